Background: an optimization exercise with open tools, aiming at small area, a short achievable clock period and few clock cycles. Do not read the settings as production practice.
At most, simulation tests tie the RTL to the original design; equivalence was not proved.
Order is by start time. A run may have started before the one above it ended, and the first run may already hold edits.
The series may have gaps, and a smaller design here may also do less where the tests do not look.
Only the layout flow was run in runs 3 to 10, 15 to 19 and 23 to 26; the RTL was not checked for function there.
The clock port is modelled as an ideal driver; clocking choices that lean on that would not hold on a real chip.
No activity file was given, so power comes from the tool's default toggle rates.

**design.v**
```verilog
module cs281_dl_rx (
    input  wire       clk,
    input  wire       rst,         
    input  wire       in_valid,
    input  wire [7:0] in_data,
    output wire       in_ready,
    output wire       ev_valid,
    input  wire       ev_ready,
    output wire [1:0] ev_kind,
    output wire [7:0] ev_data,
    output wire       ev_last,
    output wire [7:0] fault
);
    localparam [7:0] START = 8'h7B;
    localparam [7:0] STOP  = 8'h7D;
    localparam [7:0] ESC   = 8'h5C;
    localparam integer RX_BUF_MAX = 64;
    localparam integer PAY_MAX    = RX_BUF_MAX - 3;
    localparam [7:0] FAULT_NONE     = 8'h00;
    localparam [7:0] FAULT_BAD_START = 8'h20;
    localparam [7:0] FAULT_OVERFLOW = 8'h30;
    localparam [1:0] KIND_BYTE     = 2'd0;
    localparam [1:0] KIND_EMPTY    = 2'd1;
    localparam [1:0] KIND_MISMATCH = 2'd2;
    localparam [1:0] KIND_FRAMING  = 2'd3;
    localparam [2:0] S_RECV  = 3'd0;    
    localparam [2:0] S_WALK  = 3'd1;    
    localparam [2:0] S_CHECK = 3'd2;    
    localparam [2:0] S_EMIT  = 3'd3;    
    localparam [2:0] S_HALT  = 3'd4;    
    reg [7:0] rxbuf [0:RX_BUF_MAX-1];
    reg [6:0] rxlen;                    
    reg [7:0] pbuf [0:PAY_MAX-1];       
    reg [6:0] plen;
    reg [2:0] state;
    reg [7:0] fault_q;
    reg [6:0] widx;                     
    reg       wesc;                     
    reg       wpar;                     
    reg [6:0] eidx;                     
    reg [1:0] ekind;
    reg [7:0] edata;
    wire       accept   = in_valid && in_ready;
    wire [7:0] last_byte = rxbuf[rxlen[5:0] - 6'd1];
    wire       complete = (rxlen >= 7'd1) && (in_data == STOP) && (last_byte != ESC);
    wire [6:0] boundary = rxlen - 7'd2;         
    wire [7:0] wbyte    = rxbuf[widx[5:0]];
    wire [7:0] rc       = rxbuf[boundary[5:0]];
    assign in_ready = (state == S_RECV) && (fault_q == FAULT_NONE);
    assign ev_valid = (state == S_EMIT);
    assign ev_kind  = ekind;
    assign ev_data  = (ekind == KIND_BYTE) ? pbuf[eidx[5:0]] : edata;
    assign ev_last  = (ekind != KIND_BYTE) || (eidx == plen - 7'd1);
    assign fault    = fault_q;
    always @(posedge clk) begin
        if (rst) begin
            state   <= S_RECV;
            rxlen   <= 7'd0;
            plen    <= 7'd0;
            fault_q <= FAULT_NONE;
            widx    <= 7'd0;
            wesc    <= 1'b0;
            wpar    <= 1'b0;
            eidx    <= 7'd0;
            ekind   <= KIND_BYTE;
            edata   <= 8'h00;
        end else begin
            case (state)
            S_RECV: begin
                if (accept) begin
                    if (rxlen == RX_BUF_MAX) begin
                        fault_q <= FAULT_OVERFLOW;
                        state   <= S_HALT;
                    end else begin
                        rxbuf[rxlen[5:0]] <= in_data;
                        rxlen <= rxlen + 7'd1;
                        if (complete) begin
                            if (rxbuf[0] != START) begin
                                ekind   <= KIND_FRAMING;
                                edata   <= rxbuf[0];
                                fault_q <= FAULT_BAD_START;
                                state   <= S_EMIT;
                            end else begin
                                widx  <= 7'd1;
                                wesc  <= 1'b0;
                                wpar  <= 1'b0;
                                plen  <= 7'd0;
                                state <= S_WALK;
                            end
                        end
                    end
                end
            end
            S_WALK: begin
                if (widx < boundary) begin
                    if (wesc) begin
                        pbuf[plen[5:0]] <= wbyte;
                        plen <= plen + 7'd1;
                        wpar <= wpar ^ (^wbyte);
                        wesc <= 1'b0;
                    end else if (wbyte == ESC) begin
                        wesc <= 1'b1;
                    end else begin
                        pbuf[plen[5:0]] <= wbyte;
                        plen <= plen + 7'd1;
                        wpar <= wpar ^ (^wbyte);
                    end
                    widx <= widx + 7'd1;
                end else begin
                    state <= S_CHECK;
                end
            end
            S_CHECK: begin
                eidx <= 7'd0;
                if (rc != {7'd0, wpar}) begin
                    ekind <= KIND_MISMATCH;
                    edata <= rc;
                end else if (plen == 7'd0) begin
                    ekind <= KIND_EMPTY;
                    edata <= 8'h00;
                end else begin
                    ekind <= KIND_BYTE;
                    edata <= 8'h00;
                end
                state <= S_EMIT;
            end
            S_EMIT: begin
                if (ev_ready) begin
                    if (ev_last) begin
                        rxlen <= 7'd0;
                        state <= (ekind == KIND_FRAMING) ? S_HALT : S_RECV;
                    end else begin
                        eidx <= eidx + 7'd1;
                    end
                end
            end
            default: ;    
            endcase
        end
    end
endmodule
```
**run.sh**
```bash
#!/bin/bash
# synth_recipe.tcl (not shown) runs the flow's synth.tcl, then flattens the netlist and writes it again
# the make line also repeats each setting of config.mk as NAME=value (left out here)
make -C /OpenROAD-flow-scripts/flow DESIGN_CONFIG=/design/flow/config.mk WORK_HOME=/design/flow/orfs CLKGATE_MAP_FILE= SYNTH_SCRIPT=/design/flow/synth_recipe.tcl finish
```
**config.mk**
```make
export PLATFORM = sky130hd
export DESIGN_NAME = cs281_dl_rx
export DESIGN_NICKNAME = cs281_dl_rx
export VERILOG_FILES = /design/flow/design.v
export SDC_FILE = /design/flow/constraint.sdc
export NUM_CORES = 4
export LEC_CHECK = 0
export CAP_MARGIN = 20
export CORE_MARGIN = 2
export CORE_UTILIZATION = 40
export PLACE_DENSITY = 0.6
export SLEW_MARGIN = 20
```
**constraint.sdc**
```tcl
create_clock -name core_clock -period 8.0 [get_ports {clk}]
set_input_delay 1.6000 -clock core_clock [delete_from_list [all_inputs] [get_ports {clk}]]
set_output_delay 1.6000 -clock core_clock [all_outputs]
set_load 0.01 [all_outputs]
```
==> run notes, run 1 <==
status timing/DRC/antenna clean; Die Wd 356 um; Post-CTS Setup Bufs 0; CTS Sinks 1057; Initial DRT Pass Iterations 6; Port Buf Inserts 26; Hold Violations, Final 0; Worst Path Required 6.40 ns; Crit. End Element primary output; YS warnings 1; Finished Core Util 44.9%; Syn Std Cell Area 49600 sq um; Routed WL 145000 um; Async S/R FF share, synth 0%; sequential share of the synthesized area 62.8%; Die Span Y 356 um; DR DRC count 0; max_slew headroom 12.6%; slew at the pin closest to its max-slew limit 1.29 ns; Setup Viol. Count Final 0; Core Region 123000 sq um; XOR/XNOR Fraction of Synth Area 0.675%; clock buffer depth 3; dpl hpwl 93300 um; HP Class reg -> reg; hold buffer count at cts 0; I/O pin count 33; gr ovfl total 0; worst setup skew after layout 0.0442 ns; Die Footprint 127000 sq um; Layout Cells excl Fill 4457; Final #Nets 2756; Peak VDD IR 0.227 mV; arrival time worst endpoint 4.61 ns; pwr/cell area 221 nW/um^2; Worst-Skew Late Latency 0.75 ns; CP Launch Type register; post-route setup TNS 0 ns; vias in the first global route 29.1k; clock root buffer master clkbuf_16; combinational family with the most area after synthesis multiplexers; placed cells 4242; H-tree levels 3; Max Fclk 0.161 GHz; max-slew violations 0; GP Congestion 0.919; Vias 28.8k; cts bufs inserted 110; clk slew on worst S/H paths 0.06 ns; synthesis-stage register bit count 1057; number of flops mapped to enable cells by yosys 1000; Gate Count Post-Synth 2714; most frequent cells in the layout edfxtp_1 (1000), mux4_2 (521), nor2_1 (199); Cell variety after synth 84; synthesized area per cell 18.3 sq um; post-route minimum period 6.21 ns; Compound-Gate Fraction of Synth Area 3.74%; smallest hold slack 0.532 ns; Initial Util 40.2%; DRT iter0 DRCs 3851; placed inst area 51500 sq um; leakage power 16.6 nW; WL/cell 32.6 um; Row Count 129; Post-DRT Antenna Nets 0; Final Cell Area 55400 sq um; CTS tree built; initial antenna violation count 6; Crit Path Class reg -> out; main flop type after synthesis edfxtp_1; first-pass GRT wire length 210000 um; # resized after CTS 0; Max FO, Critical Path 36; RSZ-0062 raised after global routing no; GRT Total Usage 23.0%; largest net degree at the start of global routing 107; leading cell type in the layout, fill and taps excluded edfxtp_1; area delta synth->final 11.6%; post-synthesis simple-gate area fraction 5.10%; layout cell share with drive strength beyond 1 29.4%; mux share of post-synthesis cell area 24.7%; Tcrit/Tclk final 77.7%; adder-cell share of the synthesized area 0.554%; max_cap viols 0; Via density 6.45
==> registers in the layout, indices dropped and copies added (netlist names), named ones only <==
name and flops:
wpar 1, rxlen 7, plen 7, eidx 7, fault_q 2, ekind 2, widx 7, edata 8
state 3, rxbuf 512, wesc 1, pbuf 488
==> kinds of logic (layout without fill, tap and decap cells) <==
kind of cell / Yosys count / in the layout
flops: 1057 / 1057
buf+inv: 248 / 348
fa+ha+maj: 22 / 22
xor+xnor: 34 / 34
compound gates: 256 / 256
simple gates: 524 / 524
mux: 572 / 572
other cells: 1 / 7
==> routing by layer <==
layer  wire (um)  share of wire, %  vias up  global-route usage [%]
met5          90             0.062        -                       0
met2       69600                48     1800                    36.5
met1       55700                38    15200                    30.6
met3       15200                10      271                    6.32
li1            -                 -    11400                       -
met4        4880               3.4        9                    7.81
==> area by class of cell <==
cell class | count | area (sq um)
Multi-Input combinational cell | 1414 | 17400
Fill cell | 10400 | 68000
Clock buffer | 127 | 2840
Clock inverter | 82 | 977
Inverter | 51 | 191
Antenna cell | 1 | 2.50
Timing Repair Buffer | 88 | 792
Sequential cell | 1057 | 31200
Tap cell | 1637 | 2050
==> stage by stage <==
stage | worst slack, ns | power, W
final | 1.79 | 0.0122
after global routing | 1.44 | 0.0126
after CTS | 1.40 | 0.0123
after detailed placement | 1.64 | 0.00702
after global placement | 1.72 | 0.00701
after floorplan | 2.76 | 0.00669
==> worst max-delay path: stages, from the launching register on <==
cell	delay (ns)
dfxtp_4	0.61
buf_16	0.32
buf_4	0.39
mux4_2	0.59
mux4_2	0.52
nor2b_1	0.15
a211oi_1	0.31
a21oi_1	0.07
mux2_2	0.34
clkdlybuf4s50_1	0.49
==> path summary, 6_finish.rpt <==
kind / startpoint / cells past startpoint / slack [ns] / end
setup / recovery: register / 9 / 1.79 / ev_data[7]
hold / removal: widx[6] / 1 / 0.53 / widx[6]
setup reg to reg: register / 12 / 1.80 / pbuf[52][3]
hold reg to reg: widx[6] / 1 / 0.53 / widx[6]
==> Yosys cell counts, types with 6 or more instances <==
cell type / count / area (sq um)
and3_1: 16 / 100
nor2b_1: 17 / 106
o311ai_0: 13 / 114
o211ai_1: 15 / 113
ha_1: 22 / 275
o32ai_1: 6 / 52.6
xnor2_1: 13 / 114
o21ai_0: 35 / 175
nand2_1: 83 / 312
mux2i_1: 36 / 360
buf_4: 25 / 188
a21oi_1: 36 / 180
a211oi_1: 25 / 188
buf_1: 31 / 116
a311oi_1: 19 / 166
clkbuf_1: 88 / 330
nand3_1: 54 / 270
buf_2: 37 / 185
nor3_1: 38 / 190
nor2_1: 212 / 796
xor2_1: 16 / 140
inv_1: 47 / 176
dfxtp_1: 57 / 1140
o22ai_1: 7 / 43.8
mux4_2: 521 / 11700
buf_6: 13 / 146
a2111oi_0: 11 / 96.3
nand4_1: 17 / 106
or3_1: 7 / 43.8
or4_1: 7 / 52.6
nor3b_1: 26 / 195
edfxtp_1: 1000 / 30000
a31oi_1: 21 / 131
o31ai_1: 6 / 45.0
nand3b_1: 13 / 97.6
and2_1: 9 / 56.3
mux2_2: 12 / 135
==> power by group <==
group	switching, W	internal, W	leakage (nW)
Sequential	0.0000200	0.00605	9.45
Clock	0.00225	0.00306	1.82
Combinational	0.000556	0.000298	5.32
Testbench counts, summed over its fixed seeds: cycles 60,203.
==> inputs of run 2 (changes only) <==
==> design.v (replaced) <==
module cs281_dl_rx (
    input  wire       clk,
    input  wire       rst,         
    input  wire       in_valid,
    input  wire [7:0] in_data,
    output wire       in_ready,
    output wire       ev_valid,
    input  wire       ev_ready,
    output wire [1:0] ev_kind,
    output wire [7:0] ev_data,
    output wire       ev_last,
    output wire [7:0] fault
);
    localparam [7:0] START = 8'h7B;
    localparam [7:0] STOP  = 8'h7D;
    localparam [7:0] ESC   = 8'h5C;
    localparam integer N  = 64;         
    localparam integer RP = 18;         
    localparam integer SQ = 16;         
    localparam [5:0] DR_AL = N - RP;    
    localparam [5:0] DW_EM = 1 - RP;    
    localparam [1:0] KIND_BYTE     = 2'd0;
    localparam [1:0] KIND_EMPTY    = 2'd1;
    localparam [1:0] KIND_MISMATCH = 2'd2;
    localparam [1:0] KIND_FRAMING  = 2'd3;
    reg  [7:0] ring [0:N-1];
    reg  [5:0] dr, dw;
    reg        rempty;
    wire       wr;                      
    wire       consume;                 
    integer i;
    always @(posedge clk) begin
        ring[0] <= wr ? in_data : ring[N-1];
        for (i = 1; i < N; i = i + 1)
            ring[i] <= ring[i-1];
    end
    wire wr_ok = rempty || (dw == 6'd1 && dr != 6'd1);
    wire rd_al = !rempty && dr == DR_AL;
    always @(posedge clk) begin
        if (rst) begin
            rempty <= 1'b1;
        end else begin
            rempty <= !wr && (rempty || (consume && dw == DW_EM));
            dw <= wr ? 6'd1 : dw - 6'd1;
            dr <= (wr && rempty) ? 6'd0 : consume ? dr : dr - 6'd1;
        end
    end
    reg  [6:0] qlen;                    
    reg        p_esc, p_par, p_hi0, p_b0;    
    reg        wesc, wpar;              
    reg        q0s;                     
    reg        f_any, f_ovf;            
    reg  [SQ-1:0] sq;                   
    reg  [4:0] sqn;
    wire q_full  = qlen[6];
    wire q_empty = (qlen == 7'd0);
    wire sq_full = sqn[4];
    wire sq_ne   = (sqn != 5'd0);
    assign in_ready = !f_any && !sq_full && (q_full || wr_ok);
    wire accept = in_valid && in_ready;
    assign wr = accept && !q_full;
    wire comp = (in_data == STOP) && !q_empty && !p_esc;
    wire push = wr && comp;
    wire good = p_hi0 && (p_b0 == wpar);
    wire pop;
    always @(posedge clk) begin
        if (rst) begin
            qlen  <= 7'd0;
            wesc  <= 1'b0;
            wpar  <= 1'b0;
            f_any <= 1'b0;
            f_ovf <= 1'b0;
        end else if (accept) begin
            if (q_full) begin
                f_any <= 1'b1;
                f_ovf <= 1'b1;
            end else if (comp) begin
                qlen <= 7'd0;
                wesc <= 1'b0;
                wpar <= 1'b0;
                if (!q0s) f_any <= 1'b1;
            end else begin
                qlen <= qlen + 7'd1;
                if (qlen >= 7'd2) begin
                    if (wesc)       begin wpar <= wpar ^ p_par; wesc <= 1'b0; end
                    else if (p_esc) wesc <= 1'b1;
                    else            wpar <= wpar ^ p_par;
                end
            end
        end
    end
    always @(posedge clk) begin
        if (wr) begin
            p_esc <= (in_data == ESC);
            p_par <= ^in_data;
            p_hi0 <= (in_data[7:1] == 7'd0);
            p_b0  <= in_data[0];
            if (q_empty) q0s <= (in_data == START);
        end
    end
    integer k;
    always @(posedge clk) begin
        if (rst) begin
            sqn <= 5'd0;
        end else begin
            sqn <= sqn + {4'd0, push} - {4'd0, pop};
        end
        for (k = 0; k < SQ; k = k + 1) begin
            if (push && ((pop ? sqn - 5'd1 : sqn) == k))
                sq[k] <= good;
            else if (pop)
                sq[k] <= (k == SQ - 1) ? 1'b0 : sq[k+1];
        end
    end
    reg r_pos0, r_esc, r_emit, r_stop;
    wire [7:0] c  = ring[RP];
    wire [7:0] n1 = ring[RP-1];
    wire [7:0] n2 = ring[RP-2];
    wire [7:0] n3 = ring[RP-3];
    wire c_start = (c == START);
    wire c_esc   = (c == ESC);
    wire n1_esc  = (n1 == ESC);
    wire rc_here = (n1 == STOP) && !c_esc;
    wire la      = ((n2 == STOP) && !n1_esc) || (n1_esc && (n3 == STOP) && (n2 != ESC));
    wire st_good = sq[0];
    wire active = rd_al && sq_ne;
    reg       emit;
    reg [1:0] kind;
    always @(*) begin
        emit = 1'b0;
        kind = KIND_BYTE;
        if (r_stop) begin
            emit = 1'b0;
        end else if (r_pos0) begin
            if (!c_start) begin
                emit = 1'b1; kind = KIND_FRAMING;
            end else if (rc_here) begin
                emit = 1'b1; kind = KIND_MISMATCH;
            end
        end else if (rc_here) begin
            if (!st_good) begin
                emit = 1'b1; kind = KIND_MISMATCH;
            end else if (!r_emit) begin
                emit = 1'b1; kind = KIND_EMPTY;
            end
        end else if (r_esc || !c_esc) begin
            emit = st_good;
        end
    end
    assign ev_valid = active && emit;
    assign ev_kind  = kind;
    assign ev_data  = c;
    assign ev_last  = (kind != KIND_BYTE) || la;
    assign consume  = active && (!emit || ev_ready);
    assign pop      = consume && (r_stop || (r_pos0 && !c_start));
    always @(posedge clk) begin
        if (rst) begin
            r_pos0 <= 1'b1;
            r_esc  <= 1'b0;
            r_emit <= 1'b0;
            r_stop <= 1'b0;
        end else if (consume) begin
            if (r_stop) begin
                r_pos0 <= 1'b1;
                r_esc  <= 1'b0;
                r_emit <= 1'b0;
                r_stop <= 1'b0;
            end else if (r_pos0) begin
                r_pos0 <= 1'b0;
                if (rc_here) r_stop <= 1'b1;
                if (!c_start) r_pos0 <= 1'b1;
            end else if (rc_here) begin
                r_stop <= 1'b1;
            end else if (!r_esc && c_esc) begin
                r_esc <= 1'b1;
            end else begin
                r_esc  <= 1'b0;
                if (st_good) r_emit <= 1'b1;
            end
        end
    end
    assign fault = {2'b00, f_any, f_ovf, 4'b0000};
endmodule
==> run notes, run 2 <==
vias in the first global route 6325; H-tree levels 2; max_slew headroom 40.0%; area leader, netlist dfxtp_1; Crit Path Class reg -> out; initial antenna violation count 1; leakage power 6.50 nW; hold buffer count at cts 0; post-route minimum period 4.85 ns; worst setup skew after layout 0.0203 ns; I/O pin count 33; crit-path cells or4b_4 > or2_0 > nand2_1 > nor2_1 > o21a_1 > nor2_1 > nand3_1 > clkdlybuf4s50_1; layout cell share with drive strength beyond 1 9.47%; critical path's most frequent cell nor2_1; Port Buf Inserts 26; Syn Std Cell Area 14100 sq um; Via density 4.30; max-slew violations 0; max FFs per register 512; Vias 6360; CP top delay family simple AND/OR/NAND/NOR gates; most frequent cells in the layout dfxtp_1 (533), clkbuf_16 (54), nor2_1 (44); Hold Crit Start ring[13][0]; Reg power frac 56.6%; Antenna Cells 0; CTS tree built; placed cells 1395; Synth top area share 75.5%; synthesis-stage register bit count 566; Routed WL 19100 um; first-pass GRT wire length 31900 um; most common cell in the netlist dfxtp_1; YS warnings 2; combinational share of power 1.3%; clock power share 42.1%; Min-Delay Endpoint ring[14][0]; max_cap viols 0; slew at the pin closest to its max-slew limit 0.900 ns; switching pwr 0.00104 W; area delta synth->final 16.5%; Hold Violations, Final 0; CTS Sinks 566; FILL cells 3011; Layout Cells excl Fill 1479; internal power 0.00438 W; synthesized area per cell 15.2 sq um; Cell variety after synth 71; # resized after CTS 0; Hold Crit Depth 0; WL/cell 12.9 um; Worst path slowest cell or4b_4; Sw Share 19.2%; leading cell type in the layout, fill and taps excluded dfxtp_1; DRT iter0 DRCs 312; largest net degree at the start of global routing 21; Tcrit/Tclk final 60.6%; Initial DRT Pass Iterations 4; Crit. End Element primary output; sequential share of the synthesized area 82.5%; Initial Util 40.8%; Final #Nets 1033; Worst-Skew Late Latency 0.55 ns; CP Launch Type register; arrival time worst endpoint 3.25 ns; Post-CTS Setup Bufs 0; HP Class reg -> reg; cts bufs inserted 50; Max Fclk 0.206 GHz; RSZ-0062 raised after global routing no; Post-DRT Antenna Nets 0; clk slew on worst S/H paths 0.06 ns; top post-synthesis cells by count dfxtp_1 (533), nor2_1 (44), nand2_1 (43), edfxtp_1 (33), ha_1 (28); top cells by area, synth dfxtp_1 (76%), edfxtp_1 (7.0%), ha_1 (2.5%); GRT Total Usage 10.9%; Async S/R FF share, synth 0%; clock buffer depth 3; Core Region 34600 sq um; GP Congestion 0.825; Row Count 68; r2r setup slk 3.57 ns; Die Span Y 192 um; RR Endpoint sqn[4]; smallest hold slack 0.316 ns; DR DRC count 0; number of flops mapped to enable cells by yosys 33; Worst Path Required 6.40 ns; crit path buf inv count 1; Gate Count Post-Synth 932; pwr/cell area 330 nW/um^2; Max FO, Critical Path 6; Die Footprint 36900 sq um; dpl hpwl 11800 um; clock root buffer master clkbuf_16; FF-to-FF path depth 16; post-route setup TNS 0 ns; Peak VDD IR 0.196 mV; Setup Viol. Count Final 0; R2R Path Start dw[1]; main flop type after synthesis dfxtp_1; Die Wd 192 um; gr ovfl total 0; status timing/DRC/antenna clean; Crit path largest cell delay 0.61 ns
## run 2: per-stage QoR
stage | total power (W) | util [%] | area, sq um | worst slack [ns]
2_1_floorplan | 0.00316 | - | 14200 | 3.64
4_1_cts | 0.00551 | 47.5 | 16500 | 3.10
5_1_grt | 0.00565 | 47.5 | 16500 | 2.97
6_report | 0.00542 | 47.5 | 16500 | 3.15
3_5_place_dp | 0.00320 | 42.9 | 14900 | 3.11
3_3_place_gp | 0.00320 | 42.9 | 14900 | 3.12
## run 2: kinds of logic (layout without fill, tap and decap cells)
| family | count (synthesis) | in the layout | synth area share, % |
|---|---|---|---|
| compound gates | 87 | 87 | 4.59 |
| other cells | 1 | 6 | 0.0265 |
| simple gates | 163 | 163 | 6.08 |
| buf+inv | 50 | 137 | 1.63 |
| flops | 566 | 566 | 82.5 |
| fa+ha+maj | 29 | 29 | 2.62 |
| mux | 17 | 17 | 1.36 |
| xor+xnor | 19 | 19 | 1.18 |
## run 2: power by group through the flow
stage          combinational, W  sequential [W]  clock (W)
2_1_floorplan         0.0000479         0.00311          0
3_3_place_gp          0.0000729         0.00313          0
3_5_place_dp          0.0000728         0.00313          0
4_1_cts               0.0000739         0.00307    0.00236
5_1_grt               0.0000825         0.00308    0.00248
6_report              0.0000727         0.00307    0.00228
## run 2: worst reg2reg max path, stage by stage, from the launching register on
cell	delay, ns
edfxtp_1	0.42
inv_1	0.10
ha_1	0.13
or4b_1	0.42
a211oi_1	0.53
o2111ai_1	0.16
buf_4	0.23
inv_2	0.28
nand3_2	0.38
ha_1	0.42
inv_1	0.04
ha_1	0.20
fa_1	0.41
a21oi_1	0.16
nor2_1	0.05
or3_1	0.30
a21oi_1	0.13
## run 2: worst max-delay path by stage
| stage | from | cells past startpoint | slack [ns] | endpoint |
|---|---|---|---|---|
| 6_report | ring[18][1] | 8 | 3.15 | ev_last |
| 5_1_grt | ring[18][1] | 8 | 2.97 | ev_last |
| 4_1_cts | ring[18][2] | 8 | 3.10 | ev_last |
| 3_5_place_dp | in_valid | 13 | 3.11 | sqn[4] |
| 3_3_place_gp | in_valid | 13 | 3.12 | sqn[4] |
| 2_1_floorplan | ev_ready | 14 | 3.64 | sqn[4] |
## run 2: layout make-up
cell class	count	area, sq um	share of cell area [%]
clock buffer	71	1460	8.84
clock inverter	13	150	0.912
inverter	26	97.6	0.593
multi-input combinational	321	2260	13.7
sequential	566	11700	70.8
tap	455	569	3.46
timing repair buffer	27	268	1.63
## run 2: layer usage
metal / vias to the layer above / part of all wire [%] / GRT usage, %
met5: - / 0 / 0
met4: 0 / 2.4 / 4.23
met3: 34 / 4.6 / 2.80
met2: 109 / 39 / 15.1
met1: 3003 / 54 / 16.2
li1: 3214 / - / -
Testbench counts for the RTL of run 2, summed over its fixed seeds: cycles 24,376.
==> inputs of run 3 (changes only) <==
==> design.v (replaced) <==
module cs281_dl_rx (
    input  wire       clk,
    input  wire       rst,         
    input  wire       in_valid,
    input  wire [7:0] in_data,
    output wire       in_ready,
    output wire       ev_valid,
    input  wire       ev_ready,
    output wire [1:0] ev_kind,
    output wire [7:0] ev_data,
    output wire       ev_last,
    output wire [7:0] fault
);
    localparam [7:0] START = 8'h7B;
    localparam [7:0] STOP  = 8'h7D;
    localparam [7:0] ESC   = 8'h5C;
    localparam integer N  = 64;         
    localparam integer RP = 19;         
    localparam integer SQ = 6;          
    localparam [5:0] DR_AL = N - RP;    
    localparam [5:0] DW_EM = 1 - RP;    
    localparam [1:0] KIND_BYTE     = 2'd0;
    localparam [1:0] KIND_EMPTY    = 2'd1;
    localparam [1:0] KIND_MISMATCH = 2'd2;
    localparam [1:0] KIND_FRAMING  = 2'd3;
    reg  [7:0] ring [0:N-1];
    reg  [5:0] dr, dw;
    reg        rempty;
    reg        al, dw1, dr1, dwem;      
    reg  [6:0] qlen;                    
    reg        qe;                      
    reg        p_esc, p_par, p_hi0, p_b0;    
    reg        wesc, wpar;              
    reg        q0s;                     
    reg        f_any, f_ovf;            
    reg  [SQ-1:0] sq;                   
    reg  [SQ-1:0] th;                   
    reg        r_pos0, r_esc, r_emit, r_stop;    
    reg        fc_start, fc_esc, fc_rc, fc_la;   
    reg        in_ready_q;
    reg        ev_valid_q, skip_q;      
    reg  [1:0] ev_kind_q;
    reg        ev_last_q;
    wire qfull   = qlen[6];
    wire accept  = in_valid && in_ready_q;
    wire wr      = accept && !qfull;
    wire comp    = (in_data == STOP) && !qe && !p_esc;
    wire push    = wr && comp;
    wire good    = p_hi0 && (p_b0 == wpar);
    wire consume = skip_q || (ev_valid_q && ev_ready);
    wire pop1    = r_stop || (r_pos0 && !fc_start);     
    wire pop     = consume && pop1;
    integer i;
    always @(posedge clk) begin
        ring[0] <= wr ? in_data : ring[N-1];
        for (i = 1; i < N; i = i + 1)
            ring[i] <= ring[i-1];
    end
    wire rempty_n = !wr && (rempty || (consume && dwem));
    wire dw1_n    = wr || (dw == 6'd2);
    wire dr1_n    = !(wr && rempty) && !consume && (dr == 6'd2);
    wire wr_ok_n  = rempty_n || (dw1_n && !dr1_n);
    always @(posedge clk) begin
        if (rst) begin
            rempty <= 1'b1;
        end else begin
            rempty <= rempty_n;
        end
        dw   <= wr ? 6'd1 : dw - 6'd1;
        dr   <= (wr && rempty) ? 6'd0 : consume ? dr : dr - 6'd1;
        dw1  <= dw1_n;
        dr1  <= dr1_n;
        dwem <= !wr && (dw == DW_EM + 6'd1);
        al   <= !(wr && rempty) && (consume || (dr == DR_AL + 6'd1));
    end
    wire f_any_n = f_any || (accept && (qfull || (comp && !q0s)));
    wire qfull_n = qfull || (wr && !comp && (qlen == 7'd63));
    always @(posedge clk) begin
        if (rst) begin
            qlen  <= 7'd0;
            qe    <= 1'b1;
            wesc  <= 1'b0;
            wpar  <= 1'b0;
            f_any <= 1'b0;
            f_ovf <= 1'b0;
            in_ready_q <= 1'b1;
        end else begin
            f_any <= f_any_n;
            if (accept && qfull) f_ovf <= 1'b1;
            in_ready_q <= !f_any_n && !th[SQ-2] && (qfull_n || wr_ok_n);
            if (wr) begin
                if (comp) begin
                    qlen <= 7'd0;
                    qe   <= 1'b1;
                    wesc <= 1'b0;
                    wpar <= 1'b0;
                end else begin
                    qlen <= qlen + 7'd1;
                    qe   <= 1'b0;
                    if (!qe && qlen != 7'd1) begin
                        if (wesc)       begin wpar <= wpar ^ p_par; wesc <= 1'b0; end
                        else if (p_esc) wesc <= 1'b1;
                        else            wpar <= wpar ^ p_par;
                    end
                end
            end
        end
    end
    always @(posedge clk) begin
        if (wr) begin
            p_esc <= (in_data == ESC);
            p_par <= ^in_data;
            p_hi0 <= (in_data[7:1] == 7'd0);
            p_b0  <= in_data[0];
            if (qe) q0s <= (in_data == START);
        end
    end
    integer k;
    always @(posedge clk) begin
        if (rst) begin
            th <= {SQ{1'b0}};
        end else if (push && !pop) begin
            th <= {th[SQ-2:0], 1'b1};
        end else if (pop && !push) begin
            th <= {1'b0, th[SQ-1:1]};
        end
        for (k = 0; k < SQ; k = k + 1) begin
            if (push && (pop ? (th[k] && (k == SQ-1 || !th[k+1]))
                             : ((k == 0 || th[k-1]) && !th[k])))
                sq[k] <= good;
            else if (pop)
                sq[k] <= (k == SQ-1) ? 1'b0 : sq[k+1];
        end
    end
    wire [7:0] m0 = ring[RP-1];
    wire [7:0] m1 = ring[RP-2];
    wire [7:0] m2 = ring[RP-3];
    wire [7:0] m3 = ring[RP-4];
    wire m0_esc  = (m0 == ESC);
    wire m1_esc  = (m1 == ESC);
    wire nf_start = (m0 == START);
    wire nf_esc   = m0_esc;
    wire nf_rc    = (m1 == STOP) && !m0_esc;
    wire nf_la    = ((m2 == STOP) && !m1_esc) || (m1_esc && (m3 == STOP) && (m2 != ESC));
    always @(posedge clk) begin
        fc_start <= nf_start;
        fc_esc   <= nf_esc;
        fc_rc    <= nf_rc;
        fc_la    <= nf_la;
    end
    reg a_pos0, a_esc, a_emit, a_stop;
    always @(*) begin
        a_pos0 = 1'b0;
        a_esc  = r_esc;
        a_emit = r_emit;
        a_stop = 1'b0;
        if (r_stop) begin
            a_pos0 = 1'b1; a_esc = 1'b0; a_emit = 1'b0;
        end else if (r_pos0) begin
            a_pos0 = !fc_start;
            a_stop = fc_start && fc_rc;
        end else if (fc_rc) begin
            a_stop = 1'b1;
        end else if (!r_esc && fc_esc) begin
            a_esc = 1'b1;
        end else begin
            a_esc = 1'b0;
            if (sq[0]) a_emit = 1'b1;
        end
    end
    function automatic [3:0] beat;      
        input pos0, esc, emitd, stop, g;
        begin
            beat = 4'b0_00_1;
            if (stop) begin
                beat = 4'b0_00_1;
            end else if (pos0) begin
                beat = {1'b1, nf_start ? KIND_MISMATCH : KIND_FRAMING, 1'b1};
                if (nf_start && !nf_rc) beat[3] = 1'b0;
            end else if (nf_rc) begin
                beat = {!g || !emitd, g ? KIND_EMPTY : KIND_MISMATCH, 1'b1};
            end else if (esc || !nf_esc) begin
                beat = {g, KIND_BYTE, nf_la};
            end
        end
    endfunction
    wire       act1 = !dwem && (th[1] || (th[0] && !pop1));
    wire       g1   = pop1 ? sq[1] : sq[0];
    wire [3:0] b1   = beat(a_pos0, a_esc, a_emit, a_stop, g1);
    wire       act0 = !rempty && th[0] && (dr == DR_AL + 6'd1);
    wire [3:0] b0   = beat(r_pos0, r_esc, r_emit, r_stop, sq[0]);
    always @(posedge clk) begin
        if (rst) begin
            r_pos0 <= 1'b1;
            r_esc  <= 1'b0;
            r_emit <= 1'b0;
            r_stop <= 1'b0;
            ev_valid_q <= 1'b0;
            skip_q     <= 1'b0;
        end else begin
            if (consume) begin
                r_pos0 <= a_pos0;
                r_esc  <= a_esc;
                r_emit <= a_emit;
                r_stop <= a_stop;
            end
            ev_valid_q <= consume ? (act1 &&  b1[3]) : (act0 &&  b0[3]);
            skip_q     <= consume ? (act1 && !b1[3]) : (act0 && !b0[3]);
        end
        ev_kind_q <= consume ? b1[2:1] : b0[2:1];
        ev_last_q <= consume ? b1[0]   : b0[0];
    end
    assign in_ready = in_ready_q;
    assign ev_valid = ev_valid_q;
    assign ev_kind  = ev_kind_q;
    assign ev_data  = ring[RP];
    assign ev_last  = ev_last_q;
    assign fault    = {2'b00, f_any, f_ovf, 4'b0000};
endmodule
==> run notes, run 3 <==
placed inst area 14100 sq um; max_cap viols 0; dpl hpwl 10000 um; Final Cell Area 15600 sq um; XOR/XNOR Fraction of Synth Area 1.11%; area leader, netlist dfxtp_1; Cell variety after synth 53; largest net degree at the start of global routing 27; Crit Path Class in -> reg; switching pwr 0.00108 W; Setup Viol. Count Final 0; area delta synth->final 16.9%; status timing/DRC/antenna clean; combinational share of power 2.4%; slew at the pin closest to its max-slew limit 1.06 ns; Crit. End Element register; leakage power 6.25 nW; Initial Util 40.9%; main flop type after synthesis dfxtp_1; Routed WL 16800 um; mux share of post-synthesis cell area 1.19%; # resized after CTS 0; Die Wd 187 um; Peak VDD IR 0.205 mV; overall power 0.00544 W; Post-CTS Setup Bufs 0; most frequent cells in the layout dfxtp_1 (557), clkbuf_16 (49), nor2_1 (45); Compound-Gate Fraction of Synth Area 2.72%; WL/cell 11.9 um; Die Footprint 34900 sq um; arrival time worst endpoint 4.11 ns; cts bufs inserted 47; Sequential Area 11500 sq um; hold buffer count at cts 0; max-slew violations 0; most common cell in the netlist dfxtp_1; Async S/R FF share, synth 0%; adder-cell share of the synthesized area 1.50%; Syn Std Cell Area 13400 sq um; I/O pin count 33; Vias 5854; Port Buf Inserts 26; internal power 0.00436 W; max_slew headroom 28.8%; leading cell type in the layout, fill and taps excluded dfxtp_1; vias in the first global route 5717; DRT iter0 DRCs 207; max FFs per register 512; clk slew on worst S/H paths 0.06 ns; Sw Share 19.9%; top post-synthesis cells by count dfxtp_1 (557), nor2_1 (45), nand2_1 (37), inv_1 (20); Post-DRT Antenna Nets 0; Antenna Cells 0; clock buffer depth 3; Initial DRT Pass Iterations 4; Die Span Y 187 um; synthesized area per cell 15.3 sq um; Worst Path Required 8.39 ns; post-synthesis simple-gate area fraction 6.01%; layout cell share with drive strength beyond 1 8.28%; GP Congestion 0.794; HP Class reg -> reg; pwr/cell area 348 nW/um^2; clock root buffer master clkbuf_16; gr ovfl total 0; Gate Count Post-Synth 872; YS warnings 4; Max FO, Critical Path 23; post-route minimum period 3.72 ns; clock power share 40.8%; Synth top area share 83.4%; Max Fclk 0.269 GHz; FILL cells 2824; placed cells 1326; Core Region 32700 sq um; combinational family with the most area after synthesis simple AND/OR/NAND/NOR gates; number of flops mapped to enable cells by yosys 11; worst setup skew after layout 0.00865 ns; Worst-Skew Late Latency 0.55 ns; DR DRC count 0; first-pass GRT wire length 28000 um; Tcrit/Tclk final 46.5%; Via density 4.16; area occupied by multi-input gates 1700 sq um; GRT Total Usage 9.77%; post-route setup TNS 0 ns; Layout Cells excl Fill 1408; Row Count 66; sequential share of the synthesized area 85.9%; CTS Sinks 568; smallest hold slack 0.317 ns; Hold Violations, Final 0; top cells by area, synth dfxtp_1 (83%), edfxtp_1 (2.5%), ha_1 (1.5%); initial antenna violation count 2; CTS tree built; synthesis-stage register bit count 568; RSZ-0062 raised after global routing no; Reg power frac 56.8%; H-tree levels 2; Final #Nets 961; CP Launch Type primary input
==> run 3: critical path: stages <==
cell,delay [ns]
clkdlybuf4s50_1,0.59
nand3b_4,0.23
inv_2,0.38
nand2_1,0.23
inv_2,0.25
ha_1,0.37
mux2i_1,0.22
nor2_1,0.05
a21oi_1,0.12
nor2_1,0.05
==> run 3: final timing paths <==
check,start,slack (ns),end,cells past startpoint
worst max-delay path,in_valid,4.28,th[1],10
worst min-delay path,ring[41][5],0.32,ring[42][5],0
worst max register to register,qlen[6],5.44,th[1],9
worst min register to register,ring[41][5],0.32,ring[42][5],0
==> run 3: through the flow <==
step	util [%]	worst slack [ns]
final	47.8	4.28
after global routing	47.8	3.98
after CTS	47.8	4.26
after detailed placement	43.1	3.68
after global placement	43.1	3.74
after floorplan	-	4.57
==> run 3: cell type report <==
cell class              instances  area share (%)
multi-input cells             267            10.9
inverters                      22           0.528
clock inverters                12           0.977
flip-flops and latches        568            73.5
repair buffers                 27            1.71
clock buffers                  70            8.93
well taps                     442            3.54
==> run 3: routing by layer <==
| metal | vias up | part of all wire (%) | track usage [%] |
|---|---|---|---|
| met3 | 38 | 5.8 | 2.98 |
| met1 | 2749 | 52 | 14.2 |
| li1 | 2952 | - | - |
| met2 | 113 | 40 | 13.6 |
| met5 | - | 0.078 | 0 |
| met4 | 2 | 2.2 | 3.85 |
==> run 3: power by group through the flow <==
stage,sequential [W],combinational [W],clock (W)
after floorplan,0.00313,0.0000970,0
after global placement,0.00315,0.000127,0
after detailed placement,0.00315,0.000128,0
after CTS,0.00309,0.000129,0.00228
after global routing,0.00310,0.000147,0.00240
final,0.00309,0.000128,0.00222
==> run 3: logic make-up after synthesis <==
logic type / count (synthesis)
simple gates: 156
compound gates: 57
buf+inv: 42
mux: 15
other cells: 1
flops: 568
fa+ha+maj: 16
xor+xnor: 17
==> inputs of run 4 (changes only) <==
--- a/config.mk
+++ b/config.mk
@@ -6,7 +6,9 @@
 export NUM_CORES = 4
 export LEC_CHECK = 0
+export ABC_CLOCK_PERIOD_IN_PS = 2800
 export CAP_MARGIN = 20
 export CORE_MARGIN = 2
 export CORE_UTILIZATION = 40
 export PLACE_DENSITY = 0.6
+export SETUP_SLACK_MARGIN = 5
 export SLEW_MARGIN = 20
==> run notes, run 4 <==
CP Capture Point sq[1]; Initial Util 40.9%; YS warnings 4; CTS tree built; Crit. End Element register; WL/cell 12.1 um; Die Footprint 34900 sq um; clock buffer depth 3; Worst path depth 6; Die Span Y 187 um; most frequent cells in the layout dfxtp_1 (555), clkbuf_16 (51), nor2_1 (45); largest net degree at the start of global routing 27; CP top delay family buffers and inverters; DRT iter0 DRCs 241; Post-DRT Antenna Nets 0; gr ovfl total 0; CTS Sinks 568; Hold Violations, Final 0; top post-synthesis cells by count dfxtp_1 (557), nor2_1 (45), nand2_1 (37), inv_1 (20); synthesized area per cell 15.3 sq um; Setup Viol. Count Final 0; Crit Path Class in -> reg; crit path from ev_ready; max-slew violations 0; r2r setup slk 6.10 ns; clk slew on worst S/H paths 0.06 ns; slew at the pin closest to its max-slew limit 0.971 ns; HP Class reg -> reg; GR Util met1 14.4%; layout cell share with drive strength beyond 1 11.5%; Worst-Skew Late Latency 0.55 ns; met2 usage 14.2%; RSZ-0062 raised after global routing yes; area leader, netlist dfxtp_1; most common cell in the netlist dfxtp_1; initial antenna violation count 1; H-tree levels 2; cts bufs inserted 49; worst setup skew after layout 0.0122 ns; synthesis-stage register bit count 568; max_slew headroom 35.2%; Max FO, Critical Path 14; arrival time worst endpoint 3.18 ns; Tcrit/Tclk final 36.1%; Row Count 66; Crit path largest cell delay 0.56 ns; status timing/DRC/antenna clean; hold buffer count at cts 0; Finished Core Util 48.7%; Max Fclk 0.346 GHz; Synth top area share 83.4%; pwr/cell area 354 nW/um^2; vias in the first global route 5757; Core Region 32700 sq um; I/O pin count 33; FF-to-FF path depth 5; sequential share of the synthesized area 85.9%; Cell variety after synth 53; Async S/R FF share, synth 0%; area delta synth->final 19.2%; max_cap viols 0; leading cell type in the layout, fill and taps excluded dfxtp_1; area occupied by multi-input gates 1800 sq um; clock root buffer master clkbuf_16; top cells by area, synth dfxtp_1 (83%), edfxtp_1 (2.5%), ha_1 (1.5%); Gate Count Post-Synth 872; Sequential Area 11500 sq um; post-route setup TNS 0 ns; gr busiest metal met1; Initial DRT Pass Iterations 4; GP Congestion 0.772; Worst path slowest cell clkdlybuf4s50_1; R2R Path Start r_pos0; first-pass GRT wire length 28500 um; Vias 5858; Routed WL 17200 um; crit path buf inv count 1; Syn Std Cell Area 13400 sq um; Peak VDD IR 0.181 mV; DR DRC count 0; Worst Path Required 8.30 ns; Port Buf Inserts 26; Via density 4.13; max FFs per register 512; CP Launch Type primary input; GRT Total Usage 10.0%; global routing met3 resource utilization 2.89%; dpl hpwl 10000 um; main flop type after synthesis dfxtp_1; post-route minimum period 2.89 ns; FILL cells 2820; number of flops mapped to enable cells by yosys 11; Final #Nets 967; leakage power 6.43 nW; crit-path cells clkdlybuf4s50_1 > a21oi_4 > a21o_4 > nor3b_1 > o21ai_1 > mux2_2; RR Endpoint sq[1]; Die Wd 187 um
==> run 4: worst reg2reg max path, delay by kind of cell, from the launching register on <==
| kind | cells | cell delay, ns |
|---|---|---|
| multiplexers | 1 | 0.36 |
| flip-flops | 1 | 0.46 |
| AO/OA/AOI/OAI | 2 | 0.50 |
| AND/OR/NAND/NOR | 2 | 0.34 |
==> run 4: area by class of cell <==
cell class | instances | share of cell area (%)
sequential | 568 | 72.0
multi-input combinational | 267 | 11.3
clock buffer | 75 | 9.39
tap | 442 | 3.47
timing repair buffer | 30 | 1.52
clock inverter | 14 | 1.45
inverter | 22 | 0.769
timing repair inverter | 1 | 0.0392
antenna | 1 | 0.0157
==> run 4: power by group <==
part / leakage, nW / internal, W / total (W) / switching, W
Combinational: 0.910 / 0.0000588 / 0.000131 / 0.0000718
Clock: 0.849 / 0.00146 / 0.00242 / 0.000965
Sequential: 4.67 / 0.00302 / 0.00309 / 0.0000710
==> run 4: repair_timing <==
| action | CTS | global route |
|---|---|---|
| cloned | 1 | 0 |
| hold endpoints to repair | 0 | 0 |
| setup buffers | 3 | 1 |
| gates resized for setup | 36 | 17 |
| endpoints found under the setup margin | 38 | 8 |
| pin swaps | 4 | 3 |
==> run 4: worst min path at each step <==
stage                startpoint     endpoint  slack, ns  depth (start not counted)
finish              ring[58][0]  ring[59][0]       0.31                          0
global route        ring[58][0]  ring[59][0]       0.31                          0
CTS                 ring[58][0]  ring[59][0]       0.31                          0
detailed placement   ring[2][3]   ring[3][3]       0.31                          0
global placement    ring[58][0]  ring[59][0]       0.31                          0
floorplan            ring[9][0]  ring[10][0]       0.31                          0
==> run 4: cell families after synthesis <==
logic type,synth area share [%]
flops,85.9
simple gates,6.01
compound gates,2.72
buf+inv,1.57
xor+xnor,1.11
fa+ha+maj,1.50
mux,1.19
other cells,0.0280
==> run 4: stage by stage <==
stage / worst slack, ns / total power (W) / instance area (sq um) / instances / hold WS, ns
after floorplan: 4.80 / 0.00322 / 13500 / 877 / 0.310
after global placement: 3.75 / 0.00328 / 14200 / 1325 / 0.310
after detailed placement: 3.68 / 0.00328 / 14200 / 1325 / 0.312
after CTS: 4.99 / 0.00571 / 15900 / 1418 / 0.308
after global routing: 4.99 / 0.00587 / 15900 / 1419 / 0.309
final: 5.11 / 0.00564 / 15900 / 1420 / 0.314
==> run 4: per-layer routing <==
| layer | vias to the layer above | share of wire [%] |
|---|---|---|
| li1 | 2972 | - |
| met1 | 2742 | 52 |
| met2 | 98 | 39 |
| met3 | 46 | 5.3 |
| met4 | 0 | 2.8 |
| met5 | - | 0 |
==> inputs of run 5 (changes only) <==
--- a/config.mk
+++ b/config.mk
@@ -10,4 +10,5 @@
 export CORE_MARGIN = 2
 export CORE_UTILIZATION = 40
+export CTS_BUF_LIST = sky130_fd_sc_hd__clkbuf_8
 export PLACE_DENSITY = 0.6
 export SETUP_SLACK_MARGIN = 5
==> run notes, run 5 <==
RSZ-0062 raised after global routing no; switching pwr 0.00112 W; Antenna Cells 0; Synth top area share 83.4%; overall power 0.00541 W; Sw Share 20.7%; DR DRC count 0; CTS Sinks 568; Worst Path Required 8.34 ns; Initial Util 40.9%; synthesis-stage register bit count 568; first-pass GRT wire length 28500 um; max FFs per register 512; initial antenna violation count 2; top post-synthesis cells by count dfxtp_1 (557), nor2_1 (45), nand2_1 (37), inv_1 (20); clock power share 40.5%; gr ovfl total 0; Syn Std Cell Area 13400 sq um; number of flops mapped to enable cells by yosys 11; combinational share of power 2.4%; arrival time worst endpoint 3.25 ns; CTS tree built; Post-DRT Antenna Nets 0; Final #Nets 999; Core Region 32700 sq um; clk slew on worst S/H paths 0.06 ns; Setup Viol. Count Final 0; Row Count 66; internal power 0.00429 W; Crit path largest cell delay 0.55 ns; vias in the first global route 6025; Routed WL 17100 um; Async S/R FF share, synth 0%; I/O pin count 33; Initial DRT Pass Iterations 4; H-tree levels 3; Cell variety after synth 53; area leader, netlist dfxtp_1; post-route setup TNS 0 ns; YS warnings 4; leading cell type in the layout, fill and taps excluded dfxtp_1; area occupied by multi-input gates 1800 sq um; CP Launch Type primary input; Crit Path Class in -> reg; Worst-Skew Late Latency 0.60 ns; CP top delay family compound AO/OA/AOI/OAI gates; status timing/DRC/antenna clean; WL/cell 11.6 um; DRT iter0 DRCs 204; worst setup skew after layout 0.0258 ns; area delta synth->final 18.8%; post-route minimum period 2.91 ns; most frequent cells in the layout dfxtp_1 (555), clkbuf_8 (101), inv_1 (46); Gate Count Post-Synth 872; HP Class reg -> reg; Final Cell Area 15900 sq um; Die Wd 187 um; crit-path cells clkdlybuf4s50_1 > a21oi_4 > a21o_2 > nor3b_1 > o21ai_1 > mux2_2; Via density 4.06; largest net degree at the start of global routing 27; GRT Total Usage 10.2%; synthesized area per cell 15.3 sq um; Reg power frac 57.1%; Crit. End Element register; pwr/cell area 341 nW/um^2; FILL cells 2865; max-slew violations 0; sequential share of the synthesized area 85.9%; Max Fclk 0.344 GHz; slew at the pin closest to its max-slew limit 0.973 ns; layout cell share with drive strength beyond 1 14.1%; leakage power 6.55 nW; crit path buf inv count 1; Port Buf Inserts 26; Hold Violations, Final 0; top cells by area, synth dfxtp_1 (83%), edfxtp_1 (2.5%), ha_1 (1.5%); cts bufs inserted 80; max_slew headroom 35.0%; Worst path slowest cell clkdlybuf4s50_1; Vias 5984; placed inst area 14200 sq um; Peak VDD IR 0.185 mV; Die Footprint 34900 sq um; GP Congestion 0.772; Tcrit/Tclk final 36.4%; Die Span Y 187 um; smallest hold slack 0.303 ns; main flop type after synthesis dfxtp_1; dpl hpwl 10000 um; Sequential Area 11500 sq um; clock root buffer master clkbuf_8; Max FO, Critical Path 14; max_cap viols 0; most common cell in the netlist dfxtp_1; clock buffer depth 3
run 5: cell count changes in the layout (fill, tap and decap cells not counted), sizes merged:
cell / delta
inv: +30
clkdlybuf4s15: -1
bufinv: -3
clkinv: -2
clkbuf: +22
diode: -1
buf: +2
clkinvlp: +1
dlygate4sd2: +5
run 5: kinds of logic (layout without fill, tap and decap cells):
kind of cell | Yosys count | after routing | synth area share, %
other | 1 | 6 | 0.0280
xor gates and xnor gates | 17 | 17 | 1.11
muxes | 15 | 15 | 1.19
AOI/OAI and AO/OA | 57 | 57 | 2.72
buffers and inverters | 42 | 196 | 1.57
DFF | 568 | 568 | 85.9
adders and majority gates | 16 | 16 | 1.50
and+or+nand+nor | 156 | 156 | 6.01
run 5: layout make-up:
class                           instances  share of cell area (%)
Sequential cell                       568                    72.3
Multi-Input combinational cell        267                    11.3
Clock buffer                          101                    8.75
Tap cell                              442                    3.48
Timing Repair Buffer                   32                    1.71
Clock inverter                         41                    1.64
Inverter                               22                   0.804
run 5: worst register-to-register path, delay by kind of cell, from the launching register on:
| family | cells | cell delay, ns |
|---|---|---|
| DFF | 1 | 0.46 |
| AOI/OAI and AO/OA | 2 | 0.54 |
| muxes | 1 | 0.35 |
| and+or+nand+nor | 2 | 0.35 |
run 5: power by group through the flow:
stage | combinational [W] | sequential, W | clock (W)
final | 0.000131 | 0.00309 | 0.00219
after detailed placement | 0.000132 | 0.00315 | 0
after global placement | 0.000129 | 0.00315 | 0
after CTS | 0.000131 | 0.00309 | 0.00229
after floorplan | 0.0000986 | 0.00313 | 0
after global routing | 0.000150 | 0.00311 | 0.00241
run 5: per-stage QoR:
| stage | cells | utilization [%] | worst slack, ns |
|---|---|---|---|
| floorplan | 877 | - | 4.80 |
| global placement | 1325 | 43.3 | 3.75 |
| detailed placement | 1325 | 43.3 | 3.68 |
| CTS | 1469 | 48.5 | 5.00 |
| global route | 1473 | 48.6 | 5.01 |
| finish | 1473 | 48.6 | 5.09 |
run 5: layer usage:
| metal | track usage, % | vias up | part of all wire [%] | wire [um] |
|---|---|---|---|---|
| li1 | - | 3059 | - | - |
| met1 | 13.8 | 2777 | 52 | 8920 |
| met2 | 14.0 | 110 | 40 | 6820 |
| met3 | 3.68 | 38 | 5.7 | 973 |
| met4 | 5.77 | 0 | 2.3 | 399 |
| met5 | 0 | - | 0 | 0 |
run 5: path summary, 6_finish.rpt:
| path | from | to | slack (ns) | cells past startpoint |
|---|---|---|---|---|
| max | ev_ready | sq[1] | 5.09 | 6 |
| min | ring[10][6] | ring[11][6] | 0.30 | 0 |
| max reg2reg | r_pos0 | sq[1] | 6.04 | 5 |
| min reg2reg | ring[10][6] | ring[11][6] | 0.30 | 0 |
run 5: repair_timing:
item,in CTS,in global routing
hold buffers,0,0
pin swaps,3,4
setup buffers,2,4
gates resized for setup,36,8
setup endpoints to repair,34,8
==> inputs of run 6 (changes only) <==
--- a/config.mk
+++ b/config.mk
@@ -10,5 +10,5 @@
 export CORE_MARGIN = 2
 export CORE_UTILIZATION = 40
-export CTS_BUF_LIST = sky130_fd_sc_hd__clkbuf_8
+export CTS_BUF_LIST = sky130_fd_sc_hd__clkbuf_4
 export PLACE_DENSITY = 0.6
 export SETUP_SLACK_MARGIN = 5
==> run notes, run 6 <==
synthesis-stage register bit count 568; Max FO, Critical Path 23; WL/cell 11.3 um; GR Util met1 14.0%; CTS tree built; Setup Viol. Count Final 0; Min-Delay Endpoint ring[43][4]; largest net degree at the start of global routing 27; Cell variety after synth 53; leakage power 6.54 nW; status timing/DRC/antenna clean; most frequent cells in the layout dfxtp_1 (545), clkbuf_4 (188), nor2_1 (45); gr ovfl total 0; Hold Crit Start ring[42][4]; clock root buffer master clkbuf_4; Tcrit/Tclk final 36.5%; worst setup skew after layout 0.0395 ns; main flop type after synthesis dfxtp_1; I/O pin count 33; FF-to-FF path depth 5; gr busiest metal met2; cts bufs inserted 121; FILL cells 2906; Hold Crit Depth 0; most common cell in the netlist dfxtp_1; GRT Total Usage 10.4%; slew at the pin closest to its max-slew limit 0.988 ns; global routing met3 resource utilization 4.02%; Worst-Skew Late Latency 0.75 ns; vias in the first global route 6409; met2 usage 14.3%; CP Launch Type primary input; RSZ-0062 raised after global routing no; Initial DRT Pass Iterations 5; Die Footprint 34900 sq um; CTS Sinks 568; Gate Count Post-Synth 872; area leader, netlist dfxtp_1; Via density 4.08; Syn Std Cell Area 13400 sq um; YS warnings 4; max FFs per register 512; clk slew on worst S/H paths 0.06 ns; area delta synth->final 18.2%; area occupied by multi-input gates 1800 sq um; GP Congestion 0.772; clock buffer depth 3; arrival time worst endpoint 3.50 ns; Synth top area share 83.4%; Initial Util 40.9%; Port Buf Inserts 26; DR DRC count 0; Finished Core Util 48.3%; Vias 6281; top post-synthesis cells by count dfxtp_1 (557), nor2_1 (45), nand2_1 (37), inv_1 (20); Die Span Y 187 um; placed cells 1325; Async S/R FF share, synth 0%; R2R Path Start r_pos0; max-slew violations 0; number of flops mapped to enable cells by yosys 11; post-route minimum period 2.92 ns; layout cell share with drive strength beyond 1 22.9%; Crit Path Class in -> reg; Routed WL 17400 um; Worst Path Required 8.59 ns; max_cap viols 0; Final #Nets 1039; Peak VDD IR 0.190 mV; pwr/cell area 334 nW/um^2; sequential share of the synthesized area 85.9%; max_slew headroom 34.0%; synthesized area per cell 15.3 sq um; DRT iter0 DRCs 227; Sequential Area 11500 sq um; Hold Violations, Final 0; Row Count 66; H-tree levels 3; Die Wd 187 um; post-route setup TNS 0 ns; dpl hpwl 10000 um; Crit. End Element register; first-pass GRT wire length 29400 um; initial antenna violation count 2; leading cell type in the layout, fill and taps excluded dfxtp_1; Post-DRT Antenna Nets 0; Max Fclk 0.343 GHz; top cells by area, synth dfxtp_1 (83%), edfxtp_1 (2.5%), ha_1 (1.5%); HP Class reg -> reg; Core Region 32700 sq um; Layout Cells excl Fill 1540; r2r setup slk 5.96 ns; RR Endpoint sq[1]
run 6: report_power, final:
part | internal, W | switching (W)
combinational | 0.0000610 | 0.0000717
sequential | 0.00302 | 0.0000699
clock | 0.00110 | 0.000965
run 6: area by class of cell:
class / count / area share (%)
flip-flops and latches: 568 / 72.8
well taps: 442 / 3.50
repair buffers: 31 / 1.86
diodes: 3 / 0.0475
multi-input cells: 267 / 11.4
clock buffers: 188 / 8.93
inverters: 22 / 0.728
clock inverters: 19 / 0.815
run 6: metal layers:
layer | vias to the layer above | routed length [um]
met5 | - | 0
met1 | 2912 | 8930
li1 | 3201 | -
met4 | 0 | 355
met2 | 136 | 7110
met3 | 32 | 985
run 6: stage by stage:
stage / cell area [sq um] / hold WS (ns) / setup slack (ns) / power, W
finish: 15800 / 0.286 / 5.08 / 0.00528
global route: 15800 / 0.275 / 5.00 / 0.00556
CTS: 15800 / 0.271 / 5.00 / 0.00539
detailed placement: 14200 / 0.312 / 3.68 / 0.00328
global placement: 14200 / 0.310 / 3.75 / 0.00328
floorplan: 13500 / 0.310 / 4.80 / 0.00322
run 6: critical path, cell delays in order:
cell and delay (ns):
clkdlybuf4s50_1 0.57, nand3b_4 0.24, inv_6 0.25, nand2_4 0.12, inv_8 0.12, ha_4 0.19
mux2i_1 0.19, nor2_1 0.05, a21oi_1 0.11, nor2_1 0.06
run 6: worst max path at each step:
stage	from	to	slack (ns)	cells after the start
final	in_valid	th[4]	5.08	10
after CTS	ev_kind_q[1]	ev_kind[1]	5.00	1
after floorplan	in_data[1]	th[1]	4.80	13
after global placement	ev_ready	sq[1]	3.75	6
after global routing	ev_kind_q[1]	ev_kind[1]	5.00	1
after detailed placement	ev_ready	sq[1]	3.68	6
run 6: cell families after synthesis:
kind of cell	share of synthesized area [%]
flops	85.9
simple gates	6.01
compound gates	2.72
buf+inv	1.57
xor+xnor	1.11
fa+ha+maj	1.50
mux	1.19
other cells	0.0280
run 6: repair_timing:
action,CTS,global route
endpoints found under the setup margin,29,14
setup buffers,3,2
pin swaps,1,3
hold buffers,0,0
resized for setup,64,18
==> inputs of run 7 (changes only) <==
--- a/config.mk
+++ b/config.mk
@@ -10,5 +10,7 @@
 export CORE_MARGIN = 2
 export CORE_UTILIZATION = 40
-export CTS_BUF_LIST = sky130_fd_sc_hd__clkbuf_4
+export CTS_BUF_LIST = sky130_fd_sc_hd__clkbuf_16
+export CTS_CLUSTER_DIAMETER = 100
+export CTS_CLUSTER_SIZE = 30
 export PLACE_DENSITY = 0.6
 export SETUP_SLACK_MARGIN = 5
==> run notes, run 7 <==
most common cell in the netlist dfxtp_1; DR DRC count 0; Die Wd 187 um; YS warnings 4; Post-DRT Antenna Nets 0; Port Buf Inserts 26; clock buffer depth 3; max_cap viols 0; CTS tree built; placed inst area 14200 sq um; Core Region 32700 sq um; worst setup skew after layout 0.0232 ns; Syn Std Cell Area 13400 sq um; Worst path slowest cell clkdlybuf4s50_1; sequential share of the synthesized area 85.9%; synthesized area per cell 15.3 sq um; Vias 5606; main flop type after synthesis dfxtp_1; Max FO, Critical Path 14; Sequential Area 11500 sq um; post-route minimum period 2.96 ns; I/O pin count 33; Initial DRT Pass Iterations 4; Hold Violations, Final 0; Die Footprint 34900 sq um; area delta synth->final 11.1%; area occupied by multi-input gates 1800 sq um; max-slew violations 0; H-tree levels 1; top post-synthesis cells by count dfxtp_1 (557), nor2_1 (45), nand2_1 (37), inv_1 (20); area leader, netlist dfxtp_1; Peak VDD IR 0.208 mV; R2R Path Start r_pos0; Die Span Y 187 um; FF-to-FF path depth 5; CP Launch Type primary input; FILL cells 2933; Gate Count Post-Synth 872; status timing/DRC/antenna clean; layout cell share with drive strength beyond 1 6.44%; Setup Viol. Count Final 0; vias in the first global route 5326; Final #Nets 941; arrival time worst endpoint 3.25 ns; Layout Cells excl Fill 1358; Worst Path Required 8.30 ns; leading cell type in the layout, fill and taps excluded dfxtp_1; RSZ-0062 raised after global routing no; crit path buf inv count 1; Cell variety after synth 53; Final Cell Area 14900 sq um; Initial Util 40.9%; HP Class reg -> reg; CTS Sinks 568; DRT iter0 DRCs 330; Hold Crit Start ring[31][1]; initial antenna violation count 1; Via density 4.13; Crit path largest cell delay 0.56 ns; post-route setup TNS 0 ns; Tcrit/Tclk final 37.0%; pwr/cell area 305 nW/um^2; Async S/R FF share, synth 0%; Finished Core Util 45.4%; Crit Path Class in -> reg; Crit. End Element register; number of flops mapped to enable cells by yosys 11; Synth top area share 83.4%; first-pass GRT wire length 26600 um; GRT Total Usage 9.27%; RR Endpoint sq[1]; placed cells 1325; leakage power 5.90 nW; top cells by area, synth dfxtp_1 (83%), edfxtp_1 (2.5%), ha_1 (1.5%); hold buffer count at cts 0; slew at the pin closest to its max-slew limit 0.954 ns; synthesis-stage register bit count 568; cts bufs inserted 23; max_slew headroom 36.3%; Max Fclk 0.338 GHz; Min-Delay Endpoint ring[32][1]; CP top delay family buffers and inverters; clk slew on worst S/H paths 0.10 ns; dpl hpwl 10000 um; largest net degree at the start of global routing 32; GP Congestion 0.772; gr ovfl total 0; most frequent cells in the layout dfxtp_1 (554), nor2_1 (45), nand2_1 (36); Hold Crit Depth 0; Worst-Skew Late Latency 0.54 ns; max FFs per register 512; r2r setup slk 6.06 ns; Routed WL 16200 um; WL/cell 11.9 um; crit-path cells clkdlybuf4s50_1 > a21oi_4 > a21o_2 > nor3b_1 > o21ai_1 > mux2_2; clock root buffer master clkbuf_16; Antenna Cells 0; Row Count 66
## run 7: timing repair
item                       CTS  global route
pin swaps                    3             3
cloned                       1             0
setup endpoints to repair   37             8
setup buffers                3             1
resized for setup           39            14
## run 7: how the worst max path moves through the flow
stage          cells past startpoint    end  startpoint  slack (ns)
2_1_floorplan                     13  th[1]  in_data[1]        4.80
3_3_place_gp                       6  sq[1]    ev_ready        3.75
3_5_place_dp                       6  sq[1]    ev_ready        3.68
4_1_cts                            6  sq[1]    ev_ready        5.00
5_1_grt                            6  sq[1]    ev_ready        5.00
6_report                           6  sq[1]    ev_ready        5.04
## run 7: per-stage QoR
| stage | setup WS, ns | hold slack (ns) | total power [W] |
|---|---|---|---|
| 2_1_floorplan | 4.80 | 0.310 | 0.00322 |
| 3_3_place_gp | 3.75 | 0.310 | 0.00328 |
| 3_5_place_dp | 3.68 | 0.312 | 0.00328 |
| 4_1_cts | 5.00 | 0.313 | 0.00458 |
| 5_1_grt | 5.00 | 0.311 | 0.00472 |
| 6_report | 5.04 | 0.308 | 0.00453 |
## run 7: worst register-to-register path, cell delays in order, from the launching register on
cell and delay [ns]:
dfxtp_1 0.47, nand2b_1 0.17, a21o_2 0.36, nor3b_1 0.18
o21ai_1 0.18, mux2_2 0.35
## run 7: cells by family after synthesis
logic type	share of synthesized area (%)
adder cells (fa/ha/maj)	1.50
buffers and inverters	1.57
AO/OA/AOI/OAI	2.72
flip-flops	85.9
multiplexers	1.19
AND/OR/NAND/NOR	6.01
other	0.0280
XOR/XNOR	1.11
## run 7: routing by layer
layer	track usage (%)	wire length [um]
met1	14.0	8840
met2	13.1	6220
met3	2.16	734
met4	2.78	400
met5	0	0
## run 7: report_power, final
part           switching [W]  internal (W)
sequential         0.0000701       0.00301
combinational      0.0000712     0.0000590
clock               0.000777      0.000533
## run 7: cell type report
class | count | share of cell area [%]
clock buffers | 23 | 3.88
clock inverters | 5 | 0.371
inverters | 22 | 0.826
multi-input cells | 267 | 12.1
flip-flops and latches | 568 | 77.4
well taps | 442 | 3.72
repair buffers | 30 | 1.70
repair inverters | 1 | 0.0421
==> inputs of run 8 (changes only) <==
==> flow/run.sh (new file) <==
#!/bin/bash
# Standard layout, with a tighter timing-repair target and faster port buffers.
set -euo pipefail
bash standard.sh SETUP_SLACK_MARGIN=5.5 "BUFFER_PORTS_ARGS=-buffer_cell sky130_fd_sc_hd__buf_4" finish > standard_flow.log 2>&1
==> standard.sh (new file) <==
#!/bin/bash
# synth_recipe.tcl (not shown) runs the flow's synth.tcl, then flattens the netlist and writes it again
# the make line also repeats each setting of config.mk as NAME=value (left out here)
make -C /OpenROAD-flow-scripts/flow DESIGN_CONFIG=/design/flow/config.mk WORK_HOME=/design/flow/orfs CLKGATE_MAP_FILE= SYNTH_SCRIPT=/design/flow/synth_recipe.tcl "${@:-finish}"
==> config.mk (replaced) <==
export PLATFORM = sky130hd
export DESIGN_NAME = cs281_dl_rx
export DESIGN_NICKNAME = cs281_dl_rx
export VERILOG_FILES = /design/flow/design.v
export SDC_FILE = /design/flow/constraint.sdc
export NUM_CORES = 4
export LEC_CHECK = 0
export ABC_CLOCK_PERIOD_IN_PS = 2500
export CAP_MARGIN = 20
export CORE_MARGIN = 2
export CORE_UTILIZATION = 40
export PLACE_DENSITY = 0.6
export SLEW_MARGIN = 20
removed: run.sh
==> run notes, run 8 <==
status timing/DRC/antenna clean; RSZ-0062 raised after global routing yes; slew at the pin closest to its max-slew limit 0.539 ns; FF-to-FF path depth 5; Setup Viol. Count Final 0; Crit. End Element register; max_slew headroom 63.7%; Async S/R FF share, synth 0%; Synth top area share 83.4%; Tcrit/Tclk final 33.8%; crit path buf inv count 5; RR Endpoint sq[1]; Min-Delay Endpoint ring[5][4]; Final #Nets 980; max_cap viols 0; top post-synthesis cells by count dfxtp_1 (557), nor2_1 (45), nand2_1 (37), inv_1 (20); Die Span Y 187 um; Initial DRT Pass Iterations 4; GP Congestion 0.787; Peak VDD IR 0.182 mV; largest net degree at the start of global routing 27; CTS Sinks 568; Max FO, Critical Path 6; CTS tree built; Via density 4.18; Routed WL 17000 um; synthesized area per cell 15.3 sq um; Hold Violations, Final 0; CP Launch Type primary input; gr ovfl total 0; Gate Count Post-Synth 872; initial antenna violation count 1; Hold Crit Start ring[4][4]; clk slew on worst S/H paths 0.07 ns; cts bufs inserted 49; Row Count 66; post-route minimum period 2.71 ns; Die Footprint 34900 sq um; dpl hpwl 9980 um; DRT iter0 DRCs 229; area delta synth->final 20.9%; R2R Path Start r_pos0; most common cell in the netlist dfxtp_1; Initial Util 40.9%; Worst path slowest cell nor3_4; area leader, netlist dfxtp_1; max-slew violations 0; vias in the first global route 5654; Worst Path Required 8.30 ns; leading cell type in the layout, fill and taps excluded dfxtp_1; GRT Total Usage 9.85%; Die Wd 187 um; pwr/cell area 349 nW/um^2; Core Region 32700 sq um; FILL cells 2739; arrival time worst endpoint 3.01 ns; most frequent cells in the layout dfxtp_1 (542), clkbuf_16 (50), nor2_1 (43); Vias 5998; leakage power 6.52 nW; Worst-Skew Late Latency 0.55 ns; Max Fclk 0.370 GHz; Hold Crit Depth 0; Crit Path Class in -> reg; Crit path largest cell delay 0.28 ns; top cells by area, synth dfxtp_1 (83%), edfxtp_1 (2.5%), ha_1 (1.5%); H-tree levels 2; first-pass GRT wire length 28000 um; Syn Std Cell Area 13400 sq um; HP Class reg -> reg; clock buffer depth 3; main flop type after synthesis dfxtp_1; Post-DRT Antenna Nets 0; r2r setup slk 6.02 ns; Port Buf Inserts 26; I/O pin count 33; number of flops mapped to enable cells by yosys 11; max FFs per register 512; synthesis-stage register bit count 568; CP top delay family simple AND/OR/NAND/NOR gates; Cell variety after synth 53; smallest hold slack 0.320 ns; crit-path cells buf_12 > inv_12 > ha_4 > nand4_1 > nor3_4 > nand2_4 > inv_6 > buf_4 > buf_6 > nand2_1 > mux2_2; layout cell share with drive strength beyond 1 17.6%; sequential share of the synthesized area 85.9%; post-route setup TNS 0 ns; WL/cell 11.8 um; clock root buffer master clkbuf_16; DR DRC count 0; worst setup skew after layout 0.0116 ns; YS warnings 4
==> run 8: cell counts after synthesis <==
No cell type changed its count.
==> run 8: kinds of logic (layout without fill, tap and decap cells) <==
logic type | count (synthesis) | count (layout) | share of synthesized area [%]
adder cells (fa/ha/maj) | 16 | 16 | 1.50
multiplexers | 15 | 15 | 1.19
AO/OA/AOI/OAI | 57 | 57 | 2.72
other | 1 | 8 | 0.0280
buffers and inverters | 42 | 157 | 1.57
XOR/XNOR | 17 | 17 | 1.11
flip-flops | 568 | 568 | 85.9
AND/OR/NAND/NOR | 156 | 156 | 6.01
==> run 8: worst register-to-register path, stage by stage, from the launching register on <==
cell	delay, ns
dfxtp_1	0.46
nand2b_1	0.20
a21o_4	0.33
nor3b_1	0.15
o21ai_0	0.23
mux2_2	0.36
==> run 8: layout make-up <==
cell class	instances	area, sq um	share of cell area (%)
Sequential cell	568	11500	71.2
Multi-Input combinational cell	267	1840	11.4
Clock buffer	66	1420	8.79
Tap cell	442	553	3.42
Timing Repair Buffer	44	422	2.61
Clock inverter	25	304	1.88
Inverter	22	113	0.697
Antenna cell	2	5.00	0.0310
==> run 8: metal layers <==
layer | vias up | share of wire, % | GRT usage (%)
met5 | - | 0 | 0
met4 | 0 | 2.0 | 3.63
met3 | 31 | 5.2 | 2.85
met2 | 116 | 41 | 13.5
met1 | 2827 | 52 | 14.6
li1 | 3024 | - | -
==> run 8: power breakdown <==
group          leakage (nW)  internal, W  switching (W)
Combinational         0.989    0.0000662      0.0000764
Sequential             4.68      0.00302      0.0000711
Clock                 0.853      0.00142       0.000988
==> run 8: worst max path at each step <==
| stage | from | end | slack, ns | depth (start not counted) |
|---|---|---|---|---|
| after floorplan | in_data[1] | th[1] | 4.80 | 13 |
| after global placement | ev_ready | sq[1] | 4.38 | 6 |
| after detailed placement | ev_ready | sq[1] | 4.35 | 6 |
| after CTS | ring[19][2] | ev_data[2] | 5.34 | 1 |
| after global routing | in_data[1] | th[1] | 5.20 | 12 |
| final | in_data[1] | sq[3] | 5.29 | 11 |
==> run 8: through the flow <==
stage	total power [W]	utilization [%]	worst slack, ns	std cells	cell area [sq um]
after floorplan	0.00322	-	4.80	877	13500
after global placement	0.00327	43.2	4.38	1325	14100
after detailed placement	0.00328	43.2	4.35	1325	14100
after CTS	0.00571	49.2	5.34	1430	16100
after global routing	0.00586	49.4	5.20	1434	16200
final	0.00564	49.4	5.29	1436	16200
==> run 8: what timing repair did <==
| item | 4_1_cts | 5_1_grt |
|---|---|---|
| resized for setup | 52 | 10 |
| setup endpoints to repair | 35 | 34 |
| cloned | 0 | 0 |
| setup buffers | 14 | 4 |
| pin swaps | 10 | 9 |
| hold buffers | 0 | 0 |
==> inputs of run 9 (changes only) <==
==> flow/run.sh (replaced) <==
#!/bin/bash
# Standard layout, with a tighter timing-repair target and faster port buffers.
set -euo pipefail
bash standard.sh SETUP_SLACK_MARGIN=5.3 "BUFFER_PORTS_ARGS=-buffer_cell sky130_fd_sc_hd__buf_2" finish > standard_flow.log 2>&1
--- a/config.mk
+++ b/config.mk
@@ -10,4 +10,7 @@
 export CORE_MARGIN = 2
 export CORE_UTILIZATION = 40
+export CTS_BUF_LIST = sky130_fd_sc_hd__clkbuf_16
+export CTS_CLUSTER_DIAMETER = 100
+export CTS_CLUSTER_SIZE = 30
 export PLACE_DENSITY = 0.6
 export SLEW_MARGIN = 20
==> run notes, run 9 <==
r2r setup slk 6.00 ns; post-route minimum period 2.68 ns; synthesized area per cell 15.3 sq um; Tcrit/Tclk final 33.5%; Worst Path Required 8.31 ns; number of flops mapped to enable cells by yosys 11; Peak VDD IR 0.208 mV; Antenna Cells 0; Via density 4.14; Worst-Skew Late Latency 0.54 ns; placed cells 1326; Synth top area share 83.4%; vias in the first global route 5271; top cells by area, synth dfxtp_1 (83%), edfxtp_1 (2.5%), ha_1 (1.5%); worst setup skew after layout 0.0153 ns; Die Wd 187 um; Hold Violations, Final 0; most frequent cells in the layout dfxtp_1 (550), nor2_1 (45), nand2_1 (36); I/O pin count 33; main flop type after synthesis dfxtp_1; clock root buffer master clkbuf_16; Row Count 66; Die Footprint 34900 sq um; gr ovfl total 0; CTS tree built; leading cell type in the layout, fill and taps excluded dfxtp_1; Syn Std Cell Area 13400 sq um; Async S/R FF share, synth 0%; CTS Sinks 568; clock buffer depth 3; Routed WL 16200 um; Layout Cells excl Fill 1368; DRT iter0 DRCs 302; max_slew headroom 63.0%; H-tree levels 1; Die Span Y 187 um; smallest hold slack 0.318 ns; most common cell in the netlist dfxtp_1; Initial Util 40.9%; area leader, netlist dfxtp_1; largest net degree at the start of global routing 32; Cell variety after synth 53; slew at the pin closest to its max-slew limit 0.550 ns; leakage power 5.92 nW; Post-DRT Antenna Nets 0; pwr/cell area 305 nW/um^2; FF-to-FF path depth 6; layout cell share with drive strength beyond 1 10.4%; CP Launch Type primary input; cts bufs inserted 23; max-slew violations 0; Max FO, Critical Path 15; GRT Total Usage 9.18%; R2R Path Start ring[18][1]; sequential share of the synthesized area 85.9%; FILL cells 2964; CP Capture Point sq[1]; Max Fclk 0.373 GHz; Sequential Area 11500 sq um; Crit Path Class in -> reg; arrival time worst endpoint 2.99 ns; area occupied by multi-input gates 1800 sq um; Crit. End Element register; DR DRC count 0; Core Region 32700 sq um; dpl hpwl 9890 um; Initial DRT Pass Iterations 4; Gate Count Post-Synth 872; initial antenna violation count 0; area delta synth->final 11.2%; clk slew on worst S/H paths 0.12 ns; YS warnings 4; RSZ-0062 raised after global routing yes; GP Congestion 0.766; top post-synthesis cells by count dfxtp_1 (557), nor2_1 (45), nand2_1 (37), inv_1 (20); max_cap viols 0; Setup Viol. Count Final 0; post-route setup TNS 0 ns; WL/cell 11.8 um; RR Endpoint ev_valid_q; Final #Nets 950; max FFs per register 512; Vias 5663; synthesis-stage register bit count 568; HP Class reg -> reg; first-pass GRT wire length 26300 um; crit path from ev_ready; Port Buf Inserts 26; status timing/DRC/antenna clean
-- run 9: cell types whose count changed in the layout (fill, tap and decap cells not counted), moves of 5 or more --
cell,before,now
clkbuf_16,50,23
buf_2,0,19
buf_6,19,1
clkbuf_8,11,0
clkinv_2,10,1
dfxtp_1,542,550
dfxtp_2,12,5
buf_4,23,18
bufinv_16,5,0
clkbuf_1,5,0
clkinv_4,5,0
-- run 9: how the worst min path moves through the flow --
| stage | endpoint | startpoint | slack, ns | depth (start not counted) |
|---|---|---|---|---|
| final | ring[33][1] | ring[32][1] | 0.32 | 0 |
| after global routing | ring[33][4] | ring[32][4] | 0.32 | 0 |
| after CTS | ring[33][1] | ring[32][1] | 0.32 | 0 |
| after detailed placement | ring[12][0] | ring[11][0] | 0.31 | 0 |
| after global placement | ring[58][0] | ring[57][0] | 0.31 | 0 |
| after floorplan | ring[10][0] | ring[9][0] | 0.31 | 0 |
-- run 9: through the flow --
step / power, W / cell area [sq um] / setup slack, ns / utilization (%)
6_report: 0.00454 / 14900 / 5.32 / 45.5
5_1_grt: 0.00473 / 14900 / 5.19 / 45.5
4_1_cts: 0.00459 / 14700 / 5.29 / 45.1
3_5_place_dp: 0.00328 / 14000 / 4.38 / 43.0
3_3_place_gp: 0.00327 / 14000 / 4.41 / 43.0
2_1_floorplan: 0.00322 / 13500 / 4.80 / -
-- run 9: layout make-up --
cell class              instances  share of cell area [%]
clock inverters                 6                   0.362
clock buffers                  23                    3.87
multi-input cells             267                    12.1
flip-flops and latches        568                    77.3
inverters                      22                   0.741
repair buffers                 40                    1.86
well taps                     442                    3.72
-- run 9: kinds of logic after synthesis --
| family | Yosys count | synth area share (%) |
|---|---|---|
| multiplexers | 15 | 1.19 |
| AND/OR/NAND/NOR | 156 | 6.01 |
| adder cells (fa/ha/maj) | 16 | 1.50 |
| AO/OA/AOI/OAI | 57 | 2.72 |
| flip-flops | 568 | 85.9 |
| XOR/XNOR | 17 | 1.11 |
| buffers and inverters | 42 | 1.57 |
| other | 1 | 0.0280 |
-- run 9: report_power, final --
group	total (W)	switching [W]	internal (W)	leakage [nW]
registers	0.00308	0.0000692	0.00301	4.68
clock network	0.00132	0.000787	0.000536	0.317
logic	0.000131	0.0000714	0.0000594	0.929
-- run 9: what timing repair did --
item                                    4_1_cts  5_1_grt
hold buffers                                  0        0
pin swaps                                     2        8
hold endpoints to repair                      0        0
resized for setup                            13       21
cloned                                        0        0
endpoints found under the setup margin       17       13
setup buffers                                 4        9
-- run 9: worst max-delay path, cell delays in order --
cell and delay, ns:
buf_2 0.10, a21oi_1 0.06, buf_4 0.19, a21o_4 0.26
nor3b_1 0.16, o21ai_0 0.25, mux2_2 0.37
-- run 9: per-layer routing --
layer | track usage [%] | routed length [um] | up-vias | part of all wire (%)
met4 | 2.56 | 397 | 0 | 2.5
met2 | 13.1 | 6350 | 73 | 39
met1 | 14.0 | 8780 | 2657 | 54
li1 | - | - | 2906 | -
met3 | 2.01 | 681 | 27 | 4.2
met5 | 0 | 0 | - | 0
==> inputs of run 10 (changes only) <==
==> flow/run.sh (replaced) <==
#!/bin/bash
# Standard layout, with a tighter timing-repair target and faster port buffers.
set -euo pipefail
bash standard.sh SETUP_SLACK_MARGIN=5.6 "BUFFER_PORTS_ARGS=-buffer_cell sky130_fd_sc_hd__buf_2" finish > standard_flow.log 2>&1
==> run notes, run 10 <==
met2 WL post-DR 6630 um; main flop type after synthesis dfxtp_1; hold buffer count at cts 0; Worst Path Required 8.30 ns; layout cell share with drive strength beyond 1 13.4%; WL/cell 12.0 um; I/O pin count 33; overall power 0.00450 W; Final #Nets 962; Die Span Y 187 um; vias in the first global route 5413; FILL cells 2907; clock buffer depth 3; Cell variety after synth 53; max_slew headroom 47.5%; Via density 4.13; Port Buf Inserts 26; synthesized area per cell 15.3 sq um; Max Fclk 0.367 GHz; top sig layer met4; YS warnings 4; Crit Path Class in -> reg; initial antenna violation count 0; crit-path cells buf_8 > clkinv_8 > ha_4 > nand4_1 > nor3_4 > nand2_4 > inv_8 > buf_4 > buf_6 > nand2_2 > mux2_4; area occupied by multi-input gates 1870 sq um; crit path buf inv count 5; post-route setup TNS 0 ns; Row Count 66; max FFs per register 512; H-tree levels 1; area delta synth->final 13.2%; Setup Viol. Count Final 0; DR DRC count 0; top post-synthesis cells by count dfxtp_1 (557), nor2_1 (45), nand2_1 (37), inv_1 (20); GRT Total Usage 9.34%; Worst path slowest cell mux2_4; number of flops mapped to enable cells by yosys 11; internal power 0.00360 W; gr ovfl total 0; Initial Util 40.9%; Reg power frac 68.6%; Synth top area share 83.4%; Post-DRT Antenna Nets 0; max_cap viols 0; leading cell type in the layout, fill and taps excluded dfxtp_1; Die Footprint 34900 sq um; clock root buffer master clkbuf_16; Gate Count Post-Synth 872; RSZ-0062 raised after global routing yes; Tcrit/Tclk final 34.0%; Routed WL 16600 um; Worst-Skew Late Latency 0.54 ns; Crit path largest cell delay 0.29 ns; Initial DRT Pass Iterations 4; pre-CTS setup slack 4.36 ns; CP top delay family simple AND/OR/NAND/NOR gates; area leader, netlist dfxtp_1; WL met3 657 um; switching pwr 0.000899 W; Hold Violations, Final 0; Vias 5699; Crit. End Element register; most frequent cells in the layout dfxtp_1 (542), nor2_1 (42), nand2_1 (33); synthesis-stage register bit count 568; cts bufs inserted 22; largest net degree at the start of global routing 32; arrival time worst endpoint 3.03 ns; worst setup skew after layout 0.0182 ns; dpl hpwl 9970 um; first-pass GRT wire length 26800 um; HP Class reg -> reg; Peak VDD IR 0.216 mV; final worst-path setup slack 5.28 ns; leakage power 6.03 nW; most common cell in the netlist dfxtp_1; clk slew on worst S/H paths 0.12 ns; DRT iter0 DRCs 220; GP Congestion 0.793; combinational share of power 3.1%; CTS Sinks 568; Sequential Area 11500 sq um; CP Launch Type primary input; Syn Std Cell Area 13400 sq um; clock power share 28.4%; pwr/cell area 297 nW/um^2; Die Wd 187 um; sequential share of the synthesized area 85.9%; Core Region 32700 sq um; Max FO, Critical Path 5; status timing/DRC/antenna clean; DRT met1 WL 8910 um; slew at the pin closest to its max-slew limit 0.779 ns; Async S/R FF share, synth 0%; Sw Share 20.0%; top cells by area, synth dfxtp_1 (83%), edfxtp_1 (2.5%), ha_1 (1.5%); CTS tree built; post-route minimum period 2.72 ns; max-slew violations 0
-- run 10: cell counts after synthesis --
Identical to the previous run, type by type.
-- run 10: final cells by class --
cell class / count / area share [%]
multi-input combinational: 267 / 12.3
clock inverter: 3 / 0.0744
tap: 442 / 3.65
antenna: 1 / 0.0165
sequential: 568 / 76.1
inverter: 22 / 0.794
timing repair buffer: 53 / 3.25
clock buffer: 23 / 3.80
-- run 10: power by group through the flow --
stage	clock, W	sequential [W]	combinational, W
finish	0.00128	0.00308	0.000139
global route	0.00142	0.00311	0.000158
CTS	0.00132	0.00309	0.000139
detailed placement	0	0.00315	0.000126
global placement	0	0.00315	0.000124
floorplan	0	0.00313	0.0000998
-- run 10: logic make-up after synthesis --
logic type	Yosys count	share of synthesized area [%]
other	1	0.0280
buffers and inverters	42	1.57
and+or+nand+nor	156	6.01
AOI/OAI and AO/OA	57	2.72
muxes	15	1.19
adders and majority gates	16	1.50
xor gates and xnor gates	17	1.11
DFF	568	85.9
-- run 10: metal layers --
layer	global-route usage (%)	vias to the layer above
met2	13.8	73
li1	-	2931
met1	14.1	2670
met4	2.56	0
met3	1.69	25
met5	0	-
-- run 10: final timing paths --
kind	from	end	slack, ns	depth (start not counted)
worst max-delay path	in_data[7]	sq[4]	5.28	11
worst min-delay path	ring[53][7]	ring[54][7]	0.33	0
worst max register to register	ring[18][0]	ev_valid_q	6.10	6
worst min register to register	ring[53][7]	ring[54][7]	0.33	0
-- run 10: per-stage QoR --
step           utilization, %  cell area, sq um  hold slack [ns]  cells
2_1_floorplan               -             13600            0.310    877
3_3_place_gp             43.0             14100            0.310   1325
3_5_place_dp             43.0             14100            0.312   1325
4_1_cts                  46.0             15000            0.326   1370
5_1_grt                  46.3             15100            0.332   1378
6_report                 46.3             15100            0.330   1379
-- run 10: repair_timing --
item,in CTS,in global routing
pin swaps,15,9
setup buffers,19,8
setup endpoints to repair,41,39
gates resized for setup,74,9
==> inputs of run 11 (changes only) <==
--- a/design.v
+++ b/design.v
@@ -27,5 +27,5 @@
     reg  [5:0] dr, dw;
     reg        rempty;
-    reg        al, dw1, dr1, dwem;      
+    reg        dwem;                    
     reg  [6:0] qlen;                    
     reg        qe;                      
@@ -69,8 +69,5 @@
         dw   <= wr ? 6'd1 : dw - 6'd1;
         dr   <= (wr && rempty) ? 6'd0 : consume ? dr : dr - 6'd1;
-        dw1  <= dw1_n;
-        dr1  <= dr1_n;
         dwem <= !wr && (dw == DW_EM + 6'd1);
-        al   <= !(wr && rempty) && (consume || (dr == DR_AL + 6'd1));
     end
     wire f_any_n = f_any || (accept && (qfull || (comp && !q0s)));
==> flow/run.sh (replaced) <==
#!/bin/bash
# Standard layout, with a tighter timing-repair target and faster port buffers.
set -euo pipefail
bash standard.sh SETUP_SLACK_MARGIN=5.3 "BUFFER_PORTS_ARGS=-buffer_cell sky130_fd_sc_hd__buf_2" finish > standard_flow.log 2>&1
==> run notes, run 11 <==
status timing/DRC/antenna clean; worst setup skew after layout 0.0216 ns; number of flops mapped to enable cells by yosys 11; Port Buf Inserts 26; max FFs per register 512; sequential share of the synthesized area 85.3%; Synth top area share 82.8%; GRT Total Usage 9.42%; Gate Count Post-Synth 882; pwr/cell area 300 nW/um^2; max_slew headroom 62.1%; pre-CTS setup slack 3.97 ns; HP Class reg -> reg; clk slew on worst S/H paths 0.12 ns; area leader, netlist dfxtp_1; combinational share of power 3.1%; CTS tree built; first-pass GRT wire length 27200 um; Antenna Cells 0; synthesized area per cell 15.3 sq um; most frequent cells in the layout dfxtp_1 (551), nand2_1 (42), nor2_1 (40); Sw Share 19.8%; I/O pin count 33; Max Fclk 0.364 GHz; Peak VDD IR 0.217 mV; RSZ-0062 raised after global routing yes; CTS Sinks 568; Die Footprint 35100 sq um; main flop type after synthesis dfxtp_1; initial antenna violation count 0; YS warnings 4; Initial Util 40.3%; Max FO, Critical Path 4; slew at the pin closest to its max-slew limit 0.564 ns; crit-path cells buf_12 > inv_12 > ha_4 > nand4_1 > nor3_4 > nand2_4 > inv_8 > ha_4 > buf_12 > mux2i_1 > nor2_1 > a21oi_1 > nor2_1; clock buffer depth 3; area delta synth->final 11.3%; crit path buf inv count 4; clock power share 28.2%; Die Span Y 187 um; WL/cell 11.9 um; Crit Path Class in -> reg; Row Count 67; clock root buffer master clkbuf_16; Cell variety after synth 69; gr ovfl total 0; leakage power 5.92 nW; Syn Std Cell Area 13500 sq um; layout cell share with drive strength beyond 1 11.6%; Worst-Skew Late Latency 0.54 ns; leading cell type in the layout, fill and taps excluded dfxtp_1; post-route minimum period 2.75 ns; Reg power frac 68.8%; Final #Nets 961; Routed WL 16400 um; Async S/R FF share, synth 0%; DR DRC count 0; max_cap viols 0; DRT iter0 DRCs 318; Via density 4.16; H-tree levels 1; synthesis-stage register bit count 568; Core Region 33400 sq um; Initial DRT Pass Iterations 4; Setup Viol. Count Final 0; Worst path slowest cell nor3_4; top post-synthesis cells by count dfxtp_1 (557), nand2_1 (44), nor2_1 (42), inv_1 (18); switching pwr 0.000888 W; CP Launch Type primary input; vias in the first global route 5445; Post-DRT Antenna Nets 0; Tcrit/Tclk final 34.3%; Crit. End Element register; dpl hpwl 9920 um; internal power 0.00360 W; arrival time worst endpoint 3.17 ns; Crit path largest cell delay 0.29 ns; most common cell in the netlist dfxtp_1; Worst Path Required 8.43 ns; Hold Violations, Final 0; CP top delay family simple AND/OR/NAND/NOR gates; max-slew violations 0; final worst-path setup slack 5.25 ns; largest net degree at the start of global routing 32; cts bufs inserted 22; post-route setup TNS 0 ns; GP Congestion 0.806; Vias 5755; top cells by area, synth dfxtp_1 (83%), edfxtp_1 (2.5%), ha_1 (1.5%); Die Wd 187 um
[run 11: changes by cell type after synthesis, sizes merged, moves of 3 or more]
cell | before | now
a32oi | 3 | 0
o21ai | 15 | 12
nand2 | 37 | 45
nand3 | 6 | 2
a21oi | 13 | 18
nand4 | 6 | 3
mux2i | 11 | 8
nand2b | 7 | 11
[run 11: power by group through the flow]
stage	logic, W	clock network, W	registers, W
3_3_place_gp	0.000126	0	0.00315
4_1_cts	0.000134	0.00132	0.00309
6_report	0.000138	0.00127	0.00309
5_1_grt	0.000156	0.00141	0.00311
2_1_floorplan	0.000101	0	0.00313
3_5_place_dp	0.000129	0	0.00315
[run 11: layout make-up]
class,instances,area (sq um)
sequential,568,11500
clock buffer,23,576
tap,448,561
fill,3042,18400
multi-input combinational,276,1910
timing repair buffer,42,303
inverter,23,129
clock inverter,3,11.3
[run 11: path summary, 6_finish.rpt]
check                     end   startpoint  slack [ns]  cells past startpoint
setup / recovery        th[1]   in_data[1]        5.25                     13
hold reg to reg   ring[15][1]  ring[14][1]        0.32                      0
setup reg to reg        sq[4]       r_pos0        5.94                      6
hold / removal    ring[15][1]  ring[14][1]        0.32                      0
[run 11: per-stage QoR]
stage,hold WS (ns),util [%],area [sq um],instances,total power [W]
finish,0.322,44.9,15000,1383,0.00449
CTS,0.323,44.5,14800,1374,0.00454
floorplan,0.310,-,13600,887,0.00323
global placement,0.310,42.4,14100,1340,0.00328
global route,0.328,44.9,15000,1383,0.00468
detailed placement,0.312,42.4,14100,1340,0.00328
[run 11: cells by family after synthesis]
logic type	after synthesis	synth area share (%)
muxes	12	0.930
adders and majority gates	16	1.49
xor gates and xnor gates	17	1.11
buffers and inverters	44	1.57
DFF	568	85.3
AOI/OAI and AO/OA	62	3.14
other	1	0.0279
and+or+nand+nor	162	6.44
[run 11: timing repair]
item,CTS,global route
pin swaps,3,9
hold buffers,0,0
cloned,1,0
resized for setup,16,20
endpoints found under the setup margin,37,13
setup buffers,7,9
endpoints found under the hold margin,0,0
[run 11: layer usage]
metal | share of wire, % | GRT usage (%) | up-vias
li1 | - | - | 2925
met1 | 55 | 14.4 | 2724
met2 | 40 | 13.7 | 83
met3 | 3.6 | 1.73 | 23
met4 | 1.8 | 2.45 | 0
met5 | 0 | 0 | -
[run 11: worst reg2reg max path: cells and delay by family (launching register included)]
kind	cells	cell delay, ns
AO/OA/AOI/OAI	2	0.35
buffers and inverters	1	0.15
flip-flops	1	0.61
multiplexers	1	0.33
AND/OR/NAND/NOR	2	0.39
Testbench counts for the RTL of run 11, summed over its fixed seeds: cycles 24,382.
==> inputs of run 12 (changes only) <==
==> run.sh (new file) <==
#!/bin/bash
# synth_recipe.tcl (not shown) runs the flow's synth.tcl, then flattens the netlist and writes it again
# the make line also repeats each setting of config.mk as NAME=value (left out here)
make -C /OpenROAD-flow-scripts/flow DESIGN_CONFIG=/design/flow/config.mk WORK_HOME=/design/flow/orfs CLKGATE_MAP_FILE= SYNTH_SCRIPT=/design/flow/synth_recipe.tcl finish
--- a/config.mk
+++ b/config.mk
@@ -6,5 +6,5 @@
 export NUM_CORES = 4
 export LEC_CHECK = 0
-export ABC_CLOCK_PERIOD_IN_PS = 2500
+export ABC_CLOCK_PERIOD_IN_PS = 2800
 export CAP_MARGIN = 20
 export CORE_MARGIN = 2
@@ -14,3 +14,4 @@
 export CTS_CLUSTER_SIZE = 30
 export PLACE_DENSITY = 0.6
+export SETUP_SLACK_MARGIN = 5
 export SLEW_MARGIN = 20
removed: flow/run.sh
removed: standard.sh
==> run notes, run 12 <==
Row Count 67; post-route minimum period 2.93 ns; Worst-Skew Late Latency 0.54 ns; CTS Sinks 568; Gate Count Post-Synth 882; arrival time worst endpoint 3.36 ns; vias in the first global route 5366; leading cell type in the layout, fill and taps excluded dfxtp_1; synthesis-stage register bit count 568; YS warnings 4; Synth top area share 82.8%; clk slew on worst S/H paths 0.11 ns; max-slew violations 0; synthesized area per cell 15.3 sq um; CP Launch Type primary input; Initial DRT Pass Iterations 5; worst setup skew after layout 0.0156 ns; FF-to-FF path depth 6; gr ovfl total 0; DR DRC count 0; main flop type after synthesis dfxtp_1; Port Buf Inserts 26; r2r setup slk 5.96 ns; Routed WL 16400 um; max_slew headroom 62.0%; Via density 4.13; leakage power 5.89 nW; Antenna Cells 0; dpl hpwl 10000 um; Initial Util 40.3%; R2R Path Start r_pos0; RSZ-0062 raised after global routing yes; Hold Crit Start ring[61][7]; area leader, netlist dfxtp_1; slew at the pin closest to its max-slew limit 0.564 ns; GRT Total Usage 9.34%; Post-DRT Antenna Nets 0; Tcrit/Tclk final 36.6%; CTS tree built; Finished Core Util 44.7%; pwr/cell area 301 nW/um^2; top post-synthesis cells by count dfxtp_1 (557), nand2_1 (44), nor2_1 (42), inv_1 (18); cts bufs inserted 22; H-tree levels 1; final worst-path setup slack 5.07 ns; Syn Std Cell Area 13500 sq um; Max Fclk 0.342 GHz; sequential share of the synthesized area 85.3%; Die Wd 187 um; pre-CTS setup slack 3.61 ns; largest net degree at the start of global routing 32; Worst Path Required 8.43 ns; Die Footprint 35100 sq um; Hold Crit Depth 0; Min-Delay Endpoint ring[62][7]; max_cap viols 0; I/O pin count 33; Crit Path Class in -> reg; RR Endpoint sq[4]; most frequent cells in the layout dfxtp_1 (553), nand2_1 (43), nor2_1 (41); post-route setup TNS 0 ns; GP Congestion 0.748; clock buffer depth 3; Crit. End Element register; number of flops mapped to enable cells by yosys 11; hold buffer count at cts 0; Setup Viol. Count Final 0; Vias 5678; Cell variety after synth 69; top cells by area, synth dfxtp_1 (83%), edfxtp_1 (2.5%), ha_1 (1.5%); Hold Violations, Final 0; Core Region 33400 sq um; Final #Nets 952; max FFs per register 512; initial antenna violation count 1; DRT iter0 DRCs 291; status timing/DRC/antenna clean; WL/cell 12.0 um; Die Span Y 187 um; Peak VDD IR 0.212 mV; layout cell share with drive strength beyond 1 7.13%; HP Class reg -> reg; area delta synth->final 10.8%; first-pass GRT wire length 27000 um; most common cell in the netlist dfxtp_1; Max FO, Critical Path 13; clock root buffer master clkbuf_16; Async S/R FF share, synth 0%
-- run 12: cell type report --
class                   count  area [sq um]
fillers                  3028         18400
flip-flops and latches    568         11500
multi-input cells         276          1880
well taps                 448           561
clock buffers              22           551
repair buffers             32           277
inverters                  23           129
clock inverters             4          27.5
repair inverters            1          5.00
-- run 12: metal layers --
metal	GRT usage (%)	share of wire [%]	routed length [um]	up-vias
li1	-	-	-	2914
met1	14.6	55	8990	2663
met2	13.0	39	6370	81
met3	2.01	4.9	808	20
met4	2.30	1.6	269	0
met5	0	0	0	-
-- run 12: through the flow --
stage	hold slack [ns]	instance area (sq um)	cells	total power, W
5_1_grt	0.326	14900	1374	0.00468
4_1_cts	0.326	14900	1371	0.00454
3_3_place_gp	0.310	14300	1341	0.00328
3_5_place_dp	0.312	14300	1341	0.00329
6_report	0.325	14900	1374	0.00449
2_1_floorplan	0.310	13600	887	0.00323
-- run 12: where the power goes --
group | switching [W] | leakage [nW] | internal (W)
registers | 0.0000725 | 4.68 | 0.00302
logic | 0.0000682 | 0.917 | 0.0000666
clock network | 0.000757 | 0.293 | 0.000504
total | 0.000898 | 5.89 | 0.00359
-- run 12: cell families (layout without fill, tap and decap cells) --
group | Yosys count | count (layout) | synth area share, %
compound gates | 62 | 62 | 3.14
xor+xnor | 17 | 17 | 1.11
fa+ha+maj | 16 | 16 | 1.49
buf+inv | 44 | 82 | 1.57
flops | 568 | 568 | 85.3
mux | 12 | 12 | 0.930
other cells | 1 | 6 | 0.0279
simple gates | 162 | 163 | 6.44
-- run 12: critical path, cell delays in order --
cell             delay (ns)
clkdlybuf4s50_1        0.57
nand3b_1               0.13
bufinv_8               0.25
nand2_4                0.10
inv_8                  0.12
ha_4                   0.19
mux2i_1                0.19
nor2_1                 0.05
a21oi_1                0.11
nor2_1                 0.06
-- run 12: what timing repair did --
action                                  in CTS  in global routing
resized for setup                           34                  5
endpoints found under the setup margin      49                  7
cloned                                       1                  1
setup buffers                                3                  2
pin swaps                                    3                  3
-- run 12: how the worst max path moves through the flow --
stage / startpoint / to / cells past startpoint
2_1_floorplan: in_data[1] / th[1] / 13
3_3_place_gp: in_valid / th[1] / 10
3_5_place_dp: in_valid / th[3] / 10
4_1_cts: in_valid / th[3] / 10
5_1_grt: in_data[7] / th[3] / 12
6_report: in_valid / th[3] / 10
==> inputs of run 13 (changes only) <==
--- a/design.v
+++ b/design.v
@@ -42,5 +42,5 @@
     reg  [1:0] ev_kind_q;
     reg        ev_last_q;
-    wire qfull   = qlen[6];
+    wire qfull   = qlen[6] && !qe;
     wire accept  = in_valid && in_ready_q;
     wire wr      = accept && !qfull;
@@ -49,6 +49,5 @@
     wire good    = p_hi0 && (p_b0 == wpar);
     wire consume = skip_q || (ev_valid_q && ev_ready);
-    wire pop1    = r_stop || (r_pos0 && !fc_start);     
-    wire pop     = consume && pop1;
+    wire pop     = skip_q && r_stop;    
     integer i;
     always @(posedge clk) begin
@@ -72,11 +71,8 @@
     end
     wire f_any_n = f_any || (accept && (qfull || (comp && !q0s)));
-    wire qfull_n = qfull || (wr && !comp && (qlen == 7'd63));
-    always @(posedge clk) begin
-        if (rst) begin
-            qlen  <= 7'd0;
+    wire qfull_n = wr ? (!comp && !qe && (qlen == 7'd63)) : qfull;
+    always @(posedge clk) begin
+        if (rst) begin
             qe    <= 1'b1;
-            wesc  <= 1'b0;
-            wpar  <= 1'b0;
             f_any <= 1'b0;
             f_ovf <= 1'b0;
@@ -87,17 +83,13 @@
             in_ready_q <= !f_any_n && !th[SQ-2] && (qfull_n || wr_ok_n);
             if (wr) begin
-                if (comp) begin
-                    qlen <= 7'd0;
-                    qe   <= 1'b1;
+                qe   <= comp;
+                qlen <= qe ? 7'd1 : qlen + 7'd1;
+                if (qe) begin
                     wesc <= 1'b0;
                     wpar <= 1'b0;
-                end else begin
-                    qlen <= qlen + 7'd1;
-                    qe   <= 1'b0;
-                    if (!qe && qlen != 7'd1) begin
-                        if (wesc)       begin wpar <= wpar ^ p_par; wesc <= 1'b0; end
-                        else if (p_esc) wesc <= 1'b1;
-                        else            wpar <= wpar ^ p_par;
-                    end
+                end else if (qlen != 7'd1) begin
+                    if (wesc)       begin wpar <= wpar ^ p_par; wesc <= 1'b0; end
+                    else if (p_esc) wesc <= 1'b1;
+                    else            wpar <= wpar ^ p_par;
                 end
             end
@@ -155,6 +147,5 @@
             a_pos0 = 1'b1; a_esc = 1'b0; a_emit = 1'b0;
         end else if (r_pos0) begin
-            a_pos0 = !fc_start;
-            a_stop = fc_start && fc_rc;
+            a_stop = !fc_start || fc_rc;
         end else if (fc_rc) begin
             a_stop = 1'b1;
@@ -182,6 +173,6 @@
         end
     endfunction
-    wire       act1 = !dwem && (th[1] || (th[0] && !pop1));
-    wire       g1   = pop1 ? sq[1] : sq[0];
+    wire       act1 = !dwem && (th[1] || (th[0] && !r_stop));
+    wire       g1   = r_stop ? sq[1] : sq[0];
     wire [3:0] b1   = beat(a_pos0, a_esc, a_emit, a_stop, g1);
     wire       act0 = !rempty && th[0] && (dr == DR_AL + 6'd1);
==> flow/run.sh (new file) <==
#!/bin/bash
# Standard layout, with a tighter timing-repair target and faster port buffers.
set -euo pipefail
bash standard.sh SETUP_SLACK_MARGIN=5.5 "BUFFER_PORTS_ARGS=-buffer_cell sky130_fd_sc_hd__buf_2" finish > standard_flow.log 2>&1
==> standard.sh (new file) <==
#!/bin/bash
# synth_recipe.tcl (not shown) runs the flow's synth.tcl, then flattens the netlist and writes it again
# the make line also repeats each setting of config.mk as NAME=value (left out here)
make -C /OpenROAD-flow-scripts/flow DESIGN_CONFIG=/design/flow/config.mk WORK_HOME=/design/flow/orfs CLKGATE_MAP_FILE= SYNTH_SCRIPT=/design/flow/synth_recipe.tcl "${@:-finish}"
--- a/config.mk
+++ b/config.mk
@@ -6,5 +6,5 @@
 export NUM_CORES = 4
 export LEC_CHECK = 0
-export ABC_CLOCK_PERIOD_IN_PS = 2800
+export ABC_CLOCK_PERIOD_IN_PS = 2500
 export CAP_MARGIN = 20
 export CORE_MARGIN = 2
@@ -14,4 +14,3 @@
 export CTS_CLUSTER_SIZE = 30
 export PLACE_DENSITY = 0.6
-export SETUP_SLACK_MARGIN = 5
 export SLEW_MARGIN = 20
removed: run.sh
==> run notes, run 13 <==
r2r setup slk 5.84 ns; Cell variety after synth 60; DRT iter0 DRCs 222; GR Util met1 14.3%; Sw Share 19.9%; arrival time worst endpoint 1.02 ns; YS warnings 4; internal power 0.00362 W; Crit. End Element primary output; Gate Count Post-Synth 870; overall power 0.00451 W; Port Buf Inserts 26; Min-Delay Endpoint ring[63][0]; Die Footprint 35200 sq um; Post-DRT Antenna Nets 0; Die Wd 188 um; synthesized area per cell 15.5 sq um; Worst path slowest cell dfxtp_4; switching pwr 0.000898 W; max FFs per register 512; initial antenna violation count 0; number of flops mapped to enable cells by yosys 20; Crit path largest cell delay 0.37 ns; Hold Violations, Final 0; max_slew headroom 58.6%; Row Count 67; Worst-Skew Late Latency 0.53 ns; clock root buffer master clkbuf_16; top cells by area, synth dfxtp_1 (81%), edfxtp_1 (4.5%), ha_1 (1.5%); max-slew violations 0; crit path buf inv count 1; layout cell share with drive strength beyond 1 12.6%; GP Congestion 0.787; first-pass GRT wire length 27300 um; DR DRC count 0; crit-path cells buf_6; Worst Path Required 6.40 ns; top post-synthesis cells by count dfxtp_1 (548), nor2_1 (39), nand2_1 (36), a21oi_1 (25); smallest hold slack 0.324 ns; max_cap viols 0; placed inst area 14100 sq um; area delta synth->final 11.5%; main flop type after synthesis dfxtp_1; clock power share 28.1%; hold buffer count at cts 0; Initial Util 40.4%; global routing met3 resource utilization 1.95%; slew at the pin closest to its max-slew limit 0.621 ns; clock buffer depth 3; gr busiest metal met1; cts bufs inserted 22; Synth top area share 81.4%; Finished Core Util 45.0%; Syn Std Cell Area 13500 sq um; worst setup skew after layout 0.0196 ns; post-route setup TNS 0 ns; clk slew on worst S/H paths 0.11 ns; RR Endpoint sq[3]; CTS Sinks 568; gr ovfl total 0; combinational share of power 3.3%; dpl hpwl 9920 um; pwr/cell area 301 nW/um^2; Hold Crit Depth 0; CTS tree built; HP Class reg -> reg; I/O pin count 33; R2R Path Start r_stop; Final #Nets 944; Max Fclk 0.381 GHz; Routed WL 16400 um; leading cell type in the layout, fill and taps excluded dfxtp_1; vias in the first global route 5480; status timing/DRC/antenna clean; Vias 5680; GRT Total Usage 9.39%; met2 usage 13.7%; Reg power frac 68.6%; leakage power 5.95 nW; Setup Viol. Count Final 0; FF-to-FF path depth 4; most frequent cells in the layout dfxtp_1 (534), nor2_1 (35), nand2_1 (34); WL/cell 12.0 um; Tcrit/Tclk final 32.8%; post-route minimum period 2.62 ns; CP top delay family flip-flops; area leader, netlist dfxtp_1; most common cell in the netlist dfxtp_1; Peak VDD IR 0.164 mV; Hold Crit Start ring[62][0]; Async S/R FF share, synth 0%; Crit Path Class reg -> out; Initial DRT Pass Iterations 4; Max FO, Critical Path 3; Via density 4.16; sequential share of the synthesized area 85.9%; RSZ-0062 raised after global routing yes; H-tree levels 1; Core Region 33400 sq um; synthesis-stage register bit count 568; largest net degree at the start of global routing 32; CP Launch Type register; Final Cell Area 15000 sq um; Die Span Y 188 um
run 13: changes by cell type after synthesis, sizes merged, moves of 6 or more:
cell	previous run	this run
a21oi	18	25
dfxtp	557	548
o21ai	12	22
nand2	45	37
clkbuf	7	13
edfxtp	11	20
nor3	16	8
run 13: cell type report:
class	count	area (sq um)
fill	2985	18300
sequential	568	11600
multi-input combinational	263	1850
clock buffer	23	576
tap	448	561
timing repair buffer	39	330
inverter	21	93.8
clock inverter	2	7.51
timing repair inverter	1	6.26
antenna	1	2.50
run 13: timing repair:
action,CTS,global route
pin swaps,5,8
resized for setup,39,14
endpoints found under the setup margin,39,25
gates cloned,1,0
setup buffers,10,3
hold endpoints to repair,0,0
run 13: cell families after synthesis:
kind of cell               Yosys count  synth area share, %
AOI/OAI and AO/OA                   76                 3.61
xor gates and xnor gates            18                 1.17
adders and majority gates           16                 1.49
buffers and inverters               44                 1.52
DFF                                568                 85.9
muxes                               10                0.789
other                                1               0.0278
and+or+nand+nor                    137                 5.52
run 13: per-layer routing:
layer / vias to the layer above / part of all wire (%)
met3: 25 / 3.6
met1: 2702 / 55
met2: 66 / 40
met5: - / 0
met4: 0 / 2.0
li1: 2887 / -
run 13: worst max path at each step:
stage / from / end / depth (start not counted)
final: in_ready_q / in_ready / 1
after global routing: f_any / fault[5] / 1
after CTS: in_ready_q / in_ready / 1
after detailed placement: in_valid / th[4] / 9
after global placement: in_valid / th[3] / 11
after floorplan: in_valid / th[1] / 12
run 13: power by group through the flow:
| stage | sequential [W] | clock, W | combinational [W] |
|---|---|---|---|
| detailed placement | 0.00316 | 0 | 0.000133 |
| CTS | 0.00310 | 0.00132 | 0.000144 |
| finish | 0.00310 | 0.00127 | 0.000148 |
| global placement | 0.00316 | 0 | 0.000131 |
| global route | 0.00312 | 0.00141 | 0.000166 |
| floorplan | 0.00314 | 0 | 0.000110 |
run 13: stage by stage:
stage                     cells  setup WS [ns]
after floorplan             875           5.04
after global placement     1326           4.53
after detailed placement   1326           4.50
after global routing       1365           5.33
final                      1366           5.38
after CTS                  1362           5.32
Testbench counts for the RTL of run 13, summed over its fixed seeds: cycles 24,382.
==> inputs of run 14 (changes only) <==
==> flow/run.sh (replaced) <==
#!/bin/bash
# Standard layout, with a tighter timing-repair target and faster port buffers.
set -euo pipefail
bash standard.sh SETUP_SLACK_MARGIN=5.3 "BUFFER_PORTS_ARGS=-buffer_cell sky130_fd_sc_hd__buf_2" finish > standard_flow.log 2>&1
==> run notes, run 14 <==
CTS tree built; internal power 0.00361 W; Gate Count Post-Synth 870; crit path from ev_last_q; Hold Violations, Final 0; CTS Sinks 568; vias in the first global route 5356; Async S/R FF share, synth 0%; CP top delay family flip-flops; area occupied by multi-input gates 1790 sq um; Sequential Area 11600 sq um; Post-DRT Antenna Nets 0; sequential share of the synthesized area 85.9%; synthesis-stage register bit count 568; hold buffer count at cts 0; max-slew violations 0; RSZ-0062 raised after global routing yes; switching pwr 0.000899 W; post-route setup TNS 0 ns; Die Wd 188 um; Row Count 67; Initial DRT Pass Iterations 4; Port Buf Inserts 26; GRT Total Usage 9.49%; Via density 4.13; Sw Share 20.0%; GR Util met1 14.4%; global routing met3 resource utilization 1.72%; Tcrit/Tclk final 33.0%; Initial Util 40.4%; max_slew headroom 40.9%; top post-synthesis cells by count dfxtp_1 (548), nor2_1 (39), nand2_1 (36), a21oi_1 (25); DRT iter0 DRCs 258; Final #Nets 937; main flop type after synthesis dfxtp_1; synthesized area per cell 15.5 sq um; Routed WL 16500 um; max_cap viols 0; post-route minimum period 2.64 ns; slew at the pin closest to its max-slew limit 0.887 ns; CP Capture Point ev_last; pwr/cell area 305 nW/um^2; clock root buffer master clkbuf_16; arrival time worst endpoint 1.04 ns; leading cell type in the layout, fill and taps excluded dfxtp_1; H-tree levels 1; Peak VDD IR 0.199 mV; initial antenna violation count 0; FILL cells 3014; Worst-Skew Late Latency 0.54 ns; cts bufs inserted 22; combinational share of power 3.0%; Die Span Y 188 um; crit-path cells buf_2; Syn Std Cell Area 13500 sq um; clock power share 28.3%; Vias 5608; HP Class reg -> reg; Reg power frac 68.7%; top cells by area, synth dfxtp_1 (81%), edfxtp_1 (4.5%), ha_1 (1.5%); I/O pin count 33; gr ovfl total 0; Cell variety after synth 60; Worst path depth 1; Worst Path Required 6.40 ns; Core Region 33400 sq um; worst setup skew after layout 0.0133 ns; clk slew on worst S/H paths 0.11 ns; first-pass GRT wire length 27200 um; area leader, netlist dfxtp_1; RR Endpoint sq[3]; layout cell share with drive strength beyond 1 9.99%; Die Footprint 35200 sq um; DR DRC count 0; Max FO, Critical Path 1; max FFs per register 512; FF-to-FF path depth 4; status timing/DRC/antenna clean; R2R Path Start r_stop; clock buffer depth 3; WL/cell 12.1 um; gr busiest metal met1; most common cell in the netlist dfxtp_1; Final Cell Area 14800 sq um; dpl hpwl 10100 um; most frequent cells in the layout dfxtp_1 (540), nor2_1 (37), nand2_1 (35); area delta synth->final 9.80%; Antenna Cells 0; largest net degree at the start of global routing 32; crit path buf inv count 1; number of flops mapped to enable cells by yosys 20; Crit path largest cell delay 0.37 ns; placed inst area 14100 sq um; Crit Path Class reg -> out; met2 usage 13.8%; r2r setup slk 5.83 ns; Worst path slowest cell dfxtp_1; CP Launch Type register; Max Fclk 0.379 GHz; Crit. End Element primary output; YS warnings 4; leakage power 5.88 nW; Setup Viol. Count Final 0; GP Congestion 0.773; Synth top area share 81.4%
-- run 14: worst min-delay path by stage --
stage / startpoint / slack (ns) / cells past startpoint / endpoint
finish: ring[4][0] / 0.32 / 0 / ring[5][0]
global route: ring[3][1] / 0.34 / 0 / ring[4][1]
CTS: ring[4][0] / 0.33 / 0 / ring[5][0]
detailed placement: ring[2][7] / 0.31 / 0 / ring[3][7]
global placement: ring[41][6] / 0.31 / 0 / ring[42][6]
floorplan: ring[9][0] / 0.31 / 0 / ring[10][0]
-- run 14: timing repair --
item | 4_1_cts | 5_1_grt
setup endpoints to repair | 14 | 9
gates resized for setup | 7 | 7
setup buffers | 0 | 7
pin swaps | 0 | 3
-- run 14: final cells by class --
type / count / share of cell area [%]
sequential: 568 / 78.3
multi-input combinational: 263 / 12.1
clock buffer: 23 / 3.89
tap: 448 / 3.79
timing repair buffer: 33 / 1.23
inverter: 21 / 0.651
clock inverter: 3 / 0.0761
-- run 14: stage by stage --
stage | worst slack [ns] | power (W) | instances | util, % | hold WS [ns]
floorplan | 5.04 | 0.00324 | 875 | - | 0.310
global placement | 4.51 | 0.00329 | 1326 | 42.3 | 0.310
detailed placement | 4.49 | 0.00329 | 1326 | 42.3 | 0.312
CTS | 5.30 | 0.00456 | 1352 | 44.1 | 0.328
global route | 5.30 | 0.00470 | 1359 | 44.3 | 0.335
finish | 5.36 | 0.00451 | 1359 | 44.3 | 0.325
-- run 14: power groups by stage --
stage | Combinational, W | Clock, W | Sequential (W)
final | 0.000135 | 0.00128 | 0.00310
after global routing | 0.000153 | 0.00143 | 0.00312
after CTS | 0.000133 | 0.00133 | 0.00310
after detailed placement | 0.000132 | 0 | 0.00316
after global placement | 0.000128 | 0 | 0.00316
after floorplan | 0.000107 | 0 | 0.00313
-- run 14: cell families (layout without fill, tap and decap cells) --
family                   Yosys count  in the layout  synth area share, %
AO/OA/AOI/OAI                     76             76                 3.61
XOR/XNOR                          18             18                 1.17
adder cells (fa/ha/maj)           16             16                 1.49
buffers and inverters             44             80                 1.52
flip-flops                       568            568                 85.9
multiplexers                      10             10                0.789
other                              1              6               0.0278
AND/OR/NAND/NOR                  137            137                 5.52
-- run 14: per-layer routing --
metal / share of wire, % / wire length [um]
met2: 40 / 6540
met1: 54 / 8940
met4: 2.4 / 388
met3: 3.7 / 617
met5: 0 / 0
==> inputs of run 15 (changes only) <==
--- a/design.v
+++ b/design.v
@@ -28,8 +28,8 @@
     reg        rempty;
     reg        dwem;                    
-    reg  [6:0] qlen;                    
+    reg        full;                    
     reg        qe;                      
-    reg        p_esc, p_par, p_hi0, p_b0;    
-    reg        wesc, wpar;              
+    reg        p_esc, p_hi0;            
+    reg        wpar;                    
     reg        q0s;                     
     reg        f_any, f_ovf;            
@@ -42,10 +42,10 @@
     reg  [1:0] ev_kind_q;
     reg        ev_last_q;
-    wire qfull   = qlen[6] && !qe;
+    wire qfull   = full && !th[0];
     wire accept  = in_valid && in_ready_q;
     wire wr      = accept && !qfull;
     wire comp    = (in_data == STOP) && !qe && !p_esc;
     wire push    = wr && comp;
-    wire good    = p_hi0 && (p_b0 == wpar);
+    wire good    = p_hi0 && !wpar;
     wire consume = skip_q || (ev_valid_q && ev_ready);
     wire pop     = skip_q && r_stop;    
@@ -69,7 +69,16 @@
         dr   <= (wr && rempty) ? 6'd0 : consume ? dr : dr - 6'd1;
         dwem <= !wr && (dw == DW_EM + 6'd1);
+        if (rst)
+            full <= 1'b0;
+        else if (wr && !consume)
+            full <= !rempty && (dr == 6'd2);     
+        else if (consume && !wr)
+            full <= 1'b0;
     end
     wire f_any_n = f_any || (accept && (qfull || (comp && !q0s)));
-    wire qfull_n = wr ? (!comp && !qe && (qlen == 7'd63)) : qfull;
+    wire full_n  = (wr && !consume) ? (!rempty && (dr == 6'd2))
+                 : (consume && !wr) ? 1'b0 : full;
+    wire th0_n   = push || (pop ? th[1] : th[0]);
+    wire qfull_n = full_n && !th0_n;
     always @(posedge clk) begin
         if (rst) begin
@@ -84,13 +93,5 @@
             if (wr) begin
                 qe   <= comp;
-                qlen <= qe ? 7'd1 : qlen + 7'd1;
-                if (qe) begin
-                    wesc <= 1'b0;
-                    wpar <= 1'b0;
-                end else if (qlen != 7'd1) begin
-                    if (wesc)       begin wpar <= wpar ^ p_par; wesc <= 1'b0; end
-                    else if (p_esc) wesc <= 1'b1;
-                    else            wpar <= wpar ^ p_par;
-                end
+                wpar <= !qe && (wpar ^ (^in_data));
             end
         end
@@ -99,7 +100,5 @@
         if (wr) begin
             p_esc <= (in_data == ESC);
-            p_par <= ^in_data;
             p_hi0 <= (in_data[7:1] == 7'd0);
-            p_b0  <= in_data[0];
             if (qe) q0s <= (in_data == START);
         end
==> run notes, run 15 <==
status timing/DRC/antenna clean; Die Span Y 184 um; max-slew violations 0; Cell variety after synth 56; pre-CTS setup slack 4.37 ns; CP Launch Type primary input; largest net degree at the start of global routing 32; RSZ-0062 raised after global routing yes; GP Congestion 0.772; post-route setup TNS 0 ns; DRT met1 WL 8430 um; final worst-path setup slack 5.23 ns; R2R Path Start th[0]; Routed WL 15700 um; YS warnings 4; most common cell in the netlist dfxtp_1; I/O pin count 33; Finished Core Util 45.2%; Synth top area share 84.6%; Hold Crit Start ring[2][7]; Die Wd 184 um; CTS Sinks 559; max_slew headroom 58.3%; Row Count 65; Setup Viol. Count Final 0; dpl hpwl 9400 um; H-tree levels 1; clk slew on worst S/H paths 0.11 ns; met2 WL post-DR 6320 um; vias in the first global route 5189; synthesis-stage register bit count 559; Crit. End Element register; GRT Total Usage 9.29%; sequential share of the synthesized area 86.9%; area leader, netlist dfxtp_1; leakage power 5.72 nW; synthesized area per cell 15.4 sq um; Final #Nets 910; DRT iter0 DRCs 287; WL met3 562 um; arrival time worst endpoint 3.24 ns; Port Buf Inserts 26; DR DRC count 0; Via density 4.08; Syn Std Cell Area 13000 sq um; HP Class reg -> reg; worst setup skew after layout 0.0127 ns; Vias 5390; cts bufs inserted 22; pwr/cell area 310 nW/um^2; max_cap viols 0; Gate Count Post-Synth 843; Peak VDD IR 0.187 mV; max FFs per register 512; leading cell type in the layout, fill and taps excluded dfxtp_1; r2r setup slk 5.81 ns; Initial DRT Pass Iterations 4; Max Fclk 0.362 GHz; number of flops mapped to enable cells by yosys 10; top sig layer met4; Final Cell Area 14400 sq um; first-pass GRT wire length 25600 um; top cells by area, synth dfxtp_1 (85%), edfxtp_1 (2.3%), ha_1 (1.3%); main flop type after synthesis dfxtp_1; most frequent cells in the layout dfxtp_1 (544), nor2_1 (46), nand2_1 (33); Worst Path Required 8.48 ns; Post-DRT Antenna Nets 0; hold buffer count at cts 0; layout cell share with drive strength beyond 1 9.92%; Initial Util 40.8%; Tcrit/Tclk final 34.6%; smallest hold slack 0.324 ns; area delta synth->final 10.7%; post-route minimum period 2.77 ns; FILL cells 2805; top post-synthesis cells by count dfxtp_1 (549), nor2_1 (46), nand2_1 (35), a21oi_1 (23), inv_1 (16); placed inst area 13600 sq um; gr ovfl total 0; crit path from in_data[1]; CTS tree built; Async S/R FF share, synth 0%; Die Footprint 33900 sq um; Max FO, Critical Path 5; Hold Violations, Final 0; WL/cell 11.9 um; Crit Path Class in -> reg; clock buffer depth 3; clock root buffer master clkbuf_16; Worst-Skew Late Latency 0.54 ns; Antenna Cells 0; slew at the pin closest to its max-slew limit 0.621 ns; initial antenna violation count 0; Core Region 31800 sq um
[run 15: cell count changes in the layout (fill, tap and decap cells not counted), sizes merged, moves of 4 or more]
cell	before	now
nor3b	4	0
inv	23	19
o21ai	22	18
nand4b	3	7
nand3	5	1
nor2	39	46
edfxtp	20	10
a31oi	5	1
[run 15: final timing paths]
check	end	depth (start not counted)
max	th[0]	13
min	ring[3][7]	0
max reg2reg	th[0]	10
min reg2reg	ring[3][7]	0
[run 15: critical path, cell delays in order]
cell,delay [ns]
buf_12,0.11
inv_12,0.04
ha_4,0.11
nand4bb_1,0.12
or4_4,0.48
inv_6,0.09
ha_4,0.17
buf_4,0.11
buf_4,0.10
nor2_1,0.03
nor2_1,0.14
a21oi_2,0.04
nor2_1,0.09
[run 15: cell type report]
| cell class | instances | area [sq um] | area share [%] |
|---|---|---|---|
| Clock buffer | 23 | 576 | 4.00 |
| Timing Repair Buffer | 34 | 221 | 1.54 |
| Multi-Input combinational cell | 249 | 1610 | 11.2 |
| Sequential cell | 559 | 11300 | 78.5 |
| Inverter | 18 | 86.3 | 0.600 |
| Tap cell | 435 | 544 | 3.78 |
| Clock inverter | 4 | 46.3 | 0.322 |
[run 15: power by group]
part	switching [W]	total, W	internal [W]
sequential	0.0000702	0.00303	0.00296
clock	0.000748	0.00130	0.000554
combinational	0.0000588	0.000118	0.0000592
total	0.000877	0.00446	0.00358
[run 15: kinds of logic (layout without fill, tap and decap cells)]
group                      after synthesis  count (layout)  share of synthesized area, %
buffers and inverters                   40              79                          1.41
xor gates and xnor gates                13              13                         0.877
adders and majority gates               14              14                          1.35
AOI/OAI and AO/OA                       67              67                          3.20
and+or+nand+nor                        139             139                          5.40
muxes                                   10              10                         0.819
DFF                                    559             559                          86.9
other                                    1               6                        0.0289
[run 15: what timing repair did]
action / in CTS / in global routing
gates resized for setup: 19 / 3
setup buffers: 5 / 2
gates cloned: 0 / 0
endpoints found under the hold margin: 0 / 0
setup endpoints to repair: 40 / 9
pin swaps: 6 / 0
[run 15: metrics by stage]
step / cells / total power [W]
floorplan: 848 / 0.00316
finish: 1322 / 0.00446
global route: 1322 / 0.00464
CTS: 1320 / 0.00451
detailed placement: 1288 / 0.00321
global placement: 1288 / 0.00321
[run 15: layer usage]
| layer | vias up | GRT usage [%] |
|---|---|---|
| li1 | 2768 | - |
| met2 | 70 | 14.2 |
| met5 | - | 0 |
| met1 | 2519 | 13.4 |
| met4 | 0 | 2.82 |
| met3 | 33 | 1.76 |
==> inputs of run 16 (changes only) <==
==> flow/run.sh (replaced) <==
#!/bin/bash
# Standard layout, with a tighter timing-repair target and faster port buffers.
set -euo pipefail
bash standard.sh SETUP_SLACK_MARGIN=5.5 "BUFFER_PORTS_ARGS=-buffer_cell sky130_fd_sc_hd__buf_2" finish > standard_flow.log 2>&1
==> run notes, run 16 <==
RSZ-0062 raised after global routing yes; Antenna Cells 0; Crit path largest cell delay 0.52 ns; Die Wd 184 um; vias in the first global route 5226; max_cap viols 0; Post-DRT Antenna Nets 0; Gate Count Post-Synth 843; DRT iter0 DRCs 267; Die Footprint 33900 sq um; crit path buf inv count 3; clock buffer depth 3; CP Launch Type primary input; Initial DRT Pass Iterations 4; DRT met1 WL 8630 um; Final #Nets 915; Crit Path Class in -> reg; largest net degree at the start of global routing 32; post-route setup TNS 0 ns; Hold Crit Depth 0; met2 WL post-DR 6280 um; most frequent cells in the layout dfxtp_1 (536), nor2_1 (44), nand2_1 (33); DR DRC count 0; most common cell in the netlist dfxtp_1; Min-Delay Endpoint ring[6][5]; top post-synthesis cells by count dfxtp_1 (549), nor2_1 (46), nand2_1 (35), a21oi_1 (23), inv_1 (16); Worst path slowest cell or4_4; clk slew on worst S/H paths 0.12 ns; layout cell share with drive strength beyond 1 12.8%; r2r setup slk 5.82 ns; Via density 4.13; pwr/cell area 304 nW/um^2; WL/cell 12.0 um; hold buffer count at cts 0; GP Congestion 0.733; switching pwr 0.000878 W; Core Region 31800 sq um; cts bufs inserted 22; sequential share of the synthesized area 86.9%; top cells by area, synth dfxtp_1 (85%), edfxtp_1 (2.3%), ha_1 (1.3%); I/O pin count 33; Syn Std Cell Area 13000 sq um; WL met3 683 um; CTS Sinks 559; gr ovfl total 0; area leader, netlist dfxtp_1; R2R Path Start th[0]; max-slew violations 0; Synth top area share 84.6%; max FFs per register 512; leakage power 5.78 nW; synthesis-stage register bit count 559; Routed WL 15900 um; Peak VDD IR 0.225 mV; FF-to-FF path depth 8; H-tree levels 1; internal power 0.00356 W; main flop type after synthesis dfxtp_1; top sig layer met4; Initial Util 40.8%; number of flops mapped to enable cells by yosys 10; RR Endpoint th[3]; Worst Path Required 8.43 ns; Hold Crit Start ring[5][5]; Async S/R FF share, synth 0%; Worst-Skew Late Latency 0.54 ns; status timing/DRC/antenna clean; area delta synth->final 12.3%; crit-path cells buf_12 > inv_12 > ha_4 > nand4bb_4 > or4_4 > clkinv_4 > ha_4 > mux2i_1 > nor2_1 > a21oi_1 > nor2_1; CP top delay family simple AND/OR/NAND/NOR gates; HP Class reg -> reg; Row Count 65; clock root buffer master clkbuf_16; slew at the pin closest to its max-slew limit 0.653 ns; Crit. End Element register; Tcrit/Tclk final 34.7%; CTS tree built; clock power share 28.6%; Sw Share 19.8%; overall power 0.00443 W; Reg power frac 68.5%; Cell variety after synth 56; Hold Violations, Final 0; dpl hpwl 9390 um; worst setup skew after layout 0.0216 ns; combinational share of power 2.9%; YS warnings 4; initial antenna violation count 0; Port Buf Inserts 26; GRT Total Usage 9.54%; first-pass GRT wire length 26200 um; leading cell type in the layout, fill and taps excluded dfxtp_1; Max Fclk 0.360 GHz; Vias 5475; max_slew headroom 56.2%; Die Span Y 184 um; Finished Core Util 45.9%; synthesized area per cell 15.4 sq um; arrival time worst endpoint 3.21 ns; Setup Viol. Count Final 0; post-route minimum period 2.78 ns; Max FO, Critical Path 6
==> run 16: cell count changes in the layout (fill, tap and decap cells not counted), moves of 5 or more <==
cell,previous run,this run
buf_6,1,15
buf_2,20,8
dfxtp_1,544,536
o21ai_2,0,6
dfxtp_2,5,10
==> run 16: worst max path at each step <==
| stage | start | end | slack (ns) | cells after the start |
|---|---|---|---|---|
| 2_1_floorplan | in_data[1] | th[1] | 4.75 | 12 |
| 3_3_place_gp | in_data[1] | th[1] | 4.39 | 11 |
| 3_5_place_dp | in_data[1] | th[3] | 4.35 | 11 |
| 4_1_cts | in_data[1] | th[3] | 5.26 | 11 |
| 5_1_grt | in_data[1] | th[4] | 5.15 | 11 |
| 6_report | in_data[1] | th[3] | 5.22 | 11 |
==> run 16: cell type report <==
class,count,area [sq um]
Multi-Input combinational cell,249,1700
Inverter,18,92.6
Timing Repair Buffer,39,342
Fill cell,2755,17200
Clock inverter,3,23.8
Tap cell,435,544
Clock buffer,23,576
Sequential cell,559,11300
==> run 16: repair_timing <==
item / 4_1_cts / 5_1_grt
endpoints found under the setup margin: 35 / 34
gates resized for setup: 49 / 10
setup buffers: 9 / 3
cloned: 0 / 0
pin swaps: 7 / 7
==> run 16: per-stage QoR <==
| step | cells | setup WS [ns] | area [sq um] | hold slack (ns) |
|---|---|---|---|---|
| 6_report | 1326 | 5.22 | 14600 | 0.321 |
| 5_1_grt | 1326 | 5.15 | 14600 | 0.325 |
| 2_1_floorplan | 848 | 4.75 | 13200 | 0.310 |
| 3_5_place_dp | 1288 | 4.35 | 13700 | 0.312 |
| 3_3_place_gp | 1288 | 4.39 | 13700 | 0.310 |
| 4_1_cts | 1323 | 5.26 | 14500 | 0.323 |
==> run 16: layer usage <==
| layer | vias to the layer above | track usage, % |
|---|---|---|
| li1 | 2781 | - |
| met4 | 0 | 2.75 |
| met3 | 25 | 1.88 |
| met5 | - | 0 |
| met1 | 2590 | 14.1 |
| met2 | 79 | 14.2 |
==> run 16: worst reg2reg max path, delay by kind of cell (launching register included) <==
| kind | cells | cell delay [ns] |
|---|---|---|
| muxes | 1 | 0.22 |
| and+or+nand+nor | 4 | 0.87 |
| adders and majority gates | 1 | 0.17 |
| AOI/OAI and AO/OA | 1 | 0.12 |
| DFF | 1 | 0.63 |
| buffers and inverters | 1 | 0.08 |
==> run 16: cell families after synthesis <==
logic type / synth area share [%]
flops: 86.9
simple gates: 5.40
compound gates: 3.20
buf+inv: 1.41
fa+ha+maj: 1.35
xor+xnor: 0.877
mux: 0.819
other cells: 0.0289
==> run 16: power groups by stage <==
stage	Sequential [W]	Clock (W)	Combinational [W]
finish	0.00304	0.00127	0.000130
global placement	0.00310	0	0.000117
CTS	0.00304	0.00131	0.000128
floorplan	0.00307	0	0.0000954
global route	0.00306	0.00141	0.000145
detailed placement	0.00310	0	0.000118
==> inputs of run 17 (changes only) <==
==> flow/run.sh (replaced) <==
#!/bin/bash
# Standard layout, with a tighter timing-repair target and faster port buffers.
set -euo pipefail
bash standard.sh SETUP_SLACK_MARGIN=5.3 "BUFFER_PORTS_ARGS=-buffer_cell sky130_fd_sc_hd__buf_2" finish > standard_flow.log 2>&1
--- a/config.mk
+++ b/config.mk
@@ -6,5 +6,5 @@
 export NUM_CORES = 4
 export LEC_CHECK = 0
-export ABC_CLOCK_PERIOD_IN_PS = 2500
+export ABC_CLOCK_PERIOD_IN_PS = 1500
 export CAP_MARGIN = 20
 export CORE_MARGIN = 2
==> run notes, run 17 <==
Hold Crit Start ring[2][7]; Peak VDD IR 0.187 mV; largest net degree at the start of global routing 32; Worst path depth 13; DR DRC count 0; Async S/R FF share, synth 0%; max_cap viols 0; crit path from in_data[1]; Row Count 65; max_slew headroom 58.3%; hold buffer count at cts 0; status timing/DRC/antenna clean; HP Class reg -> reg; Initial DRT Pass Iterations 4; Sw Share 19.7%; layout cell share with drive strength beyond 1 9.92%; I/O pin count 33; crit-path cells buf_12 > inv_12 > ha_4 > nand4bb_1 > or4_4 > inv_6 > ha_4 > buf_4 > buf_4 > nor2_1 > nor2_1 > a21oi_2 > nor2_1; synthesized area per cell 15.4 sq um; leakage power 5.72 nW; max FFs per register 512; Port Buf Inserts 26; crit path buf inv count 5; CP top delay family simple AND/OR/NAND/NOR gates; slew at the pin closest to its max-slew limit 0.621 ns; Die Footprint 33900 sq um; pwr/cell area 310 nW/um^2; Post-DRT Antenna Nets 0; YS warnings 4; clk slew on worst S/H paths 0.11 ns; most common cell in the netlist dfxtp_1; Max FO, Critical Path 5; Die Span Y 184 um; Hold Violations, Final 0; RR Endpoint th[0]; Final Cell Area 14400 sq um; top cells by area, synth dfxtp_1 (85%), edfxtp_1 (2.3%), ha_1 (1.3%); synthesis-stage register bit count 559; Tcrit/Tclk final 34.6%; arrival time worst endpoint 3.24 ns; internal power 0.00358 W; Crit. End Element register; clock buffer depth 3; cts bufs inserted 22; Reg power frac 68.1%; FF-to-FF path depth 10; number of flops mapped to enable cells by yosys 10; area delta synth->final 10.7%; Gate Count Post-Synth 843; top post-synthesis cells by count dfxtp_1 (549), nor2_1 (46), nand2_1 (35), a21oi_1 (23), inv_1 (16); worst setup skew after layout 0.0127 ns; CTS tree built; Vias 5390; vias in the first global route 5189; leading cell type in the layout, fill and taps excluded dfxtp_1; r2r setup slk 5.81 ns; Antenna Cells 0; GP Congestion 0.772; switching pwr 0.000877 W; clock power share 29.2%; Routed WL 15700 um; Core Region 31800 sq um; Max Fclk 0.362 GHz; Crit Path Class in -> reg; Worst-Skew Late Latency 0.54 ns; Syn Std Cell Area 13000 sq um; Cell variety after synth 56; combinational share of power 2.6%; Synth top area share 84.6%; Worst Path Required 8.48 ns; Crit path largest cell delay 0.48 ns; gr ovfl total 0; WL/cell 11.9 um; Worst path slowest cell or4_4; CTS Sinks 559; DRT iter0 DRCs 287; FILL cells 2805; dpl hpwl 9400 um; most frequent cells in the layout dfxtp_1 (544), nor2_1 (46), nand2_1 (33); GRT Total Usage 9.29%; RSZ-0062 raised after global routing yes; post-route setup TNS 0 ns; sequential share of the synthesized area 86.9%; initial antenna violation count 0; clock root buffer master clkbuf_16; critical path's most frequent cell nor2_1; max-slew violations 0; CP Launch Type primary input; Initial Util 40.8%; Via density 4.08; R2R Path Start th[0]; first-pass GRT wire length 25600 um; Setup Viol. Count Final 0; placed inst area 13600 sq um; Die Wd 184 um; post-route minimum period 2.77 ns; main flop type after synthesis dfxtp_1; CP Capture Point th[0]; area leader, netlist dfxtp_1; H-tree levels 1; Final #Nets 910
## run 17: cell counts after synthesis
No cell type changed its count.
## run 17: what timing repair did
item / CTS / global route
endpoints found under the setup margin: 40 / 9
setup buffers: 5 / 2
gates resized for setup: 19 / 3
pin swaps: 6 / 0
## run 17: kinds of logic after synthesis
kind of cell	count (synthesis)	synth area share [%]
AOI/OAI and AO/OA	67	3.20
xor gates and xnor gates	13	0.877
adders and majority gates	14	1.35
buffers and inverters	40	1.41
DFF	559	86.9
muxes	10	0.819
other	1	0.0289
and+or+nand+nor	139	5.40
## run 17: routing by layer
metal | GRT usage (%) | vias up | routed length (um)
met1 | 13.4 | 2519 | 8430
met5 | 0 | - | 0
met4 | 2.82 | 0 | 383
met3 | 1.76 | 33 | 562
met2 | 14.2 | 70 | 6320
li1 | - | 2768 | -
## run 17: how the worst min path moves through the flow
stage	end	slack [ns]	cells past startpoint
floorplan	ring[10][0]	0.31	0
global placement	ring[51][7]	0.31	0
detailed placement	ring[4][3]	0.31	0
CTS	ring[14][5]	0.33	0
global route	ring[53][6]	0.33	0
finish	ring[3][7]	0.32	0
## run 17: layout make-up
type / count / area, sq um / share of cell area (%)
clock inverter: 4 / 46.3 / 0.322
multi-input combinational: 249 / 1610 / 11.2
inverter: 18 / 86.3 / 0.600
sequential: 559 / 11300 / 78.5
clock buffer: 23 / 576 / 4.00
timing repair buffer: 34 / 221 / 1.54
tap: 435 / 544 / 3.78
## run 17: metrics by stage
| step | worst slack (ns) | utilization (%) | hold WS [ns] | power [W] | cells |
|---|---|---|---|---|---|
| 2_1_floorplan | 4.75 | - | 0.310 | 0.00316 | 848 |
| 3_3_place_gp | 4.40 | 42.9 | 0.310 | 0.00321 | 1288 |
| 3_5_place_dp | 4.37 | 42.9 | 0.312 | 0.00321 | 1288 |
| 4_1_cts | 5.29 | 45.2 | 0.330 | 0.00451 | 1320 |
| 5_1_grt | 5.13 | 45.2 | 0.333 | 0.00464 | 1322 |
| 6_report | 5.23 | 45.2 | 0.324 | 0.00446 | 1322 |
## run 17: power groups by stage
stage	clock network, W	registers, W	logic [W]
global placement	0	0.00310	0.000112
floorplan	0	0.00307	0.0000927
CTS	0.00136	0.00304	0.000118
finish	0.00130	0.00303	0.000118
detailed placement	0	0.00310	0.000114
global route	0.00145	0.00306	0.000132
==> inputs of run 18 (changes only) <==
--- a/design.v
+++ b/design.v
@@ -36,13 +36,16 @@
     reg  [SQ-1:0] sq;                   
     reg  [SQ-1:0] th;                   
+    reg           push_q, good_q;       
     reg        r_pos0, r_esc, r_emit, r_stop;    
     reg        fc_start, fc_esc, fc_rc, fc_la;   
     reg        in_ready_q;
+    reg        wr_ok_q;                 
+    reg        wr_en_q;                 
     reg        ev_valid_q, skip_q;      
     reg  [1:0] ev_kind_q;
     reg        ev_last_q;
-    wire qfull   = full && !th[0];
+    wire qfull   = full && !th[0] && !push_q;
     wire accept  = in_valid && in_ready_q;
-    wire wr      = accept && !qfull;
+    wire wr      = in_valid && wr_en_q;
     wire comp    = (in_data == STOP) && !qe && !p_esc;
     wire push    = wr && comp;
@@ -52,5 +55,5 @@
     integer i;
     always @(posedge clk) begin
-        ring[0] <= wr ? in_data : ring[N-1];
+        ring[0] <= wr_ok_q ? in_data : ring[N-1];
         for (i = 1; i < N; i = i + 1)
             ring[i] <= ring[i-1];
@@ -79,6 +82,7 @@
     wire full_n  = (wr && !consume) ? (!rempty && (dr == 6'd2))
                  : (consume && !wr) ? 1'b0 : full;
-    wire th0_n   = push || (pop ? th[1] : th[0]);
-    wire qfull_n = full_n && !th0_n;
+    wire th0_n   = push_q || (pop ? th[1] : th[0]);
+    wire qfull_n = full_n && !th0_n && !push;
+    wire sq_room = !th[SQ-2] && !(th[SQ-3] && push_q);
     always @(posedge clk) begin
         if (rst) begin
@@ -87,8 +91,12 @@
             f_ovf <= 1'b0;
             in_ready_q <= 1'b1;
+            wr_ok_q    <= 1'b1;
+            wr_en_q    <= 1'b1;
         end else begin
             f_any <= f_any_n;
             if (accept && qfull) f_ovf <= 1'b1;
-            in_ready_q <= !f_any_n && !th[SQ-2] && (qfull_n || wr_ok_n);
+            in_ready_q <= !f_any_n && sq_room && (qfull_n || wr_ok_n);
+            wr_ok_q    <= wr_ok_n;
+            wr_en_q    <= !f_any_n && sq_room && !qfull_n && wr_ok_n;
             if (wr) begin
                 qe   <= comp;
@@ -107,14 +115,20 @@
     always @(posedge clk) begin
         if (rst) begin
+            push_q <= 1'b0;
+        end else begin
+            push_q <= push;
+        end
+        good_q <= good;
+        if (rst) begin
             th <= {SQ{1'b0}};
-        end else if (push && !pop) begin
+        end else if (push_q && !pop) begin
             th <= {th[SQ-2:0], 1'b1};
-        end else if (pop && !push) begin
+        end else if (pop && !push_q) begin
             th <= {1'b0, th[SQ-1:1]};
         end
         for (k = 0; k < SQ; k = k + 1) begin
-            if (push && (pop ? (th[k] && (k == SQ-1 || !th[k+1]))
-                             : ((k == 0 || th[k-1]) && !th[k])))
-                sq[k] <= good;
+            if (push_q && (pop ? (th[k] && (k == SQ-1 || !th[k+1]))
+                               : ((k == 0 || th[k-1]) && !th[k])))
+                sq[k] <= good_q;
             else if (pop)
                 sq[k] <= (k == SQ-1) ? 1'b0 : sq[k+1];
--- a/config.mk
+++ b/config.mk
@@ -6,5 +6,5 @@
 export NUM_CORES = 4
 export LEC_CHECK = 0
-export ABC_CLOCK_PERIOD_IN_PS = 1500
+export ABC_CLOCK_PERIOD_IN_PS = 2500
 export CAP_MARGIN = 20
 export CORE_MARGIN = 2
==> run notes, run 18 <==
status timing/DRC/antenna clean; Peak VDD IR 0.213 mV; RSZ-0062 raised after global routing yes; Sequential Area 11400 sq um; most common cell in the netlist dfxtp_1; GRT Total Usage 9.30%; Crit Path Class reg -> out; Max FO, Critical Path 2; number of flops mapped to enable cells by yosys 10; largest net degree at the start of global routing 32; Syn Std Cell Area 13100 sq um; most frequent cells in the layout dfxtp_1 (543), nor2_1 (43), nand2_1 (39); post-route setup TNS 0 ns; Routed WL 15700 um; Initial DRT Pass Iterations 5; Row Count 66; Via density 4.12; H-tree levels 1; area delta synth->final 9.53%; Final #Nets 907; crit-path cells buf_2; R2R Path Start r_stop; sequential share of the synthesized area 86.6%; Die Footprint 34300 sq um; Min-Delay Endpoint ring[12][1]; initial antenna violation count 0; top post-synthesis cells by count dfxtp_1 (553), nor2_1 (44), nand2_1 (39), a21oi_1 (19), inv_1 (19); vias in the first global route 5296; Worst path depth 1; combinational share of power 2.9%; Worst-Skew Late Latency 0.54 ns; synthesis-stage register bit count 563; Vias 5467; Antenna Cells 0; post-route minimum period 2.69 ns; main flop type after synthesis dfxtp_1; CTS Sinks 563; Reg power frac 69.4%; Gate Count Post-Synth 847; GP Congestion 0.788; Synth top area share 84.3%; DRT iter0 DRCs 206; Die Wd 185 um; max-slew violations 0; max_cap viols 0; pwr/cell area 315 nW/um^2; Worst Path Required 6.40 ns; Final Cell Area 14400 sq um; Worst path slowest cell dfxtp_4; DR DRC count 0; smallest hold slack 0.325 ns; max_slew headroom 63.9%; arrival time worst endpoint 1.09 ns; leakage power 5.78 nW; clock power share 27.7%; FILL cells 2920; Crit path largest cell delay 0.41 ns; first-pass GRT wire length 25600 um; Layout Cells excl Fill 1326; FF-to-FF path depth 5; placed inst area 13800 sq um; WL/cell 11.9 um; placed cells 1299; clk slew on worst S/H paths 0.12 ns; Max Fclk 0.372 GHz; Hold Violations, Final 0; Post-DRT Antenna Nets 0; area leader, netlist dfxtp_1; Crit. End Element primary output; Initial Util 40.4%; leading cell type in the layout, fill and taps excluded dfxtp_1; slew at the pin closest to its max-slew limit 0.542 ns; Hold Crit Depth 0; gr ovfl total 0; Core Region 32500 sq um; Post-CTS Setup Bufs 0; Sw Share 20.1%; dpl hpwl 9790 um; clock buffer depth 3; r2r setup slk 5.71 ns; I/O pin count 33; synthesized area per cell 15.5 sq um; worst setup skew after layout 0.0135 ns; CP Launch Type register; CTS tree built; internal power 0.00362 W; HP Class reg -> reg; Hold Crit Start ring[11][1]; Cell variety after synth 54; YS warnings 4; top cells by area, synth dfxtp_1 (84%), edfxtp_1 (2.3%), ha_1 (1.3%); Die Span Y 185 um; Tcrit/Tclk final 33.6%; crit path buf inv count 1; cts bufs inserted 22; layout cell share with drive strength beyond 1 9.73%; crit path from ring[19][5]; CP top delay family flip-flops; Async S/R FF share, synth 0%; RR Endpoint sq[1]; area occupied by multi-input gates 1620 sq um; Setup Viol. Count Final 0; max FFs per register 512; switching pwr 0.000912 W; clock root buffer master clkbuf_16; Port Buf Inserts 26
## run 18: changes by cell type in the layout (fill, tap and decap cells not counted), moves of 4 or more
cell,previous run,this run
a211oi_1,1,5
nor2b_1,4,10
nand2_1,33,39
nand2b_1,9,1
buf_2,20,24
o21ai_0,15,10
inv_1,16,21
mux2_2,5,13
dfxtp_4,0,5
buf_4,12,0
ha_1,9,13
## run 18: power groups by stage
stage	Sequential (W)	Combinational (W)	Clock [W]
after floorplan	0.00317	0.000102	0
after global placement	0.00321	0.000126	0
after detailed placement	0.00321	0.000128	0
after CTS	0.00315	0.000130	0.00131
after global routing	0.00318	0.000145	0.00141
final	0.00315	0.000130	0.00126
## run 18: what timing repair did
action,in CTS,in global routing
gates resized for setup,10,7
pin swaps,0,0
hold buffers,0,0
endpoints found under the setup margin,8,7
## run 18: kinds of logic (layout without fill, tap and decap cells)
| group | Yosys count | count (layout) | share of synthesized area, % |
|---|---|---|---|
| multiplexers | 16 | 16 | 1.34 |
| other | 1 | 6 | 0.0286 |
| AND/OR/NAND/NOR | 144 | 144 | 5.64 |
| adder cells (fa/ha/maj) | 14 | 14 | 1.33 |
| flip-flops | 563 | 563 | 86.6 |
| buffers and inverters | 41 | 73 | 1.42 |
| XOR/XNOR | 13 | 13 | 0.867 |
| AO/OA/AOI/OAI | 55 | 55 | 2.74 |
## run 18: final cells by class
cell class | count | share of cell area, %
Clock buffer | 22 | 3.83
Multi-Input combinational cell | 248 | 11.3
Tap cell | 442 | 3.85
Inverter | 20 | 0.540
Timing Repair Buffer | 26 | 0.992
Clock inverter | 5 | 0.252
Sequential cell | 563 | 79.3
## run 18: worst max path at each step
stage,to,slack [ns]
final,ev_data[5],5.31
after global routing,ev_data[5],5.28
after CTS,ev_data[5],5.26
after detailed placement,in_ready_q,4.93
after global placement,dr[4],4.95
after floorplan,in_ready_q,5.30
## run 18: per-stage QoR
step                      util [%]  power, W  worst slack [ns]
after floorplan                  -   0.00328              5.30
after global placement        42.4   0.00333              4.95
after detailed placement      42.4   0.00334              4.93
after CTS                     44.2   0.00459              5.26
after global routing          44.3   0.00473              5.28
final                         44.3   0.00453              5.31
## run 18: per-layer routing
layer	GRT usage, %	share of wire [%]	vias up	routed length [um]
li1	-	-	2769	-
met5	0	0	-	0
met3	1.77	3.1	33	491
met4	2.60	2.0	0	313
met1	13.2	53	2593	8380
met2	14.5	42	72	6560
==> inputs of run 19 (changes only) <==
==> flow/run.sh (replaced) <==
#!/bin/bash
# Standard layout, with a tighter timing-repair target and faster port buffers.
set -euo pipefail
bash standard.sh SETUP_SLACK_MARGIN=5.5 "BUFFER_PORTS_ARGS=-buffer_cell sky130_fd_sc_hd__buf_2" finish > standard_flow.log 2>&1
==> run notes, run 19 <==
status timing/DRC/antenna clean; Crit Path Class reg -> out; R2R Path Start r_stop; CTS tree built; Tcrit/Tclk final 33.3%; switching pwr 0.000922 W; top cells by area, synth dfxtp_1 (84%), edfxtp_1 (2.3%), ha_1 (1.3%); main flop type after synthesis dfxtp_1; top post-synthesis cells by count dfxtp_1 (553), nor2_1 (44), nand2_1 (39), a21oi_1 (19), inv_1 (19); Worst-Skew Late Latency 0.54 ns; synthesis-stage register bit count 563; Synth top area share 84.3%; clock buffer depth 3; CTS Sinks 563; number of flops mapped to enable cells by yosys 10; GP Congestion 0.814; Worst Path Required 6.40 ns; Peak VDD IR 0.151 mV; Core Region 32500 sq um; most frequent cells in the layout dfxtp_1 (541), nor2_1 (43), nand2_1 (37); FILL cells 2848; H-tree levels 1; I/O pin count 33; DRT iter0 DRCs 237; vias in the first global route 5301; crit-path cells buf_6; Die Wd 185 um; Reg power frac 68.9%; Initial Util 40.4%; Final Cell Area 14600 sq um; Sw Share 20.2%; CP Capture Point ev_data[5]; max_cap viols 0; Setup Viol. Count Final 0; CP top delay family flip-flops; FF-to-FF path depth 5; Vias 5465; Die Footprint 34300 sq um; RSZ-0062 raised after global routing yes; Initial DRT Pass Iterations 4; synthesized area per cell 15.5 sq um; worst setup skew after layout 0.0124 ns; placed inst area 13800 sq um; crit path from ring[19][5]; clock root buffer master clkbuf_16; max FFs per register 512; area delta synth->final 11.1%; area leader, netlist dfxtp_1; Max FO, Critical Path 2; Via density 4.10; Routed WL 15900 um; Async S/R FF share, synth 0%; DR DRC count 0; Worst path depth 1; max-slew violations 0; layout cell share with drive strength beyond 1 11.5%; Post-DRT Antenna Nets 0; WL/cell 11.9 um; hold buffer count at cts 0; RR Endpoint sq[1]; sequential share of the synthesized area 86.6%; arrival time worst endpoint 1.06 ns; Port Buf Inserts 26; GRT Total Usage 9.49%; combinational share of power 3.2%; Crit path largest cell delay 0.41 ns; post-route minimum period 2.66 ns; crit path buf inv count 1; Die Span Y 185 um; largest net degree at the start of global routing 32; post-route setup TNS 0 ns; Cell variety after synth 54; cts bufs inserted 22; pwr/cell area 313 nW/um^2; leakage power 5.83 nW; area occupied by multi-input gates 1700 sq um; Worst path slowest cell dfxtp_4; Hold Violations, Final 0; Gate Count Post-Synth 847; clk slew on worst S/H paths 0.11 ns; Crit. End Element primary output; internal power 0.00365 W; r2r setup slk 5.73 ns; dpl hpwl 9810 um; gr ovfl total 0; Syn Std Cell Area 13100 sq um; HP Class reg -> reg; Sequential Area 11400 sq um; first-pass GRT wire length 26200 um; Final #Nets 912; initial antenna violation count 3; Max Fclk 0.376 GHz; CP Launch Type register; YS warnings 4; leading cell type in the layout, fill and taps excluded dfxtp_1; Hold Crit Start ring[61][1]; clock power share 27.9%; Row Count 66; most common cell in the netlist dfxtp_1
-- run 19: cell counts after synthesis --
Identical to the previous run, type by type.
-- run 19: what timing repair did --
item	in CTS	in global routing
gates resized for setup	31	2
setup buffers	5	0
endpoints found under the setup margin	15	17
-- run 19: layout make-up --
cell class	count	area share (%)
sequential	563	78.2
multi-input combinational	248	11.6
clock buffer	23	3.95
tap	442	3.79
timing repair buffer	31	1.66
inverter	20	0.626
clock inverter	4	0.129
antenna	2	0.0343
-- run 19: kinds of logic after synthesis --
group	Yosys count	synth area share [%]
muxes	16	1.34
DFF	563	86.6
adders and majority gates	14	1.33
AOI/OAI and AO/OA	55	2.74
other	1	0.0286
and+or+nand+nor	144	5.64
xor gates and xnor gates	13	0.867
buffers and inverters	41	1.42
-- run 19: how the worst min path moves through the flow --
stage | endpoint | cells after the start
CTS | ring[62][1] | 0
finish | ring[62][1] | 0
global route | ring[32][3] | 0
floorplan | ring[10][0] | 0
detailed placement | ring[40][4] | 0
global placement | ring[15][7] | 0
-- run 19: per-layer routing --
| metal | vias to the layer above | GRT usage (%) | share of wire (%) |
|---|---|---|---|
| met5 | - | 0 | 0 |
| met4 | 0 | 2.35 | 2.2 |
| met1 | 2576 | 13.6 | 53 |
| li1 | 2792 | - | - |
| met2 | 70 | 14.5 | 41 |
| met3 | 27 | 2.14 | 3.9 |
-- run 19: metrics by stage --
stage / hold slack (ns) / setup WS, ns / std cells / power, W / utilization [%]
finish: 0.324 / 5.34 / 1333 / 0.00457 / 45.0
CTS: 0.328 / 5.31 / 1331 / 0.00464 / 44.9
floorplan: 0.310 / 5.32 / 852 / 0.00329 / -
detailed placement: 0.312 / 5.01 / 1299 / 0.00335 / 42.6
global placement: 0.311 / 5.04 / 1299 / 0.00335 / 42.6
global route: 0.331 / 5.30 / 1332 / 0.00477 / 44.9
-- run 19: power by group through the flow --
stage / clock network, W / registers [W] / logic [W]
final: 0.00128 / 0.00315 / 0.000147
after global routing: 0.00142 / 0.00318 / 0.000165
after CTS: 0.00133 / 0.00316 / 0.000148
after detailed placement: 0 / 0.00321 / 0.000140
after global placement: 0 / 0.00321 / 0.000137
after floorplan: 0 / 0.00318 / 0.000113
==> inputs of run 20 (changes only) <==
--- a/design.v
+++ b/design.v
@@ -36,5 +36,4 @@
     reg  [SQ-1:0] sq;                   
     reg  [SQ-1:0] th;                   
-    reg           push_q, good_q;       
     reg        r_pos0, r_esc, r_emit, r_stop;    
     reg        fc_start, fc_esc, fc_rc, fc_la;   
@@ -45,5 +44,5 @@
     reg  [1:0] ev_kind_q;
     reg        ev_last_q;
-    wire qfull   = full && !th[0] && !push_q;
+    wire qfull   = full && !th[0];
     wire accept  = in_valid && in_ready_q;
     wire wr      = in_valid && wr_en_q;
@@ -82,7 +81,6 @@
     wire full_n  = (wr && !consume) ? (!rempty && (dr == 6'd2))
                  : (consume && !wr) ? 1'b0 : full;
-    wire th0_n   = push_q || (pop ? th[1] : th[0]);
-    wire qfull_n = full_n && !th0_n && !push;
-    wire sq_room = !th[SQ-2] && !(th[SQ-3] && push_q);
+    wire th0_n   = push || (pop ? th[1] : th[0]);
+    wire qfull_n = full_n && !th0_n;
     always @(posedge clk) begin
         if (rst) begin
@@ -96,7 +94,7 @@
             f_any <= f_any_n;
             if (accept && qfull) f_ovf <= 1'b1;
-            in_ready_q <= !f_any_n && sq_room && (qfull_n || wr_ok_n);
+            in_ready_q <= !f_any_n && !th[SQ-2] && (qfull_n || wr_ok_n);
             wr_ok_q    <= wr_ok_n;
-            wr_en_q    <= !f_any_n && sq_room && !qfull_n && wr_ok_n;
+            wr_en_q    <= !f_any_n && !th[SQ-2] && !qfull_n && wr_ok_n;
             if (wr) begin
                 qe   <= comp;
@@ -115,20 +113,14 @@
     always @(posedge clk) begin
         if (rst) begin
-            push_q <= 1'b0;
-        end else begin
-            push_q <= push;
-        end
-        good_q <= good;
-        if (rst) begin
             th <= {SQ{1'b0}};
-        end else if (push_q && !pop) begin
+        end else if (push && !pop) begin
             th <= {th[SQ-2:0], 1'b1};
-        end else if (pop && !push_q) begin
+        end else if (pop && !push) begin
             th <= {1'b0, th[SQ-1:1]};
         end
         for (k = 0; k < SQ; k = k + 1) begin
-            if (push_q && (pop ? (th[k] && (k == SQ-1 || !th[k+1]))
-                               : ((k == 0 || th[k-1]) && !th[k])))
-                sq[k] <= good_q;
+            if (push && (pop ? (th[k] && (k == SQ-1 || !th[k+1]))
+                             : ((k == 0 || th[k-1]) && !th[k])))
+                sq[k] <= good;
             else if (pop)
                 sq[k] <= (k == SQ-1) ? 1'b0 : sq[k+1];
==> flow/run.sh (replaced) <==
#!/bin/bash
# Standard layout, with a tighter timing-repair target and faster port buffers.
set -euo pipefail
bash standard.sh SETUP_SLACK_MARGIN=5.3 "BUFFER_PORTS_ARGS=-buffer_cell sky130_fd_sc_hd__buf_2" finish > standard_flow.log 2>&1
--- a/config.mk
+++ b/config.mk
@@ -9,8 +9,8 @@
 export CAP_MARGIN = 20
 export CORE_MARGIN = 2
-export CORE_UTILIZATION = 40
+export CORE_UTILIZATION = 60
 export CTS_BUF_LIST = sky130_fd_sc_hd__clkbuf_16
 export CTS_CLUSTER_DIAMETER = 100
 export CTS_CLUSTER_SIZE = 30
-export PLACE_DENSITY = 0.6
+export PLACE_DENSITY = 0.72
 export SLEW_MARGIN = 20
==> run notes, run 20 <==
status timing/DRC/antenna clean; Tcrit/Tclk final 33.1%; CTS Sinks 561; most frequent cells in the layout dfxtp_1 (547), nor2_1 (40), nand2_1 (29); Die Footprint 23000 sq um; CP top delay family flip-flops; switching pwr 0.000930 W; Initial DRT Pass Iterations 4; Row Count 53; Crit Path Class reg -> out; sequential share of the synthesized area 86.7%; area delta synth->final 8.70%; I/O pin count 33; Sw Share 20.4%; Worst path slowest cell dfxtp_1; clock power share 27.9%; Final #Nets 897; Worst-Skew Late Latency 0.55 ns; R2R Path Start dr[0]; crit-path cells buf_2; top post-synthesis cells by count dfxtp_1 (551), nor2_1 (41), nand2_1 (30), a21oi_1 (18), inv_1 (18); max_cap viols 0; arrival time worst endpoint 1.05 ns; Die Wd 152 um; Async S/R FF share, synth 0%; Reg power frac 68.9%; max FFs per register 512; FILL cells 1472; first-pass GRT wire length 27700 um; Hold Violations, Final 0; Antenna Cells 0; Cell variety after synth 55; area occupied by multi-input gates 1690 sq um; vias in the first global route 5543; Syn Std Cell Area 13100 sq um; Die Span Y 152 um; smallest hold slack 0.322 ns; most common cell in the netlist dfxtp_1; CP Launch Type register; crit path from ev_kind_q[1]; number of flops mapped to enable cells by yosys 10; YS warnings 4; DR DRC count 0; GP Congestion 0.824; max-slew violations 0; WL/cell 15.1 um; Crit. End Element primary output; Vias 5477; Max Fclk 0.377 GHz; worst setup skew after layout 0.0254 ns; post-route setup TNS 0 ns; Crit path largest cell delay 0.38 ns; area leader, netlist dfxtp_1; post-route minimum period 2.65 ns; leading cell type in the layout, fill and taps excluded dfxtp_1; H-tree levels 1; gr ovfl total 0; Gate Count Post-Synth 833; final worst-path setup slack 5.35 ns; Routed WL 17300 um; synthesis-stage register bit count 561; Layout Cells excl Fill 1148; pre-CTS setup slack 4.66 ns; Worst path depth 1; slew at the pin closest to its max-slew limit 0.605 ns; max_slew headroom 59.6%; CTS tree built; internal power 0.00363 W; CP Capture Point ev_kind[1]; Synth top area share 84.4%; Via density 4.77; clock root buffer master clkbuf_16; Sequential Area 11300 sq um; dpl hpwl 10300 um; placed cells 1119; Setup Viol. Count Final 0; clock buffer depth 3; r2r setup slk 5.91 ns; HP Class reg -> reg; initial antenna violation count 0; RR Endpoint in_ready_q; Initial Util 61.6%; crit path buf inv count 1; hold buffer count at cts 0; Max FO, Critical Path 1; synthesized area per cell 15.7 sq um; largest net degree at the start of global routing 32; FF-to-FF path depth 7; Core Region 21200 sq um; leakage power 5.81 nW; clk slew on worst S/H paths 0.11 ns; Port Buf Inserts 26; layout cell share with drive strength beyond 1 10.4%; Post-DRT Antenna Nets 0; pwr/cell area 321 nW/um^2; main flop type after synthesis dfxtp_1; RSZ-0062 raised after global routing no; combinational share of power 3.2%; Peak VDD IR 0.258 mV; cts bufs inserted 22; GRT Total Usage 15.4%; Worst Path Required 6.40 ns; top cells by area, synth dfxtp_1 (84%), edfxtp_1 (2.3%), ha_1 (1.3%); DRT iter0 DRCs 185
## run 20: how the worst min path moves through the flow
| stage | start | end | slack (ns) | cells after the start |
|---|---|---|---|---|
| after global placement | ring[54][1] | ring[55][1] | 0.31 | 0 |
| final | ring[36][4] | ring[37][4] | 0.32 | 0 |
| after floorplan | ring[9][0] | ring[10][0] | 0.31 | 0 |
| after CTS | ring[36][4] | ring[37][4] | 0.33 | 0 |
| after detailed placement | ring[21][5] | ring[22][5] | 0.31 | 0 |
| after global routing | ring[36][4] | ring[37][4] | 0.34 | 0 |
## run 20: area by class of cell
cell class                 count  area share [%]
sequential                   561            79.8
multi-input combinational    238            11.9
clock buffer                  23            4.05
tap                          275            2.42
timing repair buffer          29            1.09
inverter                      19           0.599
clock inverter                 3           0.132
## run 20: power by group through the flow
stage	sequential (W)	combinational [W]	clock, W
finish	0.00314	0.000144	0.00127
global route	0.00317	0.000162	0.00140
CTS	0.00315	0.000144	0.00131
detailed placement	0.00320	0.000143	0
global placement	0.00319	0.000133	0
floorplan	0.00316	0.000108	0
## run 20: cell families after synthesis
group / share of synthesized area [%]
buf+inv: 1.35
compound gates: 3.07
other cells: 0.0287
mux: 1.42
fa+ha+maj: 1.34
xor+xnor: 0.871
simple gates: 5.20
flops: 86.7
## run 20: what timing repair did
item | 4_1_cts | 5_1_grt
resized for setup | 1 | 6
endpoints found under the setup margin | 1 | 11
setup buffers | 0 | 3
pin swaps | 0 | 2
## run 20: per-layer routing
layer | global-route usage, % | wire length (um) | vias up
met5 | 0 | 0 | -
met4 | 3.94 | 243 | 0
met3 | 2.60 | 733 | 29
met2 | 24.8 | 7690 | 110
met1 | 22.1 | 8660 | 2597
li1 | - | - | 2741
## run 20: metrics by stage
step	power, W	util, %	cell area (sq um)
after floorplan	0.00327	-	13200
after global routing	0.00473	66.9	14200
after detailed placement	0.00334	64.0	13600
after CTS	0.00460	66.8	14200
after global placement	0.00333	64.0	13600
final	0.00456	66.9	14200
Testbench counts for the RTL of run 20, summed over its fixed seeds: cycles 24,382.
==> inputs of run 21 (changes only) <==
--- a/config.mk
+++ b/config.mk
@@ -9,8 +9,8 @@
 export CAP_MARGIN = 20
 export CORE_MARGIN = 2
-export CORE_UTILIZATION = 60
+export CORE_UTILIZATION = 75
 export CTS_BUF_LIST = sky130_fd_sc_hd__clkbuf_16
 export CTS_CLUSTER_DIAMETER = 100
 export CTS_CLUSTER_SIZE = 30
-export PLACE_DENSITY = 0.72
+export PLACE_DENSITY = 0.87
 export SLEW_MARGIN = 20
==> run notes, run 21 <==
Final #Nets 900; layout cell share with drive strength beyond 1 11.1%; Crit. End Element register; Crit Path Class in -> reg; top post-synthesis cells by count dfxtp_1 (551), nor2_1 (41), nand2_1 (30), a21oi_1 (18), inv_1 (18); mux share of post-synthesis cell area 1.42%; DRT iter0 DRCs 750; post-synthesis simple-gate area fraction 5.20%; Initial DRT Pass Iterations 5; clock buffer depth 3; Core Region 17200 sq um; Peak VDD IR 0.244 mV; top cells by area, synth dfxtp_1 (84%), edfxtp_1 (2.3%), ha_1 (1.3%); I/O pin count 33; max FFs per register 512; clock root buffer master clkbuf_16; most common cell in the netlist dfxtp_1; number of flops mapped to enable cells by yosys 10; leading cell type in the layout, fill and taps excluded dfxtp_1; most frequent cells in the layout dfxtp_1 (546), nor2_1 (40), nand2_1 (28); post-route minimum period 2.73 ns; main flop type after synthesis dfxtp_1; Vias 6354; Async S/R FF share, synth 0%; GRT Total Usage 31.9%; pre-CTS setup slack 4.52 ns; Via density 5.77; sequential share of the synthesized area 86.7%; Syn Std Cell Area 13100 sq um; leakage power 5.83 nW; Worst Path Required 8.30 ns; worst setup skew after layout 0.0219 ns; area occupied by multi-input gates 1720 sq um; Tcrit/Tclk final 34.1%; Initial Util 76.1%; post-route setup TNS 0 ns; area leader, netlist dfxtp_1; Routed WL 29100 um; Max Fclk 0.367 GHz; CTS Sinks 561; GP Congestion 0.790; HP Class reg -> reg; first-pass GRT wire length 41700 um; vias in the first global route 6620; max_cap viols 0; max_slew headroom 45.8%; Hold Crit Start ring[10][3]; Setup Viol. Count Final 0; dpl hpwl 16100 um; Post-DRT Antenna Nets 0; CP Launch Type primary input; pwr/cell area 330 nW/um^2; crit path from in_data[1]; Worst-Skew Late Latency 0.55 ns; final worst-path setup slack 5.27 ns; Synth top area share 84.4%; arrival time worst endpoint 3.02 ns; Die Footprint 18500 sq um; Die Wd 136 um; initial antenna violation count 1; Compound-Gate Fraction of Synth Area 3.07%; XOR/XNOR Fraction of Synth Area 0.871%; FILL cells 685; Hold Violations, Final 0; DR DRC count 0; WL/cell 26.4 um; Port Buf Inserts 26; hold buffer count at cts 0; cts bufs inserted 22; H-tree levels 1; Sequential Area 11300 sq um; gr ovfl total 0; combinational family with the most area after synthesis simple AND/OR/NAND/NOR gates; synthesized area per cell 15.7 sq um; area delta synth->final 8.91%; Layout Cells excl Fill 1102; Gate Count Post-Synth 833; Row Count 48; CTS tree built; Finished Core Util 82.8%; adder-cell share of the synthesized area 1.34%; Cell variety after synth 55; YS warnings 4; Max FO, Critical Path 7; largest net degree at the start of global routing 32; slew at the pin closest to its max-slew limit 0.808 ns; status timing/DRC/antenna clean; placed cells 1069; Die Span Y 136 um; clk slew on worst S/H paths 0.12 ns; max-slew violations 0; RSZ-0062 raised after global routing no; R2R Path Start r_stop; synthesis-stage register bit count 561
run 21: cell counts after synthesis:
No cell type changed its count.
run 21: critical path, stage by stage:
cell      delay (ns)
buf_12          0.11
inv_12          0.04
ha_4            0.13
nand2b_4        0.07
buf_4           0.15
nor4_4          0.25
buf_4           0.21
o21ai_1         0.13
mux2_2          0.32
run 21: timing repair:
item | in CTS | in global routing
setup endpoints to repair | 8 | 11
resized for setup | 4 | 19
pin swaps | 1 | 6
setup buffers | 1 | 5
run 21: cell type report:
type | instances | area share, %
timing repair buffer | 32 | 1.49
antenna | 1 | 0.0176
multi-input combinational | 238 | 12.1
clock buffer | 22 | 3.87
clock inverter | 4 | 0.246
inverter | 19 | 0.615
tap | 225 | 1.98
sequential | 561 | 79.7
run 21: final timing paths:
path                                    end  slack (ns)  cells past startpoint
worst max-delay path                  sq[2]        5.27                      9
worst min-delay path            ring[11][3]        0.32                      0
worst max register to register        sq[1]        5.52                      4
worst min register to register  ring[11][3]        0.32                      0
run 21: stage by stage:
step / cell area (sq um) / power, W / hold WS (ns)
3_3_place_gp: 13500 / 0.00332 / 0.310
6_report: 14200 / 0.00470 / 0.321
4_1_cts: 14100 / 0.00468 / 0.328
5_1_grt: 14200 / 0.00479 / 0.329
2_1_floorplan: 13200 / 0.00327 / 0.310
3_5_place_dp: 13500 / 0.00338 / 0.312
run 21: logic make-up (layout without fill, tap and decap cells):
| kind of cell | after synthesis | count (layout) |
|---|---|---|
| DFF | 561 | 561 |
| xor gates and xnor gates | 13 | 13 |
| buffers and inverters | 39 | 77 |
| muxes | 17 | 17 |
| adders and majority gates | 14 | 14 |
| other | 1 | 7 |
| and+or+nand+nor | 128 | 128 |
| AOI/OAI and AO/OA | 60 | 60 |
run 21: layer usage:
metal,track usage (%),part of all wire (%),vias to the layer above
met2,53.0,49,416
met5,0,0,-
met4,22.8,8.1,0
li1,-,-,2750
met3,6.67,7.2,160
met1,36.8,36,3028
run 21: power breakdown:
| group | internal, W | switching, W | leakage [nW] |
|---|---|---|---|
| combinational | 0.0000724 | 0.000118 | 0.845 |
| sequential | 0.00304 | 0.000151 | 4.69 |
| clock | 0.000508 | 0.000808 | 0.295 |
==> inputs of run 22 (changes only) <==
--- a/config.mk
+++ b/config.mk
@@ -9,8 +9,8 @@
 export CAP_MARGIN = 20
 export CORE_MARGIN = 2
-export CORE_UTILIZATION = 75
+export CORE_UTILIZATION = 40
 export CTS_BUF_LIST = sky130_fd_sc_hd__clkbuf_16
 export CTS_CLUSTER_DIAMETER = 100
 export CTS_CLUSTER_SIZE = 30
-export PLACE_DENSITY = 0.87
+export PLACE_DENSITY = 0.6
 export SLEW_MARGIN = 20
==> run notes, run 22 <==
Initial DRT Pass Iterations 4; Syn Std Cell Area 13100 sq um; dpl hpwl 9590 um; hold buffer count at cts 0; Tcrit/Tclk final 33.1%; top cells by area, synth dfxtp_1 (84%), edfxtp_1 (2.3%), ha_1 (1.3%); Final Cell Area 14400 sq um; GP Congestion 0.814; post-route minimum period 2.65 ns; Via density 4.10; sequential share of the synthesized area 86.7%; Post-DRT Antenna Nets 0; Crit. End Element primary output; gr ovfl total 0; slew at the pin closest to its max-slew limit 0.561 ns; Die Wd 185 um; WL/cell 11.9 um; largest net degree at the start of global routing 32; pre-CTS setup slack 4.70 ns; worst setup skew after layout 0.0145 ns; CTS tree built; final worst-path setup slack 5.35 ns; Crit Path Class reg -> out; CP Launch Type register; Worst-Skew Late Latency 0.54 ns; clock root buffer master clkbuf_16; max FFs per register 512; vias in the first global route 5060; leading cell type in the layout, fill and taps excluded dfxtp_1; DR DRC count 0; Worst path slowest cell dfxtp_2; synthesis-stage register bit count 561; Routed WL 15600 um; area delta synth->final 10.1%; Max Fclk 0.378 GHz; status timing/DRC/antenna clean; H-tree levels 1; Cell variety after synth 55; Port Buf Inserts 26; smallest hold slack 0.320 ns; clock buffer depth 3; main flop type after synthesis dfxtp_1; Peak VDD IR 0.223 mV; Hold Violations, Final 0; Antenna Cells 0; Vias 5379; crit-path cells buf_2; Layout Cells excl Fill 1313; pwr/cell area 314 nW/um^2; Row Count 66; Initial Util 40.4%; layout cell share with drive strength beyond 1 10.6%; post-route setup TNS 0 ns; placed inst area 13800 sq um; Setup Viol. Count Final 0; Synth top area share 84.4%; Max FO, Critical Path 2; Die Span Y 185 um; Async S/R FF share, synth 0%; cts bufs inserted 22; RSZ-0062 raised after global routing no; I/O pin count 33; Gate Count Post-Synth 833; FILL cells 2903; Die Footprint 34100 sq um; max-slew violations 0; top post-synthesis cells by count dfxtp_1 (551), nor2_1 (41), nand2_1 (30), a21oi_1 (18), inv_1 (18); YS warnings 4; HP Class reg -> reg; most frequent cells in the layout dfxtp_1 (545), nor2_1 (40), nand2_1 (28); CP top delay family flip-flops; GRT Total Usage 9.33%; synthesized area per cell 15.7 sq um; area leader, netlist dfxtp_1; number of flops mapped to enable cells by yosys 10; Worst Path Required 6.40 ns; most common cell in the netlist dfxtp_1; first-pass GRT wire length 25500 um; DRT iter0 DRCs 282; leakage power 5.79 nW; initial antenna violation count 1; max_slew headroom 62.5%; Core Region 32400 sq um; clk slew on worst S/H paths 0.10 ns; Final #Nets 895; max_cap viols 0; arrival time worst endpoint 1.05 ns; Crit path largest cell delay 0.37 ns; CTS Sinks 561; crit path buf inv count 1; placed cells 1286
-- run 22: cell types whose count changed in the layout (fill, tap and decap cells not counted), sizes merged --
| cell | delta |
|---|---|
| diode | -1 |
| buf | -5 |
-- run 22: final timing paths --
check | from | end | slack [ns] | cells after the start
min reg2reg | ring[32][0] | ring[33][0] | 0.32 | 0
min | ring[32][0] | ring[33][0] | 0.32 | 0
max reg2reg | r_stop | sq[1] | 5.83 | 5
max | ring[19][0] | ev_data[0] | 5.35 | 1
-- run 22: timing repair --
item	CTS	global route
endpoints found under the hold margin	0	0
pin swaps	0	1
gates resized for setup	4	5
endpoints found under the setup margin	4	7
setup buffers	0	1
gates cloned	0	0
-- run 22: cell families (layout without fill, tap and decap cells) --
group / Yosys count / in the layout / share of synthesized area, %
multiplexers: 17 / 17 / 1.42
XOR/XNOR: 13 / 13 / 0.871
buffers and inverters: 39 / 72 / 1.35
adder cells (fa/ha/maj): 14 / 14 / 1.34
flip-flops: 561 / 561 / 86.7
AO/OA/AOI/OAI: 60 / 60 / 3.07
other: 1 / 6 / 0.0287
AND/OR/NAND/NOR: 128 / 128 / 5.20
-- run 22: per-layer routing --
layer	up-vias	routed length, um	track usage (%)
met5	-	0	0
met4	0	372	2.73
met3	25	634	1.82
met2	80	5950	13.3
met1	2531	8620	14.3
li1	2743	-	-
-- run 22: power by group --
| part | leakage, nW | total, W | switching [W] | internal, W |
|---|---|---|---|---|
| clock | 0.293 | 0.00125 | 0.000748 | 0.000505 |
| combinational | 0.812 | 0.000136 | 0.0000710 | 0.0000655 |
| sequential | 4.69 | 0.00313 | 0.0000920 | 0.00304 |
-- run 22: final cells by class --
class | instances | area (sq um) | share of cell area, %
clock inverter | 4 | 32.5 | 0.226
inverter | 19 | 85.1 | 0.591
sequential | 561 | 11300 | 78.8
multi-input combinational | 238 | 1690 | 11.8
clock buffer | 22 | 551 | 3.83
timing repair buffer | 27 | 138 | 0.956
tap | 442 | 553 | 3.84
-- run 22: metrics by stage --
step	util (%)	total power, W
after floorplan	-	0.00327
after global placement	42.6	0.00333
after detailed placement	42.6	0.00333
after CTS	44.4	0.00458
after global routing	44.5	0.00472
final	44.5	0.00452
==> inputs of run 23 (changes only) <==
--- a/design.v
+++ b/design.v
@@ -36,4 +36,5 @@
     reg  [SQ-1:0] sq;                   
     reg  [SQ-1:0] th;                   
+    reg           push_q, good_q;       
     reg        r_pos0, r_esc, r_emit, r_stop;    
     reg        fc_start, fc_esc, fc_rc, fc_la;   
@@ -44,5 +45,5 @@
     reg  [1:0] ev_kind_q;
     reg        ev_last_q;
-    wire qfull   = full && !th[0];
+    wire qfull   = full && !th[0] && !push_q;
     wire accept  = in_valid && in_ready_q;
     wire wr      = in_valid && wr_en_q;
@@ -81,6 +82,8 @@
     wire full_n  = (wr && !consume) ? (!rempty && (dr == 6'd2))
                  : (consume && !wr) ? 1'b0 : full;
-    wire th0_n   = push || (pop ? th[1] : th[0]);
-    wire qfull_n = full_n && !th0_n;
+    wire th0_n   = push_q || (pop ? th[1] : th[0]);
+    wire qfull_n = full_n && !th0_n && !wr;
+    wire hold_n  = f_any || (accept && (qfull || (!qe && !q0s)));
+    wire sq_room = !th[SQ-2] && !(th[SQ-3] && push_q);
     always @(posedge clk) begin
         if (rst) begin
@@ -94,7 +97,7 @@
             f_any <= f_any_n;
             if (accept && qfull) f_ovf <= 1'b1;
-            in_ready_q <= !f_any_n && !th[SQ-2] && (qfull_n || wr_ok_n);
+            in_ready_q <= !hold_n && sq_room && (qfull_n || wr_ok_n);
             wr_ok_q    <= wr_ok_n;
-            wr_en_q    <= !f_any_n && !th[SQ-2] && !qfull_n && wr_ok_n;
+            wr_en_q    <= !hold_n && sq_room && !qfull_n && wr_ok_n;
             if (wr) begin
                 qe   <= comp;
@@ -113,14 +116,20 @@
     always @(posedge clk) begin
         if (rst) begin
+            push_q <= 1'b0;
+        end else begin
+            push_q <= push;
+        end
+        good_q <= good;
+        if (rst) begin
             th <= {SQ{1'b0}};
-        end else if (push && !pop) begin
+        end else if (push_q && !pop) begin
             th <= {th[SQ-2:0], 1'b1};
-        end else if (pop && !push) begin
+        end else if (pop && !push_q) begin
             th <= {1'b0, th[SQ-1:1]};
         end
         for (k = 0; k < SQ; k = k + 1) begin
-            if (push && (pop ? (th[k] && (k == SQ-1 || !th[k+1]))
-                             : ((k == 0 || th[k-1]) && !th[k])))
-                sq[k] <= good;
+            if (push_q && (pop ? (th[k] && (k == SQ-1 || !th[k+1]))
+                               : ((k == 0 || th[k-1]) && !th[k])))
+                sq[k] <= good_q;
             else if (pop)
                 sq[k] <= (k == SQ-1) ? 1'b0 : sq[k+1];
==> run notes, run 23 <==
status timing/DRC/antenna clean; arrival time worst endpoint 1.05 ns; worst setup skew after layout 0.00721 ns; post-route minimum period 2.65 ns; cts bufs inserted 22; leading cell type in the layout, fill and taps excluded dfxtp_1; GP Congestion 0.769; DRT met1 WL 8480 um; Crit. End Element primary output; WL met3 637 um; first-pass GRT wire length 24900 um; CP top delay family flip-flops; FF-to-FF path depth 5; top cells by area, synth dfxtp_1 (84%), edfxtp_1 (2.3%), ha_1 (1.3%); crit-path cells buf_2; internal power 0.00366 W; H-tree levels 1; area delta synth->final 9.19%; clock root buffer master clkbuf_16; RSZ-0062 raised after global routing no; Vias 5381; gr ovfl total 0; switching pwr 0.000920 W; Peak VDD IR 0.225 mV; RR Endpoint sq[1]; Worst-Skew Late Latency 0.53 ns; HP Class reg -> reg; sequential share of the synthesized area 86.8%; I/O pin count 33; Die Span Y 185 um; Via density 4.08; CP Launch Type register; synthesized area per cell 15.6 sq um; Crit Path Class reg -> out; Crit path largest cell delay 0.38 ns; crit path buf inv count 1; top post-synthesis cells by count dfxtp_1 (553), nand2_1 (37), nor2_1 (30), a21oi_1 (22), inv_1 (18); dpl hpwl 9580 um; vias in the first global route 5004; Gate Count Post-Synth 839; Async S/R FF share, synth 0%; most common cell in the netlist dfxtp_1; Sw Share 20.1%; Reg power frac 69.2%; Hold Violations, Final 0; Worst path slowest cell dfxtp_2; Initial DRT Pass Iterations 4; max FFs per register 512; Routed WL 15500 um; slew at the pin closest to its max-slew limit 0.633 ns; initial antenna violation count 0; largest net degree at the start of global routing 32; Max Fclk 0.377 GHz; Die Wd 185 um; Setup Viol. Count Final 0; clock buffer depth 3; GRT Total Usage 9.10%; Cell variety after synth 53; Row Count 66; post-route setup TNS 0 ns; Port Buf Inserts 26; Finished Core Util 44.2%; Tcrit/Tclk final 33.1%; Worst Path Required 6.40 ns; smallest hold slack 0.331 ns; leakage power 5.73 nW; Final #Nets 899; Synth top area share 84.5%; Hold Crit Start ring[41][6]; Hold Crit Depth 0; CTS tree built; layout cell share with drive strength beyond 1 9.25%; hold buffer count at cts 0; Min-Delay Endpoint ring[42][6]; most frequent cells in the layout dfxtp_1 (543), nand2_1 (37), nor2_1 (30); clock power share 27.9%; R2R Path Start r_stop; DR DRC count 0; main flop type after synthesis dfxtp_1; max_cap viols 0; Core Region 32400 sq um; r2r setup slk 5.70 ns; Die Footprint 34200 sq um; Max FO, Critical Path 2; max-slew violations 0; WL/cell 11.8 um; combinational share of power 2.9%; YS warnings 4; Syn Std Cell Area 13100 sq um; top sig layer met4; clk slew on worst S/H paths 0.10 ns; max_slew headroom 57.7%; Initial Util 40.5%; area leader, netlist dfxtp_1; pwr/cell area 320 nW/um^2; Post-DRT Antenna Nets 0; DRT iter0 DRCs 350; met2 WL post-DR 6010 um; synthesis-stage register bit count 563; Antenna Cells 0; number of flops mapped to enable cells by yosys 10; CTS Sinks 563
-- run 23: stage by stage --
stage	total power (W)	setup slack (ns)	instance area [sq um]	instances
3_3_place_gp	0.00336	4.97	13700	1290
2_1_floorplan	0.00330	5.32	13100	844
3_5_place_dp	0.00337	4.97	13700	1290
5_1_grt	0.00478	5.30	14300	1318
4_1_cts	0.00464	5.30	14300	1317
6_report	0.00458	5.35	14300	1318
-- run 23: final cells by class --
class / count / area [sq um]
inverter: 18 / 67.6
clock inverter: 4 / 20.0
fill: 2874 / 18100
multi-input combinational: 240 / 1560
sequential: 563 / 11400
tap: 442 / 553
timing repair buffer: 28 / 145
clock buffer: 23 / 576
-- run 23: per-layer routing --
metal | track usage (%) | vias to the layer above
met5 | 0 | -
met4 | 2.98 | 0
met3 | 1.81 | 30
met2 | 12.9 | 80
met1 | 13.8 | 2507
li1 | - | 2764
-- run 23: power groups by stage --
stage / Sequential, W / Combinational, W / Clock, W
detailed placement: 0.00323 / 0.000134 / 0
CTS: 0.00318 / 0.000134 / 0.00133
global placement: 0.00323 / 0.000130 / 0
finish: 0.00317 / 0.000134 / 0.00128
global route: 0.00320 / 0.000152 / 0.00142
floorplan: 0.00320 / 0.000105 / 0
-- run 23: worst max-delay path by stage --
stage | cells past startpoint | from | to | slack, ns
3_5_place_dp | 6 | in_valid | in_ready_q | 4.97
3_3_place_gp | 6 | ev_ready | dr[5] | 4.97
6_report | 1 | ring[19][3] | ev_data[3] | 5.35
5_1_grt | 1 | ring[19][4] | ev_data[4] | 5.30
2_1_floorplan | 6 | in_valid | in_ready_q | 5.32
4_1_cts | 1 | ev_valid_q | ev_valid | 5.30
-- run 23: worst register-to-register path, cell delays in order, from the launching register on --
cell and delay [ns]:
dfxtp_1 0.63, and2_1 0.39, inv_1 0.26, and3_1 0.25
o21ai_1 0.18, mux2_2 0.35
-- run 23: logic make-up (layout without fill, tap and decap cells) --
kind of cell             after synthesis  after routing  synth area share, %
buffers and inverters                 41             73                 1.44
XOR/XNOR                              12             12                0.802
other                                  1              6               0.0286
flip-flops                           563            563                 86.8
AND/OR/NAND/NOR                      131            131                 5.13
adder cells (fa/ha/maj)               14             14                 1.34
AO/OA/AOI/OAI                         60             60                 3.03
multiplexers                          17             17                 1.45
-- run 23: timing repair --
action	in CTS	in global routing
setup endpoints to repair	9	2
setup buffers	0	1
pin swaps	0	0
gates resized for setup	9	1
cloned	0	0
==> inputs of run 24 (changes only) <==
==> flow/run.sh (replaced) <==
#!/bin/bash
# Standard layout, with a tighter timing-repair target and faster port buffers.
set -euo pipefail
bash standard.sh SETUP_SLACK_MARGIN=5.5 "BUFFER_PORTS_ARGS=-buffer_cell sky130_fd_sc_hd__buf_2" finish > standard_flow.log 2>&1
==> run notes, run 24 <==
status timing/DRC/antenna clean; Tcrit/Tclk final 32.8%; pwr/cell area 315 nW/um^2; crit path buf inv count 1; area delta synth->final 11.2%; top cells by area, synth dfxtp_1 (84%), edfxtp_1 (2.3%), ha_1 (1.3%); RR Endpoint sq[1]; max-slew violations 0; area occupied by multi-input gates 1680 sq um; clk slew on worst S/H paths 0.11 ns; vias in the first global route 5186; Finished Core Util 45.0%; FILL cells 2873; Crit. End Element primary output; Max Fclk 0.381 GHz; Crit path largest cell delay 0.38 ns; CTS tree built; Initial DRT Pass Iterations 4; Row Count 66; Crit Path Class reg -> out; Die Span Y 185 um; first-pass GRT wire length 25900 um; arrival time worst endpoint 1.02 ns; overall power 0.00460 W; CP Launch Type register; crit-path cells buf_6; Worst-Skew Late Latency 0.54 ns; Hold Crit Start ring[14][5]; worst setup skew after layout 0.0173 ns; Setup Viol. Count Final 0; clock root buffer master clkbuf_16; Worst path slowest cell dfxtp_4; I/O pin count 33; max_slew headroom 60.4%; Via density 4.07; HP Class reg -> reg; DRT iter0 DRCs 259; synthesized area per cell 15.6 sq um; number of flops mapped to enable cells by yosys 10; GP Congestion 0.745; Sequential Area 11400 sq um; Final #Nets 900; gr ovfl total 0; Worst Path Required 6.40 ns; slew at the pin closest to its max-slew limit 0.593 ns; cts bufs inserted 22; CP top delay family flip-flops; dpl hpwl 9580 um; Post-DRT Antenna Nets 0; Syn Std Cell Area 13100 sq um; largest net degree at the start of global routing 32; top post-synthesis cells by count dfxtp_1 (553), nand2_1 (37), nor2_1 (30), a21oi_1 (22), inv_1 (18); Async S/R FF share, synth 0%; max FFs per register 512; Synth top area share 84.5%; R2R Path Start r_stop; Routed WL 15600 um; r2r setup slk 5.70 ns; leakage power 5.79 nW; crit path from ring[19][0]; DR DRC count 0; Hold Crit Depth 0; post-route minimum period 2.62 ns; post-route setup TNS 0 ns; GRT Total Usage 9.40%; sequential share of the synthesized area 86.8%; RSZ-0062 raised after global routing yes; leading cell type in the layout, fill and taps excluded dfxtp_1; synthesis-stage register bit count 563; pre-CTS setup slack 4.96 ns; Die Wd 185 um; Vias 5385; WL/cell 11.8 um; Cell variety after synth 53; most common cell in the netlist dfxtp_1; layout cell share with drive strength beyond 1 11.7%; Gate Count Post-Synth 839; max_cap viols 0; Hold Violations, Final 0; Min-Delay Endpoint ring[15][5]; Die Footprint 34200 sq um; Core Region 32400 sq um; final worst-path setup slack 5.38 ns; FF-to-FF path depth 5; most frequent cells in the layout dfxtp_1 (540), nand2_1 (36), nor2_1 (30); main flop type after synthesis dfxtp_1; initial antenna violation count 2; clock buffer depth 3; area leader, netlist dfxtp_1; CTS Sinks 563; YS warnings 4; Max FO, Critical Path 3; H-tree levels 1; Port Buf Inserts 26; Peak VDD IR 0.197 mV; Initial Util 40.5%
==> run 24: cell counts after synthesis <==
Identical to the previous run, type by type.
==> run 24: timing repair <==
action                     in CTS  in global routing
setup buffers                   2                  1
pin swaps                       0                  0
setup endpoints to repair      15                 16
gates resized for setup        33                  2
hold buffers                    0                  0
==> run 24: worst max-delay path by stage <==
stage,to,slack (ns),cells past startpoint
floorplan,dr[5],5.39,5
global placement,dr[4],4.96,6
global route,ev_data[3],5.33,1
finish,ev_data[0],5.38,1
detailed placement,dr[4],4.96,6
CTS,ev_data[3],5.34,1
==> run 24: cell families after synthesis <==
kind of cell	synth area share (%)
flip-flops	86.8
adder cells (fa/ha/maj)	1.34
AO/OA/AOI/OAI	3.03
buffers and inverters	1.44
other	0.0286
AND/OR/NAND/NOR	5.13
XOR/XNOR	0.802
multiplexers	1.45
==> run 24: stage by stage <==
stage / hold WS, ns / std cells / area, sq um
finish: 0.320 / 1322 / 14600
global route: 0.335 / 1319 / 14600
CTS: 0.322 / 1318 / 14600
detailed placement: 0.312 / 1289 / 13800
global placement: 0.311 / 1289 / 13800
floorplan: 0.310 / 844 / 13300
==> run 24: layer usage <==
| metal | routed length [um] | vias to the layer above | track usage, % |
|---|---|---|---|
| met5 | 0 | - | 0 |
| met4 | 329 | 0 | 2.41 |
| met3 | 567 | 25 | 2.01 |
| met2 | 6350 | 63 | 14.4 |
| met1 | 8360 | 2537 | 13.6 |
| li1 | - | 2760 | - |
==> run 24: power by group <==
part           internal [W]  switching, W  total [W]
Combinational     0.0000799     0.0000722   0.000152
Clock              0.000523      0.000749    0.00127
Sequential          0.00307     0.0000989    0.00317
==> run 24: cell type report <==
class,instances,area share [%]
clock buffers,23,3.95
multi-input cells,240,11.5
diodes,3,0.0515
inverters,18,0.652
flip-flops and latches,563,78.3
well taps,442,3.79
clock inverters,4,0.137
repair buffers,29,1.61
==> inputs of run 25 (changes only) <==
==> flow/run.sh (replaced) <==
#!/bin/bash
# Standard layout, with a tighter timing-repair target, faster port buffers,
# and the clock tree's root buffer removed after CTS (flow/post_cts.tcl).
set -euo pipefail
bash standard.sh SETUP_SLACK_MARGIN=5.5 "BUFFER_PORTS_ARGS=-buffer_cell sky130_fd_sc_hd__buf_2" POST_CTS_TCL=$PWD/flow/post_cts.tcl finish > standard_flow.log 2>&1
==> flow/post_cts.tcl (new file) <==
set root_pins [get_pins -of_objects [get_nets clk] -filter "direction == input"]
set root [get_cells -of_objects $root_pins]
if { [llength $root_pins] == 1 } {
  set next [get_pins -of_objects [get_nets -of_objects [get_pins -of_objects $root -filter "direction == output"]] -filter "direction == input"]
  if { [llength $next] <= 4 } {
    puts "post_cts: removing clock root buffer [get_full_name $root]"
    remove_buffers $root
    estimate_parasitics -placement
    repair_timing_helper
    detailed_placement
    check_placement -verbose
  }
}
==> run notes, run 25 <==
status timing/DRC/antenna clean; sequential share of the synthesized area 86.8%; Reg power frac 69.5%; max FFs per register 512; gr ovfl total 0; Async S/R FF share, synth 0%; pwr/cell area 313 nW/um^2; Vias 5398; I/O pin count 33; Port Buf Inserts 26; leakage power 5.79 nW; Crit Path Class reg -> out; initial antenna violation count 2; top post-synthesis cells by count dfxtp_1 (553), nand2_1 (37), nor2_1 (30), a21oi_1 (22), inv_1 (18); Initial DRT Pass Iterations 4; max_slew headroom 61.6%; switching pwr 0.000909 W; arrival time worst endpoint 0.90 ns; Post-DRT Antenna Nets 0; Die Span Y 185 um; first-pass GRT wire length 25900 um; RSZ-0062 raised after global routing yes; GP Congestion 0.745; CP Launch Type register; WL/cell 11.7 um; Crit path largest cell delay 0.38 ns; Die Footprint 34200 sq um; Routed WL 15600 um; R2R Path Start r_stop; DR DRC count 0; Tcrit/Tclk final 31.2%; CP top delay family flip-flops; Via density 4.07; clk slew on worst S/H paths 0.11 ns; largest net degree at the start of global routing 32; max_cap viols 0; crit path buf inv count 1; Sw Share 19.9%; Die Wd 185 um; clock power share 27.1%; number of flops mapped to enable cells by yosys 10; Syn Std Cell Area 13100 sq um; leading cell type in the layout, fill and taps excluded dfxtp_1; synthesis-stage register bit count 563; area delta synth->final 11.4%; Max FO, Critical Path 3; Worst Path Required 6.40 ns; layout cell share with drive strength beyond 1 12.4%; most frequent cells in the layout dfxtp_1 (540), nand2_1 (36), nor2_1 (30); post-route minimum period 2.50 ns; HP Class reg -> reg; internal power 0.00366 W; Worst path slowest cell dfxtp_4; top cells by area, synth dfxtp_1 (84%), edfxtp_1 (2.3%), ha_1 (1.3%); post-route setup TNS 0 ns; Synth top area share 84.5%; max-slew violations 0; vias in the first global route 5182; overall power 0.00457 W; Cell variety after synth 53; GRT Total Usage 9.33%; crit-path cells buf_6; combinational share of power 3.4%; Hold Violations, Final 0; dpl hpwl 9580 um; CTS tree built; most common cell in the netlist dfxtp_1; slew at the pin closest to its max-slew limit 0.574 ns; Max Fclk 0.401 GHz; area leader, netlist dfxtp_1; main flop type after synthesis dfxtp_1; Core Region 32400 sq um; Peak VDD IR 0.197 mV; CTS Sinks 563; synthesized area per cell 15.6 sq um; Crit. End Element primary output; worst setup skew after layout 0.0186 ns; Setup Viol. Count Final 0; Initial Util 40.5%; Hold Crit Start ring[50][3]; Row Count 66; Final #Nets 904; Gate Count Post-Synth 839; crit path from ring[19][0]; DRT iter0 DRCs 273; YS warnings 4; Worst-Skew Late Latency 0.41 ns
run 25: cell families after synthesis:
family | synth area share [%]
other | 0.0286
buffers and inverters | 1.44
multiplexers | 1.45
adder cells (fa/ha/maj) | 1.34
flip-flops | 86.8
AND/OR/NAND/NOR | 5.13
AO/OA/AOI/OAI | 3.03
XOR/XNOR | 0.802
run 25: final timing paths:
kind,depth (start not counted),slack (ns),to
max,1,5.50,ev_data[0]
min,0,0.32,ring[51][3]
max reg2reg,5,5.71,sq[1]
min reg2reg,0,0.32,ring[51][3]
run 25: power groups by stage:
stage	clock network [W]	logic, W	registers (W)
2_1_floorplan	0	0.000114	0.00320
3_3_place_gp	0	0.000140	0.00324
3_5_place_dp	0	0.000143	0.00324
5_1_grt	0.00139	0.000177	0.00321
6_report	0.00124	0.000156	0.00317
run 25: area by class of cell:
type / count / area, sq um
Antenna cell: 3 / 7.51
Clock buffer: 22 / 551
Clock inverter: 4 / 20.0
Fill cell: 2875 / 17800
Inverter: 18 / 98.8
Multi-Input combinational cell: 240 / 1680
Sequential cell: 563 / 11400
Tap cell: 442 / 553
Timing Repair Buffer: 34 / 274
run 25: stage by stage:
stage	cells	instance area (sq um)	hold slack [ns]	util, %	setup WS [ns]
after floorplan	844	13300	0.310	-	5.39
after global placement	1289	13800	0.311	42.7	4.96
after detailed placement	1289	13800	0.312	42.7	4.96
after global routing	1323	14600	0.335	45.1	5.46
final	1326	14600	0.320	45.1	5.50
run 25: metal layers:
layer	up-vias	wire, um	share of wire, %	GRT usage (%)
li1	2770	-	-	-
met1	2541	8300	53	13.6
met2	62	6390	41	14.4
met3	25	541	3.5	1.77
met4	0	326	2.1	2.22
met5	-	0	0	0
==> inputs of run 26 (changes only) <==
==> flow/run.sh (replaced) <==
#!/bin/bash
# Standard layout, with a tighter timing-repair target, faster port buffers,
# and the clock tree's root buffer removed after CTS (flow/post_cts.tcl).
set -euo pipefail
bash standard.sh SETUP_SLACK_MARGIN=5.3 "BUFFER_PORTS_ARGS=-buffer_cell sky130_fd_sc_hd__buf_2" POST_CTS_TCL=$PWD/flow/post_cts.tcl finish > standard_flow.log 2>&1
==> run notes, run 26 <==
status timing/DRC/antenna clean; arrival time worst endpoint 2.90 ns; overall power 0.00455 W; CP Capture Point dr[5]; post-synthesis simple-gate area fraction 5.13%; Crit path largest cell delay 0.49 ns; mux share of post-synthesis cell area 1.45%; FF-to-FF path depth 5; Compound-Gate Fraction of Synth Area 3.03%; Die Wd 185 um; placed cells 1290; Port Buf Inserts 26; leakage power 5.72 nW; Antenna Cells 0; leading cell type in the layout, fill and taps excluded dfxtp_1; Post-DRT Antenna Nets 0; Worst-Skew Late Latency 0.41 ns; synthesis-stage register bit count 563; number of flops mapped to enable cells by yosys 10; synthesized area per cell 15.6 sq um; layout cell share with drive strength beyond 1 9.25%; Setup Viol. Count Final 0; YS warnings 4; worst setup skew after layout 0.00798 ns; Synth top area share 84.5%; Vias 5396; R2R Path Start r_stop; Row Count 66; area delta synth->final 9.07%; switching pwr 0.000912 W; dpl hpwl 9580 um; most frequent cells in the layout dfxtp_1 (544), nand2_1 (37), nor2_1 (30); post-route setup TNS 0 ns; I/O pin count 33; adder-cell share of the synthesized area 1.34%; CTS Sinks 563; first-pass GRT wire length 24900 um; Reg power frac 69.7%; Finished Core Util 44.1%; Core Region 32400 sq um; Worst path slowest cell or4_1; Final #Nets 899; GP Congestion 0.769; r2r setup slk 5.71 ns; Via density 4.09; slew at the pin closest to its max-slew limit 0.630 ns; Initial Util 40.5%; CP Launch Type primary input; Routed WL 15500 um; clock power share 27.4%; max-slew violations 0; Tcrit/Tclk final 32.5%; combinational share of power 3.0%; crit path from ev_ready; Sequential Area 11400 sq um; CTS tree built; Async S/R FF share, synth 0%; max_cap viols 0; GRT Total Usage 9.06%; crit-path cells buf_2 > a21o_1 > or4_1 > nor3_1 > xnor2_1 > nor2_1; most common cell in the netlist dfxtp_1; WL/cell 11.8 um; Max Fclk 0.384 GHz; Layout Cells excl Fill 1318; post-route minimum period 2.60 ns; max FFs per register 512; top cells by area, synth dfxtp_1 (84%), edfxtp_1 (2.3%), ha_1 (1.3%); top post-synthesis cells by count dfxtp_1 (553), nand2_1 (37), nor2_1 (30), a21oi_1 (22), inv_1 (18); Final Cell Area 14300 sq um; gr ovfl total 0; Max FO, Critical Path 13; HP Class reg -> reg; FILL cells 2877; area leader, netlist dfxtp_1; Hold Violations, Final 0; Cell variety after synth 53; Sw Share 20.0%; XOR/XNOR Fraction of Synth Area 0.802%; DR DRC count 0; max_slew headroom 57.9%; combinational family with the most area after synthesis simple AND/OR/NAND/NOR gates; Syn Std Cell Area 13100 sq um; Peak VDD IR 0.225 mV; sequential share of the synthesized area 86.8%; Die Span Y 185 um; placed inst area 13700 sq um; Gate Count Post-Synth 839; area occupied by multi-input gates 1560 sq um; Initial DRT Pass Iterations 4; RSZ-0062 raised after global routing no; Crit. End Element register; Die Footprint 34200 sq um; clk slew on worst S/H paths 0.11 ns; largest net degree at the start of global routing 32; vias in the first global route 4998; internal power 0.00364 W; main flop type after synthesis dfxtp_1; RR Endpoint sq[1]; Crit Path Class in -> reg; Worst Path Required 8.30 ns; initial antenna violation count 0; pwr/cell area 319 nW/um^2; DRT iter0 DRCs 360
==> run 26: per-layer routing <==
metal,track usage [%],vias up,part of all wire (%)
met5,0,-,0
met4,2.98,0,2.7
met3,1.63,30,4.2
met2,12.9,81,39
met1,13.8,2524,54
li1,-,2761,-
==> run 26: critical path: cells and delay by family <==
| family | cells | cell delay, ns |
|---|---|---|
| xor gates and xnor gates | 1 | 0.14 |
| AOI/OAI and AO/OA | 1 | 0.30 |
| buffers and inverters | 1 | 0.11 |
| and+or+nand+nor | 3 | 0.74 |
==> run 26: kinds of logic after synthesis <==
logic type	Yosys count
adder cells (fa/ha/maj)	14
buffers and inverters	41
AND/OR/NAND/NOR	131
multiplexers	17
XOR/XNOR	12
other	1
AO/OA/AOI/OAI	60
flip-flops	563
==> run 26: final cells by class <==
cell class / instances / area share, %
inverter: 18 / 0.499
clock buffer: 22 / 3.85
tap: 442 / 3.87
timing repair buffer: 29 / 1.07
multi-input combinational: 240 / 10.9
clock inverter: 4 / 0.140
sequential: 563 / 79.6
==> run 26: power groups by stage <==
stage          Combinational [W]  Sequential [W]  Clock [W]
2_1_floorplan           0.000105         0.00320          0
3_3_place_gp            0.000130         0.00323          0
3_5_place_dp            0.000134         0.00323          0
5_1_grt                 0.000153         0.00320    0.00139
6_report                0.000135         0.00317    0.00125
==> run 26: through the flow <==
stage | setup slack [ns] | hold WS [ns]
global route | 5.34 | 0.329
finish | 5.40 | 0.329
floorplan | 5.32 | 0.310
global placement | 4.97 | 0.310
detailed placement | 4.97 | 0.312
==> run 26: how the worst min path moves through the flow <==
stage | startpoint | endpoint | slack, ns | cells past startpoint
6_report | ring[2][4] | ring[3][4] | 0.33 | 0
5_1_grt | ring[55][1] | ring[56][1] | 0.33 | 0
3_5_place_dp | ring[23][0] | ring[24][0] | 0.31 | 0
3_3_place_gp | ring[44][4] | ring[45][4] | 0.31 | 0
2_1_floorplan | ring[9][0] | ring[10][0] | 0.31 | 0
==> inputs of run 27 (changes only) <==
--- a/design.v
+++ b/design.v
@@ -18,6 +18,24 @@
     localparam integer RP = 19;         
     localparam integer SQ = 6;          
-    localparam [5:0] DR_AL = N - RP;    
-    localparam [5:0] DW_EM = 1 - RP;    
+    function automatic [5:0] step;
+        input [5:0] x;
+        begin
+            step = {x[4:0], x[5] ^ x[4] ^ (x[4:0] == 5'd0)};
+        end
+    endfunction
+    function automatic [5:0] ofs;
+        input integer v;
+        integer j;
+        begin
+            ofs = 6'd0;
+            for (j = 0; j < ((64 - (v % 64)) % 64); j = j + 1)
+                ofs = step(ofs);
+        end
+    endfunction
+    localparam [5:0] O_0     = ofs(0);
+    localparam [5:0] O_1     = ofs(1);
+    localparam [5:0] O_2     = ofs(2);
+    localparam [5:0] O_DWEM1 = ofs(1 - RP + 1 + 64);
+    localparam [5:0] O_DRAL1 = ofs(N - RP + 1);
     localparam [1:0] KIND_BYTE     = 2'd0;
     localparam [1:0] KIND_EMPTY    = 2'd1;
@@ -60,6 +78,6 @@
     end
     wire rempty_n = !wr && (rempty || (consume && dwem));
-    wire dw1_n    = wr || (dw == 6'd2);
-    wire dr1_n    = !(wr && rempty) && !consume && (dr == 6'd2);
+    wire dw1_n    = wr || (dw == O_2);
+    wire dr1_n    = !(wr && rempty) && !consume && (dr == O_2);
     wire wr_ok_n  = rempty_n || (dw1_n && !dr1_n);
     always @(posedge clk) begin
@@ -69,16 +87,16 @@
             rempty <= rempty_n;
         end
-        dw   <= wr ? 6'd1 : dw - 6'd1;
-        dr   <= (wr && rempty) ? 6'd0 : consume ? dr : dr - 6'd1;
-        dwem <= !wr && (dw == DW_EM + 6'd1);
+        dw   <= wr ? O_1 : step(dw);
+        dr   <= (wr && rempty) ? O_0 : consume ? dr : step(dr);
+        dwem <= !wr && (dw == O_DWEM1);
         if (rst)
             full <= 1'b0;
         else if (wr && !consume)
-            full <= !rempty && (dr == 6'd2);     
+            full <= !rempty && (dr == O_2);     
         else if (consume && !wr)
             full <= 1'b0;
     end
     wire f_any_n = f_any || (accept && (qfull || (comp && !q0s)));
-    wire full_n  = (wr && !consume) ? (!rempty && (dr == 6'd2))
+    wire full_n  = (wr && !consume) ? (!rempty && (dr == O_2))
                  : (consume && !wr) ? 1'b0 : full;
     wire th0_n   = push_q || (pop ? th[1] : th[0]);
@@ -190,5 +208,5 @@
     wire       g1   = r_stop ? sq[1] : sq[0];
     wire [3:0] b1   = beat(a_pos0, a_esc, a_emit, a_stop, g1);
-    wire       act0 = !rempty && th[0] && (dr == DR_AL + 6'd1);
+    wire       act0 = !rempty && th[0] && (dr == O_DRAL1);
     wire [3:0] b0   = beat(r_pos0, r_esc, r_emit, r_stop, sq[0]);
     always @(posedge clk) begin
==> flow/run.sh (replaced) <==
#!/bin/bash
# Standard layout, with a tighter timing-repair target, faster port buffers,
# and the clock tree's root buffer removed after CTS (flow/post_cts.tcl).
set -euo pipefail
bash standard.sh SETUP_SLACK_MARGIN=5.7 "BUFFER_PORTS_ARGS=-buffer_cell sky130_fd_sc_hd__buf_2" POST_CTS_TCL=$PWD/flow/post_cts.tcl finish > standard_flow.log 2>&1
==> run notes, run 27 <==
Synth top area share 84.7%; crit path buf inv count 1; Max Fclk 0.396 GHz; Setup Viol. Count Final 0; Hold Violations, Final 0; Initial DRT Pass Iterations 4; Syn Std Cell Area 13100 sq um; crit-path cells buf_6; Finished Core Util 45.4%; Crit path largest cell delay 0.41 ns; number of flops mapped to enable cells by yosys 10; Worst-Skew Late Latency 0.41 ns; area occupied by multi-input gates 1710 sq um; Max FO, Critical Path 3; Post-DRT Antenna Nets 0; layout cell share with drive strength beyond 1 13.4%; area leader, netlist dfxtp_1; YS warnings 4; RR Endpoint sq[1]; Tcrit/Tclk final 31.5%; Cell variety after synth 60; main flop type after synthesis dfxtp_1; R2R Path Start r_stop; FILL cells 2893; max_cap viols 0; pwr/cell area 296 nW/um^2; Routed WL 15700 um; most frequent cells in the layout dfxtp_1 (540), nand2_1 (43), nor2_1 (28); Gate Count Post-Synth 836; vias in the first global route 5244; dpl hpwl 9500 um; FF-to-FF path depth 5; DRT iter0 DRCs 215; top post-synthesis cells by count dfxtp_1 (553), nand2_1 (46), nor2_1 (28), a21oi_1 (23), inv_1 (17); Worst path slowest cell dfxtp_4; Peak VDD IR 0.157 mV; Die Wd 185 um; status timing/DRC/antenna clean; Worst Path Required 6.40 ns; Core Region 32400 sq um; Min-Delay Endpoint ring[48][5]; HP Class reg -> reg; crit path from ring[19][0]; top cells by area, synth dfxtp_1 (85%), edfxtp_1 (2.3%), nand2_1 (1.3%); GRT Total Usage 9.50%; Sequential Area 11400 sq um; synthesis-stage register bit count 563; Hold Crit Start ring[47][5]; synthesized area per cell 15.6 sq um; initial antenna violation count 0; sequential share of the synthesized area 87.0%; Via density 4.07; arrival time worst endpoint 0.92 ns; CTS tree built; Final #Nets 899; Crit. End Element primary output; worst setup skew after layout 0.0163 ns; gr ovfl total 0; Hold Crit Depth 0; most common cell in the netlist dfxtp_1; leakage power 5.85 nW; max-slew violations 0; Die Span Y 185 um; max_slew headroom 59.1%; r2r setup slk 5.91 ns; leading cell type in the layout, fill and taps excluded dfxtp_1; Die Footprint 34100 sq um; CP Launch Type register; WL/cell 11.9 um; CP top delay family flip-flops; Row Count 66; Vias 5372; largest net degree at the start of global routing 32; max FFs per register 512; clk slew on worst S/H paths 0.10 ns; post-route setup TNS 0 ns; DR DRC count 0; slew at the pin closest to its max-slew limit 0.608 ns; Async S/R FF share, synth 0%; RSZ-0062 raised after global routing yes; post-route minimum period 2.52 ns; area delta synth->final 12.3%; GP Congestion 0.742; I/O pin count 33; CTS Sinks 563; Crit Path Class reg -> out; Port Buf Inserts 26; first-pass GRT wire length 26300 um; Initial Util 40.4%
==> run 27: how the worst max path moves through the flow <==
| stage | endpoint | depth (start not counted) |
|---|---|---|
| detailed placement | in_ready_q | 7 |
| finish | ev_data[0] | 1 |
| global route | ev_data[0] | 1 |
| floorplan | wpar | 6 |
| global placement | f_any | 7 |
==> run 27: stage by stage <==
step / area (sq um) / hold slack [ns] / power [W] / setup WS (ns) / std cells
final: 14700 / 0.328 / 0.00435 / 5.48 / 1321
after global routing: 14700 / 0.335 / 0.00452 / 5.45 / 1318
after detailed placement: 13800 / 0.312 / 0.00317 / 5.07 / 1286
after global placement: 13800 / 0.310 / 0.00317 / 5.12 / 1286
after floorplan: 13300 / 0.310 / 0.00313 / 5.42 / 841
==> run 27: cell families after synthesis <==
family,after synthesis,synth area share (%)
AO/OA/AOI/OAI,62,3.04
XOR/XNOR,7,0.469
adder cells (fa/ha/maj),13,1.24
buffers and inverters,42,1.50
flip-flops,563,87.0
multiplexers,16,1.38
other,1,0.0287
AND/OR/NAND/NOR,132,5.31
==> run 27: final cells by class <==
type                    count  area share, %
multi-input cells         236           11.7
diodes                      3         0.0511
clock buffers              21           3.58
flip-flops and latches    563           77.7
inverters                  19          0.767
well taps                 442           3.77
repair buffers             33           2.26
clock inverters             4          0.222
==> run 27: report_power, final <==
group          internal, W  switching [W]
clock             0.000484       0.000747
sequential         0.00296      0.0000547
combinational    0.0000517      0.0000477
total              0.00350       0.000849
==> run 27: layer usage <==
layer	wire length (um)	global-route usage, %	part of all wire, %
met1	8360	13.9	53
met2	6430	14.5	41
met3	589	1.92	3.8
met4	314	2.19	2.0
met5	0	0	0
Testbench counts for the RTL of run 27, summed over its fixed seeds: cycles 24,382.
==> inputs of run 28 (changes only) <==
==> flow/run.sh (replaced) <==
#!/bin/bash
# Standard layout, with a tighter timing-repair target, faster port buffers,
# and the clock tree's root buffer removed after CTS (flow/post_cts.tcl).
set -euo pipefail
bash standard.sh SETUP_SLACK_MARGIN=5.5 "BUFFER_PORTS_ARGS=-buffer_cell sky130_fd_sc_hd__buf_2" POST_CTS_TCL=$PWD/flow/post_cts.tcl finish > standard_flow.log 2>&1
==> run notes, run 28 <==
Port Buf Inserts 26; FF-to-FF path depth 5; WL/cell 11.8 um; max_cap viols 0; RR Endpoint sq[1]; gr ovfl total 0; Peak VDD IR 0.197 mV; r2r setup slk 5.85 ns; FILL cells 2887; GP Congestion 0.738; layout cell share with drive strength beyond 1 11.7%; leakage power 5.80 nW; Setup Viol. Count Final 0; crit-path cells buf_6; Die Footprint 34100 sq um; Worst-Skew Late Latency 0.42 ns; Initial Util 40.4%; Async S/R FF share, synth 0%; DRT iter0 DRCs 221; Post-DRT Antenna Nets 0; Max Fclk 0.398 GHz; Hold Violations, Final 0; Tcrit/Tclk final 31.4%; initial antenna violation count 1; Worst Path Required 6.40 ns; synthesized area per cell 15.6 sq um; dpl hpwl 9330 um; top cells by area, synth dfxtp_1 (85%), edfxtp_1 (2.3%), nand2_1 (1.3%); RSZ-0062 raised after global routing yes; worst setup skew after layout 0.0223 ns; YS warnings 4; post-route minimum period 2.51 ns; clk slew on worst S/H paths 0.10 ns; Hold Crit Start ring[44][5]; crit path buf inv count 1; most common cell in the netlist dfxtp_1; placed inst area 13800 sq um; pwr/cell area 300 nW/um^2; Min-Delay Endpoint ring[45][5]; Row Count 66; Worst path slowest cell dfxtp_4; Die Wd 185 um; DR DRC count 0; Die Span Y 185 um; HP Class reg -> reg; leading cell type in the layout, fill and taps excluded dfxtp_1; most frequent cells in the layout dfxtp_1 (541), nand2_1 (45), nor2_1 (28); area leader, netlist dfxtp_1; largest net degree at the start of global routing 32; R2R Path Start r_stop; Core Region 32400 sq um; Crit Path Class reg -> out; main flop type after synthesis dfxtp_1; slew at the pin closest to its max-slew limit 0.649 ns; Gate Count Post-Synth 836; I/O pin count 33; vias in the first global route 5325; Finished Core Util 44.7%; status timing/DRC/antenna clean; Final #Nets 895; Vias 5348; first-pass GRT wire length 26000 um; max-slew violations 0; Cell variety after synth 60; Antenna Cells 0; Crit. End Element primary output; Synth top area share 84.7%; CTS tree built; Syn Std Cell Area 13100 sq um; post-route setup TNS 0 ns; top post-synthesis cells by count dfxtp_1 (553), nand2_1 (46), nor2_1 (28), a21oi_1 (23), inv_1 (17); CTS Sinks 563; GRT Total Usage 9.32%; arrival time worst endpoint 0.91 ns; Max FO, Critical Path 2; Via density 4.07; CP top delay family flip-flops; Final Cell Area 14500 sq um; number of flops mapped to enable cells by yosys 10; max_slew headroom 56.4%; Initial DRT Pass Iterations 4; Routed WL 15500 um; Crit path largest cell delay 0.40 ns; max FFs per register 512; sequential share of the synthesized area 87.0%; synthesis-stage register bit count 563; Hold Crit Depth 0; CP Launch Type register; area delta synth->final 10.8%
run 28: layout make-up:
| cell class | count | area (sq um) | area share, % |
|---|---|---|---|
| clock inverters | 4 | 32.5 | 0.225 |
| flip-flops and latches | 563 | 11400 | 78.7 |
| clock buffers | 21 | 526 | 3.63 |
| repair buffers | 29 | 230 | 1.59 |
| inverters | 19 | 101 | 0.700 |
| multi-input cells | 236 | 1640 | 11.3 |
| well taps | 442 | 553 | 3.82 |
run 28: worst max path at each step:
| stage | start | end | slack (ns) | cells after the start |
|---|---|---|---|---|
| detailed placement | in_data[5] | f_any | 4.97 | 7 |
| floorplan | in_data[5] | wpar | 5.42 | 6 |
| global placement | in_valid | in_ready_q | 5.06 | 7 |
| finish | ring[19][6] | ev_data[6] | 5.49 | 1 |
| global route | ring[19][0] | ev_data[0] | 5.45 | 1 |
run 28: stage by stage:
step           cells  hold WS [ns]  setup WS (ns)  total power, W
2_1_floorplan    841         0.310           5.42         0.00313
5_1_grt         1314         0.331           5.45         0.00452
6_report        1314         0.322           5.49         0.00434
3_3_place_gp    1286         0.310           5.06         0.00316
3_5_place_dp    1286         0.312           4.97         0.00317
run 28: cells by family after synthesis:
logic type      count (synthesis)  share of synthesized area [%]
fa+ha+maj                      13                           1.24
buf+inv                        42                           1.50
other cells                     1                         0.0287
xor+xnor                        7                          0.469
compound gates                 62                           3.04
mux                            16                           1.38
simple gates                  132                           5.31
flops                         563                           87.0
run 28: routing by layer:
metal / GRT usage (%) / vias up / wire [um]
met3: 1.56 / 29 / 437
met2: 14.0 / 61 / 6190
met5: 0 / - / 0
met4: 2.86 / 0 / 429
li1: - / 2729 / -
met1: 13.7 / 2529 / 8440
run 28: power by group:
group / internal (W) / total [W] / switching, W
Clock: 0.000484 / 0.00124 / 0.000753
Sequential: 0.00297 / 0.00302 / 0.0000535
Combinational: 0.0000421 / 0.0000878 / 0.0000457
Total: 0.00349 / 0.00434 / 0.000852
==> inputs of run 29 (changes only) <==
--- a/config.mk
+++ b/config.mk
@@ -9,8 +9,8 @@
 export CAP_MARGIN = 20
 export CORE_MARGIN = 2
-export CORE_UTILIZATION = 40
+export CORE_UTILIZATION = 55
 export CTS_BUF_LIST = sky130_fd_sc_hd__clkbuf_16
 export CTS_CLUSTER_DIAMETER = 100
 export CTS_CLUSTER_SIZE = 30
-export PLACE_DENSITY = 0.6
+export PLACE_DENSITY = 0.68
 export SLEW_MARGIN = 20
==> run notes, run 29 <==
Via density 4.51; layout cell share with drive strength beyond 1 11.5%; Post-DRT Antenna Nets 0; most common cell in the netlist dfxtp_1; initial antenna violation count 0; global routing met3 resource utilization 2.11%; main flop type after synthesis dfxtp_1; Final Cell Area 14300 sq um; met2 usage 19.7%; gr ovfl total 0; GR Util met1 19.2%; post-synthesis simple-gate area fraction 5.31%; number of flops mapped to enable cells by yosys 10; Gate Count Post-Synth 836; synthesized area per cell 15.6 sq um; dpl hpwl 9320 um; DRT iter0 DRCs 212; arrival time worst endpoint 0.91 ns; post-route minimum period 2.51 ns; Hold Violations, Final 0; Final #Nets 895; Row Count 56; I/O pin count 33; Initial DRT Pass Iterations 4; Setup Viol. Count Final 0; slew at the pin closest to its max-slew limit 0.602 ns; sequential share of the synthesized area 87.0%; RSZ-0062 raised after global routing yes; area delta synth->final 9.55%; XOR/XNOR Fraction of Synth Area 0.469%; crit-path cells buf_6; max_slew headroom 59.5%; placed inst area 13600 sq um; Routed WL 15300 um; leading cell type in the layout, fill and taps excluded dfxtp_1; CP Launch Type register; first-pass GRT wire length 25700 um; CTS Sinks 563; combinational family with the most area after synthesis simple AND/OR/NAND/NOR gates; worst setup skew after layout 0.0149 ns; status timing/DRC/antenna clean; CTS tree built; Worst path slowest cell dfxtp_4; most frequent cells in the layout dfxtp_1 (541), nand2_1 (45), nor2_1 (28); Max Fclk 0.399 GHz; Tcrit/Tclk final 31.3%; Crit Path Class reg -> out; Hold Crit Start ring[10][5]; Crit path largest cell delay 0.38 ns; WL/cell 12.9 um; mux share of post-synthesis cell area 1.38%; Async S/R FF share, synth 0%; GP Congestion 0.742; crit path buf inv count 1; Syn Std Cell Area 13100 sq um; HP Class reg -> reg; max-slew violations 0; Crit. End Element primary output; Max FO, Critical Path 2; Antenna Cells 0; top post-synthesis cells by count dfxtp_1 (553), nand2_1 (46), nor2_1 (28), a21oi_1 (23), inv_1 (17); gr busiest metal met2; max_cap viols 0; Vias 5372; clk slew on worst S/H paths 0.10 ns; CP top delay family flip-flops; largest net degree at the start of global routing 32; Port Buf Inserts 26; Core Region 23400 sq um; max FFs per register 512; R2R Path Start r_stop; FILL cells 1767; Compound-Gate Fraction of Synth Area 3.04%; area leader, netlist dfxtp_1; Cell variety after synth 60; synthesis-stage register bit count 563; GRT Total Usage 12.8%; pwr/cell area 302 nW/um^2; placed cells 1163; vias in the first global route 5233; Die Span Y 158 um; Worst-Skew Late Latency 0.40 ns; Worst Path Required 6.40 ns; DR DRC count 0; Die Footprint 25000 sq um; YS warnings 4; crit path from ring[19][6]; Synth top area share 84.7%; top cells by area, synth dfxtp_1 (85%), edfxtp_1 (2.3%), nand2_1 (1.3%); adder-cell share of the synthesized area 1.24%; Initial Util 55.8%; post-route setup TNS 0 ns; Peak VDD IR 0.190 mV; leakage power 5.80 nW; overall power 0.00433 W; Layout Cells excl Fill 1190; Die Wd 158 um
run 29: cell type report:
type | instances | area (sq um) | share of cell area, %
Clock buffer | 21 | 526 | 3.67
Clock inverter | 3 | 28.8 | 0.201
Inverter | 19 | 101 | 0.708
Multi-Input combinational cell | 236 | 1620 | 11.3
Sequential cell | 563 | 11400 | 79.7
Tap cell | 319 | 399 | 2.79
Timing Repair Buffer | 29 | 233 | 1.63
run 29: path summary, 6_finish.rpt:
kind | end | slack [ns] | cells after the start
worst max register to register | sq[1] | 5.85 | 5
worst min-delay path | ring[11][5] | 0.32 | 0
worst max-delay path | ev_data[6] | 5.49 | 1
worst min register to register | ring[11][5] | 0.32 | 0
run 29: metal layers:
metal / vias up / part of all wire (%)
met2: 73 / 41
li1: 2730 / -
met1: 2542 / 53
met3: 27 / 3.2
met4: 0 / 2.2
met5: - / 0
run 29: where the power goes:
| group | total, W | switching (W) | internal (W) | leakage, nW |
|---|---|---|---|---|
| Clock | 0.00122 | 0.000738 | 0.000483 | 0.276 |
| Combinational | 0.0000868 | 0.0000448 | 0.0000420 | 0.827 |
| Sequential | 0.00302 | 0.0000539 | 0.00297 | 4.70 |
run 29: cell families after synthesis:
group	count (synthesis)
DFF	563
muxes	16
adders and majority gates	13
buffers and inverters	42
and+or+nand+nor	132
xor gates and xnor gates	7
other	1
AOI/OAI and AO/OA	62
run 29: per-stage QoR:
step | setup slack, ns | util, % | hold slack, ns
after detailed placement | 5.00 | 58.2 | 0.312
after floorplan | 5.42 | - | 0.310
after global routing | 5.45 | 61.2 | 0.329
final | 5.49 | 61.2 | 0.322
after global placement | 5.07 | 58.2 | 0.311
==> inputs of run 30 (changes only) <==
==> flow/run.sh (replaced) <==
#!/bin/bash
# Standard layout, with a tighter timing-repair target, faster port buffers,
# and the clock tree's root buffer removed after CTS (flow/post_cts.tcl).
set -euo pipefail
bash standard.sh SETUP_SLACK_MARGIN=5.6 "BUFFER_PORTS_ARGS=-buffer_cell sky130_fd_sc_hd__buf_2" POST_CTS_TCL=$PWD/flow/post_cts.tcl finish > standard_flow.log 2>&1
--- a/config.mk
+++ b/config.mk
@@ -9,8 +9,8 @@
 export CAP_MARGIN = 20
 export CORE_MARGIN = 2
-export CORE_UTILIZATION = 55
+export CORE_UTILIZATION = 40
 export CTS_BUF_LIST = sky130_fd_sc_hd__clkbuf_16
 export CTS_CLUSTER_DIAMETER = 100
 export CTS_CLUSTER_SIZE = 30
-export PLACE_DENSITY = 0.68
+export PLACE_DENSITY = 0.6
 export SLEW_MARGIN = 20
==> run notes, run 30 <==
Hold Violations, Final 0; Layout Cells excl Fill 1315; synthesis-stage register bit count 563; dpl hpwl 9380 um; pwr/cell area 299 nW/um^2; Worst path slowest cell dfxtp_4; Die Span Y 185 um; area occupied by multi-input gates 1640 sq um; FILL cells 2904; clk slew on worst S/H paths 0.11 ns; arrival time worst endpoint 0.91 ns; Core Region 32400 sq um; r2r setup slk 5.81 ns; pre-CTS setup slack 5.08 ns; DRT iter0 DRCs 199; Routed WL 15800 um; sequential share of the synthesized area 87.0%; area leader, netlist dfxtp_1; Setup Viol. Count Final 0; leakage power 5.81 nW; Max FO, Critical Path 2; Worst-Skew Late Latency 0.41 ns; CTS Sinks 563; crit-path cells buf_6; synthesized area per cell 15.6 sq um; layout cell share with drive strength beyond 1 12.1%; GRT Total Usage 9.44%; Crit path largest cell delay 0.38 ns; HP Class reg -> reg; Die Footprint 34100 sq um; Tcrit/Tclk final 31.4%; most frequent cells in the layout dfxtp_1 (541), nand2_1 (45), nor2_1 (28); post-route setup TNS 0 ns; GP Congestion 0.754; Gate Count Post-Synth 836; initial antenna violation count 0; max FFs per register 512; I/O pin count 33; top post-synthesis cells by count dfxtp_1 (553), nand2_1 (46), nor2_1 (28), a21oi_1 (23), inv_1 (17); max_cap viols 0; largest net degree at the start of global routing 32; CP top delay family flip-flops; worst setup skew after layout 0.0152 ns; Syn Std Cell Area 13100 sq um; Synth top area share 84.7%; YS warnings 4; status timing/DRC/antenna clean; Post-DRT Antenna Nets 0; Initial Util 40.4%; Cell variety after synth 60; Vias 5311; Antenna Cells 0; Peak VDD IR 0.195 mV; gr ovfl total 0; RSZ-0062 raised after global routing yes; slew at the pin closest to its max-slew limit 0.524 ns; max_slew headroom 64.8%; leading cell type in the layout, fill and taps excluded dfxtp_1; crit path buf inv count 1; post-route minimum period 2.51 ns; most common cell in the netlist dfxtp_1; Crit. End Element primary output; WL/cell 12.0 um; max-slew violations 0; final worst-path setup slack 5.49 ns; Initial DRT Pass Iterations 4; CTS tree built; top cells by area, synth dfxtp_1 (85%), edfxtp_1 (2.3%), nand2_1 (1.3%); Final #Nets 896; area delta synth->final 11.0%; Port Buf Inserts 26; Max Fclk 0.398 GHz; Row Count 66; first-pass GRT wire length 26000 um; Async S/R FF share, synth 0%; vias in the first global route 5126; Sequential Area 11400 sq um; placed cells 1286; Crit Path Class reg -> out; main flop type after synthesis dfxtp_1; number of flops mapped to enable cells by yosys 10; DR DRC count 0; Via density 4.04; CP Launch Type register; Worst Path Required 6.40 ns; Die Wd 185 um
run 30: cell types whose count changed in the layout (fill, tap and decap cells not counted), sizes merged:
cell    change
inv         +1
buf         +2
clkbuf      -1
run 30: layout make-up:
class                      instances  area share [%]
sequential                       563            78.6
multi-input combinational        236            11.3
tap                              442            3.81
clock buffer                      21            3.62
timing repair buffer              30            1.67
inverter                          19           0.733
clock inverter                     4           0.224
run 30: cells by family after synthesis:
| kind of cell | synth area share [%] |
|---|---|
| mux | 1.38 |
| flops | 87.0 |
| buf+inv | 1.50 |
| xor+xnor | 0.469 |
| simple gates | 5.31 |
| fa+ha+maj | 1.24 |
| other cells | 0.0287 |
| compound gates | 3.04 |
run 30: final timing paths:
path,startpoint,end,cells past startpoint
hold / removal,ring[36][6],ring[37][6],0
setup reg to reg,r_stop,sq[1],5
setup / recovery,ring[19][1],ev_data[1],1
hold reg to reg,ring[36][6],ring[37][6],0
run 30: stage by stage:
step | utilization, % | total power [W] | area [sq um] | hold slack [ns]
after floorplan | - | 0.00313 | 13300 | 0.310
after global placement | 42.6 | 0.00317 | 13800 | 0.310
after detailed placement | 42.6 | 0.00317 | 13800 | 0.312
after global routing | 44.8 | 0.00453 | 14500 | 0.332
final | 44.8 | 0.00434 | 14500 | 0.327
run 30: per-layer routing:
metal  vias up  track usage [%]  routed length (um)
li1       2736                -                   -
met2        56             14.2                6440
met4         0             2.67                 380
met3        28             1.86                 563
met1      2491             13.8                8390
met5         -                0                   0
run 30: where the power goes:
group	switching, W	internal, W	leakage [nW]	total (W)
clock network	0.000754	0.000484	0.281	0.00124
registers	0.0000541	0.00297	4.70	0.00302
logic	0.0000447	0.0000425	0.834	0.0000871
total	0.000853	0.00349	5.81	0.00434
==> inputs of run 31 (changes only) <==
==> flow/run.sh (replaced) <==
#!/bin/bash
# Standard layout, with a tighter timing-repair target, faster port buffers,
# and the clock tree's root buffer removed after CTS (flow/post_cts.tcl).
set -euo pipefail
bash standard.sh SETUP_SLACK_MARGIN=5.4 "BUFFER_PORTS_ARGS=-buffer_cell sky130_fd_sc_hd__buf_2" POST_CTS_TCL=$PWD/flow/post_cts.tcl finish > standard_flow.log 2>&1
==> run notes, run 31 <==
top cells by area, synth dfxtp_1 (85%), edfxtp_1 (2.3%), nand2_1 (1.3%); Peak VDD IR 0.162 mV; Antenna Cells 0; max_cap viols 0; Port Buf Inserts 26; CP Launch Type register; max_slew headroom 55.4%; Worst path depth 1; Worst Path Required 6.40 ns; HP Class reg -> reg; final worst-path setup slack 5.46 ns; crit-path cells buf_6; FF-to-FF path depth 5; max-slew violations 0; leading cell type in the layout, fill and taps excluded dfxtp_1; sequential share of the synthesized area 87.0%; synthesized area per cell 15.6 sq um; Worst-Skew Late Latency 0.40 ns; placed cells 1286; post-route minimum period 2.54 ns; vias in the first global route 5148; Max Fclk 0.393 GHz; pwr/cell area 301 nW/um^2; top post-synthesis cells by count dfxtp_1 (553), nand2_1 (46), nor2_1 (28), a21oi_1 (23), inv_1 (17); DRT iter0 DRCs 212; Crit. End Element primary output; YS warnings 4; Die Wd 185 um; Cell variety after synth 60; Initial Util 40.4%; area leader, netlist dfxtp_1; Via density 4.09; main flop type after synthesis dfxtp_1; Synth top area share 84.7%; synthesis-stage register bit count 563; FILL cells 2884; Crit path largest cell delay 0.42 ns; most common cell in the netlist dfxtp_1; leakage power 5.80 nW; Routed WL 15400 um; overall power 0.00435 W; Tcrit/Tclk final 31.8%; Die Footprint 34100 sq um; Post-DRT Antenna Nets 0; Max FO, Critical Path 2; status timing/DRC/antenna clean; Syn Std Cell Area 13100 sq um; CTS Sinks 563; post-route setup TNS 0 ns; Core Region 32400 sq um; number of flops mapped to enable cells by yosys 10; Layout Cells excl Fill 1316; CTS tree built; Initial DRT Pass Iterations 4; I/O pin count 33; largest net degree at the start of global routing 32; Crit Path Class reg -> out; CP Capture Point ev_data[5]; Hold Crit Start ring[7][0]; crit path buf inv count 1; max FFs per register 512; Final #Nets 897; clk slew on worst S/H paths 0.11 ns; WL/cell 11.7 um; RR Endpoint sq[1]; Async S/R FF share, synth 0%; arrival time worst endpoint 0.94 ns; area delta synth->final 10.5%; most frequent cells in the layout dfxtp_1 (541), nand2_1 (45), nor2_1 (28); r2r setup slk 5.85 ns; Vias 5377; pre-CTS setup slack 5.00 ns; Finished Core Util 44.6%; RSZ-0062 raised after global routing no; Gate Count Post-Synth 836; gr ovfl total 0; worst setup skew after layout 0.0110 ns; GP Congestion 0.747; GRT Total Usage 9.36%; layout cell share with drive strength beyond 1 11.3%; dpl hpwl 9240 um; initial antenna violation count 0; DR DRC count 0; Row Count 66; crit path from ring[19][5]; first-pass GRT wire length 25900 um; Worst path slowest cell dfxtp_4; CP top delay family flip-flops; R2R Path Start r_stop; Hold Violations, Final 0; Setup Viol. Count Final 0; Die Span Y 185 um; slew at the pin closest to its max-slew limit 0.663 ns
[run 31: changes by cell type in the layout (fill, tap and decap cells not counted), moves of 2 or more]
cell	previous run	this run
ha_1	7	9
ha_4	6	4
buf_2	11	14
xnor2_1	3	5
inv_12	2	0
inv_2	3	6
xnor2_2	2	0
[run 31: layout make-up]
class	count	area, sq um	share of cell area, %
tap	442	553	3.83
sequential	563	11400	79.0
inverter	19	71.3	0.494
clock inverter	3	25.0	0.173
timing repair buffer	31	243	1.68
multi-input combinational	236	1590	11.0
clock buffer	22	551	3.81
[run 31: how the worst min path moves through the flow]
stage	endpoint	depth (start not counted)	slack (ns)
2_1_floorplan	ring[10][0]	0	0.31
3_3_place_gp	ring[13][7]	0	0.31
3_5_place_dp	ring[12][1]	0	0.31
5_1_grt	ring[8][0]	0	0.33
6_report	ring[8][0]	0	0.33
[run 31: per-stage QoR]
stage                     cell area [sq um]  hold slack (ns)
after floorplan                       13100            0.310
final                                 14400            0.328
after detailed placement              13700            0.312
after global placement                13700            0.310
after global routing                  14400            0.334
[run 31: power breakdown]
group	leakage, nW	internal, W	switching (W)
sequential	4.70	0.00297	0.0000541
clock	0.287	0.000502	0.000742
combinational	0.821	0.0000397	0.0000434
[run 31: cell families (layout without fill, tap and decap cells)]
| kind of cell | Yosys count | after routing | synth area share [%] |
|---|---|---|---|
| compound gates | 62 | 62 | 3.04 |
| xor+xnor | 7 | 7 | 0.469 |
| fa+ha+maj | 13 | 13 | 1.24 |
| buf+inv | 42 | 75 | 1.50 |
| flops | 563 | 563 | 87.0 |
| mux | 16 | 16 | 1.38 |
| other cells | 1 | 6 | 0.0287 |
| simple gates | 132 | 132 | 5.31 |
[run 31: layer usage]
metal  vias to the layer above  GRT usage [%]  wire [um]
met5                         -              0          0
met4                         0           2.41        343
met3                        32           1.70        499
met2                        66           14.2       6360
met1                      2543           13.8       8170
li1                       2736              -          -
==> inputs of run 32 (changes only) <==
==> flow/run.sh (replaced) <==
#!/bin/bash
# Standard layout, with a tighter timing-repair target, faster port buffers,
# and the clock tree's root buffer removed after CTS (flow/post_cts.tcl).
set -euo pipefail
bash standard.sh SETUP_SLACK_MARGIN=5.5 "BUFFER_PORTS_ARGS=-buffer_cell sky130_fd_sc_hd__buf_2" POST_CTS_TCL=$PWD/flow/post_cts.tcl finish > standard_flow.log 2>&1
--- a/config.mk
+++ b/config.mk
@@ -13,4 +13,5 @@
 export CTS_CLUSTER_DIAMETER = 100
 export CTS_CLUSTER_SIZE = 30
+export GPL_TIMING_DRIVEN = 1
 export PLACE_DENSITY = 0.6
 export SLEW_MARGIN = 20
==> run notes, run 32 <==
CTS tree built; Setup Viol. Count Final 0; Cell variety after synth 60; most common cell in the netlist dfxtp_1; R2R Path Start r_stop; adder-cell share of the synthesized area 1.24%; Syn Std Cell Area 13100 sq um; gr ovfl total 0; pre-CTS setup slack 4.97 ns; mux share of post-synthesis cell area 1.38%; Gate Count Post-Synth 836; max_cap viols 0; Crit. End Element primary output; Tcrit/Tclk final 31.4%; max_slew headroom 56.4%; Die Wd 185 um; top post-synthesis cells by count dfxtp_1 (553), nand2_1 (46), nor2_1 (28), a21oi_1 (23), inv_1 (17); crit path buf inv count 1; initial antenna violation count 1; worst setup skew after layout 0.0223 ns; Sequential Area 11400 sq um; post-route setup TNS 0 ns; post-route minimum period 2.51 ns; max FFs per register 512; Crit path largest cell delay 0.40 ns; WL/cell 11.8 um; Post-DRT Antenna Nets 0; status timing/DRC/antenna clean; pwr/cell area 300 nW/um^2; RSZ-0062 raised after global routing yes; Vias 5348; post-synthesis simple-gate area fraction 5.31%; Die Span Y 185 um; YS warnings 4; synthesis-stage register bit count 563; Compound-Gate Fraction of Synth Area 3.04%; Crit Path Class reg -> out; area delta synth->final 10.8%; Die Footprint 34100 sq um; GP Congestion 0.738; Hold Violations, Final 0; Row Count 66; crit-path cells buf_6; Peak VDD IR 0.197 mV; Worst Path Required 6.40 ns; Async S/R FF share, synth 0%; first-pass GRT wire length 26000 um; number of flops mapped to enable cells by yosys 10; max-slew violations 0; FILL cells 2887; largest net degree at the start of global routing 32; DR DRC count 0; leakage power 5.80 nW; Worst-Skew Late Latency 0.42 ns; Synth top area share 84.7%; crit path from ring[19][6]; Antenna Cells 0; CTS Sinks 563; XOR/XNOR Fraction of Synth Area 0.469%; clk slew on worst S/H paths 0.10 ns; Initial Util 40.4%; Core Region 32400 sq um; Port Buf Inserts 26; vias in the first global route 5325; Max FO, Critical Path 2; Final #Nets 895; Initial DRT Pass Iterations 4; arrival time worst endpoint 0.91 ns; final worst-path setup slack 5.49 ns; HP Class reg -> reg; Worst path slowest cell dfxtp_4; Via density 4.07; most frequent cells in the layout dfxtp_1 (541), nand2_1 (45), nor2_1 (28); slew at the pin closest to its max-slew limit 0.649 ns; GRT Total Usage 9.32%; Routed WL 15500 um; top cells by area, synth dfxtp_1 (85%), edfxtp_1 (2.3%), nand2_1 (1.3%); I/O pin count 33; CP top delay family flip-flops; synthesized area per cell 15.6 sq um; Max Fclk 0.398 GHz; dpl hpwl 9330 um; CP Launch Type register; layout cell share with drive strength beyond 1 11.7%; area occupied by multi-input gates 1640 sq um; main flop type after synthesis dfxtp_1; leading cell type in the layout, fill and taps excluded dfxtp_1; Hold Crit Start ring[44][5]; combinational family with the most area after synthesis simple AND/OR/NAND/NOR gates; area leader, netlist dfxtp_1; DRT iter0 DRCs 221; sequential share of the synthesized area 87.0%
-- run 32: cell counts after synthesis --
No cell type changed its count.
-- run 32: area by class of cell --
cell class                      instances  share of cell area, %
Clock buffer                           21                   3.63
Sequential cell                       563                   78.7
Clock inverter                          4                  0.225
Tap cell                              442                   3.82
Inverter                               19                  0.700
Timing Repair Buffer                   29                   1.59
Multi-Input combinational cell        236                   11.3
-- run 32: stage by stage --
| step | instances | power [W] | instance area, sq um | util [%] | hold slack [ns] |
|---|---|---|---|---|---|
| 2_1_floorplan | 841 | 0.00313 | 13200 | - | 0.310 |
| 3_3_place_gp | 1286 | 0.00316 | 13800 | 42.5 | 0.310 |
| 3_5_place_dp | 1286 | 0.00317 | 13800 | 42.5 | 0.312 |
| 5_1_grt | 1314 | 0.00452 | 14500 | 44.7 | 0.331 |
| 6_report | 1314 | 0.00434 | 14500 | 44.7 | 0.322 |
-- run 32: cell families (layout without fill, tap and decap cells) --
logic type | after synthesis | in the layout
DFF | 563 | 563
xor gates and xnor gates | 7 | 7
adders and majority gates | 13 | 13
buffers and inverters | 42 | 73
muxes | 16 | 16
AOI/OAI and AO/OA | 62 | 62
and+or+nand+nor | 132 | 132
other | 1 | 6
-- run 32: per-layer routing --
layer	GRT usage (%)	share of wire, %	routed length [um]	vias up
met5	0	0	0	-
met4	2.86	2.8	429	0
met3	1.56	2.8	437	29
met2	14.0	40	6190	61
met1	13.7	54	8440	2529
li1	-	-	-	2729
-- run 32: path summary, 6_finish.rpt --
| kind | end | slack, ns | depth (start not counted) |
|---|---|---|---|
| hold reg to reg | ring[45][5] | 0.32 | 0 |
| setup reg to reg | sq[1] | 5.85 | 5 |
| setup / recovery | ev_data[6] | 5.49 | 1 |
| hold / removal | ring[45][5] | 0.32 | 0 |
-- run 32: power breakdown --
part	switching, W	total (W)	internal, W
combinational	0.0000457	0.0000878	0.0000421
clock	0.000753	0.00124	0.000484
sequential	0.0000535	0.00302	0.00297
total	0.000852	0.00434	0.00349
==> inputs of run 33 (changes only) <==
--- a/config.mk
+++ b/config.mk
@@ -7,5 +7,5 @@
 export LEC_CHECK = 0
 export ABC_CLOCK_PERIOD_IN_PS = 2500
-export CAP_MARGIN = 20
+export CAP_MARGIN = 10
 export CORE_MARGIN = 2
 export CORE_UTILIZATION = 40
@@ -13,5 +13,4 @@
 export CTS_CLUSTER_DIAMETER = 100
 export CTS_CLUSTER_SIZE = 30
-export GPL_TIMING_DRIVEN = 1
 export PLACE_DENSITY = 0.6
-export SLEW_MARGIN = 20
+export SLEW_MARGIN = 10
==> run notes, run 33 <==
status timing/DRC/antenna clean; Gate Count Post-Synth 836; Port Buf Inserts 26; max-slew violations 0; smallest hold slack 0.322 ns; Max FO, Critical Path 2; WL/cell 11.8 um; worst setup skew after layout 0.0223 ns; sequential share of the synthesized area 87.0%; HP Class reg -> reg; gr ovfl total 0; layout cell share with drive strength beyond 1 11.7%; post-route minimum period 2.51 ns; Die Footprint 34100 sq um; slew at the pin closest to its max-slew limit 0.649 ns; arrival time worst endpoint 0.91 ns; Hold Violations, Final 0; top sig layer met4; synthesis-stage register bit count 563; Worst path slowest cell dfxtp_4; most frequent cells in the layout dfxtp_1 (541), nand2_1 (45), nor2_1 (28); most common cell in the netlist dfxtp_1; I/O pin count 33; DR DRC count 0; dpl hpwl 9330 um; Cell variety after synth 60; CTS Sinks 563; synthesized area per cell 15.6 sq um; Vias 5348; Initial Util 40.4%; Synth top area share 84.7%; Tcrit/Tclk final 31.4%; first-pass GRT wire length 26000 um; vias in the first global route 5325; Core Region 32400 sq um; main flop type after synthesis dfxtp_1; Async S/R FF share, synth 0%; initial antenna violation count 1; pwr/cell area 300 nW/um^2; Peak VDD IR 0.197 mV; Via density 4.07; Worst-Skew Late Latency 0.42 ns; WL met3 437 um; GP Congestion 0.738; Row Count 66; DRT met1 WL 8440 um; Post-DRT Antenna Nets 0; number of flops mapped to enable cells by yosys 10; top post-synthesis cells by count dfxtp_1 (553), nand2_1 (46), nor2_1 (28), a21oi_1 (23), inv_1 (17); Worst Path Required 6.40 ns; Crit path largest cell delay 0.40 ns; leakage power 5.80 nW; Max Fclk 0.398 GHz; CP Launch Type register; area delta synth->final 10.8%; area leader, netlist dfxtp_1; Die Wd 185 um; clk slew on worst S/H paths 0.10 ns; DRT iter0 DRCs 221; max FFs per register 512; top cells by area, synth dfxtp_1 (85%), edfxtp_1 (2.3%), nand2_1 (1.3%); Crit. End Element primary output; GRT Total Usage 9.32%; RSZ-0062 raised after global routing yes; CP top delay family flip-flops; max_slew headroom 56.4%; Syn Std Cell Area 13100 sq um; largest net degree at the start of global routing 32; FILL cells 2887; crit-path cells buf_6; met2 WL post-DR 6190 um; max_cap viols 0; YS warnings 4; Routed WL 15500 um; post-route setup TNS 0 ns; leading cell type in the layout, fill and taps excluded dfxtp_1; Die Span Y 185 um; Initial DRT Pass Iterations 4; Antenna Cells 0; Setup Viol. Count Final 0; Crit Path Class reg -> out; CTS tree built; crit path buf inv count 1; Final #Nets 895
[run 33: cell counts in the layout (fill, tap and decap cells not counted)]
Identical to the previous run, type by type.
[run 33: area by class of cell]
cell class	count	area, sq um	share of cell area (%)
multi-input combinational	236	1640	11.3
inverter	19	101	0.700
tap	442	553	3.82
timing repair buffer	29	230	1.59
sequential	563	11400	78.7
clock buffer	21	526	3.63
clock inverter	4	32.5	0.225
[run 33: kinds of logic after synthesis]
family / count (synthesis) / synth area share, %
XOR/XNOR: 7 / 0.469
AO/OA/AOI/OAI: 62 / 3.04
multiplexers: 16 / 1.38
flip-flops: 563 / 87.0
other: 1 / 0.0287
adder cells (fa/ha/maj): 13 / 1.24
AND/OR/NAND/NOR: 132 / 5.31
buffers and inverters: 42 / 1.50
[run 33: path summary, 6_finish.rpt]
path | startpoint | endpoint | slack, ns | depth (start not counted)
setup reg to reg | r_stop | sq[1] | 5.85 | 5
setup / recovery | ring[19][6] | ev_data[6] | 5.49 | 1
hold / removal | ring[44][5] | ring[45][5] | 0.32 | 0
hold reg to reg | ring[44][5] | ring[45][5] | 0.32 | 0
[run 33: power by group]
| part | leakage (nW) | internal, W | switching [W] |
|---|---|---|---|
| sequential | 4.70 | 0.00297 | 0.0000535 |
| combinational | 0.825 | 0.0000421 | 0.0000457 |
| clock | 0.281 | 0.000484 | 0.000753 |
| total | 5.80 | 0.00349 | 0.000852 |
[run 33: worst register-to-register path, delay by kind of cell, from the launching register on]
kind / cells / cell delay (ns)
AO/OA/AOI/OAI: 1 / 0.19
buffers and inverters: 1 / 0.18
AND/OR/NAND/NOR: 2 / 0.64
flip-flops: 1 / 0.57
multiplexers: 1 / 0.34
[run 33: per-stage QoR]
stage | power [W] | instance area (sq um) | setup slack (ns) | cells | util (%)
after global placement | 0.00316 | 13800 | 5.06 | 1286 | 42.5
final | 0.00434 | 14500 | 5.49 | 1314 | 44.7
after detailed placement | 0.00317 | 13800 | 4.97 | 1286 | 42.5
after global routing | 0.00452 | 14500 | 5.45 | 1314 | 44.7
after floorplan | 0.00313 | 13200 | 5.42 | 841 | -
[run 33: per-layer routing]
| metal | vias to the layer above | track usage (%) |
|---|---|---|
| met4 | 0 | 2.86 |
| met3 | 29 | 1.56 |
| met1 | 2529 | 13.7 |
| met2 | 61 | 14.0 |
| li1 | 2729 | - |
| met5 | - | 0 |

## static timing again, ports no longer ideal
Ports are ideal in the flow. The routed layouts listed here were re-timed in OpenROAD. Step 1, drivers: a clkbuf_16 drives clk and a buf_2 each remaining input, both assumed. Step 2 moves the port delays by t, midway between the first and last clock arrival at a register: inputs arrive t later, outputs are due t later. That takes back most of the time a late clock gives input paths. a / b / c = ideal ports / drivers / drivers and shift; a / b = the first two.
run	t, ns	slack for setup (ns)	slew at the worst register clock pin (ns)
run 1	0.794	1.788 / 1.720 / 1.802	0.07 / 0.07
run 2	0.587	3.152 / 3.106 / 3.116	0.07 / 0.07
run 3	0.583	4.277 / 4.287 / 3.704	0.07 / 0.07
run 4	0.587	5.111 / 5.114 / 4.540	0.06 / 0.06
run 5	0.625	5.091 / 5.069 / 4.475	0.06 / 0.06
run 6	0.764	5.083 / 5.069 / 4.330	0.07 / 0.07
run 7	0.577	5.043 / 5.057 / 4.480	0.11 / 0.11
run 8	0.586	5.294 / 5.288 / 4.702	0.07 / 0.07
run 9	0.577	5.320 / 5.310 / 4.751	0.12 / 0.12
run 10	0.575	5.278 / 5.277 / 4.703	0.12 / 0.12
run 11	0.572	5.254 / 5.250 / 4.678	0.12 / 0.12
run 12	0.579	5.074 / 5.090 / 4.511	0.11 / 0.11
run 13	0.572	5.376 / 5.329 / 4.959	0.12 / 0.12
run 14	0.577	5.361 / 5.315 / 4.832	0.11 / 0.11
run 15	0.577	5.235 / 5.233 / 4.656	0.11 / 0.11
run 16	0.569	5.224 / 5.214 / 4.645	0.12 / 0.12
run 17	0.577	5.235 / 5.233 / 4.656	0.11 / 0.11
run 18	0.577	5.313 / 5.268 / 4.928	0.12 / 0.12
run 19	0.573	5.340 / 5.296 / 4.989	0.11 / 0.11
run 20	0.575	5.349 / 5.305 / 4.820	0.12 / 0.12
run 21	0.583	5.274 / 5.265 / 4.684	0.12 / 0.12
run 22	0.571	5.353 / 5.309 / 4.823	0.12 / 0.12
run 23	0.572	5.348 / 5.305 / 4.972	0.11 / 0.11
run 24	0.571	5.375 / 5.331 / 5.051	0.11 / 0.11
run 25	0.454	5.504 / 5.447 / 5.097	0.11 / 0.11
run 26	0.459	5.399 / 5.410 / 4.972	0.11 / 0.11
run 27	0.458	5.477 / 5.420 / 5.238	0.11 / 0.11
run 28	0.458	5.490 / 5.435 / 5.132	0.12 / 0.12
run 29	0.454	5.492 / 5.437 / 5.109	0.11 / 0.11
run 30	0.462	5.487 / 5.428 / 5.182	0.11 / 0.11
run 31	0.458	5.456 / 5.398 / 5.096	0.11 / 0.11
run 32	0.458	5.490 / 5.435 / 5.132	0.12 / 0.12
run 33	0.458	5.490 / 5.435 / 5.132	0.12 / 0.12
After both steps setup and hold are still met in every run listed. For run 6, which loses most, drivers alone change the setup slack by -0.014 ns; drivers and shift together by -0.753 ns.
